What follows belongs to an exercise in optimizing a design on an open flow for small area; a production flow would make more cautious choices. Only simulation tests tie the RTL to the original design; equivalence was not proved. The runs stand in the order in which they began. Some may have run side by side, so a run need not build on the results above it, and the first need not be the original design. Some runs may be left out. An edit can pass the tests and still lose a function that they never use. No driver is modelled on the clock port, so clocking that relies on it looks cheaper here than on a real chip. No activity file was given, so power comes from the tool's default toggle rates.

## config.mk

```make
export PLATFORM = sky130hd
export DESIGN_NAME = drv_spi_transport
export DESIGN_NICKNAME = drv_spi_transport
export VERILOG_FILES = /design/flow/design.v
export SDC_FILE = /design/flow/constraint.sdc
export NUM_CORES = 4
export LEC_CHECK = 0
export CAP_MARGIN = 20
export CORE_MARGIN = 2
export CORE_UTILIZATION = 40
export SLEW_MARGIN = 20
```

## constraint.sdc

```tcl
create_clock -name core_clock -period 10.0 [get_ports {clk}]
set_input_delay 2.0000 -clock core_clock [delete_from_list [all_inputs] [get_ports {clk}]]
set_output_delay 2.0000 -clock core_clock [all_outputs]
set_load 0.01 [all_outputs]
```

## design.v

```verilog
module spi_majority (
    input  wire a,
    input  wire b,
    input  wire c,
    output wire y
);
    assign y = (a & b) | (a & c) | (b & c);
endmodule
module spi_exchange_engine #(
    parameter HOLD_CYCLES = 4
) (
    input  wire        clk,
    input  wire        rst,
    input  wire        start,      
    input  wire        finish,     
    input  wire [15:0] frame,      
    output wire        done,       
    output wire [15:0] rx_word,
    output reg         sck,
    output reg         mosi,
    output reg         cs_n,
    input  wire        miso
);
    localparam [3:0] EX_IDLE      = 4'd0,
                     EX_CS_LOW    = 4'd1,
                     EX_DRIVE     = 4'd2,
                     EX_SCK_HIGH  = 4'd3,
                     EX_HOLD_HIGH = 4'd4,
                     EX_SCK_LOW   = 4'd5,
                     EX_S1        = 4'd6,
                     EX_S2        = 4'd7,
                     EX_S3        = 4'd8,
                     EX_SHIFT_IN  = 4'd9,
                     EX_HOLD_LOW  = 4'd10,
                     EX_CS_HIGH   = 4'd11,
                     EX_DONE      = 4'd12;
    reg [3:0]  phase;
    reg [15:0] tx_sr;
    reg [15:0] rx_sr;
    reg [4:0]  bit_cnt;
    reg        s1, s2, s3;
    reg [7:0]  hold_cnt;
    wire maj_bit;
    spi_majority u_maj (.a(s1), .b(s2), .c(s3), .y(maj_bit));
    assign done    = (phase == EX_DONE);
    assign rx_word = rx_sr;
    always @(posedge clk) begin
        if (rst) begin
            phase    <= EX_IDLE;
            sck      <= 1'b0;
            mosi     <= 1'b1;
            cs_n     <= 1'b1;
            bit_cnt  <= 5'd0;
            hold_cnt <= 8'd0;
        end else begin
            case (phase)
                EX_IDLE: begin
                    if (start)
                        phase <= EX_CS_LOW;
                end
                EX_CS_LOW: begin
                    cs_n    <= 1'b0;
                    tx_sr   <= frame;
                    rx_sr   <= 16'h0000;
                    bit_cnt <= 5'd0;
                    phase   <= EX_DRIVE;
                end
                EX_DRIVE: begin
                    mosi  <= tx_sr[15];
                    tx_sr <= {tx_sr[14:0], 1'b0};
                    phase <= EX_SCK_HIGH;
                end
                EX_SCK_HIGH: begin
                    sck      <= 1'b1;
                    hold_cnt <= HOLD_CYCLES - 1;
                    phase    <= EX_HOLD_HIGH;
                end
                EX_HOLD_HIGH: begin
                    if (hold_cnt == 8'd0)
                        phase <= EX_SCK_LOW;
                    else
                        hold_cnt <= hold_cnt - 8'd1;
                end
                EX_SCK_LOW: begin
                    sck   <= 1'b0;
                    phase <= EX_S1;
                end
                EX_S1: begin
                    s1    <= miso;
                    phase <= EX_S2;
                end
                EX_S2: begin
                    s2    <= miso;
                    phase <= EX_S3;
                end
                EX_S3: begin
                    s3    <= miso;
                    phase <= EX_SHIFT_IN;
                end
                EX_SHIFT_IN: begin
                    rx_sr    <= {rx_sr[14:0], maj_bit};
                    bit_cnt  <= bit_cnt + 5'd1;
                    hold_cnt <= HOLD_CYCLES - 1;
                    phase    <= EX_HOLD_LOW;
                end
                EX_HOLD_LOW: begin
                    if (hold_cnt == 8'd0) begin
                        if (bit_cnt < 5'd16)
                            phase <= EX_DRIVE;
                        else
                            phase <= EX_CS_HIGH;
                    end else begin
                        hold_cnt <= hold_cnt - 8'd1;
                    end
                end
                EX_CS_HIGH: begin
                    cs_n  <= 1'b1;
                    phase <= EX_DONE;
                end
                EX_DONE: begin
                    if (start)
                        phase <= EX_CS_LOW;
                    else if (finish)
                        phase <= EX_IDLE;
                end
                default: phase <= EX_IDLE;
            endcase
        end
    end
endmodule
module spi_client_arbiter #(
    parameter N_CLIENTS = 8,
    parameter ID_W      = 3
) (
    input  wire                    clk,
    input  wire                    rst,
    input  wire [N_CLIENTS-1:0]    cmd_valid,
    input  wire [24*N_CLIENTS-1:0] cmd_data,
    output wire [N_CLIENTS-1:0]    cmd_ready,
    output wire [N_CLIENTS-1:0]    rsp_valid,
    output wire [17*N_CLIENTS-1:0] rsp_data,
    input  wire [N_CLIENTS-1:0]    rsp_ready,
    input  wire                    grant_allowed,  
    output reg                     grant,
    output reg  [ID_W-1:0]         grant_id,
    output reg  [23:0]             grant_cmd,
    input  wire                    lock_held_by_client,
    input  wire [ID_W-1:0]         lock_owner,
    input  wire                    post,
    input  wire [ID_W-1:0]         post_id,
    input  wire [15:0]             post_rdata
);
    localparam [3:0] OP_READ  = 4'h1,
                     OP_WRITE = 4'h2;
    reg [N_CLIENTS-1:0] req_v;
    reg [23:0]          req   [0:N_CLIENTS-1];
    reg [N_CLIENTS-1:0] rsp_v;
    reg [16:0]          rsp   [0:N_CLIENTS-1];
    reg [ID_W-1:0]      rr_ptr;
    reg [N_CLIENTS-1:0] legal;
    integer k;
    always @(*) begin
        for (k = 0; k < N_CLIENTS; k = k + 1)
            legal[k] = req_v[k] && (req[k][23:20] == OP_READ || req[k][23:20] == OP_WRITE);
    end
    integer j;
    reg [ID_W-1:0] idx;
    always @(*) begin
        grant     = 1'b0;
        grant_id  = {ID_W{1'b0}};
        grant_cmd = 24'h000000;
        for (j = N_CLIENTS - 1; j >= 0; j = j - 1) begin
            idx = rr_ptr + j[ID_W-1:0];
            if (grant_allowed && legal[idx]) begin
                grant     = 1'b1;
                grant_id  = idx;
                grant_cmd = req[idx];
            end
        end
    end
    genvar g;
    generate
        for (g = 0; g < N_CLIENTS; g = g + 1) begin : g_client
            assign cmd_ready[g] = !rst && !req_v[g] && !rsp_v[g] &&
                                  !(lock_held_by_client && lock_owner == g);
            assign rsp_valid[g] = rsp_v[g];
            assign rsp_data[17*g +: 17] = rsp[g];
            wire illegal = req_v[g] && !(req[g][23:20] == OP_READ || req[g][23:20] == OP_WRITE);
            always @(posedge clk) begin
                if (rst) begin
                    req_v[g] <= 1'b0;
                    rsp_v[g] <= 1'b0;
                end else begin
                    if (cmd_valid[g] && cmd_ready[g]) begin
                        req_v[g] <= 1'b1;
                        req[g]   <= cmd_data[24*g +: 24];
                    end
                    if (grant && grant_id == g)
                        req_v[g] <= 1'b0;
                    if (illegal) begin
                        req_v[g] <= 1'b0;
                        rsp_v[g] <= 1'b1;
                        rsp[g]   <= {1'b1, 16'h0000};
                    end
                    if (rsp_v[g] && rsp_ready[g])
                        rsp_v[g] <= 1'b0;
                    if (post && post_id == g) begin
                        rsp_v[g] <= 1'b1;
                        rsp[g]   <= {1'b0, post_rdata};
                    end
                end
            end
        end
    endgenerate
    always @(posedge clk) begin
        if (rst)
            rr_ptr <= {ID_W{1'b0}};
        else if (grant)
            rr_ptr <= grant_id + 1'b1;
    end
endmodule
module drv_spi_transport (
    input  wire         clk,
    input  wire         rst,
    input  wire [7:0]   cmd_valid,
    input  wire [191:0] cmd_data,
    output wire [7:0]   cmd_ready,
    output wire [7:0]   rsp_valid,
    output wire [135:0] rsp_data,
    input  wire [7:0]   rsp_ready,
    output wire         ready,
    output wire         busy,
    output wire         sck,
    output wire         mosi,
    output wire         cs_n,
    input  wire         miso
);
    localparam N_CLIENTS     = 8;
    localparam ID_W          = 3;
    localparam HOLD_CYCLES   = 4;
    localparam SETTLE_CYCLES = 5000;
    localparam [3:0]  OP_READ  = 4'h1;
    localparam [15:0] READ_PATTERN = 16'h807F;
    localparam [3:0]  INIT_REG = 4'd5;
    localparam [15:0] INIT_VAL = 16'h04C0;
    localparam [2:0] TC_IDLE   = 3'd0,
                     TC_START  = 3'd1,
                     TC_PRIME  = 3'd2,
                     TC_RESULT = 3'd3,
                     TC_WRITE  = 3'd4;
    localparam [2:0] INIT_SETTLE  = 3'd0,
                     INIT_WRITE_1 = 3'd1,
                     INIT_WAIT_1  = 3'd2,
                     INIT_WRITE_2 = 3'd3,
                     INIT_WAIT_2  = 3'd4,
                     INIT_READY   = 3'd5;
    reg [2:0]  tc_phase;
    reg        tc_owner_init;    
    reg [ID_W-1:0] tc_owner_id;  
    reg        tc_cmd_read;      
    reg [3:0]  tc_cmd_reg;
    reg [15:0] tc_cmd_data;
    reg [15:0] tc_frame;
    reg        lock_held;
    reg [2:0]  init_phase;
    reg [12:0] settle_cnt;
    wire        ex_done;
    wire [15:0] ex_rx;
    reg         ex_start;
    reg         ex_finish;
    wire            grant;
    wire [ID_W-1:0] grant_id;
    wire [23:0]     grant_cmd;
    reg             post;
    reg  [15:0]     post_rdata;
    wire init_ready = (init_phase == INIT_READY);
    wire init_issue = (init_phase == INIT_WRITE_1 || init_phase == INIT_WRITE_2) && !lock_held;
    assign ready = init_ready;
    assign busy  = lock_held;
    spi_client_arbiter #(.N_CLIENTS(N_CLIENTS), .ID_W(ID_W)) u_arb (
        .clk                 (clk),
        .rst                 (rst),
        .cmd_valid           (cmd_valid),
        .cmd_data            (cmd_data),
        .cmd_ready           (cmd_ready),
        .rsp_valid           (rsp_valid),
        .rsp_data            (rsp_data),
        .rsp_ready           (rsp_ready),
        .grant_allowed       (!lock_held && init_ready && tc_phase == TC_IDLE),
        .grant               (grant),
        .grant_id            (grant_id),
        .grant_cmd           (grant_cmd),
        .lock_held_by_client (lock_held && !tc_owner_init),
        .lock_owner          (tc_owner_id),
        .post                (post),
        .post_id             (tc_owner_id),
        .post_rdata          (post_rdata)
    );
    spi_exchange_engine #(.HOLD_CYCLES(HOLD_CYCLES)) u_ex (
        .clk     (clk),
        .rst     (rst),
        .start   (ex_start),
        .finish  (ex_finish),
        .frame   (tc_frame),
        .done    (ex_done),
        .rx_word (ex_rx),
        .sck     (sck),
        .mosi    (mosi),
        .cs_n    (cs_n),
        .miso    (miso)
    );
    always @(*) begin
        ex_start   = 1'b0;
        ex_finish  = 1'b0;
        post       = 1'b0;
        post_rdata = 16'h0000;
        case (tc_phase)
            TC_START:  ex_start = 1'b1;
            TC_PRIME:  if (ex_done) ex_start = 1'b1;
            TC_RESULT: if (ex_done) begin
                           ex_finish  = 1'b1;
                           post       = !tc_owner_init;
                           post_rdata = ex_rx;
                       end
            TC_WRITE:  if (ex_done) begin
                           ex_finish  = 1'b1;
                           post       = !tc_owner_init;
                       end
            default: ;
        endcase
    end
    always @(posedge clk) begin
        if (rst) begin
            tc_phase  <= TC_IDLE;
            lock_held <= 1'b0;
        end else begin
            case (tc_phase)
                TC_IDLE: begin
                    if (init_issue) begin
                        lock_held     <= 1'b1;
                        tc_owner_init <= 1'b1;
                        tc_cmd_read   <= 1'b0;
                        tc_cmd_reg    <= INIT_REG;
                        tc_cmd_data   <= INIT_VAL;
                        tc_phase      <= TC_START;
                    end else if (grant) begin
                        lock_held     <= 1'b1;
                        tc_owner_init <= 1'b0;
                        tc_owner_id   <= grant_id;
                        tc_cmd_read   <= (grant_cmd[23:20] == OP_READ);
                        tc_cmd_reg    <= grant_cmd[19:16];
                        tc_cmd_data   <= grant_cmd[15:0];
                        tc_phase      <= TC_START;
                    end
                end
                TC_START: begin
                    if (tc_cmd_read) begin
                        tc_frame <= READ_PATTERN | ({12'h000, tc_cmd_reg} << 11);
                        tc_phase <= (tc_cmd_reg == 4'd0) ? TC_RESULT : TC_PRIME;
                    end else begin
                        tc_frame <= ({12'h000, tc_cmd_reg} << 11) | (tc_cmd_data & 16'h07FF);
                        tc_phase <= TC_WRITE;
                    end
                end
                TC_PRIME: begin
                    if (ex_done)
                        tc_phase <= TC_RESULT;
                end
                TC_RESULT, TC_WRITE: begin
                    if (ex_done) begin
                        tc_phase  <= TC_IDLE;
                        lock_held <= 1'b0;
                    end
                end
                default: tc_phase <= TC_IDLE;
            endcase
        end
    end
    always @(posedge clk) begin
        if (rst) begin
            init_phase <= INIT_SETTLE;
            settle_cnt <= 13'd0;
        end else begin
            case (init_phase)
                INIT_SETTLE: begin
                    if (settle_cnt == SETTLE_CYCLES - 1)
                        init_phase <= INIT_WRITE_1;
                    else
                        settle_cnt <= settle_cnt + 13'd1;
                end
                INIT_WRITE_1: if (init_issue) init_phase <= INIT_WAIT_1;
                INIT_WAIT_1:  if (tc_phase == TC_IDLE) init_phase <= INIT_WRITE_2;
                INIT_WRITE_2: if (init_issue) init_phase <= INIT_WAIT_2;
                INIT_WAIT_2:  if (tc_phase == TC_IDLE) init_phase <= INIT_READY;
                INIT_READY:   ;
                default:      init_phase <= INIT_SETTLE;
            endcase
        end
    end
endmodule
```

## run.sh

```bash
#!/bin/bash
# synth_recipe.tcl (not shown) runs the flow's synth.tcl, then flattens the netlist and writes it again
# the make line also repeats each setting of config.mk as NAME=value (left out here)
make -C /OpenROAD-flow-scripts/flow DESIGN_CONFIG=/design/flow/config.mk WORK_HOME=/design/flow/orfs CLKGATE_MAP_FILE= SYNTH_SCRIPT=/design/flow/synth_recipe.tcl finish
```

==> out/metrics.csv, run 1 <==
metric,value,unit
setup_viol,0,
syn_inst,2438,
cp_data_required_time,8.00,ns
finalNetCount,2875,
period_minus_slack,5.976,ns
most-common-layout-cells,"edfxtp_1 (359), nand2_1 (356), clkdlybuf4s50_1 (326)",
fin_setup_tns,0,ns
largest_reg_flops,152,
rows,90,
clock.fmax,167.3,MHz
cts-resized-gates,0,
area_delta_synth_final,23.10,%
start_util,40.25,%
critPathLaunchType,input pin,
max-cap-violations,0,
hpwl,63.46,mm
finalCritPeriodShare,59.76,%
mostFrequentLayoutCell,edfxtp_1,
syn_area_per_cell,9.927,um2
drive_gt1_share,10.41,%
drc,0,
critPathArrivalTime,3.98,ns
cts_setup_buffers,0,
final_core_util,49.55,%
viasPerCell,6.580,
num_io_pins,368,
regArea,11970,um2
relSlewSlack,22.08,%
die_w,250.0,um
gp_congestion,0.9106,
vdd_drop_max,0.0001241,V
fin_worst_skew,0.04175,ns
synth-seq-cells,418,
grt_max_degree,77,
critPathCaptureType,output pin,
top_regs,"u_arb.req: 152 flops, u_arb.rsp: 136 flops",
grt_antenna_before_repair,2,
clk_latency,0.62,ns
synth_area,24200,um2
wl_per_cell,28.26,um
cts_tree,built,
grt_pass1_vias,21740,
holdBufCountCts,0,
finalHoldViolations,0,
yosysSeqAreaShare,49.42,%
synth_nets,2669,
slew_violations,0,
firstDrtPassIters,9,
synthFlopType,edfxtp_1,
regMostFlops,u_arb.req,
clk_pin_slew,0.06,ns
async_flop_share,0,%
core,60130,um2
drtAntennaViolNets,0,
numCtsBuffers,47,
tightest_slew,1.167,ns
route.final.wire_length,97.92,mm
grt.overflow.total,0,
clockBufferDepth,3,
cts-root-buf,clkbuf_16,
cts.sinks,418,
crit_type,input pin to output pin,
grt_use_total,30.25,%
die_area,62490,um2
drtIter0Drc,3130,
fp.dieH,250.0,um
grt_pass1_wl,143.1,mm
hp-class,register to register,
synth_cell_types,77,
synth_edf_count,359,
yosys_warnings,5,
worst-path-max-fanout,76,
rsz0062_at_grt,false,
multi_input_area,11390,um2
vias,22800,
cts_htree_levels,2,
outcome,finished clean,
p_leak,9.933,nW
fill_cells,5526,
p_per_area,151.9,nW/um2
port-buffer-count,327,
-- path summary, 6_finish.rpt --
check,startpoint,endpoint,slack [ns],depth (start not counted)
max reg2reg,u_arb.rr_ptr[2]$_SDFFE_PP0P_,tc_cmd_data[9]$_SDFFCE_PP0P_,4.35,11
min,u_ex.tx_sr[15]$_DFFE_PP_,u_ex.mosi$_SDFFE_PP1P_,0.46,1
max,rst,cmd_ready[6],4.02,4
min reg2reg,u_ex.tx_sr[15]$_DFFE_PP_,u_ex.mosi$_SDFFE_PP1P_,0.46,1
-- final cells by class --
type                       instances  area share [%]
multi-input combinational       1763           38.23
timing repair buffer             396           12.71
inverter                          18          0.2268
clock buffer                      50           3.985
tap                              782           3.284
clock inverter                    36           1.390
antenna                            2         0.01680
sequential                       418           40.16
-- stage by stage --
step	instance area, um2	hold slack [ns]	setup slack (ns)	total power [mW]	cells
after global placement	28190	0.4359	4.032	2.744	3377
final	29790	0.4567	4.024	4.527	3465
after floorplan	24200	0.4181	5.141	2.476	2438
after global routing	29790	0.4551	3.953	4.686	3465
after detailed placement	28190	0.4342	4.036	2.760	3377
after CTS	29790	0.4512	4.027	4.550	3463
-- power breakdown --
part / leakage (nW) / switching [mW] / internal [mW] / total [mW]
sequential: 3.81 / 0.146 / 2.04 / 2.18
combinational: 5.35 / 0.292 / 0.260 / 0.552
clock: 0.774 / 0.763 / 1.03 / 1.79
total: 9.93 / 1.20 / 3.33 / 4.53
-- cells by family (layout without fill, tap and decap cells) --
| logic type | count (synthesis) | count (layout) | synth area share (%) |
|---|---|---|---|
| fa+ha+maj | 20 | 20 | 1.034 |
| simple gates | 822 | 822 | 14.80 |
| mux | 177 | 177 | 8.178 |
| buf+inv | 257 | 500 | 4.125 |
| flops | 418 | 418 | 49.42 |
| xor+xnor | 30 | 30 | 1.117 |
| other cells | 0 | 2 | 0 |
| compound gates | 714 | 714 | 21.33 |
-- routing by layer --
layer	vias up	track usage [%]	routed length [um]
met5	-	0	0
met2	1506	47.64	45070
met4	0	12.88	4240
met3	310	6.581	9767
li1	9833	-	-
met1	11150	40.28	38840
-- worst max-delay path: stages --
cell	delay, ns
buf_2	0.10
buf_4	0.33
a2111oi_0	0.79
clkdlybuf4s50_1	0.71
-- Yosys cell counts, drive strengths merged, types with 9 or more instances --
library cell / number / area (um2)
a222oi: 105 / 1051
nand4: 16 / 100.1
nand3: 42 / 215.2
o22ai: 12 / 75.07
or2: 17 / 106.4
dfxtp: 59 / 1181
ha: 20 / 250.2
and2: 30 / 187.7
xor2: 22 / 200.2
nand2: 356 / 1336
a21oi: 197 / 986.0
inv: 15 / 56.30
a2111oi: 16 / 140.1
buf: 57 / 239.0
nor2b: 16 / 100.1
a31oi: 22 / 137.6
mux4: 9 / 210.2
a22oi: 59 / 442.9
o221ai: 37 / 324.1
clkbuf: 182 / 691.9
o21ai: 80 / 400.4
and3: 11 / 68.82
o211ai: 17 / 127.6
a221o: 21 / 210.2
nor3: 27 / 135.1
mux2: 70 / 788.3
nor2: 255 / 957.2
a22o: 10 / 87.58
a211oi: 12 / 90.09
mux2i: 98 / 980.9
edfxtp: 359 / 10780
nor4: 14 / 100.1
or3: 15 / 93.84
a221oi: 74 / 648.1
==> inputs of run 2 (changes only) <==
==> design.v (replaced) <==
module spi_majority (
    input  wire a,
    input  wire b,
    input  wire c,
    output wire y
);
    assign y = (a & b) | (a & c) | (b & c);
endmodule
module drv_spi_transport (
    input  wire         clk,
    input  wire         rst,
    input  wire [7:0]   cmd_valid,
    input  wire [191:0] cmd_data,
    output wire [7:0]   cmd_ready,
    output wire [7:0]   rsp_valid,
    output wire [135:0] rsp_data,
    input  wire [7:0]   rsp_ready,
    output wire         ready,
    output wire         busy,
    output wire         sck,
    output wire         mosi,
    output wire         cs_n,
    input  wire         miso
);
    localparam [2:0] ST_IDLE  = 3'd0,
                     ST_GAP   = 3'd1,
                     ST_START = 3'd2,
                     ST_CSL   = 3'd3,
                     ST_BITS  = 3'd4,
                     ST_CSH   = 3'd5,
                     ST_DONE  = 3'd6;
    reg  [2:0]  st;
    reg  [4:0]  cu;           
    reg  [3:0]  cb;           
    reg  [3:0]  cp;           
    reg         rdy_r;        
    reg         rd;           
    reg         pr;           
    reg  [2:0]  owner;        
    reg         s1, s2;       
    reg         mosi_r;
    reg  [7:0]  req_v, rsp_v, ill;
    reg  [15:0] q [0:7];
    wire st_idle  = (st == ST_IDLE);
    wire st_bits  = (st == ST_BITS);
    wire st_done  = (st == ST_DONE);
    assign ready = rdy_r;
    assign busy  = !(st_idle || st == ST_GAP);
    assign cs_n  = !(st_bits || st == ST_CSH);
    assign sck   = st_bits && (cp >= 4'd2) && (cp <= 4'd6);
    assign mosi  = mosi_r;
    wire cu_ge21 = cu[4] & cu[2] & (cu[1] | cu[0]);
    wire settle  = st_idle && !rdy_r && !cu_ge21;
    wire inc     = settle || st_bits;
    wire p_wrap  = (cp == 4'd14);
    wire last_bit_step = st_bits && p_wrap && (cb == 4'd15);
    wire [7:0]  q15, qz;
    wire        oq15 = q15[owner];
    wire        oz   = qz[owner];
    reg init_bit;
    always @(*) begin
        case (cb)
            4'd2, 4'd4, 4'd5, 4'd8, 4'd9: init_bit = 1'b1;
            default: init_bit = 1'b0;
        endcase
    end
    wire fbit = !rdy_r ? init_bit :
                (rd && (cb >= 4'd5)) ? (cb >= 4'd9) : oq15;
    wire maj;
    spi_majority u_maj (.a(s1), .b(s2), .c(miso), .y(maj));
    wire shin = rd && (pr ? oq15 : maj);
    wire shift = st_bits && (cp == 4'd9) && rdy_r;
    wire post  = st_done && !pr && rdy_r;
    wire [7:0] legal = req_v & ~ill;
    wire       grant_en = st_idle && rdy_r;
    wire [7:0] above = ~(8'hFF >> (3'd7 - owner)) ;
    wire [15:0] rq = {legal, legal & above};
    reg  [15:0] seen;
    integer j;
    always @(*) begin
        seen[0] = 1'b0;
        for (j = 1; j < 16; j = j + 1)
            seen[j] = seen[j-1] | rq[j-1];
    end
    wire [15:0] oh = rq & ~seen;
    wire [7:0]  gnt = (oh[15:8] | oh[7:0]) & {8{grant_en}};
    wire        grant = |gnt;
    wire [2:0]  grant_id = {gnt[4] | gnt[5] | gnt[6] | gnt[7],
                            gnt[2] | gnt[3] | gnt[6] | gnt[7],
                            gnt[1] | gnt[3] | gnt[5] | gnt[7]};
    wire init_issue = st_idle && !rdy_r && cu_ge21 &&
                      (cu[1:0] == 2'b01 || cu[1:0] == 2'b10);
    always @(posedge clk) begin
        if (rst) begin
            st     <= ST_IDLE;
            cu     <= 5'd0;
            cb     <= 4'd2;
            cp     <= 4'd10;
            rdy_r  <= 1'b0;
            owner  <= 3'd7;
            mosi_r <= 1'b1;
        end else begin
            if (inc) begin
                cp <= p_wrap ? 4'd0 : cp + 4'd1;
                if (p_wrap) begin
                    cb <= cb + 4'd1;
                    if (cb == 4'd15)
                        cu <= cu + 5'd1;
                end
            end
            if (st_idle && !rdy_r && cu == 5'd23)
                rdy_r <= 1'b1;
            if (st_bits && cp == 4'd0)
                mosi_r <= fbit;
            if (grant)
                owner <= grant_id;
            case (st)
                ST_IDLE:  if (init_issue || grant) st <= ST_START;
                ST_GAP:   st <= ST_IDLE;
                ST_START: st <= ST_CSL;
                ST_CSL:   st <= ST_BITS;
                ST_BITS:  if (last_bit_step) st <= ST_CSH;
                ST_CSH:   st <= ST_DONE;
                ST_DONE:  st <= pr ? ST_CSL : (!rdy_r && cu == 5'd22) ? ST_GAP : ST_IDLE;
                default:  st <= ST_IDLE;
            endcase
        end
    end
    always @(posedge clk) begin
        if (st == ST_START) begin
            rd <= rdy_r && oq15;
            pr <= rdy_r && oq15 && !oz;
        end else if (st_done) begin
            pr <= 1'b0;
        end
        if (st_bits && cp == 4'd7) s1 <= miso;
        if (st_bits && cp == 4'd8) s2 <= miso;
    end
    genvar g;
    generate
        for (g = 0; g < 8; g = g + 1) begin : g_cl
            wire [23:0] c   = cmd_data[24*g +: 24];
            wire        c_rd  = (c[23:20] == 4'h1);
            wire        c_ill = !(c_rd || c[23:20] == 4'h2);
            wire        own   = busy && rdy_r && (owner == g);
            wire        empty = !req_v[g] && !rsp_v[g] && !own;
            wire        wi    = req_v[g] && ill[g];
            assign cmd_ready[g] = !rst && empty;
            assign rsp_valid[g] = rsp_v[g];
            assign rsp_data[17*g +: 17] = {ill[g], q[g]};
            assign q15[g] = q[g][15];
            assign qz[g]  = (q[g][14:11] == 4'd0);
            wire sh   = shift && (owner == g);
            wire keep = !empty && !sh && !wi;
            always @(posedge clk) begin
                if (rst) begin
                    req_v[g] <= 1'b0;
                    rsp_v[g] <= 1'b0;
                end else begin
                    if (cmd_valid[g] && empty)
                        req_v[g] <= 1'b1;
                    else if (wi || gnt[g])
                        req_v[g] <= 1'b0;
                    if (wi || (post && owner == g))
                        rsp_v[g] <= 1'b1;
                    else if (rsp_ready[g])
                        rsp_v[g] <= 1'b0;
                end
                if (empty)
                    ill[g] <= c_ill;
                q[g] <= ({16{empty}} & {c_rd, c[19:16], c[10:0]}) |
                        ({16{sh}}    & {q[g][14:0], shin}) |
                        ({16{keep}}  & q[g]);
            end
        end
    endgenerate
endmodule
==> out/metrics.csv, run 2 <==
metric,value,unit
grt_pass1_vias,7289,
mostFrequentLayoutCell,clkdlybuf4s50_1,
rsz0062_at_grt,false,
clock.fmax,163.7,MHz
period_minus_slack,6.109,ns
cts_setup_buffers,0,
yosys-top-cells-area,"dfxtp_1 (42%), a222oi_1 (15%), inv_1 (6.3%), edfxtp_1 (4.6%), buf_2 (2.2%)",
die_w,144.5,um
gp_congestion,0.8695,
cp_top_family,buffers and inverters,
outcome,finished clean,
fp.dieH,144.5,um
core,19400,um2
cts-root-buf,clkbuf_16,
num_io_pins,368,
area_delta_synth_final,51.58,%
cpPeakStageDelay,0.61,ns
max-cap-violations,0,
finalHoldViolations,0,
synth_comb_area_leader,compound AO/OA/AOI/OAI gates,
route.final.wire_length,26.36,mm
drive_gt1_share,6.085,%
relSlewSlack,29.32,%
power,2.028,mW
hp-class,register to register,
vdd_drop_max,0.0001238,V
min_path_cells,2,
crit_type,input pin to output pin,
timing.final.ws_setup,3.891,ns
yosysTopAreaCellShare,41.84,%
regMostFlops,q,
synthXorXnorAreaFrac,1.664,%
drtAntennaViolNets,0,
grt_pass1_wl,39.44,mm
synth-seq-cells,177,
die_area,20880,um2
slew_violations,0,
port-buffer-count,327,
syn_area_per_cell,9.570,um2
synthMuxAreaShare,1.521,%
yosys_warnings,2,
setup_viol,0,
grt_use_total,24.31,%
critPathArrivalTime,4.11,ns
wl_per_cell,18.84,um
critPathLaunchType,input pin,
start_util,40.70,%
reg2regPathDepth,7,
drc,0,
hpwl,19.07,mm
vias,7785,
cts_tree,built,
cts-resized-gates,0,
syn_inst,825,
crit_path_cell_trace,"clkdlybuf4s50_1, buf_4, inv_1, and2_1, clkdlybuf4s50_1",
async_flop_share,0,%
grt_antenna_before_repair,0,
synth_nets,1044,
crit_buf_inv,4,
critPathCaptureType,output pin,
yosysSeqAreaShare,46.40,%
viasPerCell,5.565,
firstDrtPassIters,9,
p_per_area,169.4,nW/um2
synth_area,7895,um2
synth_edf_count,12,
synth-compound-area-share,24.29,%
critical_path.slowest_cell,inv_1,
p_leak,4.830,nW
worst-path-stages,5,
synth_cell_types,68,
grt.overflow.total,0,
cts.sinks,177,
cpMostUsedCell,clkdlybuf4s50_1,
fin_setup_tns,0,ns
most-common-layout-cells,"clkdlybuf4s50_1 (327), dfxtp_1 (165), inv_1 (133)",
largest_reg_flops,128,
yosys.area_share.simple,14.83,%
cts_htree_levels,4,
fin_worst_skew,0.01306,ns
clk_latency,0.43,ns
synthFlopType,dfxtp_1,
worst-path-max-fanout,30,
clk_pin_slew,0.06,ns
finalNetCount,1341,
holdBufCountCts,0,
finalCritPeriodShare,61.09,%
rows,51,
clockBufferDepth,2,
synth_adder_area_share,1.268,%
ys_top_cells_by_count,"dfxtp_1 (165), inv_1 (133), a222oi_1 (115), nor2_1 (39), nand2_1 (36)",
cp_data_required_time,8.00,ns
grt_max_degree,31,
numCtsBuffers,17,
drtIter0Drc,916,
dp_slack,3.876,ns
yosysTopAreaCell,dfxtp_1,
n_antenna_cell,0,
tightest_slew,1.052,ns
yosysMostFrequentCell,dfxtp_1,
-- run 2: report_power, final --
| group | internal, mW | switching [mW] | total (mW) |
|---|---|---|---|
| sequential | 0.792 | 0.0752 | 0.867 |
| clock | 0.431 | 0.295 | 0.726 |
| combinational | 0.259 | 0.175 | 0.434 |
| total | 1.48 | 0.546 | 2.03 |
-- run 2: per-stage QoR --
| step | hold slack, ns | util (%) | cells | area (um2) |
|---|---|---|---|---|
| 6_report | 0.4974 | 61.69 | 1399 | 11970 |
| 5_1_grt | 0.5244 | 61.69 | 1399 | 11970 |
| 4_1_cts | 0.4990 | 61.66 | 1399 | 11960 |
| 3_5_place_dp | 0.4798 | 58.35 | 1368 | 11320 |
| 3_3_place_gp | 0.4795 | 58.35 | 1368 | 11320 |
| 2_1_floorplan | 0.4933 | - | 825 | 7895 |
-- run 2: cell type report --
class | instances | area [um2]
Inverter | 133 | 499.2
Tap cell | 265 | 331.6
Sequential cell | 177 | 3664
Clock inverter | 8 | 108.9
Fill cell | 1728 | 7431
Multi-Input combinational cell | 457 | 3491
Timing Repair Buffer | 336 | 3341
Clock buffer | 23 | 533.0
-- run 2: final timing paths --
| path | endpoint | start | slack, ns |
|---|---|---|---|
| worst max register to register | q[6][0]$_DFF_P_ | owner[1]$_SDFFE_PP1P_ | 6.96 |
| worst min-delay path | mosi_r$_SDFFE_PP1P_ | mosi_r$_SDFFE_PP1P_ | 0.50 |
| worst max-delay path | cmd_ready[3] | rst | 3.89 |
| worst min register to register | mosi_r$_SDFFE_PP1P_ | mosi_r$_SDFFE_PP1P_ | 0.50 |
-- run 2: worst register-to-register path, stage by stage (launching register included) --
cell and delay, ns:
dfxtp_1 0.77, inv_1 0.31, nor3b_1 0.44, a211oi_2 0.13, buf_4 0.24, nor3b_2 0.80
a22oi_1 0.15, o21ai_0 0.13
-- run 2: metal layers --
layer  vias up  global-route usage [%]  share of wire, %  routed length [um]
li1       3724                       -                 -                   -
met1      3750                   30.39                41               10840
met2       286                   41.36                50               13170
met3        25                   6.788               7.6                2008
met4         0                   6.336               1.3                 350
met5         -                       0                 0                   0
-- run 2: cell families after synthesis --
kind of cell,count (synthesis)
and+or+nand+nor,203
buffers and inverters,191
xor gates and xnor gates,15
adders and majority gates,8
muxes,7
AOI/OAI and AO/OA,224
DFF,177
==> inputs of run 3 (changes only) <==
--- a/design.v
+++ b/design.v
@@ -39,7 +39,7 @@
     reg  [2:0]  owner;        
     reg         s1, s2;       
     reg         mosi_r;
-    reg  [7:0]  req_v, rsp_v, ill;
+    reg  [7:0]  req_v, rsp_v;
     reg  [15:0] q [0:7];
     wire st_idle  = (st == ST_IDLE);
     wire st_bits  = (st == ST_BITS);
@@ -54,7 +54,7 @@
     wire inc     = settle || st_bits;
     wire p_wrap  = (cp == 4'd14);
     wire last_bit_step = st_bits && p_wrap && (cb == 4'd15);
-    wire [7:0]  q15, qz;
+    wire [7:0]  q15, q0, qz;
     wire        oq15 = q15[owner];
     wire        oz   = qz[owner];
     reg init_bit;
@@ -71,7 +71,7 @@
     wire shin = rd && (pr ? oq15 : maj);
     wire shift = st_bits && (cp == 4'd9) && rdy_r;
     wire post  = st_done && !pr && rdy_r;
-    wire [7:0] legal = req_v & ~ill;
+    wire [7:0] legal = req_v & ~rsp_v & ~(q15 & q0);
     wire       grant_en = st_idle && rdy_r;
     wire [7:0] above = ~(8'hFF >> (3'd7 - owner)) ;
     wire [15:0] rq = {legal, legal & above};
@@ -141,14 +141,15 @@
         for (g = 0; g < 8; g = g + 1) begin : g_cl
             wire [23:0] c   = cmd_data[24*g +: 24];
             wire        c_rd  = (c[23:20] == 4'h1);
-            wire        c_ill = !(c_rd || c[23:20] == 4'h2);
+            wire        c_wr  = (c[23:20] == 4'h2);
             wire        own   = busy && rdy_r && (owner == g);
             wire        empty = !req_v[g] && !rsp_v[g] && !own;
-            wire        wi    = req_v[g] && ill[g];
+            wire        wi    = req_v[g] && !rsp_v[g] && q15[g] && q0[g];
             assign cmd_ready[g] = !rst && empty;
             assign rsp_valid[g] = rsp_v[g];
-            assign rsp_data[17*g +: 17] = {ill[g], q[g]};
+            assign rsp_data[17*g +: 17] = {req_v[g], q[g]};
             assign q15[g] = q[g][15];
+            assign q0[g]  = q[g][0];
             assign qz[g]  = (q[g][14:11] == 4'd0);
             wire sh   = shift && (owner == g);
             wire keep = !empty && !sh && !wi;
@@ -159,16 +160,14 @@
                 end else begin
                     if (cmd_valid[g] && empty)
                         req_v[g] <= 1'b1;
-                    else if (wi || gnt[g])
+                    else if (gnt[g] || (rsp_v[g] && rsp_ready[g]))
                         req_v[g] <= 1'b0;
                     if (wi || (post && owner == g))
                         rsp_v[g] <= 1'b1;
                     else if (rsp_ready[g])
                         rsp_v[g] <= 1'b0;
                 end
-                if (empty)
-                    ill[g] <= c_ill;
-                q[g] <= ({16{empty}} & {c_rd, c[19:16], c[10:0]}) |
+                q[g] <= ({16{empty}} & {!c_wr, c[19:16], c[10:1], !c_rd && (c[0] || !c_wr)}) |
                         ({16{sh}}    & {q[g][14:0], shin}) |
                         ({16{keep}}  & q[g]);
             end
==> flow/run.sh (new file) <==
#!/bin/bash
# Standard ORFS layout (standard.sh), with two changes:
# - the port buffers use the smallest buffer cell, buf_1, instead of the
#   default clkdlybuf4s50_1;
# - the clock tree uses clkbuf_8 cells and no dummy loads.
set -euo pipefail
export BUFFER_PORTS_ARGS="-buffer_cell sky130_fd_sc_hd__buf_1"
export CTS_ARGS="-sink_clustering_enable -repair_clock_nets -buf_list sky130_fd_sc_hd__clkbuf_8 -dont_use_dummy_load"
bash standard.sh > standard_flow.log 2>&1
==> standard.sh (new file) <==
#!/bin/bash
# synth_recipe.tcl (not shown) runs the flow's synth.tcl, then flattens the netlist and writes it again
# the make line also repeats each setting of config.mk as NAME=value (left out here)
make -C /OpenROAD-flow-scripts/flow DESIGN_CONFIG=/design/flow/config.mk WORK_HOME=/design/flow/orfs CLKGATE_MAP_FILE= SYNTH_SCRIPT=/design/flow/synth_recipe.tcl "${@:-finish}"
--- a/config.mk
+++ b/config.mk
@@ -7,5 +7,5 @@
 export LEC_CHECK = 0
 export CAP_MARGIN = 20
 export CORE_MARGIN = 2
-export CORE_UTILIZATION = 40
+export CORE_UTILIZATION = 50
 export SLEW_MARGIN = 20
removed: run.sh
==> out/metrics.csv, run 3 <==
metric,value,unit
outcome,finished clean,
yosysMostFrequentCell,dfxtp_1,
setup_viol,0,
largest_reg_flops,128,
die_area,16580,um2
fp.dieH,128.8,um
num_io_pins,368,
hpwl,17.13,mm
synth_edf_count,4,
grt_pass1_wl,36.12,mm
cp_data_required_time,8.00,ns
grt_use_met3,7.152,%
yosys-top-cells-area,"dfxtp_1 (42%), a222oi_1 (15%), inv_1 (6.8%), nand2_1 (2.8%), nor2_1 (2.1%)",
p_leak,3.854,nW
drtAntennaViolNets,0,
viasPerCell,5.927,
cts-root-buf,clkbuf_8,
clock.fmax,186.0,MHz
rows,45,
wl_per_cell,17.61,um
grt.overflow.total,0,
dp_slack,4.651,ns
slew_violations,0,
syn_inst,837,
yosysTopAreaCell,dfxtp_1,
regArea,3423,um2
area_delta_synth_final,20.91,%
worst-path-max-fanout,31,
start_util,51.21,%
tightest_slew,1.082,ns
fill_cells,1448,
drtIter0Drc,841,
synth_area,7785,um2
max-cap-violations,0,
grt_use_total,27.34,%
setup.worst_path.start,rst,
die_w,128.8,um
gp_congestion,0.8870,
drive_gt1_share,5.580,%
p_per_area,207.0,nW/um2
crit_type,input pin to output pin,
regMostFlops,q,
rsz0062_at_grt,false,
numCtsBuffers,17,
hp-class,register to register,
yosysTopAreaCellShare,42.43,%
final_core_util,61.92,%
mostFrequentLayoutCell,buf_1,
r2r-start,st[2]$_SDFFE_PP0P_,
clk_latency,0.45,ns
gr-usage-met2,44.82,%
period_minus_slack,5.377,ns
grt_pass1_vias,7052,
firstDrtPassIters,13,
cts_htree_levels,4,
synth_cell_types,66,
route.final.wire_length,23.51,mm
synth_nets,1056,
async_flop_share,0,%
cts_tree,built,
critPathLaunchType,input pin,
holdBufCountCts,0,
ys_top_cells_by_count,"dfxtp_1 (165), inv_1 (140), a222oi_1 (115), nand2_1 (58), nor2_1 (43)",
finalCritPeriodShare,53.77,%
cts.sinks,169,
yosys_warnings,2,
critPathCaptureType,output pin,
vdd_drop_max,0.0001255,V
cts_setup_buffers,0,
clk_pin_slew,0.08,ns
most-common-layout-cells,"buf_1 (327), dfxtp_1 (165), inv_1 (140)",
port-buffer-count,327,
multi_input_area,3677,um2
top_regs,"q: 128 flops, req_v: 8 flops, rsp_v: 8 flops",
grt_antenna_before_repair,0,
synthFlopType,dfxtp_1,
yosysSeqAreaShare,43.97,%
vias,7913,
syn_area_per_cell,9.301,um2
finalNetCount,1368,
synth-seq-cells,169,
core,15200,um2
drc,0,
fin_setup_tns,0,ns
min_from,mosi_r$_SDFFE_PP1P_,
busiest_layer,met2,
finalHoldViolations,0,
fin_worst_skew,0.03179,ns
grt_max_degree,32,
cts-resized-gates,0,
clockBufferDepth,2,
critPathArrivalTime,3.38,ns
timing.final.ws_setup,4.623,ns
globalRouteMet1Util,35.52,%
n_antenna_cell,0,
relSlewSlack,27.83,%
hold_slack,0.4899,ns
[run 3: cell types whose count changed after synthesis, sizes merged, moves of 8 or more]
| cell | delta |
|---|---|
| edfxtp | -8 |
| a22oi | -8 |
| nand2 | +22 |
| buf | -28 |
| clkbuf | +16 |
| o21ai | -17 |
| o31a | +11 |
| a21oi | +14 |
[run 3: layer usage]
layer  part of all wire, %  up-vias
met5                     0        -
met4                   2.1        0
met3                   8.5       28
met2                    48      344
met1                    42     3713
li1                      -     3828
[run 3: logic make-up (layout without fill, tap and decap cells)]
family	after synthesis	after routing	share of synthesized area, %
and+or+nand+nor	216	216	14.80
AOI/OAI and AO/OA	243	243	28.32
muxes	7	7	1.543
adders and majority gates	9	9	1.414
xor gates and xnor gates	7	7	0.7875
DFF	169	169	43.97
buffers and inverters	186	496	9.161
[run 3: worst paths after layout]
check | endpoint | slack [ns] | cells past startpoint
max | cmd_ready[2] | 4.62 | 5
min | mosi_r$_SDFFE_PP1P_ | 0.49 | 2
max reg2reg | q[3][14]$_DFF_P_ | 6.52 | 6
min reg2reg | mosi_r$_SDFFE_PP1P_ | 0.49 | 2
[run 3: area by class of cell]
class                   count  share of cell area, %
clock buffers              17                  2.486
repair buffers            339                  14.00
inverters                 140                  5.583
multi-input cells         482                  39.07
flip-flops and latches    169                  36.37
well taps                 188                  2.499
[run 3: critical path, cell delays in order]
cell    delay, ns
buf_1        0.07
buf_4        0.24
inv_1        0.60
and2_1       0.26
buf_1        0.19
[run 3: per-stage QoR]
stage | area (um2) | power [mW] | instances
4_1_cts | 9387 | 1.951 | 1335
2_1_floorplan | 7785 | 1.342 | 837
3_5_place_dp | 9153 | 1.590 | 1318
6_report | 9413 | 1.949 | 1335
5_1_grt | 9413 | 2.072 | 1335
3_3_place_gp | 9143 | 1.586 | 1317
[run 3: power breakdown]
part	switching, mW	internal (mW)
Sequential	0.159	0.827
Combinational	0.362	0.239
Clock	0.211	0.150
Total	0.732	1.22
==> inputs of run 4 (changes only) <==
==> flow/run.sh (replaced) <==
#!/bin/bash
# Standard ORFS layout (standard.sh), with these changes:
# - after floorplan, combinational cells are swapped for the smallest cell of
#   the same function (flow/downsize.tcl); later repair steps fix any slew or
#   capacitance violation this leaves;
# - the port buffers use the smallest buffer cell, buf_1, instead of the
#   default clkdlybuf4s50_1;
# - the clock tree uses clkbuf_8 cells and no dummy loads;
# - power recovery (downsizing of non-critical gates) runs after global route.
set -euo pipefail
export POST_FLOORPLAN_TCL="$PWD/flow/downsize.tcl"
export BUFFER_PORTS_ARGS="-buffer_cell sky130_fd_sc_hd__buf_1"
export CTS_ARGS="-sink_clustering_enable -repair_clock_nets -buf_list sky130_fd_sc_hd__clkbuf_8 -dont_use_dummy_load"
export RECOVER_POWER=100
bash standard.sh > standard_flow.log 2>&1
==> flow/downsize.tcl (new file) <==
# Swap each multi-drive combinational cell for the smallest cell of the same
# function (same name up to the drive-strength suffix). Flip-flops are left
# as synthesis made them. Timing has ample slack at this clock period; the
# later repair steps still fix any slew or capacitance violation.
set n_swapped 0
foreach inst [get_cells *] {
  set master [get_property $inst ref_name]
  if {![regexp {^(sky130_fd_sc_hd__[a-z0-9]+)_([0-9]+)$} $master -> base drv]} { continue }
  if {[regexp {df|dl|sdf|edf|tap|fill|decap|conb|clkbuf|buf} $base]} { continue }
  set best ""
  set best_area 1e9
  foreach lc [get_lib_cells ${base}_*] {
    set name [get_property $lc name]
    if {![regexp "^${base}_\[0-9\]+\$" $name]} { continue }
    set a [get_property $lc area]
    if {$a < $best_area} { set best_area $a; set best $name }
  }
  if {$best ne "" && $best ne $master} {
    replace_cell $inst $best
    incr n_swapped
  }
}
puts "downsize: swapped $n_swapped cells"
--- a/config.mk
+++ b/config.mk
@@ -7,5 +7,5 @@
 export LEC_CHECK = 0
 export CAP_MARGIN = 20
 export CORE_MARGIN = 2
-export CORE_UTILIZATION = 50
+export CORE_UTILIZATION = 45
 export SLEW_MARGIN = 20
==> out/metrics.csv, run 4 <==
metric,value,unit
top_regs,"q: 128 flops, req_v: 8 flops, rsp_v: 8 flops",
reg2reg_to,q[6][3]$_DFF_P_,
syn_inst,837,
cpPeakStageDelay,1.10,ns
grt_max_degree,32,
yosys.area_share.simple,14.80,%
largest_reg_flops,128,
drc,0,
die_area,18370,um2
die_w,135.5,um
n_antenna_cell,0,
slew_violations,154,
crit_path_cell_trace,"buf_1, clkbuf_1, inv_1, and2_0, buf_1",
cts-root-buf,clkbuf_8,
rows,48,
yosysMostFrequentCell,dfxtp_1,
p_leak,3.788,nW
r2r_slack,5.60,ns
critPathArrivalTime,4.49,ns
dp_slack,4.619,ns
mostFrequentLayoutCell,buf_1,
clock.fmax,154.2,MHz
ys_top_cells_by_count,"dfxtp_1 (165), inv_1 (140), a222oi_1 (115), nand2_1 (58), nor2_1 (43)",
finalNetCount,1371,
synth-seq-cells,169,
rsz0062_at_grt,false,
vias,7899,
drtIter0Drc,852,
yosysTopAreaCellShare,42.43,%
grt_pass1_vias,6859,
grt_pass1_wl,36.32,mm
vdd_drop_max,0.0001299,V
critical_path.slowest_cell,clkbuf_1,
max-cap-violations,8,
multi_input_area,3543,um2
clk_latency,0.45,ns
gp_congestion,0.8558,
wl_per_cell,17.39,um
area_delta_synth_final,19.69,%
regMostFlops,q,
relSlewSlack,-36.89,%
synthXorXnorAreaFrac,0.7875,%
yosysTopAreaCell,dfxtp_1,
outcome,"complete, but fails checks",
fin_setup_tns,0,ns
synth_adder_area_share,1.414,%
final_core_util,54.44,%
cts_setup_buffers,0,
cts_tree,built,
core,17120,um2
numCtsBuffers,17,
viasPerCell,5.745,
period_minus_slack,6.486,ns
p_per_area,208.3,nW/um2
cts-resized-gates,0,
tightest_slew,2.040,ns
fp.dieH,135.5,um
firstDrtPassIters,9,
cts.sinks,169,
num_io_pins,368,
syn_area_per_cell,9.301,um2
crit_buf_inv,4,
hpwl,17.62,mm
yosys-top-cells-area,"dfxtp_1 (42%), a222oi_1 (15%), inv_1 (6.8%), nand2_1 (2.8%), nor2_1 (2.1%)",
yosysSeqAreaShare,43.97,%
route.final.wire_length,23.91,mm
drtAntennaViolNets,0,
setup_viol,0,
synth_edf_count,4,
grt_use_total,24.91,%
synth_nets,1056,
hp-class,register to register,
regArea,3423,um2
min_path_cells,2,
reg2regPathDepth,6,
clockBufferDepth,2,
synth_comb_area_leader,compound AO/OA/AOI/OAI gates,
hold_end,q[6][7]$_DFF_P_,
grt.overflow.total,0,
synth_area,7785,um2
critPathCaptureType,output pin,
so.violations,"capacitance limit, slew limit",
async_flop_share,0,%
synth_cell_types,66,
min_from,q[6][7]$_DFF_P_,
fill_cells,1752,
critPathLaunchType,input pin,
cp_top_family,buffers and inverters,
r2r-start,st[2]$_SDFFE_PP0P_,
synthMuxAreaShare,1.543,%
synthFlopType,dfxtp_1,
crit_type,input pin to output pin,
yosys_warnings,2,
holdBufCountCts,0,
cts_htree_levels,4,
cpMostUsedCell,buf_1,
finalCritPeriodShare,64.86,%
grt_antenna_before_repair,1,
start_util,45.48,%
timing.final.ws_setup,3.514,ns
finalHoldViolations,0,
fin_worst_skew,0.03363,ns
worst-path-max-fanout,31,
most-common-layout-cells,"buf_1 (327), dfxtp_1 (165), inv_1 (140)",
clk_pin_slew,0.10,ns
synth-compound-area-share,28.32,%
cp_data_required_time,8.00,ns
port-buffer-count,327,
drive_gt1_share,3.043,%
==> run 4: how the worst max path moves through the flow <==
| stage | start | endpoint | slack, ns | cells past startpoint |
|---|---|---|---|---|
| final | rst | cmd_ready[2] | 3.51 | 5 |
| after global routing | rst | cmd_ready[2] | 3.26 | 5 |
| after CTS | rst | cmd_ready[2] | 4.62 | 5 |
| after detailed placement | rst | cmd_ready[2] | 4.62 | 5 |
| after global placement | rst | cmd_ready[2] | 4.61 | 5 |
| after floorplan | rst | cmd_ready[0] | 5.50 | 3 |
==> run 4: cells by family after synthesis <==
| family | after synthesis |
|---|---|
| AOI/OAI and AO/OA | 243 |
| xor gates and xnor gates | 7 |
| adders and majority gates | 9 |
| buffers and inverters | 186 |
| DFF | 169 |
| muxes | 7 |
| and+or+nand+nor | 216 |
==> run 4: layout make-up <==
class                      count  area share [%]
inverter                     140           5.640
clock buffer                  17           2.511
tap                          225           3.021
sequential                   169           36.74
multi-input combinational    482           38.03
timing repair buffer         342           14.06
==> run 4: tightest hold or removal path: cells and delay by family (launching register included) <==
kind / cells / cell delay [ns]
compound gates: 1 / 0.07
flops: 1 / 0.35
buf+inv: 1 / 0.05
==> run 4: where the power goes <==
| group | internal (mW) | switching (mW) |
|---|---|---|
| sequential | 0.827 | 0.161 |
| clock | 0.150 | 0.215 |
| combinational | 0.232 | 0.356 |
==> run 4: stage by stage <==
stage	std cells	cell area [um2]	power, mW	hold WS (ns)
2_1_floorplan	837	7785	1.342	0.5008
3_5_place_dp	1357	9161	1.594	0.4759
4_1_cts	1374	9395	1.958	0.4987
3_3_place_gp	1357	9154	1.594	0.4613
6_report	1375	9318	1.941	0.4977
5_1_grt	1375	9318	2.053	0.5254
==> run 4: per-layer routing <==
layer  track usage [%]  wire length [um]  share of wire, %
met1             32.44             10240                43
met2             40.95             11330                47
met3             7.258              2053               8.6
met4             5.845               285               1.2
met5                 0                 0                 0
==> inputs of run 5 (changes only) <==
--- a/design.v
+++ b/design.v
@@ -72,22 +72,25 @@
     wire shift = st_bits && (cp == 4'd9) && rdy_r;
     wire post  = st_done && !pr && rdy_r;
     wire [7:0] legal = req_v & ~rsp_v & ~(q15 & q0);
-    wire       grant_en = st_idle && rdy_r;
-    wire [7:0] above = ~(8'hFF >> (3'd7 - owner)) ;
-    wire [15:0] rq = {legal, legal & above};
-    reg  [15:0] seen;
-    integer j;
-    always @(*) begin
-        seen[0] = 1'b0;
-        for (j = 1; j < 16; j = j + 1)
-            seen[j] = seen[j-1] | rq[j-1];
-    end
-    wire [15:0] oh = rq & ~seen;
-    wire [7:0]  gnt = (oh[15:8] | oh[7:0]) & {8{grant_en}};
-    wire        grant = |gnt;
-    wire [2:0]  grant_id = {gnt[4] | gnt[5] | gnt[6] | gnt[7],
-                            gnt[2] | gnt[3] | gnt[6] | gnt[7],
-                            gnt[1] | gnt[3] | gnt[5] | gnt[7]};
+    wire       grant = st_idle && rdy_r && (|legal);
+    function [2:0] pe8(input [7:0] x);
+        begin
+            casez (x)
+                8'b???????1: pe8 = 3'd0;
+                8'b??????10: pe8 = 3'd1;
+                8'b?????100: pe8 = 3'd2;
+                8'b????1000: pe8 = 3'd3;
+                8'b???10000: pe8 = 3'd4;
+                8'b??100000: pe8 = 3'd5;
+                8'b?1000000: pe8 = 3'd6;
+                default:     pe8 = 3'd7;
+            endcase
+        end
+    endfunction
+    wire [7:0] above = ~(8'hFF >> (3'd7 - owner));
+    wire [7:0] hi    = legal & above;
+    wire [2:0] grant_id = (|hi) ? pe8(hi) : pe8(legal);
+    wire       bo = busy && rdy_r;
     wire init_issue = st_idle && !rdy_r && cu_ge21 &&
                       (cu[1:0] == 2'b01 || cu[1:0] == 2'b10);
     always @(posedge clk) begin
@@ -142,16 +145,16 @@
             wire [23:0] c   = cmd_data[24*g +: 24];
             wire        c_rd  = (c[23:20] == 4'h1);
             wire        c_wr  = (c[23:20] == 4'h2);
-            wire        own   = busy && rdy_r && (owner == g);
-            wire        empty = !req_v[g] && !rsp_v[g] && !own;
-            wire        wi    = req_v[g] && !rsp_v[g] && q15[g] && q0[g];
+            wire        dec   = (owner == g);
+            wire        empty = !req_v[g] && !rsp_v[g];
+            wire        wi    = req_v[g] && !rsp_v[g] && q15[g] && q0[g] && !(bo && dec);
             assign cmd_ready[g] = !rst && empty;
             assign rsp_valid[g] = rsp_v[g];
             assign rsp_data[17*g +: 17] = {req_v[g], q[g]};
             assign q15[g] = q[g][15];
             assign q0[g]  = q[g][0];
             assign qz[g]  = (q[g][14:11] == 4'd0);
-            wire sh   = shift && (owner == g);
+            wire sh   = shift && dec;
             wire keep = !empty && !sh && !wi;
             always @(posedge clk) begin
                 if (rst) begin
@@ -160,9 +163,9 @@
                 end else begin
                     if (cmd_valid[g] && empty)
                         req_v[g] <= 1'b1;
-                    else if (gnt[g] || (rsp_v[g] && rsp_ready[g]))
+                    else if ((post && dec) || (rsp_v[g] && rsp_ready[g]))
                         req_v[g] <= 1'b0;
-                    if (wi || (post && owner == g))
+                    if (wi || (post && dec))
                         rsp_v[g] <= 1'b1;
                     else if (rsp_ready[g])
                         rsp_v[g] <= 1'b0;
--- a/flow/run.sh
+++ b/flow/run.sh
@@ -6,10 +6,9 @@
 # - the port buffers use the smallest buffer cell, buf_1, instead of the
 #   default clkdlybuf4s50_1;
 # - the clock tree uses clkbuf_8 cells and no dummy loads;
-# - power recovery (downsizing of non-critical gates) runs after global route.
+
 set -euo pipefail
 export POST_FLOORPLAN_TCL="$PWD/flow/downsize.tcl"
 export BUFFER_PORTS_ARGS="-buffer_cell sky130_fd_sc_hd__buf_1"
 export CTS_ARGS="-sink_clustering_enable -repair_clock_nets -buf_list sky130_fd_sc_hd__clkbuf_8 -dont_use_dummy_load"
-export RECOVER_POWER=100
 bash standard.sh > standard_flow.log 2>&1
--- a/config.mk
+++ b/config.mk
@@ -8,4 +8,5 @@
 export CAP_MARGIN = 20
 export CORE_MARGIN = 2
 export CORE_UTILIZATION = 45
+export GPL_TIMING_DRIVEN = 0
 export SLEW_MARGIN = 20
==> out/metrics.csv, run 5 <==
metric,value,unit
clk_pin_slew,0.09,ns
mostFrequentLayoutCell,buf_1,
synth_comb_area_leader,compound AO/OA/AOI/OAI gates,
clock.fmax,193.5,MHz
synth_edf_count,4,
num_io_pins,368,
stdcell_area,9274,um2
yosysTopAreaCellShare,43.67,%
area_delta_synth_final,22.61,%
regMostFlops,q,
grt_pass1_vias,7210,
p_int,1.180,mW
vias,7991,
synth-seq-cells,169,
fill_cells,1649,
synth_cell_types,65,
gp_congestion,0.8931,
outcome,finished clean,
start_util,45.77,%
p_per_area,199.0,nW/um2
r2r-start,st[1]$_SDFFE_PP0P_,
grt_max_degree,17,
hpwl,18.69,mm
core,16520,um2
finalCritPeriodShare,51.67,%
grt.overflow.total,0,
rows,47,
max-cap-violations,0,
seqPwrFrac,50.7,%
finalHoldViolations,0,
power.share.switching,36.05,%
yosysMostFrequentCell,dfxtp_1,
dp_cells,1379,
hold_slack,0.4956,ns
synth_nets,1051,
route.final.wire_length,24.49,mm
synth_area,7564,um2
switching_power,0.6653,mW
cts_htree_levels,4,
fp.dieH,133.6,um
firstDrtPassIters,10,
synth-compound-area-share,27.58,%
place_area,9040,um2
async_flop_share,0,%
grt_antenna_before_repair,0,
drtIter0Drc,957,
cp_data_required_time,8.00,ns
clockBufferDepth,2,
yosysTopAreaCell,dfxtp_1,
critPathCaptureType,output pin,
numCtsBuffers,17,
syn_inst,832,
largest_reg_flops,128,
setup.worst_path.start,rst,
power,1.845,mW
syn_area_per_cell,9.091,um2
r2r_slack,6.52,ns
slew_violations,0,
hp-class,register to register,
relSlewSlack,41.49,%
wl_per_cell,17.54,um
ys_top_cells_by_count,"dfxtp_1 (165), inv_1 (143), a222oi_1 (121), nor2_1 (64), a21oi_1 (51)",
yosysSeqAreaShare,45.26,%
die_w,133.6,um
most-common-layout-cells,"buf_1 (328), dfxtp_1 (165), inv_1 (143)",
rsz0062_at_grt,false,
drive_gt1_share,2.806,%
fin_cells,1396,
finalNetCount,1397,
reg2regPathDepth,9,
worst-path-max-fanout,10,
synthXorXnorAreaFrac,0.8106,%
drc,0,
viasPerCell,5.724,
cts-resized-gates,0,
grt_use_total,26.36,%
multi_input_area,3353,um2
crit_type,input pin to output pin,
critPathArrivalTime,3.17,ns
synthFlopType,dfxtp_1,
synth_adder_area_share,1.323,%
vdd_drop_max,0.00009463,V
yosys_warnings,2,
yosys-top-cells-area,"dfxtp_1 (44%), a222oi_1 (16%), inv_1 (7.1%), a21oi_1 (3.4%), nor2_1 (3.2%)",
power_frac_comb,29.6,%
cts_tree,built,
power_frac_clock,19.7,%
top_regs,"q: 128 flops, req_v: 8 flops, rsp_v: 8 flops",
fin_worst_skew,0.02826,ns
holdBufCountCts,0,
setup_viol,0,
cts-root-buf,clkbuf_8,
min_from,q[7][9]$_DFF_P_,
cts_setup_buffers,0,
p_leak,3.838,nW
yosys.area_share.simple,13.95,%
n_antenna_cell,0,
tightest_slew,0.8709,ns
cts.sinks,169,
period_minus_slack,5.167,ns
die_area,17860,um2
grt_pass1_wl,37.65,mm
synthMuxAreaShare,1.125,%
critPathLaunchType,input pin,
clk_latency,0.46,ns
drtAntennaViolNets,0,
fin_setup_tns,0,ns
regArea,3423,um2
port-buffer-count,326,
min_path_cells,2,
==> run 5: kinds of logic (layout without fill, tap and decap cells) <==
logic type,after synthesis,count (layout)
compound gates,254,254
simple gates,198,198
buf+inv,190,534
flops,169,169
fa+ha+maj,8,8
xor+xnor,7,7
mux,6,6
==> run 5: critical path, stage by stage <==
cell      delay (ns)
clkbuf_1        0.20
clkbuf_1        0.67
nor3_1          0.12
buf_1           0.18
==> run 5: power groups by stage <==
stage / registers [mW] / clock network (mW) / logic (mW)
after global placement: 0.946 / 0 / 0.543
final: 0.935 / 0.364 / 0.547
after global routing: 0.952 / 0.397 / 0.606
after detailed placement: 0.945 / 0 / 0.547
after CTS: 0.932 / 0.375 / 0.548
after floorplan: 0.977 / 0 / 0.288
==> run 5: layout make-up <==
type	instances	area share (%)
Inverter	143	5.788
Clock buffer	17	2.523
Timing Repair Buffer	327	13.32
Sequential cell	169	36.91
Buffer	47	2.334
Multi-Input combinational cell	473	36.16
Tap cell	220	2.968
==> run 5: final timing paths <==
path / to
setup reg to reg: q[3][11]$_DFF_P_
setup / recovery: cmd_ready[1]
hold reg to reg: q[7][10]$_DFF_P_
hold / removal: q[7][10]$_DFF_P_
==> run 5: layer usage <==
metal | routed length [um] | track usage, %
met5 | 0 | 0
met4 | 444 | 7.624
met3 | 1857 | 6.469
met2 | 11760 | 43.38
met1 | 10420 | 34.50
==> run 5: through the flow <==
step / utilization (%) / worst slack [ns]
floorplan: - / 5.407
global placement: 54.60 / 4.784
detailed placement: 54.71 / 4.838
CTS: 56.12 / 4.828
global route: 56.12 / 4.719
finish: 56.12 / 4.833
==> inputs of run 6 (changes only) <==
--- a/flow/run.sh
+++ b/flow/run.sh
@@ -1,6 +1,7 @@
 #!/bin/bash
 # Standard ORFS layout (standard.sh), with these changes:
-# - after floorplan, combinational cells are swapped for the smallest cell of
+# - after floorplan, the buffers synthesis inserted are removed (also when
+#   placement is not timing driven) and combinational cells are swapped for the smallest cell of
 #   the same function (flow/downsize.tcl); later repair steps fix any slew or
 #   capacitance violation this leaves;
 # - the port buffers use the smallest buffer cell, buf_1, instead of the
--- a/flow/downsize.tcl
+++ b/flow/downsize.tcl
@@ -1,3 +1,7 @@
+# Remove the buffers that synthesis (abc) inserted; the placement repair
+# step buffers the nets that need it.
+remove_buffers
+
 # Swap each multi-drive combinational cell for the smallest cell of the same
 # function (same name up to the drive-strength suffix). Flip-flops are left
 # as synthesis made them. Timing has ample slack at this clock period; the
--- a/config.mk
+++ b/config.mk
@@ -7,6 +7,6 @@
 export LEC_CHECK = 0
 export CAP_MARGIN = 20
 export CORE_MARGIN = 2
-export CORE_UTILIZATION = 45
+export CORE_UTILIZATION = 40
 export GPL_TIMING_DRIVEN = 0
 export SLEW_MARGIN = 20
==> out/metrics.csv, run 6 <==
metric,value,unit
fill_cells,1877,
critPathArrivalTime,2.81,ns
crit_buf_inv,3,
crit_type,input pin to output pin,
syn_inst,832,
critical_path.slowest_cell,buf_12,
outcome,finished clean,
clockBufferDepth,2,
drive_gt1_share,3.084,%
cp_data_required_time,8.00,ns
yosysTopAreaCellShare,43.67,%
ys_top_cells_by_count,"dfxtp_1 (165), inv_1 (143), a222oi_1 (121), nor2_1 (64), a21oi_1 (51)",
worst-path-max-fanout,29,
cts_setup_buffers,0,
finalNetCount,1356,
cts.sinks,169,
clk_pin_slew,0.07,ns
numCtsBuffers,17,
regMostFlops,q,
r2r_slack,6.45,ns
n_antenna_cell,0,
num_io_pins,368,
firstDrtPassIters,11,
drtAntennaViolNets,0,
p_leak,3.766,nW
grt_use_total,22.03,%
drc,0,
crit_path_cell_trace,"buf_2, buf_12, nor3_1, buf_1",
max-cap-violations,0,
die_w,141.5,um
vias,7760,
period_minus_slack,4.813,ns
vdd_drop_max,0.00008289,V
grt_pass1_vias,6996,
grt_max_degree,30,
fin_worst_skew,0.02976,ns
yosysSeqAreaShare,45.26,%
relSlewSlack,28.21,%
cts-resized-gates,0,
finalHoldViolations,0,
yosys_warnings,2,
most-common-layout-cells,"buf_1 (326), dfxtp_1 (165), inv_1 (143)",
area_delta_synth_final,21.03,%
drtIter0Drc,828,
clock.fmax,207.8,MHz
start_util,40.57,%
top_regs,"q: 128 flops, req_v: 8 flops, rsp_v: 8 flops",
p_per_area,199.1,nW/um2
synth_cell_types,65,
cp_top_family,buffers and inverters,
rsz0062_at_grt,false,
setup_viol,0,
hpwl,17.04,mm
synth-seq-cells,169,
core,18640,um2
route.final.wire_length,23.10,mm
gp_congestion,0.8150,
wl_per_cell,16.88,um
critPathCaptureType,output pin,
synth_edf_count,4,
port-buffer-count,327,
die_area,20030,um2
synthFlopType,dfxtp_1,
fin_setup_tns,0,ns
synth_nets,1051,
yosys-top-cells-area,"dfxtp_1 (44%), a222oi_1 (16%), inv_1 (7.1%), a21oi_1 (3.4%), nor2_1 (3.2%)",
synth_area,7564,um2
syn_area_per_cell,9.091,um2
power,1.822,mW
fp.dieH,141.5,um
clk_latency,0.46,ns
finalCritPeriodShare,48.13,%
yosysTopAreaCell,dfxtp_1,
viasPerCell,5.668,
grt_pass1_wl,35.62,mm
grt_antenna_before_repair,0,
cpPeakStageDelay,0.21,ns
cts_htree_levels,4,
holdBufCountCts,0,
grt.overflow.total,0,
cts-root-buf,clkbuf_8,
rows,50,
async_flop_share,0,%
cts_tree,built,
hp-class,register to register,
critPathLaunchType,input pin,
yosysMostFrequentCell,dfxtp_1,
mostFrequentLayoutCell,buf_1,
tightest_slew,1.073,ns
largest_reg_flops,128,
slew_violations,0,
## run 6: changes by cell type in the layout (fill, tap and decap cells not counted), sizes merged
cell / previous run / this run
buf: 341 / 332
clkbuf: 50 / 18
## run 6: power by group
group          internal, mW  leakage, nW  switching [mW]  total (mW)
Combinational         0.215         2.23           0.311       0.526
Clock                 0.150        0.122           0.213       0.363
Sequential            0.806         1.42           0.127       0.933
Total                  1.17         3.77           0.651        1.82
## run 6: path summary, 6_finish.rpt
path / from / endpoint / cells after the start
min: q[2][4]$_DFF_P_ / q[2][5]$_DFF_P_ / 2
min reg2reg: q[2][4]$_DFF_P_ / q[2][5]$_DFF_P_ / 2
max reg2reg: st[2]$_SDFFE_PP0P_ / q[4][13]$_DFF_P_ / 6
max: rst / cmd_ready[7] / 4
## run 6: cell families (layout without fill, tap and decap cells)
family / count (synthesis) / in the layout / synth area share [%]
adders and majority gates: 8 / 8 / 1.323
xor gates and xnor gates: 7 / 7 / 0.8106
and+or+nand+nor: 198 / 198 / 13.95
AOI/OAI and AO/OA: 254 / 254 / 27.58
buffers and inverters: 190 / 493 / 9.959
muxes: 6 / 6 / 1.125
DFF: 169 / 169 / 45.26
## run 6: final cells by class
type	instances	area, um2	share of cell area, %
Timing Repair Buffer	333	1291	14.11
Sequential cell	169	3423	37.40
Inverter	143	536.8	5.864
Tap cell	234	292.8	3.198
Multi-Input combinational cell	473	3376	36.88
Clock buffer	17	234.0	2.556
## run 6: through the flow
step / hold slack (ns) / setup slack [ns] / cell area, um2 / instances / utilization, %
6_report: 0.4879 / 5.187 / 9154 / 1369 / 49.10
5_1_grt: 0.5144 / 5.121 / 9154 / 1369 / 49.10
4_1_cts: 0.4817 / 5.163 / 9116 / 1366 / 48.90
3_5_place_dp: 0.4713 / 5.168 / 8882 / 1349 / 47.64
3_3_place_gp: 0.4701 / 4.137 / 8827 / 1346 / 47.35
2_1_floorplan: 0.4933 / 5.407 / 7564 / 832 / -
## run 6: routing by layer
layer	part of all wire [%]	up-vias	track usage, %
li1	-	3757	-
met1	43	3717	28.25
met2	49	255	36.74
met3	6.4	31	4.759
met4	1.7	0	7.789
met5	0	-	0
## run 6: worst min-delay path: stages (launching register included)
cell and delay [ns]:
dfxtp_1 0.35, a222oi_1 0.07, inv_1 0.05
==> inputs of run 7 (changes only) <==
--- a/flow/run.sh
+++ b/flow/run.sh
@@ -6,10 +6,11 @@
 #   capacitance violation this leaves;
 # - the port buffers use the smallest buffer cell, buf_1, instead of the
 #   default clkdlybuf4s50_1;
-# - the clock tree uses clkbuf_8 cells and no dummy loads;
+# - the clock tree uses buf_6 cells (smaller than clkbuf_8, and still within
+#   the clock-pin slew limit here) and no dummy loads;
 
 set -euo pipefail
 export POST_FLOORPLAN_TCL="$PWD/flow/downsize.tcl"
 export BUFFER_PORTS_ARGS="-buffer_cell sky130_fd_sc_hd__buf_1"
-export CTS_ARGS="-sink_clustering_enable -repair_clock_nets -buf_list sky130_fd_sc_hd__clkbuf_8 -dont_use_dummy_load"
+export CTS_ARGS="-sink_clustering_enable -repair_clock_nets -buf_list sky130_fd_sc_hd__buf_6 -dont_use_dummy_load"
 bash standard.sh > standard_flow.log 2>&1
==> out/metrics.csv, run 7 <==
metric,value,unit
critPathLaunchType,input pin,
period_minus_slack,4.819,ns
critPathArrivalTime,2.82,ns
min_from,q[7][1]$_DFF_P_,
synth_edf_count,4,
fin_setup_tns,0,ns
die_w,141.5,um
synth_nets,1051,
numCtsBuffers,17,
cts.sinks,169,
cts_tree,built,
finalCritPeriodShare,48.19,%
area_delta_synth_final,20.46,%
tightest_slew,1.073,ns
hpwl,17.04,mm
setup.worst_path.start,rst,
die_area,20030,um2
clockBufferDepth,2,
slew_violations,0,
fin_worst_skew,0.03200,ns
most-common-layout-cells,"buf_1 (326), dfxtp_1 (165), inv_1 (143)",
n_antenna_cell,0,
clock.fmax,207.5,MHz
fin_cells,1369,
top_regs,"q: 128 flops, req_v: 8 flops, rsp_v: 8 flops",
start_util,40.57,%
cts_htree_levels,4,
drtAntennaViolNets,0,
finalNetCount,1356,
cts-root-buf,buf_6,
dp_cells,1349,
r2r-start,st[2]$_SDFFE_PP0P_,
grt_max_degree,30,
reg2regPathDepth,6,
regMostFlops,q,
yosys_warnings,2,
critical_path.slowest_cell,buf_2,
gp_congestion,0.8150,
syn_inst,832,
drive_gt1_share,3.084,%
rsz0062_at_grt,false,
viasPerCell,5.665,
port-buffer-count,327,
fp.dieH,141.5,um
cp_data_required_time,8.00,ns
finalHoldViolations,0,
syn_area_per_cell,9.091,um2
route.final.wire_length,23.01,mm
cpPeakStageDelay,0.21,ns
yosysTopAreaCell,dfxtp_1,
yosys-top-cells-area,"dfxtp_1 (44%), a222oi_1 (16%), inv_1 (7.1%), a21oi_1 (3.4%), nor2_1 (3.2%)",
holdBufCountCts,0,
cts_setup_buffers,0,
drc,0,
firstDrtPassIters,10,
hp-class,register to register,
drtIter0Drc,826,
grt.overflow.total,0,
critPathCaptureType,output pin,
yosysTopAreaCellShare,43.67,%
grt_antenna_before_repair,0,
vdd_drop_max,0.00008256,V
mostFrequentLayoutCell,buf_1,
yosysSeqAreaShare,45.26,%
worst-path-max-fanout,29,
power,1.805,mW
largest_reg_flops,128,
grt_pass1_vias,6995,
p_per_area,198.1,nW/um2
crit_path_cell_trace,"buf_2, buf_12, nor3_1, buf_1",
synth_area,7564,um2
synth-seq-cells,169,
relSlewSlack,28.19,%
yosysMostFrequentCell,dfxtp_1,
p_leak,3.747,nW
synth_cell_types,65,
core,18640,um2
grt_pass1_wl,35.58,mm
setup_viol,0,
wl_per_cell,16.81,um
rows,50,
outcome,finished clean,
crit_type,input pin to output pin,
vias,7755,
synthFlopType,dfxtp_1,
max-cap-violations,0,
cts-resized-gates,0,
num_io_pins,368,
clk_pin_slew,0.09,ns
ys_top_cells_by_count,"dfxtp_1 (165), inv_1 (143), a222oi_1 (121), nor2_1 (64), a21oi_1 (51)",
grt_use_total,22.02,%
clk_latency,0.44,ns
min_path_cells,2,
async_flop_share,0,%
==> run 7: cell counts after synthesis <==
No cell type changed its count.
==> run 7: final timing paths <==
kind	end	slack [ns]
worst min-delay path	q[7][2]$_DFF_P_	0.49
worst min register to register	q[7][2]$_DFF_P_	0.49
worst max register to register	q[4][13]$_DFF_P_	6.47
worst max-delay path	cmd_ready[7]	5.18
==> run 7: final cells by class <==
| class | instances | area [um2] |
|---|---|---|
| flip-flops and latches | 169 | 3423 |
| inverters | 143 | 536.8 |
| clock buffers | 17 | 191.4 |
| repair buffers | 333 | 1291 |
| multi-input cells | 473 | 3376 |
| fillers | 1887 | 9532 |
| well taps | 234 | 292.8 |
==> run 7: layer usage <==
layer  routed length [um]  GRT usage [%]  vias to the layer above  part of all wire, %
met5                    0              0                        -                    0
met4                  446          7.632                        0                  1.9
met3                 1489          4.860                       34                  6.5
met2                11150          36.82                      278                   48
met1                 9926          28.16                     3676                   43
li1                     -              -                     3767                    -
==> run 7: cells by family (layout without fill, tap and decap cells) <==
group,Yosys count,after routing,synth area share (%)
buf+inv,190,493,9.959
mux,6,6,1.125
xor+xnor,7,7,0.8106
flops,169,169,45.26
simple gates,198,198,13.95
compound gates,254,254,27.58
fa+ha+maj,8,8,1.323
==> run 7: critical path, delay by kind of cell <==
| family | cells | cell delay (ns) |
|---|---|---|
| buf+inv | 3 | 0.63 |
| simple gates | 1 | 0.17 |
==> run 7: per-stage QoR <==
| stage | worst slack [ns] | utilization [%] | hold slack, ns | area [um2] |
|---|---|---|---|---|
| 6_report | 5.181 | 48.87 | 0.4858 | 9111 |
| 5_1_grt | 5.121 | 48.87 | 0.5119 | 9111 |
| 4_1_cts | 5.163 | 48.67 | 0.4808 | 9074 |
| 3_5_place_dp | 5.168 | 47.64 | 0.4713 | 8882 |
| 3_3_place_gp | 4.137 | 47.35 | 0.4701 | 8827 |
| 2_1_floorplan | 5.407 | - | 0.4933 | 7564 |
==> run 7: report_power, final <==
part	switching [mW]	internal [mW]
Sequential	0.127	0.807
Clock	0.216	0.129
Combinational	0.311	0.215
Total	0.654	1.15
==> inputs of run 8 (changes only) <==
--- a/design.v
+++ b/design.v
@@ -30,7 +30,6 @@
                      ST_CSH   = 3'd5,
                      ST_DONE  = 3'd6;
     reg  [2:0]  st;
-    reg  [4:0]  cu;           
     reg  [3:0]  cb;           
     reg  [3:0]  cp;           
     reg         rdy_r;        
@@ -38,6 +37,7 @@
     reg         pr;           
     reg  [2:0]  owner;        
     reg         s1, s2;       
+    wire [4:0]  cu = {owner, s1, s2};
     reg         mosi_r;
     reg  [7:0]  req_v, rsp_v;
     reg  [15:0] q [0:7];
@@ -49,10 +49,12 @@
     assign cs_n  = !(st_bits || st == ST_CSH);
     assign sck   = st_bits && (cp >= 4'd2) && (cp <= 4'd6);
     assign mosi  = mosi_r;
-    wire cu_ge21 = cu[4] & cu[2] & (cu[1] | cu[0]);
-    wire settle  = st_idle && !rdy_r && !cu_ge21;
+    wire settled = (owner == 3'd7);
+    wire settle  = st_idle && !rdy_r && !settled;
     wire inc     = settle || st_bits;
     wire p_wrap  = (cp == 4'd14);
+    wire cu_inc  = settle && p_wrap && (cb == 4'd15);
+    wire [4:0] cu_next = cu + 5'd1;
     wire last_bit_step = st_bits && p_wrap && (cb == 4'd15);
     wire [7:0]  q15, q0, qz;
     wire        oq15 = q15[owner];
@@ -91,32 +93,39 @@
     wire [7:0] hi    = legal & above;
     wire [2:0] grant_id = (|hi) ? pe8(hi) : pe8(legal);
     wire       bo = busy && rdy_r;
-    wire init_issue = st_idle && !rdy_r && cu_ge21 &&
-                      (cu[1:0] == 2'b01 || cu[1:0] == 2'b10);
+    wire init_idle  = st_idle && !rdy_r && settled;
+    wire init_issue = init_idle && (mosi_r || !rd);
     always @(posedge clk) begin
         if (rst) begin
             st     <= ST_IDLE;
-            cu     <= 5'd0;
             cb     <= 4'd2;
             cp     <= 4'd10;
             rdy_r  <= 1'b0;
-            owner  <= 3'd7;
+            owner  <= 3'd1;
+            s1     <= 1'b1;
+            s2     <= 1'b1;
             mosi_r <= 1'b1;
         end else begin
             if (inc) begin
                 cp <= p_wrap ? 4'd0 : cp + 4'd1;
-                if (p_wrap) begin
+                if (p_wrap)
                     cb <= cb + 4'd1;
-                    if (cb == 4'd15)
-                        cu <= cu + 5'd1;
-                end
             end
-            if (st_idle && !rdy_r && cu == 5'd23)
+            if (init_idle && !mosi_r && rd)
                 rdy_r <= 1'b1;
             if (st_bits && cp == 4'd0)
                 mosi_r <= fbit;
             if (grant)
                 owner <= grant_id;
+            else if (cu_inc)
+                owner <= cu_next[4:2];
+            if (cu_inc) begin
+                s1 <= cu_next[1];
+                s2 <= cu_next[0];
+            end else begin
+                if (st_bits && cp == 4'd7) s1 <= miso;
+                if (st_bits && cp == 4'd8) s2 <= miso;
+            end
             case (st)
                 ST_IDLE:  if (init_issue || grant) st <= ST_START;
                 ST_GAP:   st <= ST_IDLE;
@@ -124,20 +133,18 @@
                 ST_CSL:   st <= ST_BITS;
                 ST_BITS:  if (last_bit_step) st <= ST_CSH;
                 ST_CSH:   st <= ST_DONE;
-                ST_DONE:  st <= pr ? ST_CSL : (!rdy_r && cu == 5'd22) ? ST_GAP : ST_IDLE;
+                ST_DONE:  st <= pr ? ST_CSL : (!rdy_r && !rd) ? ST_GAP : ST_IDLE;
                 default:  st <= ST_IDLE;
             endcase
         end
     end
     always @(posedge clk) begin
         if (st == ST_START) begin
-            rd <= rdy_r && oq15;
+            rd <= rdy_r ? oq15 : !mosi_r;
             pr <= rdy_r && oq15 && !oz;
         end else if (st_done) begin
             pr <= 1'b0;
         end
-        if (st_bits && cp == 4'd7) s1 <= miso;
-        if (st_bits && cp == 4'd8) s2 <= miso;
     end
     genvar g;
     generate
==> out/metrics.csv, run 8 <==
metric,value,unit
ys_top_cells_by_count,"dfxtp_1 (162), nand2_1 (119), a21o_1 (72), a22o_1 (70), nor2_1 (51)",
yosysMostFrequentCell,dfxtp_1,
final_core_util,49.32,%
mostFrequentLayoutCell,buf_1,
clk_latency,0.43,ns
dp_slack,5.304,ns
period_minus_slack,4.697,ns
cts-resized-gates,0,
most-common-layout-cells,"buf_1 (326), dfxtp_1 (162), nand2_1 (119)",
start_util,41.08,%
gp_congestion,0.8887,
reg2reg_to,q[5][15]$_DFF_P_,
reg2regPathDepth,6,
firstDrtPassIters,5,
timing.final.ws_setup,5.303,ns
grt_max_degree,30,
yosysTopAreaCellShare,41.93,%
n_antenna_cell,0,
drc,0,
dp_cells,1401,
p_per_area,190.6,nW/um2
critPathLaunchType,input pin,
cts_setup_buffers,0,
grt_pass1_wl,37.85,mm
grt_use_met3,5.332,%
critPathCaptureType,output pin,
fin_cells,1418,
viasPerCell,5.469,
syn_inst,849,
synth-seq-cells,164,
r2r_slack,6.65,ns
synth_area,7735,um2
route.final.wire_length,24.72,mm
holdBufCountCts,0,
clock.fmax,212.9,MHz
power_frac_clock,19.7,%
seqPwrFrac,51.5,%
grt_pass1_vias,7158,
cp_data_required_time,8.00,ns
drive_gt1_share,4.750,%
clockBufferDepth,2,
hp-class,register to register,
largest_reg_flops,128,
cts-root-buf,buf_6,
critPathArrivalTime,2.70,ns
grt_use_total,23.39,%
rsz0062_at_grt,false,
grt_antenna_before_repair,0,
async_flop_share,0,%
top_regs,"q: 128 flops, req_v: 8 flops, rsp_v: 8 flops",
yosys-top-cells-area,"dfxtp_1 (42%), a22o_1 (7.9%), a21o_1 (7.0%), nand2_1 (5.8%), a22oi_1 (4.5%)",
finalNetCount,1377,
fin_setup_tns,0,ns
busiest_layer,met2,
synth_nets,1066,
min_from,q[2][1]$_DFF_P_,
r2r-start,owner[2]$_SDFFE_PP0P_,
syn_area_per_cell,9.111,um2
port-buffer-count,327,
switching_power,0.6446,mW
max-cap-violations,0,
core,18830,um2
finalHoldViolations,0,
die_w,143.1,um
synth_cell_types,69,
globalRouteMet1Util,29.90,%
slew_violations,0,
yosys_warnings,2,
hpwl,18.76,mm
min_path_cells,2,
hold_end,q[2][1]$_DFF_P_,
relSlewSlack,26.96,%
fp.dieH,143.1,um
area_delta_synth_final,20.07,%
fin_worst_skew,0.03633,ns
regMostFlops,q,
drtIter0Drc,320,
wl_per_cell,17.43,um
synth_edf_count,2,
die_area,20470,um2
crit_type,input pin to output pin,
hold_slack,0.4524,ns
vdd_drop_max,0.00008477,V
yosysSeqAreaShare,42.70,%
rows,50,
tightest_slew,1.092,ns
cts_tree,built,
gr-usage-met2,38.78,%
setup_viol,0,
yosysTopAreaCell,dfxtp_1,
power.share.switching,36.41,%
outcome,finished clean,
synthFlopType,dfxtp_1,
finalCritPeriodShare,46.97,%
drtAntennaViolNets,0,
worst-path-max-fanout,24,
grt.overflow.total,0,
numCtsBuffers,17,
num_io_pins,368,
cts.sinks,164,
p_int,1.126,mW
clk_pin_slew,0.08,ns
cts_htree_levels,4,
p_leak,3.861,nW
vias,7755,
power_frac_comb,28.9,%
-- run 8: how the worst max path moves through the flow --
stage               startpoint           end  slack, ns  depth (start not counted)
floorplan                  rst  cmd_ready[0]       5.55                          2
detailed placement         rst  cmd_ready[2]       5.30                          4
CTS                        rst  cmd_ready[7]       5.30                          4
global placement           rst  cmd_ready[0]       4.36                          3
global route               rst  cmd_ready[4]       5.23                          4
finish                     rst  cmd_ready[2]       5.30                          4
-- run 8: cell type report --
type                       count  area, um2
sequential                   164       3303
timing repair buffer         339       1334
clock buffer                  17      191.4
inverter                      22      82.58
fill                        1949       9543
tap                          260      325.3
multi-input combinational    616       4051
-- run 8: stage by stage --
| stage | instance area (um2) | power (mW) |
|---|---|---|
| floorplan | 7735 | 1.219 |
| global placement | 8902 | 1.418 |
| detailed placement | 9072 | 1.434 |
| CTS | 9264 | 1.783 |
| global route | 9288 | 1.879 |
| finish | 9288 | 1.770 |
-- run 8: per-layer routing --
metal  vias to the layer above  share of wire, %
li1                       3809                 -
met1                      3639                43
met3                        31               6.2
met5                         -                 0
met4                         0               2.1
met2                       276                48
-- run 8: cells by family after synthesis --
logic type                 Yosys count  share of synthesized area, %
AOI/OAI and AO/OA                  318                         32.00
xor gates and xnor gates             4                        0.4530
adders and majority gates            6                        0.9705
buffers and inverters               69                         4.190
DFF                                164                         42.70
muxes                                6                         1.262
and+or+nand+nor                    282                         18.42
-- run 8: critical path, cell delays in order --
cell,delay [ns]
buf_2,0.17
buf_12,0.19
nor3_1,0.15
buf_1,0.17
-- run 8: power by group through the flow --
stage / clock, mW / combinational [mW] / sequential (mW)
after global routing: 0.385 / 0.564 / 0.929
after floorplan: 0 / 0.275 / 0.943
after detailed placement: 0 / 0.513 / 0.921
final: 0.348 / 0.511 / 0.911
after CTS: 0.360 / 0.514 / 0.909
after global placement: 0 / 0.498 / 0.920
==> inputs of run 9 (changes only) <==
==> flow/run.sh (replaced) <==
#!/bin/bash
# The standard ORFS layout (standard.sh), with these changes:
# - synthesis is the standard one except that ABC maps the logic with an
#   area-oriented script (flow/abc_area.script: the same &dch / &nf mapping,
#   with the delay target relaxed, and no buffering or up-sizing). Only the
#   ABC script differs, so the registers, their names and their cells are
#   the standard synthesis's;
# - after floorplan, any buffers synthesis inserted are removed and
#   combinational cells are swapped for the smallest cell of the same
#   function (flow/downsize.tcl); later repair steps fix any slew or
#   capacitance violation this leaves;
# - the port buffers use the smallest buffer cell, buf_1, instead of the
#   default clkdlybuf4s50_1;
# - the clock tree uses buf_6 cells (smaller than clkbuf_8, and still within
#   the clock-pin slew limit here) and no dummy loads.
set -euo pipefail
rm -rf scripts_area
cp -r "$FLOW_HOME/scripts" scripts_area
cp flow/abc_area.script scripts_area/abc_speed.script
SCRIPTS_DIR="$PWD/scripts_area" bash standard.sh synth > synth_flow.log 2>&1

export POST_FLOORPLAN_TCL="$PWD/flow/downsize.tcl"
export BUFFER_PORTS_ARGS="-buffer_cell sky130_fd_sc_hd__buf_1"
export CTS_ARGS="-sink_clustering_enable -repair_clock_nets -buf_list sky130_fd_sc_hd__buf_6 -dont_use_dummy_load"
bash standard.sh > standard_flow.log 2>&1
==> flow/abc_area.script (new file) <==
&get -n
&st
&dch
&nf -R 1000 -p -E 100
&put
--- a/config.mk
+++ b/config.mk
@@ -7,6 +7,6 @@
 export LEC_CHECK = 0
 export CAP_MARGIN = 20
 export CORE_MARGIN = 2
-export CORE_UTILIZATION = 40
+export CORE_UTILIZATION = 30
 export GPL_TIMING_DRIVEN = 0
 export SLEW_MARGIN = 20
==> out/metrics.csv, run 9 <==
metric,value,unit
outcome,finished clean,
finalHoldViolations,0,
synthFlopType,dfxtp_1,
vdd_drop_max,0.00009464,V
top_regs,"q: 128 flops, req_v: 8 flops, rsp_v: 8 flops",
clk_pin_slew,0.06,ns
crit_type,input pin to output pin,
r2r_slack,6.25,ns
core,22710,um2
min_path_cells,2,
slew_violations,0,
yosys_warnings,2,
clk_latency,0.43,ns
drive_gt1_share,4.809,%
grt_pass1_vias,7047,
regMostFlops,q,
fin_worst_skew,0.04144,ns
ys_top_cells_by_count,"dfxtp_1 (162), clkinv_1 (130), a222oi_1 (124), nor2_1 (60), nand2_1 (44)",
critPathArrivalTime,2.81,ns
holdBufCountCts,0,
route.final.wire_length,24.78,mm
syn_inst,744,
drtIter0Drc,923,
syn_area_per_cell,9.339,um2
finalNetCount,1321,
cts_setup_buffers,0,
place_area,8725,um2
synth_cell_types,45,
final_core_util,39.33,%
synthXorXnorAreaFrac,0.3782,%
worst-path-max-fanout,28,
yosysTopAreaCell,dfxtp_1,
firstDrtPassIters,9,
synth-compound-area-share,26.67,%
reg2regPathDepth,9,
fp.dieH,156.2,um
grt.overflow.total,0,
wl_per_cell,17.87,um
start_util,30.60,%
largest_reg_flops,128,
clockBufferDepth,2,
hpwl,18.64,mm
yosysMostFrequentCell,dfxtp_1,
yosysTopAreaCellShare,46.68,%
cp_data_required_time,8.00,ns
drtAntennaViolNets,0,
p_per_area,205.2,nW/um2
relSlewSlack,21.80,%
r2r-start,st[2]$_SDFFE_PP0P_,
hold_slack,0.4980,ns
grt_use_total,19.54,%
numCtsBuffers,17,
rows,55,
tightest_slew,1.169,ns
cts_htree_levels,4,
clock.fmax,208.0,MHz
async_flop_share,0,%
synth-seq-cells,164,
cts-resized-gates,0,
drc,0,
grt_antenna_before_repair,0,
yosysSeqAreaShare,47.54,%
synth_edf_count,2,
rsz0062_at_grt,false,
grt_pass1_wl,37.69,mm
min_from,q[3][4]$_DFF_P_,
synth_comb_area_leader,compound AO/OA/AOI/OAI gates,
p_leak,3.050,nW
hp-class,register to register,
viasPerCell,5.502,
die_area,24390,um2
finalCritPeriodShare,48.09,%
critPathLaunchType,input pin,
port-buffer-count,327,
synth_adder_area_share,1.080,%
reg2reg_to,q[4][14]$_DFF_P_,
synth_area,6948,um2
synth_nets,961,
setup_viol,0,
most-common-layout-cells,"buf_1 (326), dfxtp_1 (162), clkinv_1 (130)",
hold_end,q[3][4]$_DFF_P_,
critPathCaptureType,output pin,
area_delta_synth_final,28.54,%
vias,7631,
n_antenna_cell,0,
die_w,156.2,um
cts.sinks,164,
cts_tree,built,
yosys.area_share.simple,17.16,%
period_minus_slack,4.809,ns
gp_congestion,0.8305,
grt_max_degree,29,
stdcell_area,8931,um2
yosys-top-cells-area,"dfxtp_1 (47%), a222oi_1 (18%), clkinv_1 (7.0%), nor2_1 (3.2%), nand2_1 (2.4%)",
fill_cells,2405,
mostFrequentLayoutCell,buf_1,
max-cap-violations,0,
num_io_pins,368,
synthMuxAreaShare,0.1441,%
fin_setup_tns,0,ns
cts-root-buf,buf_6,
## run 9: cell count changes after synthesis, moves of 16 or more
cell      delta
clkbuf_1    -22
a21o_1      -72
clkinv_1   +130
inv_1       -22
a22oi_1     -45
nand2_1     -75
a22o_1      -70
a222oi_1   +124
buf_2       -16
## run 9: worst max-delay path by stage
stage	startpoint	endpoint	slack, ns	cells after the start
floorplan	rst	cmd_ready[0]	5.74	1
global placement	rst	cmd_ready[0]	3.94	3
detailed placement	rst	cmd_ready[0]	5.17	4
CTS	rst	cmd_ready[0]	5.17	4
global route	rst	cmd_ready[0]	5.13	4
finish	rst	cmd_ready[0]	5.19	4
## run 9: cell type report
type	count	area [um2]	area share, %
Clock buffer	17	191.4	2.143
Inverter	130	488.0	5.464
Multi-Input combinational cell	450	3242	36.30
Sequential cell	164	3303	36.99
Tap cell	285	356.6	3.993
Timing Repair Buffer	341	1350	15.12
## run 9: worst max-delay path: stages
cell	delay [ns]
buf_2	0.21
buf_12	0.22
nor3_1	0.15
buf_1	0.20
## run 9: kinds of logic after synthesis
group / Yosys count
and+or+nand+nor: 228
buffers and inverters: 130
AOI/OAI and AO/OA: 212
muxes: 1
adders and majority gates: 6
DFF: 164
xor gates and xnor gates: 3
## run 9: stage by stage
stage          total power, mW  cells  worst slack (ns)
3_3_place_gp             1.475   1356             3.938
5_1_grt                  1.960   1387             5.133
4_1_cts                  1.847   1387             5.171
3_5_place_dp             1.494   1370             5.166
6_report                 1.832   1387             5.191
2_1_floorplan            1.244    744             5.741
## run 9: per-layer routing
metal  share of wire, %  global-route usage [%]  wire length, um  vias up
met5                  0                       0                0        -
met4                1.9                   6.204              465        0
met3                6.5                   4.444             1606       30
met2                 48                   32.53            11910      296
met1                 44                   25.15            10800     3653
li1                   -                       -                -     3652
## run 9: report_power, final
group / switching (mW) / internal [mW]
sequential: 0.145 / 0.786
combinational: 0.338 / 0.215
clock: 0.218 / 0.130
==> inputs of run 10 (changes only) <==
--- a/design.v
+++ b/design.v
@@ -57,8 +57,9 @@
     wire [4:0] cu_next = cu + 5'd1;
     wire last_bit_step = st_bits && p_wrap && (cb == 4'd15);
     wire [7:0]  q15, q0, qz;
-    wire        oq15 = q15[owner];
-    wire        oz   = qz[owner];
+    wire [7:0]  dec8 = 8'd1 << owner;
+    wire        oq15 = |(q15 & dec8);
+    wire        oz   = |(qz & dec8);
     reg init_bit;
     always @(*) begin
         case (cb)
@@ -152,7 +153,7 @@
             wire [23:0] c   = cmd_data[24*g +: 24];
             wire        c_rd  = (c[23:20] == 4'h1);
             wire        c_wr  = (c[23:20] == 4'h2);
-            wire        dec   = (owner == g);
+            wire        dec   = dec8[g];
             wire        empty = !req_v[g] && !rsp_v[g];
             wire        wi    = req_v[g] && !rsp_v[g] && q15[g] && q0[g] && !(bo && dec);
             assign cmd_ready[g] = !rst && empty;
==> flow/abc_area.script (replaced) <==
&get -n
&st
&dch
&nf -R 1000 -p -E 100 -C 32
&put
--- a/config.mk
+++ b/config.mk
@@ -5,8 +5,8 @@
 export SDC_FILE = /design/flow/constraint.sdc
 export NUM_CORES = 4
 export LEC_CHECK = 0
-export CAP_MARGIN = 20
+export CAP_MARGIN = 5
 export CORE_MARGIN = 2
 export CORE_UTILIZATION = 30
 export GPL_TIMING_DRIVEN = 0
-export SLEW_MARGIN = 20
+export SLEW_MARGIN = 5
==> out/metrics.csv, run 10 <==
metric,value,unit
finalCritPeriodShare,48.08,%
viasPerCell,5.517,
firstDrtPassIters,13,
power_frac_clock,19.4,%
yosysTopAreaCell,dfxtp_1,
clk_latency,0.43,ns
vias,7635,
vdd_drop_max,0.00008114,V
critPathLaunchType,input pin,
numCtsBuffers,17,
multi_input_area,3182,um2
route.final.wire_length,23.88,mm
fin_worst_skew,0.03680,ns
cts_htree_levels,4,
finalNetCount,1318,
fin_cells,1384,
stdcell_area,8875,um2
yosys-top-cells-area,"dfxtp_1 (47%), a222oi_1 (18%), clkinv_1 (7.1%), nor2_1 (3.0%), nand2_1 (2.2%)",
fill_cells,2360,
setup.worst_path.start,rst,
p_per_area,202.6,nW/um2
hpwl,17.94,mm
top_regs,"q: 128 flops, req_v: 8 flops, rsp_v: 8 flops",
fin_setup_tns,0,ns
period_minus_slack,4.808,ns
dp_slack,5.186,ns
start_util,30.48,%
final_core_util,39.20,%
cts-root-buf,buf_6,
slew_violations,0,
largest_reg_flops,128,
yosysSeqAreaShare,47.86,%
port-buffer-count,327,
clock.fmax,208.0,MHz
synth_cell_types,42,
core,22640,um2
regMostFlops,q,
regArea,3303,um2
yosysMostFrequentCell,dfxtp_1,
relSlewSlack,21.20,%
reg2reg_to,q[1][14]$_DFF_P_,
clk_pin_slew,0.07,ns
grt.overflow.total,0,
setup_viol,0,
grt_pass1_vias,6852,
outcome,finished clean,
drive_gt1_share,4.095,%
r2r-start,st[2]$_SDFFE_PP0P_,
rsz0062_at_grt,false,
cp_data_required_time,8.00,ns
most-common-layout-cells,"buf_1 (326), dfxtp_1 (162), clkinv_1 (130)",
power.share.switching,37.79,%
worst-path-max-fanout,30,
cts_setup_buffers,0,
synth_area,6902,um2
reg2regPathDepth,7,
finalHoldViolations,0,
synth-seq-cells,164,
synth_edf_count,2,
fp.dieH,155.7,um
drc,0,
syn_inst,742,
drtAntennaViolNets,0,
rows,55,
timing.final.ws_setup,5.192,ns
worstSetupEndpoint,cmd_ready[6],
yosysTopAreaCellShare,46.99,%
num_io_pins,368,
grt_use_total,18.70,%
synth_nets,959,
drtIter0Drc,893,
hold_slack,0.4922,ns
grt_pass1_wl,36.25,mm
seqPwrFrac,51.4,%
clockBufferDepth,2,
power_frac_comb,29.2,%
p_leak,3.011,nW
p_int,1.118,mW
yosys_warnings,2,
switching_power,0.6793,mW
ys_top_cells_by_count,"dfxtp_1 (162), clkinv_1 (130), a222oi_1 (123), nor2_1 (56), nand2_1 (41)",
dp_cells,1367,
grt_max_degree,31,
die_w,155.7,um
grt_antenna_before_repair,0,
die_area,24230,um2
critPathCaptureType,output pin,
wl_per_cell,17.25,um
n_antenna_cell,0,
area_delta_synth_final,28.59,%
power,1.798,mW
tightest_slew,1.178,ns
mostFrequentLayoutCell,buf_1,
place_area,8683,um2
max-cap-violations,0,
gp_congestion,0.8634,
synthFlopType,dfxtp_1,
hp-class,register to register,
cts-resized-gates,0,
async_flop_share,0,%
syn_area_per_cell,9.301,um2
cts.sinks,164,
crit_type,input pin to output pin,
critPathArrivalTime,2.81,ns
r2r_slack,6.59,ns
cts_tree,built,
holdBufCountCts,0,
-- run 10: power groups by stage --
stage	Clock (mW)	Sequential (mW)	Combinational [mW]
6_report	0.348	0.924	0.525
5_1_grt	0.387	0.942	0.588
4_1_cts	0.365	0.922	0.529
3_5_place_dp	0	0.934	0.527
3_3_place_gp	0	0.934	0.510
2_1_floorplan	0	0.952	0.273
-- run 10: layout make-up --
cell class                 instances  share of cell area (%)
clock buffer                      17                   2.157
sequential                       164                   37.22
inverter                         130                   5.498
multi-input combinational        448                   35.85
tap                              285                   4.018
timing repair buffer             340                   15.25
-- run 10: logic make-up after synthesis --
| family | after synthesis | share of synthesized area, % |
|---|---|---|
| mux | 1 | 0.1450 |
| xor+xnor | 4 | 0.5077 |
| simple gates | 227 | 17.15 |
| buf+inv | 130 | 7.070 |
| compound gates | 210 | 26.18 |
| fa+ha+maj | 6 | 1.088 |
| flops | 164 | 47.86 |
-- run 10: worst max-delay path: stages --
cell,delay [ns]
buf_2,0.33
buf_12,0.25
nor3_1,0.06
buf_1,0.13
-- run 10: metal layers --
layer  track usage [%]  vias to the layer above  part of all wire, %
li1                  -                     3643                    -
met1             24.34                     3667                   44
met2             31.61                      306                   49
met3             4.083                       19                  5.9
met4             4.543                        0                  1.2
met5                 0                        -                    0
-- run 10: how the worst min path moves through the flow --
stage	startpoint	cells past startpoint	to	slack, ns
final	q[1][10]$_DFF_P_	2	q[1][10]$_DFF_P_	0.49
after CTS	q[1][10]$_DFF_P_	2	q[1][10]$_DFF_P_	0.50
after detailed placement	q[5][7]$_DFF_P_	2	q[5][7]$_DFF_P_	0.47
after floorplan	s1$_SDFFE_PP1P_	1	s1$_SDFFE_PP1P_	0.51
after global placement	q[4][8]$_DFF_P_	2	q[4][8]$_DFF_P_	0.47
after global routing	q[1][4]$_DFF_P_	2	q[1][4]$_DFF_P_	0.52
==> inputs of run 11 (changes only) <==
--- a/config.mk
+++ b/config.mk
@@ -5,8 +5,8 @@
 export SDC_FILE = /design/flow/constraint.sdc
 export NUM_CORES = 4
 export LEC_CHECK = 0
-export CAP_MARGIN = 5
+export CAP_MARGIN = 20
 export CORE_MARGIN = 2
 export CORE_UTILIZATION = 30
 export GPL_TIMING_DRIVEN = 0
-export SLEW_MARGIN = 5
+export SLEW_MARGIN = 20
==> out/metrics.csv, run 11 <==
metric,value,unit
fp.dieH,155.7,um
setup_viol,0,
wl_per_cell,17.24,um
yosysMostFrequentCell,dfxtp_1,
clk_pin_slew,0.08,ns
drc,0,
synth-compound-area-share,26.18,%
finalHoldViolations,0,
reg2regPathDepth,8,
vias,7650,
numCtsBuffers,17,
fin_cells,1390,
drtIter0Drc,940,
viasPerCell,5.504,
regMostFlops,q,
cp_data_required_time,8.00,ns
grt_max_degree,31,
most-common-layout-cells,"buf_1 (326), dfxtp_1 (162), clkinv_1 (130)",
r2r-start,st[2]$_SDFFE_PP0P_,
yosysTopAreaCell,dfxtp_1,
tightest_slew,0.8244,ns
critical_path.slowest_cell,buf_2,
reg2reg_to,q[1][11]$_DFF_P_,
critPathLaunchType,input pin,
gp_congestion,0.8634,
dp_slack,5.185,ns
slew_violations,0,
synth_edf_count,2,
route.final.wire_length,23.97,mm
fin_setup_tns,0,ns
worst-path-max-fanout,30,
synthXorXnorAreaFrac,0.5076,%
synthFlopType,dfxtp_1,
cp_top_family,buffers and inverters,
grt_use_total,19.00,%
min_path_cells,2,
critPathArrivalTime,2.80,ns
finalNetCount,1324,
synth_adder_area_share,1.088,%
fin_worst_skew,0.04366,ns
grt.overflow.total,0,
cts-root-buf,buf_6,
clk_latency,0.44,ns
p_leak,3.044,nW
cpPeakStageDelay,0.33,ns
clock.fmax,208.3,MHz
place_area,8711,um2
mostFrequentLayoutCell,buf_1,
yosysTopAreaCellShare,46.99,%
hold_slack,0.4948,ns
synth_nets,959,
syn_inst,742,
fill_cells,2347,
max-cap-violations,0,
die_area,24230,um2
area_delta_synth_final,29.35,%
grt_pass1_wl,36.87,mm
crit_type,input pin to output pin,
yosys_warnings,2,
top_regs,"q: 128 flops, req_v: 8 flops, rsp_v: 8 flops",
crit_path_cell_trace,"buf_2, buf_12, nor3_1, buf_1",
grt_antenna_before_repair,1,
grt_pass1_vias,6959,
stdcell_area,8927,um2
hpwl,18.12,mm
rsz0062_at_grt,false,
synth_cell_types,42,
drive_gt1_share,5.339,%
n_antenna_cell,0,
start_util,30.48,%
clockBufferDepth,2,
cts.sinks,164,
dp_cells,1372,
cts-resized-gates,0,
min_from,q[4][7]$_DFF_P_,
relSlewSlack,45.01,%
synth_comb_area_leader,compound AO/OA/AOI/OAI gates,
core,22640,um2
critPathCaptureType,output pin,
finalCritPeriodShare,48.01,%
cts_tree,built,
p_per_area,202.0,nW/um2
cts_setup_buffers,0,
die_w,155.7,um
hold_end,q[4][7]$_DFF_P_,
synth-seq-cells,164,
syn_area_per_cell,9.301,um2
timing.final.ws_setup,5.199,ns
num_io_pins,368,
firstDrtPassIters,10,
cts_htree_levels,4,
port-buffer-count,327,
largest_reg_flops,128,
drtAntennaViolNets,0,
hp-class,register to register,
holdBufCountCts,0,
vdd_drop_max,0.0001026,V
r2r_slack,6.84,ns
outcome,finished clean,
yosys-top-cells-area,"dfxtp_1 (47%), a222oi_1 (18%), clkinv_1 (7.1%), nor2_1 (3.0%), nand2_1 (2.2%)",
yosys.area_share.simple,17.15,%
yosysSeqAreaShare,47.86,%
period_minus_slack,4.801,ns
ys_top_cells_by_count,"dfxtp_1 (162), clkinv_1 (130), a222oi_1 (123), nor2_1 (56), nand2_1 (41)",
async_flop_share,0,%
crit_buf_inv,3,
synthMuxAreaShare,0.1450,%
synth_area,6902,um2
rows,55,
[run 11: cell counts after synthesis]
No cell type changed its count.
[run 11: per-layer routing]
metal  wire, um  GRT usage (%)  vias up  part of all wire, %
met5         12              0        -                0.050
met4        391          5.068        2                  1.6
met3       1551          4.611       29                  6.5
met2      11590          32.03      322                   48
met1      10420          24.34     3636                   43
li1           -              -     3661                    -
[run 11: how the worst max path moves through the flow]
| stage | from | endpoint | cells after the start | slack, ns |
|---|---|---|---|---|
| finish | rst | cmd_ready[2] | 4 | 5.20 |
| global route | rst | cmd_ready[0] | 4 | 5.13 |
| CTS | rst | cmd_ready[2] | 4 | 5.18 |
| detailed placement | rst | cmd_ready[0] | 4 | 5.19 |
| global placement | rst | cmd_ready[5] | 3 | 3.93 |
| floorplan | rst | cmd_ready[0] | 1 | 5.74 |
[run 11: cell families (layout without fill, tap and decap cells)]
family,after synthesis,after routing
adders and majority gates,6,6
AOI/OAI and AO/OA,210,210
muxes,1,1
xor gates and xnor gates,4,4
and+or+nand+nor,227,227
buffers and inverters,130,493
DFF,164,164
[run 11: area by class of cell]
| class | instances | area, um2 | share of cell area, % |
|---|---|---|---|
| clock buffers | 17 | 191.4 | 2.144 |
| inverters | 130 | 488.0 | 5.466 |
| multi-input cells | 448 | 3202 | 35.87 |
| flip-flops and latches | 164 | 3303 | 37.00 |
| well taps | 285 | 356.6 | 3.994 |
| repair buffers | 346 | 1386 | 15.53 |
[run 11: metrics by stage]
stage          power (mW)  utilization, %
2_1_floorplan       1.225               -
3_3_place_gp        1.444           37.48
3_5_place_dp        1.465           38.47
4_1_cts             1.819           39.32
5_1_grt             1.927           39.43
6_report            1.804           39.43
[run 11: tightest hold or removal path: cells and delay by family (launching register included)]
family,cells,cell delay [ns]
AOI/OAI and AO/OA,1,0.07
buffers and inverters,1,0.05
DFF,1,0.35
[run 11: report_power, final]
part	switching, mW	leakage, nW	internal [mW]
registers	0.143	1.37	0.784
clock network	0.216	0.103	0.130
logic	0.323	1.57	0.208
total	0.682	3.04	1.12
==> inputs of run 12 (changes only) <==
--- a/flow/run.sh
+++ b/flow/run.sh
@@ -12,7 +12,9 @@
 # - the port buffers use the smallest buffer cell, buf_1, instead of the
 #   default clkdlybuf4s50_1;
 # - the clock tree uses buf_6 cells (smaller than clkbuf_8, and still within
-#   the clock-pin slew limit here) and no dummy loads.
+#   the clock-pin slew limit here) and no dummy loads; after CTS, leaf
+#   clock buffers driving at most 10 flip-flops become buf_4
+#   (flow/cts_leaf.tcl).
 set -euo pipefail
 rm -rf scripts_area
 cp -r "$FLOW_HOME/scripts" scripts_area
@@ -21,5 +23,6 @@
 
 export POST_FLOORPLAN_TCL="$PWD/flow/downsize.tcl"
 export BUFFER_PORTS_ARGS="-buffer_cell sky130_fd_sc_hd__buf_1"
+export POST_CTS_TCL="$PWD/flow/cts_leaf.tcl"
 export CTS_ARGS="-sink_clustering_enable -repair_clock_nets -buf_list sky130_fd_sc_hd__buf_6 -dont_use_dummy_load"
 bash standard.sh > standard_flow.log 2>&1
==> flow/cts_leaf.tcl (new file) <==
set n_swapped 0
foreach inst [get_cells *] {
  if {[get_property $inst ref_name] ne "sky130_fd_sc_hd__buf_6"} { continue }
  set net [get_nets -of_objects [get_pins -of_objects $inst -filter "direction==output"]]
  set sinks [get_pins -of_objects $net -filter "direction==input"]
  set all_clk 1
  foreach p $sinks {
    if {[get_property $p name] ne "CLK"} { set all_clk 0 }
  }
  if {$all_clk && [llength $sinks] <= 10} {
    replace_cell $inst sky130_fd_sc_hd__buf_4
    incr n_swapped
  }
}
puts "cts_leaf: swapped $n_swapped clock buffers"
estimate_parasitics -placement
--- a/config.mk
+++ b/config.mk
@@ -5,8 +5,8 @@
 export SDC_FILE = /design/flow/constraint.sdc
 export NUM_CORES = 4
 export LEC_CHECK = 0
-export CAP_MARGIN = 20
+export CAP_MARGIN = 5
 export CORE_MARGIN = 2
 export CORE_UTILIZATION = 30
 export GPL_TIMING_DRIVEN = 0
-export SLEW_MARGIN = 20
+export SLEW_MARGIN = 5
==> out/metrics.csv, run 12 <==
metric,value,unit
yosysTopAreaCell,dfxtp_1,
syn_inst,742,
viasPerCell,5.502,
drc,0,
timing.final.ws_setup,5.192,ns
setup.worst_path.start,rst,
p_leak,2.998,nW
async_flop_share,0,%
grt_pass1_wl,36.25,mm
top_regs,"q: 128 flops, req_v: 8 flops, rsp_v: 8 flops",
drtAntennaViolNets,0,
outcome,finished clean,
wl_met1,10.56,mm
grt_max_degree,31,
cp_top_family,buffers and inverters,
r2r-start,st[2]$_SDFFE_PP0P_,
syn_area_per_cell,9.301,um2
fp.dieH,155.7,um
yosys_warnings,2,
crit_path_cell_trace,"buf_2, buf_12, nor3_1, buf_1",
regArea,3303,um2
fin_worst_skew,0.03397,ns
regMostFlops,q,
power,1.763,mW
rsz0062_at_grt,false,
route.final.wire_length,23.88,mm
clock.fmax,208.0,MHz
multi_input_area,3182,um2
synth_area,6902,um2
synth_nets,959,
port-buffer-count,327,
finalHoldViolations,0,
vias,7615,
grt.overflow.total,0,
crit_type,input pin to output pin,
firstDrtPassIters,10,
cpPeakStageDelay,0.33,ns
die_w,155.7,um
worstSetupEndpoint,cmd_ready[6],
tightest_slew,1.206,ns
crit_buf_inv,3,
largest_reg_flops,128,
p_per_area,199.5,nW/um2
vdd_drop_max,0.00007918,V
yosysSeqAreaShare,47.86,%
critPathArrivalTime,2.81,ns
gp_congestion,0.8634,
cts.sinks,164,
hp-class,register to register,
reg2regPathDepth,7,
hold_slack,0.4973,ns
n_antenna_cell,0,
worst-path-stages,4,
core,22640,um2
period_minus_slack,4.808,ns
reg2reg_to,q[1][14]$_DFF_P_,
grt_pass1_vias,6853,
ys_top_cells_by_count,"dfxtp_1 (162), clkinv_1 (130), a222oi_1 (123), nor2_1 (56), nand2_1 (41)",
clk_pin_slew,0.09,ns
fin_setup_tns,0,ns
finalNetCount,1318,
dp_slack,5.186,ns
wl_met3,1.377,mm
synthFlopType,dfxtp_1,
dr_wl_met2,11.69,mm
critPathCaptureType,output pin,
synth_edf_count,2,
grt_antenna_before_repair,0,
mostFrequentLayoutCell,buf_1,
synth-seq-cells,164,
maxUsedRoutingLayer,met4,
area_delta_synth_final,28.05,%
r2r_slack,6.58,ns
synth_cell_types,42,
yosys-top-cells-area,"dfxtp_1 (47%), a222oi_1 (18%), clkinv_1 (7.1%), nor2_1 (3.0%), nand2_1 (2.2%)",
rows,55,
slew_violations,0,
max-cap-violations,0,
finalCritPeriodShare,48.08,%
hpwl,17.94,mm
drtIter0Drc,913,
die_area,24230,um2
yosysMostFrequentCell,dfxtp_1,
most-common-layout-cells,"buf_1 (326), dfxtp_1 (162), clkinv_1 (130)",
critical_path.slowest_cell,buf_2,
grt_use_total,18.70,%
worst-path-max-fanout,30,
wl_per_cell,17.25,um
fill_cells,2363,
num_io_pins,368,
cp_data_required_time,8.00,ns
cts_tree,built,
drive_gt1_share,4.095,%
relSlewSlack,19.29,%
setup_viol,0,
yosysTopAreaCellShare,46.99,%
start_util,30.48,%
critPathLaunchType,input pin,
clk_latency,0.40,ns
==> run 12: cell counts after synthesis <==
No cell type changed its count.
==> run 12: worst reg2reg max path: cells and delay by family (launching register included) <==
kind,cells,cell delay (ns)
DFF,1,0.39
AOI/OAI and AO/OA,1,0.40
and+or+nand+nor,5,2.42
buffers and inverters,1,0.10
==> run 12: final cells by class <==
cell class	instances	area share, %
clock buffer	17	1.741
timing repair buffer	340	15.32
multi-input combinational	448	36.00
tap	285	4.035
inverter	130	5.522
sequential	164	37.38
==> run 12: where the power goes <==
group          leakage [nW]  internal, mW  switching [mW]
Clock                0.0904         0.105           0.209
Sequential             1.37         0.783           0.140
Combinational          1.53         0.205           0.321
Total                  3.00          1.09           0.671
==> run 12: worst min-delay path by stage <==
stage | start | end | slack [ns] | cells after the start
2_1_floorplan | s1$_SDFFE_PP1P_ | s1$_SDFFE_PP1P_ | 0.51 | 1
3_3_place_gp | q[4][8]$_DFF_P_ | q[4][8]$_DFF_P_ | 0.47 | 2
3_5_place_dp | q[5][7]$_DFF_P_ | q[5][7]$_DFF_P_ | 0.47 | 2
5_1_grt | q[1][4]$_DFF_P_ | q[1][4]$_DFF_P_ | 0.52 | 2
6_report | q[1][10]$_DFF_P_ | q[1][10]$_DFF_P_ | 0.50 | 2
==> run 12: logic make-up (layout without fill, tap and decap cells) <==
logic type	after synthesis	in the layout	synth area share, %
AO/OA/AOI/OAI	210	210	26.18
XOR/XNOR	4	4	0.5077
multiplexers	1	1	0.1450
buffers and inverters	130	487	7.070
AND/OR/NAND/NOR	227	227	17.15
flip-flops	164	164	47.86
adder cells (fa/ha/maj)	6	6	1.088
==> run 12: metrics by stage <==
step	instance area (um2)	util [%]	std cells
after floorplan	6902	-	742
after global placement	8486	37.48	1354
after detailed placement	8683	38.35	1367
after global routing	8837	39.03	1384
final	8837	39.03	1384
==> run 12: per-layer routing <==
metal	vias to the layer above	track usage, %
met2	289	31.65
met1	3672	24.32
met5	-	0
met3	18	4.083
met4	0	4.543
li1	3636	-
==> inputs of run 13 (changes only) <==
--- a/flow/run.sh
+++ b/flow/run.sh
@@ -9,12 +9,12 @@
 #   combinational cells are swapped for the smallest cell of the same
 #   function (flow/downsize.tcl); later repair steps fix any slew or
 #   capacitance violation this leaves;
+# - the placement and global-route repair steps may use only small buffers
+#   (flow/small_bufs.tcl);
 # - the port buffers use the smallest buffer cell, buf_1, instead of the
 #   default clkdlybuf4s50_1;
 # - the clock tree uses buf_6 cells (smaller than clkbuf_8, and still within
-#   the clock-pin slew limit here) and no dummy loads; after CTS, leaf
-#   clock buffers driving at most 10 flip-flops become buf_4
-#   (flow/cts_leaf.tcl).
+#   the clock-pin slew limit here) and no dummy loads.
 set -euo pipefail
 rm -rf scripts_area
 cp -r "$FLOW_HOME/scripts" scripts_area
@@ -22,7 +22,8 @@
 SCRIPTS_DIR="$PWD/scripts_area" bash standard.sh synth > synth_flow.log 2>&1
 
 export POST_FLOORPLAN_TCL="$PWD/flow/downsize.tcl"
+export PRE_RESIZE_TCL="$PWD/flow/small_bufs.tcl"
+export PRE_GLOBAL_ROUTE_TCL="$PWD/flow/small_bufs.tcl"
 export BUFFER_PORTS_ARGS="-buffer_cell sky130_fd_sc_hd__buf_1"
-export POST_CTS_TCL="$PWD/flow/cts_leaf.tcl"
 export CTS_ARGS="-sink_clustering_enable -repair_clock_nets -buf_list sky130_fd_sc_hd__buf_6 -dont_use_dummy_load"
 bash standard.sh > standard_flow.log 2>&1
==> flow/small_bufs.tcl (new file) <==
# Keep the placement and global-route repair steps to small buffers: with
# the larger ones marked don't-use there, repair_design fixes the few
# high-fanout nets with buf_1/buf_2 buffers and by sizing the drivers up.
# (The clock tree, built in its own step, is not affected.)
set_dont_use {
  sky130_fd_sc_hd__buf_4 sky130_fd_sc_hd__buf_6 sky130_fd_sc_hd__buf_8
  sky130_fd_sc_hd__buf_12 sky130_fd_sc_hd__buf_16
  sky130_fd_sc_hd__clkbuf_4 sky130_fd_sc_hd__clkbuf_8 sky130_fd_sc_hd__clkbuf_16
  sky130_fd_sc_hd__bufbuf_8 sky130_fd_sc_hd__bufbuf_16
}
removed: flow/cts_leaf.tcl
==> out/metrics.csv, run 13 <==
metric,value,unit
synth_cell_types,42,
finalHoldViolations,0,
die_area,24230,um2
globalRouteMet1Util,24.08,%
async_flop_share,0,%
ys_top_cells_by_count,"dfxtp_1 (162), clkinv_1 (130), a222oi_1 (123), nor2_1 (56), nand2_1 (41)",
die_w,155.7,um
outcome,finished clean,
num_io_pins,368,
rows,55,
drtAntennaViolNets,0,
fin_cells,1384,
grt_max_degree,31,
yosysTopAreaCellShare,46.99,%
wl_per_cell,17.21,um
p_per_area,202.9,nW/um2
regMostFlops,q,
route.final.wire_length,23.81,mm
grt_antenna_before_repair,0,
place_area,8618,um2
synth_area,6902,um2
tightest_slew,1.210,ns
fin_setup_tns,0,ns
busiest_layer,met2,
power,1.788,mW
critPathArrivalTime,3.20,ns
synth_edf_count,2,
cpPeakStageDelay,0.63,ns
largest_reg_flops,128,
p_leak,2.994,nW
vdd_drop_max,0.00009274,V
cts_htree_levels,4,
drc,0,
hp-class,register to register,
yosysSeqAreaShare,47.86,%
grt.overflow.total,0,
cts_setup_buffers,0,
cts_tree,built,
viasPerCell,5.481,
grt_use_total,18.73,%
cpMostUsedCell,buf_2,
clk_latency,0.42,ns
period_minus_slack,5.200,ns
grt_use_met3,4.972,%
yosys-top-cells-area,"dfxtp_1 (47%), a222oi_1 (18%), clkinv_1 (7.1%), nor2_1 (3.0%), nand2_1 (2.2%)",
critPathLaunchType,input pin,
most-common-layout-cells,"buf_1 (326), dfxtp_1 (162), clkinv_1 (130)",
area_delta_synth_final,27.68,%
synthFlopType,dfxtp_1,
cts.sinks,164,
critPathCaptureType,output pin,
mostFrequentLayoutCell,buf_1,
yosysMostFrequentCell,dfxtp_1,
cp_data_required_time,8.00,ns
cp_top_family,buffers and inverters,
clockBufferDepth,2,
critical_path.slowest_cell,buf_2,
gp_congestion,0.8634,
slew_violations,0,
yosys_warnings,2,
finalCritPeriodShare,52.00,%
top_regs,"q: 128 flops, req_v: 8 flops, rsp_v: 8 flops",
rsz0062_at_grt,false,
vias,7586,
fin_worst_skew,0.03615,ns
timing.final.ws_setup,4.800,ns
relSlewSlack,19.17,%
setup_viol,0,
cts-root-buf,buf_6,
drive_gt1_share,4.007,%
syn_area_per_cell,9.301,um2
syn_inst,742,
dp_cells,1366,
cts-resized-gates,0,
worst-path-max-fanout,30,
core,22640,um2
finalNetCount,1317,
max-cap-violations,0,
numCtsBuffers,17,
gr-usage-met2,31.31,%
crit_path_cell_trace,"buf_2, buf_2, nor3_1, buf_1",
firstDrtPassIters,10,
stdcell_area,8812,um2
synth-seq-cells,164,
drtIter0Drc,1005,
crit_type,input pin to output pin,
yosysTopAreaCell,dfxtp_1,
dp_slack,4.781,ns
clock.fmax,192.3,MHz
fp.dieH,155.7,um
grt_pass1_vias,6865,
crit_buf_inv,3,
start_util,30.48,%
holdBufCountCts,0,
synth_nets,959,
grt_pass1_wl,36.41,mm
port-buffer-count,327,
hpwl,17.88,mm
clk_pin_slew,0.07,ns
-- run 13: cell counts after synthesis --
Identical to the previous run, type by type.
-- run 13: logic make-up (layout without fill, tap and decap cells) --
| group | count (synthesis) | after routing | share of synthesized area, % |
|---|---|---|---|
| AOI/OAI and AO/OA | 210 | 210 | 26.18 |
| other | 0 | 1 | 0 |
| DFF | 164 | 164 | 47.86 |
| and+or+nand+nor | 227 | 227 | 17.15 |
| adders and majority gates | 6 | 6 | 1.088 |
| xor gates and xnor gates | 4 | 4 | 0.5077 |
| buffers and inverters | 130 | 486 | 7.070 |
| muxes | 1 | 1 | 0.1450 |
-- run 13: final timing paths --
path	from	end	slack, ns	cells after the start
worst min register to register	q[1][10]$_DFF_P_	q[1][10]$_DFF_P_	0.49	2
worst min-delay path	q[1][10]$_DFF_P_	q[1][10]$_DFF_P_	0.49	2
worst max-delay path	rst	cmd_ready[2]	4.80	4
worst max register to register	st[2]$_SDFFE_PP0P_	q[2][14]$_DFF_P_	6.57	8
-- run 13: area by class of cell --
type                    count  area (um2)
well taps                 285       356.6
clock buffers              17       191.4
repair buffers            339        1289
multi-input cells         448        3182
fillers                  2371       13830
diodes                      1       2.502
flip-flops and latches    164        3303
inverters                 130       488.0
-- run 13: tightest hold or removal path, stage by stage (launching register included) --
cell      delay [ns]
dfxtp_1         0.35
a222oi_1        0.07
clkinv_1        0.05
-- run 13: per-stage QoR --
| stage | utilization [%] | hold WS [ns] |
|---|---|---|
| floorplan | - | 0.5143 |
| global placement | 37.48 | 0.4743 |
| detailed placement | 38.07 | 0.4767 |
| CTS | 38.91 | 0.4967 |
| global route | 38.91 | 0.5185 |
| finish | 38.92 | 0.4905 |
-- run 13: per-layer routing --
| layer | part of all wire (%) | vias up |
|---|---|---|
| met1 | 43 | 3611 |
| met2 | 49 | 307 |
| li1 | - | 3643 |
| met3 | 7.1 | 25 |
| met5 | 0 | - |
| met4 | 1.6 | 0 |
-- run 13: power by group --
part,total [mW],internal [mW],switching (mW)
Clock,0.344,0.130,0.215
Combinational,0.520,0.200,0.320
Sequential,0.924,0.784,0.140
==> inputs of run 14 (changes only) <==
--- a/flow/run.sh
+++ b/flow/run.sh
@@ -14,7 +14,9 @@
 # - the port buffers use the smallest buffer cell, buf_1, instead of the
 #   default clkdlybuf4s50_1;
 # - the clock tree uses buf_6 cells (smaller than clkbuf_8, and still within
-#   the clock-pin slew limit here) and no dummy loads.
+#   the clock-pin slew limit here) and no dummy loads; after CTS, leaf
+#   clock buffers driving at most 10 flip-flops become buf_4
+#   (flow/cts_leaf.tcl).
 set -euo pipefail
 rm -rf scripts_area
 cp -r "$FLOW_HOME/scripts" scripts_area
@@ -25,5 +27,6 @@
 export PRE_RESIZE_TCL="$PWD/flow/small_bufs.tcl"
 export PRE_GLOBAL_ROUTE_TCL="$PWD/flow/small_bufs.tcl"
 export BUFFER_PORTS_ARGS="-buffer_cell sky130_fd_sc_hd__buf_1"
+export POST_CTS_TCL="$PWD/flow/cts_leaf.tcl"
 export CTS_ARGS="-sink_clustering_enable -repair_clock_nets -buf_list sky130_fd_sc_hd__buf_6 -dont_use_dummy_load"
 bash standard.sh > standard_flow.log 2>&1
==> flow/cts_leaf.tcl (new file) <==
set n_swapped 0
foreach inst [get_cells *] {
  if {[get_property $inst ref_name] ne "sky130_fd_sc_hd__buf_6"} { continue }
  set net [get_nets -of_objects [get_pins -of_objects $inst -filter "direction==output"]]
  set sinks [get_pins -of_objects $net -filter "direction==input"]
  set all_clk 1
  foreach p $sinks {
    if {[get_property $p name] ne "CLK"} { set all_clk 0 }
  }
  if {$all_clk && [llength $sinks] <= 10} {
    replace_cell $inst sky130_fd_sc_hd__buf_4
    incr n_swapped
  }
}
puts "cts_leaf: swapped $n_swapped clock buffers"
estimate_parasitics -placement
==> out/metrics.csv, run 14 <==
metric,value,unit
outcome,finished clean,
firstDrtPassIters,10,
yosysMostFrequentCell,dfxtp_1,
drtIter0Drc,990,
cts_tree,built,
synth-compound-area-share,26.18,%
grt_pass1_wl,36.43,mm
hp-class,register to register,
yosys.area_share.simple,17.15,%
synthFlopType,dfxtp_1,
dp_cells,1366,
rsz0062_at_grt,false,
hold_slack,0.4972,ns
finalNetCount,1317,
reg2regPathDepth,8,
start_util,30.48,%
crit_buf_inv,3,
die_w,155.7,um
fin_worst_skew,0.03179,ns
grt_antenna_before_repair,0,
vias,7573,
worst-path-stages,4,
die_area,24230,um2
worst-path-max-fanout,30,
synth_area,6902,um2
vdd_drop_max,0.00009494,V
hpwl,17.88,mm
drc,0,
viasPerCell,5.472,
drive_gt1_share,4.007,%
setup_viol,0,
p_per_area,199.9,nW/um2
fin_setup_tns,0,ns
synth_adder_area_share,1.088,%
clk_latency,0.40,ns
mostFrequentLayoutCell,buf_1,
largest_reg_flops,128,
finalCritPeriodShare,52.01,%
grt_use_total,18.75,%
cpPeakStageDelay,0.63,ns
gp_congestion,0.8634,
synthMuxAreaShare,0.1450,%
synth_cell_types,42,
synth_edf_count,2,
power,1.754,mW
num_io_pins,368,
yosysTopAreaCell,dfxtp_1,
slew_violations,0,
fp.dieH,155.7,um
grt.overflow.total,0,
relSlewSlack,20.16,%
critPathLaunchType,input pin,
finalHoldViolations,0,
cp_data_required_time,8.00,ns
critPathArrivalTime,3.20,ns
min_path_cells,2,
async_flop_share,0,%
cp_top_family,buffers and inverters,
most-common-layout-cells,"buf_1 (326), dfxtp_1 (162), clkinv_1 (130)",
drtAntennaViolNets,0,
synth_nets,959,
cts.sinks,164,
critical_path.slowest_cell,buf_2,
p_leak,2.982,nW
grt_max_degree,31,
tightest_slew,1.195,ns
crit_type,input pin to output pin,
clk_pin_slew,0.09,ns
max-cap-violations,0,
synth_comb_area_leader,compound AO/OA/AOI/OAI gates,
port-buffer-count,327,
area_delta_synth_final,27.14,%
cpMostUsedCell,buf_2,
ys_top_cells_by_count,"dfxtp_1 (162), clkinv_1 (130), a222oi_1 (123), nor2_1 (56), nand2_1 (41)",
timing.final.ws_setup,4.799,ns
synthXorXnorAreaFrac,0.5076,%
syn_area_per_cell,9.301,um2
rows,55,
yosysTopAreaCellShare,46.99,%
yosysSeqAreaShare,47.86,%
critPathCaptureType,output pin,
route.final.wire_length,23.78,mm
wl_per_cell,17.18,um
top_regs,"q: 128 flops, req_v: 8 flops, rsp_v: 8 flops",
yosys-top-cells-area,"dfxtp_1 (47%), a222oi_1 (18%), clkinv_1 (7.1%), nor2_1 (3.0%), nand2_1 (2.2%)",
grt_pass1_vias,6868,
clock.fmax,192.3,MHz
regMostFlops,q,
crit_path_cell_trace,"buf_2, buf_2, nor3_1, buf_1",
dp_slack,4.781,ns
period_minus_slack,5.201,ns
syn_inst,742,
synth-seq-cells,164,
fin_cells,1384,
yosys_warnings,2,
core,22640,um2
## run 14: cell counts after synthesis
No cell type changed its count.
## run 14: area by class of cell
type                       count  area [um2]
fill                        2378       13870
sequential                   164        3303
multi-input combinational    448        3182
timing repair buffer         339        1289
inverter                     130       488.0
tap                          285       356.6
clock buffer                  17       153.9
antenna                        1       2.502
## run 14: power breakdown
group	internal (mW)	leakage, nW	total (mW)	switching [mW]
registers	0.783	1.37	0.923	0.140
clock network	0.105	0.0904	0.311	0.206
logic	0.200	1.52	0.520	0.320
total	1.09	2.98	1.75	0.666
## run 14: kinds of logic (layout without fill, tap and decap cells)
kind of cell | after synthesis | count (layout)
and+or+nand+nor | 227 | 227
muxes | 1 | 1
adders and majority gates | 6 | 6
DFF | 164 | 164
buffers and inverters | 130 | 486
AOI/OAI and AO/OA | 210 | 210
other | 0 | 1
xor gates and xnor gates | 4 | 4
## run 14: final timing paths
check | start | endpoint | slack [ns]
max | rst | cmd_ready[2] | 4.80
min | q[1][10]$_DFF_P_ | q[1][10]$_DFF_P_ | 0.50
max reg2reg | st[2]$_SDFFE_PP0P_ | q[2][5]$_DFF_P_ | 6.61
min reg2reg | q[1][10]$_DFF_P_ | q[1][10]$_DFF_P_ | 0.50
## run 14: routing by layer
| metal | vias to the layer above | GRT usage, % | part of all wire [%] |
|---|---|---|---|
| met5 | - | 0 | 0 |
| met4 | 0 | 4.675 | 1.6 |
| met3 | 24 | 5.056 | 6.7 |
| met2 | 303 | 31.31 | 49 |
| met1 | 3597 | 24.08 | 43 |
| li1 | 3649 | - | - |
## run 14: worst min-delay path, cell delays in order (launching register included)
cell	delay (ns)
dfxtp_1	0.35
a222oi_1	0.08
clkinv_1	0.05
## run 14: per-stage QoR
step | utilization (%) | instance area (um2)
2_1_floorplan | - | 6902
5_1_grt | 38.75 | 8772
6_report | 38.76 | 8775
3_5_place_dp | 38.07 | 8618
3_3_place_gp | 37.48 | 8486
==> inputs of run 15 (changes only) <==
--- a/config.mk
+++ b/config.mk
@@ -5,8 +5,8 @@
 export SDC_FILE = /design/flow/constraint.sdc
 export NUM_CORES = 4
 export LEC_CHECK = 0
-export CAP_MARGIN = 5
+export CAP_MARGIN = 0
 export CORE_MARGIN = 2
 export CORE_UTILIZATION = 30
 export GPL_TIMING_DRIVEN = 0
-export SLEW_MARGIN = 5
+export SLEW_MARGIN = 0
==> out/metrics.csv, run 15 <==
metric,value,unit
drtIter0Drc,972,
yosys.area_share.simple,17.15,%
cp_data_required_time,8.00,ns
dp_slack,4.781,ns
gp_congestion,0.8634,
clk_pin_slew,0.09,ns
yosysTopAreaCellShare,46.99,%
crit_path_cell_trace,"buf_2, buf_2, nor3_1, buf_1",
top_regs,"q: 128 flops, req_v: 8 flops, rsp_v: 8 flops",
min_from,q[1][10]$_DFF_P_,
critical_path.slowest_cell,buf_2,
finalNetCount,1315,
synthFlopType,dfxtp_1,
yosysSeqAreaShare,47.86,%
synthMuxAreaShare,0.1450,%
fin_setup_tns,0,ns
drc,0,
grt_pass1_vias,6858,
rsz0062_at_grt,false,
yosysTopAreaCell,dfxtp_1,
cts.sinks,164,
hpwl,17.86,mm
clk_latency,0.41,ns
cpPeakStageDelay,0.64,ns
busiest_layer,met2,
hold_end,q[1][10]$_DFF_P_,
rows,55,
period_minus_slack,5.205,ns
grt.overflow.total,0,
num_io_pins,368,
grt_use_total,18.98,%
viasPerCell,5.492,
area_delta_synth_final,26.96,%
die_area,24230,um2
wl_per_cell,17.36,um
synth_adder_area_share,1.088,%
syn_area_per_cell,9.301,um2
port-buffer-count,327,
outcome,finished clean,
yosys-top-cells-area,"dfxtp_1 (47%), a222oi_1 (18%), clkinv_1 (7.1%), nor2_1 (3.0%), nand2_1 (2.2%)",
critPathCaptureType,output pin,
finalHoldViolations,0,
vias,7584,
crit_buf_inv,3,
max-cap-violations,0,
reg2reg_to,q[7][14]$_DFF_P_,
relSlewSlack,16.86,%
synth_cell_types,42,
crit_type,input pin to output pin,
setup_viol,0,
drtAntennaViolNets,0,
ys_top_cells_by_count,"dfxtp_1 (162), clkinv_1 (130), a222oi_1 (123), nor2_1 (56), nand2_1 (41)",
globalRouteMet1Util,24.62,%
synth-compound-area-share,26.18,%
synth_edf_count,2,
yosys_warnings,2,
min_path_cells,2,
start_util,30.48,%
reg2regPathDepth,7,
cp_top_family,buffers and inverters,
mostFrequentLayoutCell,buf_1,
cts_tree,built,
grt_pass1_wl,36.75,mm
finalCritPeriodShare,52.05,%
p_leak,2.973,nW
route.final.wire_length,23.97,mm
worst-path-max-fanout,30,
cpMostUsedCell,buf_2,
synth_area,6902,um2
regMostFlops,q,
syn_inst,742,
core,22640,um2
slew_violations,0,
fp.dieH,155.7,um
synth_comb_area_leader,compound AO/OA/AOI/OAI gates,
synth_nets,959,
firstDrtPassIters,8,
critPathArrivalTime,3.20,ns
clock.fmax,192.1,MHz
yosysMostFrequentCell,dfxtp_1,
gr-usage-met2,31.88,%
grt_max_degree,31,
hp-class,register to register,
fin_worst_skew,0.04055,ns
tightest_slew,1.243,ns
drive_gt1_share,3.832,%
async_flop_share,0,%
r2r_slack,6.62,ns
r2r-start,st[2]$_SDFFE_PP0P_,
critPathLaunchType,input pin,
timing.final.ws_setup,4.795,ns
synth-seq-cells,164,
grt_antenna_before_repair,0,
p_per_area,200.3,nW/um2
die_w,155.7,um
synthXorXnorAreaFrac,0.5076,%
grt_use_met3,4.556,%
largest_reg_flops,128,
n_antenna_cell,0,
most-common-layout-cells,"buf_1 (326), dfxtp_1 (162), clkinv_1 (130)",
vdd_drop_max,0.00007933,V
run 15: cell counts after synthesis:
Identical to the previous run, type by type.
run 15: worst max path at each step:
stage | from | endpoint | slack [ns] | cells past startpoint
6_report | rst | cmd_ready[2] | 4.80 | 4
5_1_grt | rst | cmd_ready[0] | 4.68 | 4
3_5_place_dp | rst | cmd_ready[7] | 4.78 | 4
3_3_place_gp | rst | cmd_ready[5] | 3.93 | 3
2_1_floorplan | rst | cmd_ready[0] | 5.74 | 1
run 15: power breakdown:
| group | internal [mW] | switching (mW) |
|---|---|---|
| clock network | 0.105 | 0.209 |
| logic | 0.199 | 0.319 |
| registers | 0.783 | 0.141 |
| total | 1.09 | 0.668 |
run 15: kinds of logic (layout without fill, tap and decap cells):
logic type      after synthesis  after routing
mux                           1              1
xor+xnor                      4              4
buf+inv                     130            484
compound gates              210            210
simple gates                227            227
flops                       164            164
fa+ha+maj                     6              6
run 15: layout make-up:
cell class / instances / area (um2)
repair buffers: 337 / 1279
inverters: 130 / 488.0
well taps: 285 / 356.6
fillers: 2396 / 13880
flip-flops and latches: 164 / 3303
clock buffers: 17 / 153.9
multi-input cells: 448 / 3182
run 15: per-layer routing:
metal / wire length (um) / part of all wire, %
met5: 0 / 0
met4: 331 / 1.4
met3: 1481 / 6.2
met2: 11710 / 49
met1: 10450 / 44
run 15: stage by stage:
| stage | area, um2 | power [mW] | std cells | hold WS [ns] | utilization, % |
|---|---|---|---|---|---|
| final | 8762 | 1.755 | 1381 | 0.4964 | 38.70 |
| after global placement | 8486 | 1.444 | 1354 | 0.4743 | 37.48 |
| after floorplan | 6902 | 1.225 | 742 | 0.5143 | - |
| after global routing | 8762 | 1.880 | 1381 | 0.5230 | 38.70 |
| after detailed placement | 8605 | 1.454 | 1364 | 0.4760 | 38.01 |
run 15: worst reg2reg max path, cell delays in order, from the launching register on:
cell and delay [ns]:
dfxtp_1 0.40, nand2b_1 0.13, nor2_1 0.23, nand4_1 0.56, nor2_1 1.10, nor3b_2 0.37
a222oi_1 0.39, clkinv_1 0.10
==> inputs of run 16 (changes only) <==
--- a/config.mk
+++ b/config.mk
@@ -7,6 +7,6 @@
 export LEC_CHECK = 0
 export CAP_MARGIN = 0
 export CORE_MARGIN = 2
-export CORE_UTILIZATION = 30
+export CORE_UTILIZATION = 45
 export GPL_TIMING_DRIVEN = 0
 export SLEW_MARGIN = 0
==> out/metrics.csv, run 16 <==
metric,value,unit
outcome,finished clean,
grt_use_total,25.77,%
synth_nets,959,
synth-seq-cells,164,
synth_cell_types,42,
yosysSeqAreaShare,47.86,%
power,1.739,mW
p_leak,2.964,nW
slew_violations,0,
cts_tree,built,
r2r-start,st[2]$_SDFFE_PP0P_,
die_area,16340,um2
yosysMostFrequentCell,dfxtp_1,
reg2reg_to,q[1][14]$_DFF_P_,
hold_slack,0.4930,ns
period_minus_slack,4.989,ns
yosys_warnings,2,
finalNetCount,1313,
cts.sinks,164,
relSlewSlack,17.32,%
drtAntennaViolNets,0,
synthFlopType,dfxtp_1,
setup_viol,0,
vias,7548,
hp-class,register to register,
finalCritPeriodShare,49.89,%
ys_top_cells_by_count,"dfxtp_1 (162), clkinv_1 (130), a222oi_1 (123), nor2_1 (56), nand2_1 (41)",
tightest_slew,1.238,ns
yosysTopAreaCellShare,46.99,%
fin_cells,1282,
r2r_slack,6.53,ns
viasPerCell,5.888,
finalHoldViolations,0,
firstDrtPassIters,10,
rows,45,
die_w,127.8,um
synth_area,6902,um2
dp_cells,1265,
rsz0062_at_grt,false,
clk_latency,0.40,ns
place_area,8473,um2
fin_setup_tns,0,ns
min_path_cells,2,
yosysTopAreaCell,dfxtp_1,
wl_per_cell,17.37,um
start_util,45.74,%
stdcell_area,8627,um2
fp.dieH,127.8,um
reg2regPathDepth,8,
core,15090,um2
clk_pin_slew,0.10,ns
port-buffer-count,327,
vdd_drop_max,0.0001048,V
max-cap-violations,0,
critPathArrivalTime,2.99,ns
drive_gt1_share,3.565,%
yosys-top-cells-area,"dfxtp_1 (47%), a222oi_1 (18%), clkinv_1 (7.1%), nor2_1 (3.0%), nand2_1 (2.2%)",
syn_area_per_cell,9.301,um2
async_flop_share,0,%
drc,0,
syn_inst,742,
grt_pass1_wl,33.88,mm
crit_type,input pin to output pin,
num_io_pins,368,
drtIter0Drc,1025,
critPathCaptureType,output pin,
worst-path-max-fanout,42,
gp_congestion,0.8807,
n_antenna_cell,0,
grt.overflow.total,0,
regMostFlops,q,
critPathLaunchType,input pin,
grt_antenna_before_repair,0,
route.final.wire_length,22.27,mm
synth_edf_count,2,
grt_max_degree,43,
largest_reg_flops,128,
fin_worst_skew,0.03899,ns
hold_end,q[7][10]$_DFF_P_,
area_delta_synth_final,25.00,%
mostFrequentLayoutCell,buf_1,
top_regs,"q: 128 flops, req_v: 8 flops, rsp_v: 8 flops",
cp_data_required_time,8.00,ns
grt_pass1_vias,6618,
hpwl,16.53,mm
clock.fmax,200.4,MHz
min_from,q[7][9]$_DFF_P_,
most-common-layout-cells,"buf_1 (326), dfxtp_1 (162), clkinv_1 (130)",
p_per_area,201.6,nW/um2
-- run 16: per-stage QoR --
stage               setup WS, ns  util [%]
floorplan                  5.741         -
global placement           4.100     55.43
detailed placement         4.985     56.15
global route               4.913     57.17
finish                     5.011     57.17
-- run 16: cells by family (layout without fill, tap and decap cells) --
logic type      Yosys count  after routing  synth area share, %
compound gates          210            210                26.18
xor+xnor                  4              4               0.5077
fa+ha+maj                 6              6                1.088
buf+inv                 130            482                7.070
flops                   164            164                47.86
mux                       1              1               0.1450
simple gates            227            227                17.15
-- run 16: layout make-up --
type | count | area [um2]
fillers | 1488 | 6462
well taps | 188 | 235.2
clock buffers | 17 | 153.9
flip-flops and latches | 164 | 3303
inverters | 130 | 488.0
multi-input cells | 448 | 3178
repair buffers | 335 | 1269
-- run 16: worst max-delay path by stage --
stage	from	end	slack, ns	depth (start not counted)
2_1_floorplan	rst	cmd_ready[0]	5.74	1
3_3_place_gp	rst	cmd_ready[2]	4.10	3
3_5_place_dp	rst	cmd_ready[2]	4.99	3
5_1_grt	rst	cmd_ready[2]	4.91	3
6_report	rst	cmd_ready[2]	5.01	3
-- run 16: metal layers --
metal | global-route usage, % | part of all wire (%) | vias to the layer above
met5 | 0 | 0 | -
li1 | - | - | 3629
met2 | 42.56 | 49 | 317
met4 | 6.658 | 1.5 | 0
met1 | 33.76 | 42 | 3578
met3 | 6.594 | 7.2 | 24
-- run 16: power by group --
| part | switching [mW] | total, mW | internal, mW |
|---|---|---|---|
| combinational | 0.317 | 0.516 | 0.199 |
| clock | 0.198 | 0.303 | 0.105 |
| sequential | 0.138 | 0.921 | 0.783 |
-- run 16: worst max-delay path, stage by stage --
cell    delay, ns
buf_2        0.68
nor3_1       0.10
buf_1        0.18
==> inputs of run 17 (changes only) <==
--- a/flow/cts_leaf.tcl
+++ b/flow/cts_leaf.tcl
@@ -7,7 +7,7 @@
   foreach p $sinks {
     if {[get_property $p name] ne "CLK"} { set all_clk 0 }
   }
-  if {$all_clk && [llength $sinks] <= 10} {
+  if {!$all_clk || [llength $sinks] <= 10} {
     replace_cell $inst sky130_fd_sc_hd__buf_4
     incr n_swapped
   }
==> out/metrics.csv, run 17 <==
metric,value,unit
outcome,finished clean,
tightest_slew,1.243,ns
max-cap-violations,0,
timing.final.ws_setup,5.011,ns
vias,7527,
drtIter0Drc,1027,
synth_nets,959,
setup_viol,0,
num_io_pins,368,
yosysSeqAreaShare,47.86,%
synth_area,6902,um2
min_from,q[7][9]$_DFF_P_,
grt.overflow.total,0,
dp_slack,4.985,ns
syn_area_per_cell,9.301,um2
route.final.wire_length,22.25,mm
ys_top_cells_by_count,"dfxtp_1 (162), clkinv_1 (130), a222oi_1 (123), nor2_1 (56), nand2_1 (41)",
top_regs,"q: 128 flops, req_v: 8 flops, rsp_v: 8 flops",
grt_pass1_vias,6618,
viasPerCell,5.871,
worst-path-max-fanout,42,
start_util,45.74,%
slew_violations,0,
largest_reg_flops,128,
grt_pass1_wl,33.88,mm
vdd_drop_max,0.0001053,V
hold_slack,0.4870,ns
min_path_cells,2,
reg2reg_to,q[1][14]$_DFF_P_,
die_area,16340,um2
yosysTopAreaCellShare,46.99,%
rsz0062_at_grt,false,
firstDrtPassIters,13,
r2r_slack,6.53,ns
finalHoldViolations,0,
cts_tree,built,
cts.sinks,164,
synth_edf_count,2,
grt_use_total,25.77,%
area_delta_synth_final,24.95,%
relSlewSlack,16.98,%
mostFrequentLayoutCell,buf_1,
drtAntennaViolNets,0,
async_flop_share,0,%
critPathCaptureType,output pin,
wl_per_cell,17.35,um
synth_cell_types,42,
yosys-top-cells-area,"dfxtp_1 (47%), a222oi_1 (18%), clkinv_1 (7.1%), nor2_1 (3.0%), nand2_1 (2.2%)",
finalNetCount,1313,
n_antenna_cell,0,
grt_max_degree,43,
synthFlopType,dfxtp_1,
yosys_warnings,2,
grt_antenna_before_repair,0,
finalCritPeriodShare,49.89,%
critPathArrivalTime,2.99,ns
rows,45,
drive_gt1_share,3.565,%
r2r-start,st[2]$_SDFFE_PP0P_,
cp_data_required_time,8.00,ns
p_leak,2.963,nW
fin_worst_skew,0.04492,ns
hp-class,register to register,
yosysTopAreaCell,dfxtp_1,
clk_pin_slew,0.10,ns
final_core_util,57.15,%
critPathLaunchType,input pin,
syn_inst,742,
fp.dieH,127.8,um
die_w,127.8,um
gp_congestion,0.8807,
port-buffer-count,327,
power,1.736,mW
p_per_area,201.3,nW/um2
drc,0,
synth-seq-cells,164,
hpwl,16.53,mm
hold_end,q[7][10]$_DFF_P_,
clock.fmax,200.5,MHz
yosysMostFrequentCell,dfxtp_1,
regMostFlops,q,
fin_setup_tns,0,ns
most-common-layout-cells,"buf_1 (326), dfxtp_1 (162), clkinv_1 (130)",
reg2regPathDepth,8,
clk_latency,0.49,ns
core,15090,um2
crit_type,input pin to output pin,
period_minus_slack,4.989,ns
-- run 17: cell counts after synthesis --
Identical to the previous run, type by type.
-- run 17: kinds of logic after synthesis --
kind of cell	count (synthesis)	synth area share (%)
AND/OR/NAND/NOR	227	17.15
AO/OA/AOI/OAI	210	26.18
adder cells (fa/ha/maj)	6	1.088
multiplexers	1	0.1450
buffers and inverters	130	7.070
XOR/XNOR	4	0.5077
flip-flops	164	47.86
-- run 17: metal layers --
layer,global-route usage [%],routed length (um),vias up
met2,42.56,10940,318
met1,33.76,9363,3559
met5,0,0,-
met4,6.658,359,0
li1,-,-,3625
met3,6.594,1586,25
-- run 17: how the worst max path moves through the flow --
| stage | startpoint | slack (ns) | to | cells after the start |
|---|---|---|---|---|
| 3_5_place_dp | rst | 4.99 | cmd_ready[2] | 3 |
| 6_report | rst | 5.01 | cmd_ready[2] | 3 |
| 3_3_place_gp | rst | 4.10 | cmd_ready[2] | 3 |
| 5_1_grt | rst | 4.91 | cmd_ready[2] | 3 |
| 2_1_floorplan | rst | 5.74 | cmd_ready[0] | 1 |
-- run 17: layout make-up --
| cell class | count | area (um2) |
|---|---|---|
| multi-input combinational | 448 | 3178 |
| fill | 1490 | 6466 |
| clock buffer | 17 | 150.1 |
| timing repair buffer | 335 | 1269 |
| sequential | 164 | 3303 |
| inverter | 130 | 488.0 |
| tap | 188 | 235.2 |
-- run 17: where the power goes --
part / internal, mW / total (mW) / switching (mW)
logic: 0.199 / 0.516 / 0.317
clock network: 0.101 / 0.300 / 0.199
registers: 0.783 / 0.921 / 0.137
-- run 17: stage by stage --
step	cells	area [um2]
floorplan	742	6902
finish	1282	8623
detailed placement	1265	8473
global placement	1257	8364
global route	1282	8623
-- run 17: worst max-delay path, stage by stage --
cell    delay, ns
buf_2        0.68
nor3_1       0.10
buf_1        0.18
==> inputs of run 18 (changes only) <==
--- a/flow/cts_leaf.tcl
+++ b/flow/cts_leaf.tcl
@@ -7,7 +7,7 @@
   foreach p $sinks {
     if {[get_property $p name] ne "CLK"} { set all_clk 0 }
   }
-  if {!$all_clk || [llength $sinks] <= 10} {
+  if {$all_clk && [llength $sinks] <= 10} {
     replace_cell $inst sky130_fd_sc_hd__buf_4
     incr n_swapped
   }
--- a/config.mk
+++ b/config.mk
@@ -9,4 +9,5 @@
 export CORE_MARGIN = 2
 export CORE_UTILIZATION = 45
 export GPL_TIMING_DRIVEN = 0
+export PLACE_DENSITY = 0.75
 export SLEW_MARGIN = 0
==> out/metrics.csv, run 18 <==
metric,value,unit
outcome,finished clean,
core,15090,um2
die_area,16340,um2
yosysSeqAreaShare,47.86,%
synth_cell_types,42,
hpwl,16.48,mm
ys_top_cells_by_count,"dfxtp_1 (162), clkinv_1 (130), a222oi_1 (123), nor2_1 (56), nand2_1 (41)",
reg2reg_to,q[2][14]$_DFF_P_,
start_util,45.74,%
tightest_slew,1.290,ns
clock.fmax,200.4,MHz
yosysTopAreaCell,dfxtp_1,
dr_wl_met2,10.73,mm
grt_use_total,25.85,%
drc,0,
fin_worst_skew,0.04384,ns
syn_area_per_cell,9.301,um2
mostFrequentLayoutCell,buf_1,
num_io_pins,368,
worstSetupEndpoint,cmd_ready[2],
vias,7649,
firstDrtPassIters,11,
setup_viol,0,
area_delta_synth_final,24.71,%
regArea,3303,um2
crit_type,input pin to output pin,
synthFlopType,dfxtp_1,
critPathLaunchType,input pin,
p_per_area,202.1,nW/um2
period_minus_slack,4.991,ns
regMostFlops,q,
fill_cells,1438,
fin_setup_tns,0,ns
r2r_slack,6.58,ns
syn_inst,742,
port-buffer-count,327,
wl_met1,9.253,mm
hp-class,register to register,
relSlewSlack,13.99,%
grt_antenna_before_repair,0,
drive_gt1_share,3.211,%
async_flop_share,0,%
p_leak,2.944,nW
largest_reg_flops,128,
synth_nets,959,
clk_pin_slew,0.08,ns
drtIter0Drc,997,
cts.sinks,164,
wl_per_cell,17.34,um
synth_area,6902,um2
cp_data_required_time,8.00,ns
fin_cells,1278,
wl_met3,1.678,mm
max-cap-violations,0,
clk_latency,0.42,ns
drtAntennaViolNets,0,
most-common-layout-cells,"buf_1 (326), dfxtp_1 (162), clkinv_1 (130)",
worst-path-max-fanout,42,
gp_congestion,0.9163,
vdd_drop_max,0.0001285,V
synth_edf_count,2,
finalNetCount,1309,
r2r-start,st[2]$_SDFFE_PP0P_,
die_w,127.8,um
yosysTopAreaCellShare,46.99,%
grt_max_degree,43,
yosys_warnings,2,
yosysMostFrequentCell,dfxtp_1,
grt_pass1_wl,34.07,mm
dp_cells,1261,
cts_tree,built,
rows,45,
rsz0062_at_grt,false,
finalCritPeriodShare,49.91,%
grt.overflow.total,0,
slew_violations,0,
critPathArrivalTime,2.99,ns
fp.dieH,127.8,um
power,1.740,mW
reg2regPathDepth,7,
viasPerCell,5.985,
critPathCaptureType,output pin,
synth-seq-cells,164,
yosys-top-cells-area,"dfxtp_1 (47%), a222oi_1 (18%), clkinv_1 (7.1%), nor2_1 (3.0%), nand2_1 (2.2%)",
multi_input_area,3178,um2
grt_pass1_vias,6754,
finalHoldViolations,0,
n_antenna_cell,0,
route.final.wire_length,22.16,mm
setup.worst_path.start,rst,
maxUsedRoutingLayer,met4,
top_regs,"q: 128 flops, req_v: 8 flops, rsp_v: 8 flops",
==> run 18: cell counts after synthesis <==
No cell type changed its count.
==> run 18: per-stage QoR <==
step	util [%]	hold WS (ns)	setup WS, ns	instance area [um2]
final	57.04	0.5008	5.010	8607
after global routing	57.04	0.5226	4.912	8607
after detailed placement	56.02	0.4717	4.961	8453
after global placement	55.43	0.4739	4.042	8364
after floorplan	-	0.5143	5.741	6902
==> run 18: cell families (layout without fill, tap and decap cells) <==
| kind of cell | Yosys count | count (layout) | synth area share [%] |
|---|---|---|---|
| simple gates | 227 | 227 | 17.15 |
| compound gates | 210 | 210 | 26.18 |
| flops | 164 | 164 | 47.86 |
| buf+inv | 130 | 478 | 7.070 |
| fa+ha+maj | 6 | 6 | 1.088 |
| xor+xnor | 4 | 4 | 0.5077 |
| mux | 1 | 1 | 0.1450 |
==> run 18: how the worst min path moves through the flow <==
stage | startpoint | end | slack [ns] | depth (start not counted)
2_1_floorplan | s1$_SDFFE_PP1P_ | s1$_SDFFE_PP1P_ | 0.51 | 1
3_3_place_gp | q[1][5]$_DFF_P_ | q[1][5]$_DFF_P_ | 0.47 | 2
3_5_place_dp | q[7][10]$_DFF_P_ | q[7][10]$_DFF_P_ | 0.47 | 2
5_1_grt | q[2][10]$_DFF_P_ | q[2][10]$_DFF_P_ | 0.52 | 2
6_report | q[1][7]$_DFF_P_ | q[1][7]$_DFF_P_ | 0.50 | 2
==> run 18: report_power, final <==
part / switching (mW) / leakage [nW] / internal, mW / total, mW
logic: 0.318 / 1.48 / 0.197 / 0.514
clock network: 0.201 / 0.0904 / 0.104 / 0.305
registers: 0.137 / 1.37 / 0.783 / 0.920
total: 0.655 / 2.94 / 1.08 / 1.74
==> run 18: cell type report <==
type | count | share of cell area [%]
clock buffers | 17 | 1.788
inverters | 130 | 5.669
multi-input cells | 448 | 36.92
flip-flops and latches | 164 | 38.38
well taps | 188 | 2.733
repair buffers | 331 | 14.51
==> run 18: worst max-delay path, cell delays in order <==
cell	delay, ns
buf_2	0.67
nor3_1	0.11
buf_1	0.18
==> run 18: layer usage <==
layer / global-route usage [%] / vias up
met3: 5.885 / 38
met4: 8.985 / 0
met2: 42.40 / 388
met1: 33.64 / 3595
li1: - / 3628
met5: 0 / -

[port drivers added, routing unchanged]
How much do the figures lean on ideal ports? The routed layouts below were timed once more, with nothing changed but the port constraints. Step 1, drivers: a clkbuf_16 drives clk and a buf_2 each remaining input, both assumed. Step 2, shift: input delay + t, output delay - t, t = (earliest + latest rising clock arrival at the registers) / 2. This alone moves slack from input paths to output paths. Slacks: ideal / step 1 / step 2; pairs: ideal / step 1.
run | t, ns | slack for setup (ns) | worst setup path at the end | clock arrival spread, ns | pins driven straight from the clock port
run 1 | 0.667 | 4.024 / 4.005 / 4.005 | input to output | 0.042 / 0.042 | 1
run 2 | 0.473 | 3.891 / 3.854 / 3.854 | input to output | 0.013 / 0.014 | 1
run 3 | 0.476 | 4.623 / 4.603 / 4.603 | input to output | 0.032 / 0.032 | 1
run 4 | 0.480 | 3.514 / 3.479 / 3.479 | input to output | 0.035 / 0.035 | 1
run 5 | 0.480 | 4.833 / 4.805 / 4.805 | input to output | 0.030 / 0.030 | 1
run 6 | 0.484 | 5.187 / 5.165 / 5.165 | input to output | 0.030 / 0.031 | 1
run 7 | 0.466 | 5.181 / 5.159 / 5.159 | input to output | 0.032 / 0.032 | 1
run 8 | 0.460 | 5.303 / 5.273 / 5.273 | input to output | 0.040 / 0.040 | 1
run 9 | 0.450 | 5.191 / 5.168 / 5.168 | input to output | 0.042 / 0.042 | 1
run 10 | 0.460 | 5.192 / 5.167 / 5.167 | input to output | 0.037 / 0.037 | 1
run 11 | 0.457 | 5.199 / 5.174 / 5.174 | input to output | 0.043 / 0.044 | 1
run 12 | 0.434 | 5.192 / 5.167 / 5.167 | input to output | 0.039 / 0.038 | 1
run 13 | 0.450 | 4.800 / 4.775 / 4.775 | input to output | 0.040 / 0.040 | 1
run 14 | 0.426 | 4.799 / 4.774 / 4.774 | input to output | 0.034 / 0.035 | 1
run 15 | 0.433 | 4.795 / 4.771 / 4.771 | input to output | 0.041 / 0.041 | 1
run 16 | 0.420 | 5.011 / 4.987 / 4.987 | input to output | 0.041 / 0.041 | 1
run 17 | 0.507 | 5.011 / 4.987 / 4.987 | input to output | 0.046 / 0.046 | 1
run 18 | 0.443 | 5.010 / 4.983 / 4.983 | input to output | 0.045 / 0.044 | 1
For run 2, which loses most, drivers alone change the setup slack by -0.037 ns; drivers and shift together by -0.037 ns.
